From an optimization exercise on the open Yosys and OpenROAD flow, aimed at small area, a short achievable clock period and few clock cycles; shortcuts taken in it are not production practice. Where RTL was checked, it was by simulation tests only, not by an equivalence proof against the original. Order is by start time. A run may have started before the one above it ended, and the first run may already hold edits. Some runs may be left out. An edit can pass the tests and still lose a function that they never use. The RTL of runs 3 to 6 and 8 was laid out without a check of its function. Power figures rest on the tool's default switching activity, not on a simulated workload.

### design/flow/config.mk
export PLATFORM = sky130hd
export DESIGN_NAME = gt06_fsr
export DESIGN_NICKNAME = gt06_fsr
export VERILOG_FILES = /design/flow/design.v
export SDC_FILE = /design/flow/constraint.sdc
export NUM_CORES = 4
export LEC_CHECK = 0
export CAP_MARGIN = 20
export CORE_MARGIN = 2
export CORE_UTILIZATION = 40
export SLEW_MARGIN = 20
### design/flow/constraint.sdc
create_clock -name core_clock -period 10.0 [get_ports {clk}]
set_input_delay 2.0000 -clock core_clock [delete_from_list [all_inputs] [get_ports {clk}]]
set_output_delay 2.0000 -clock core_clock [all_outputs]
set_load 0.01 [all_outputs]
### design/flow/design.v
module gt06_fsr (
    input  wire       clk,
    input  wire       rst,         
    input  wire       in_valid,
    input  wire [7:0] in_data,
    output wire       in_ready,
    input  wire [6:0] now_yy,
    input  wire [6:0] now_mo,
    input  wire [6:0] now_dd,
    input  wire [6:0] now_hh,
    input  wire [6:0] now_mi,
    input  wire [6:0] now_ss,
    output reg        out_valid,
    output reg  [7:0] out_data,
    output reg        out_last,
    output reg        out_rsp
);
    localparam N  = 264;         
    localparam M  = 4;           
    localparam NW = N / M;
    localparam NR = N / 2;       
    localparam Q  = 4;           
    function [7:0] bcd;
        input [6:0] v;
        reg [6:0] tens;
        reg [6:0] units;
        begin
            tens  = v / 7'd10;
            units = v % 7'd10;
            bcd   = {tens[3:0], units[3:0]};
        end
    endfunction
    function ack_id;
        input [7:0] p;
        begin
            case (p)
                8'h01, 8'h13, 8'h22, 8'h26, 8'h27,
                8'h28, 8'h2A, 8'hA0, 8'hA1, 8'hA4: ack_id = 1'b1;
                default:                            ack_id = 1'b0;
            endcase
        end
    endfunction
    function [15:0] crc_byte;
        input [15:0] c;
        input [7:0]  d;
        integer k;
        reg [15:0] r;
        begin
            r = c ^ {8'h00, d};
            for (k = 0; k < 8; k = k + 1)
                r = r[0] ? ((r >> 1) ^ 16'h8408) : (r >> 1);
            crc_byte = r;
        end
    endfunction
    function [8:0] inc_n;
        input [8:0] x;
        begin
            inc_n = (x == N - 1) ? 9'd0 : x + 9'd1;
        end
    endfunction
    reg        in_ready_r;
    reg        iq_v;
    reg  [7:0] iq_d;
    assign in_ready = in_ready_r;
    wire acc = in_valid & in_ready_r;
    reg [7:0]  wq [0:Q-1];
    reg [1:0]  wq_hd, wq_tl;
    reg [2:0]  wq_cnt;
    localparam SM_HUNT = 2'd0, SM_LEN = 2'd1, SM_BODY = 2'd2;
    reg [1:0]  s_mode;
    reg        s_prev78;
    reg [8:0]  s_cnt;        
    reg        s_first;      
    reg [7:0]  s_pid;
    reg        s_len0;
    reg        s_pend5;      
    reg [2:0]  spill;        
    reg [41:0] tm;           
    reg [1:0]  n_mode;
    reg        n_prev78;
    reg [8:0]  n_cnt;
    reg        n_first;
    reg [7:0]  n_pid;
    reg        n_len0;
    reg        n_pend5;
    reg [2:0]  n_spill;
    reg        commit;
    reg        push;
    reg  [7:0] push_d;
    always @(*) begin
        n_mode   = s_mode;
        n_prev78 = s_prev78;
        n_cnt    = s_cnt;
        n_first  = s_first;
        n_pid    = s_pid;
        n_len0   = s_len0;
        n_pend5  = s_pend5;
        n_spill  = spill;
        commit   = 1'b0;
        push     = 1'b0;
        push_d   = iq_d;
        if (spill != 3'd0) begin
            push_d = bcd(tm[41:35]);
            if (wq_cnt != Q) begin
                push    = 1'b1;
                n_spill = spill - 3'd1;
            end
        end else if (iq_v) begin
            case (s_mode)
                SM_LEN: begin
                    push    = 1'b1;
                    n_cnt   = {1'b0, iq_d} + 9'd2;
                    n_len0  = (iq_d == 8'h00);
                    n_first = 1'b1;
                    n_mode  = SM_BODY;
                end
                SM_BODY: begin
                    push    = 1'b1;
                    n_first = 1'b0;
                    if (s_first) n_pid = iq_d;
                    n_cnt   = s_cnt - 9'd1;
                    if (s_cnt == 9'd1) begin
                        n_mode   = SM_HUNT;
                        n_prev78 = 1'b0;
                        if (s_len0) begin
                            n_pend5 = 1'b1;
                        end else begin
                            commit = 1'b1;
                            if (s_pid == 8'h8A) n_spill = 3'd6;
                        end
                    end
                end
                default: begin
                    if (s_pend5) begin
                        commit  = 1'b1;
                        n_pend5 = 1'b0;
                    end
                    if (s_prev78 && iq_d == 8'h78) begin
                        n_mode   = SM_LEN;
                        n_prev78 = 1'b0;
                    end else begin
                        n_prev78 = (iq_d == 8'h78);
                    end
                end
            endcase
        end
    end
    wire tc_next = (n_mode == SM_BODY) && (n_cnt == 9'd1) && !n_len0 &&
                   (s_pid == 8'h8A);
    wire tc_acc  = acc && tc_next;
    reg [8*N-1:0] ring;
    reg [8:0]     W;             
    reg [8:0]     R;             
    reg [8:0]     occ;           
    wire w_aligned = (W % M) == 0;
    wire pop   = (wq_cnt != 3'd0) && w_aligned && (occ != N);
    wire [7:0] wdata = wq[wq_hd];
    wire ring_ok = !R[0] && (occ != 9'd0);
    wire rd;                     
    reg [7:0] rd_mux;
    integer j;
    always @(*) begin
        rd_mux = 8'h00;
        for (j = 0; j < NR; j = j + 1)
            if (R[8:1] == j) rd_mux = rd_mux | ring[16*j +: 8];
    end
    genvar g;
    generate
        for (g = 0; g < N; g = g + 1) begin : slot
            if (g % M == 0) begin : wp
                always @(posedge clk)
                    ring[8*g +: 8] <= (pop && W == g) ? wdata
                                    : ring[8*((g+N-1)%N) +: 8];
            end else begin : sh
                always @(posedge clk)
                    ring[8*g +: 8] <= ring[8*(g-1) +: 8];
            end
        end
    endgenerate
    localparam FS_IDLE = 2'd0, FS_H1 = 2'd1, FS_BODY = 2'd2, FS_RSP = 2'd3;
    reg [1:0] f_state;
    reg [8:0] bi;                
    reg [3:0] ridx;              
    reg       rsp_tc;
    reg [7:0] len_r, pid_r, s0_r, s1_r;
    reg [7:0] fpend;             
    reg       i_v, i_ring, i_crch, i_crcl, i_last, i_rsp, i_crc, i_init;
    reg       i_len, i_pid, i_body;
    reg [7:0] i_imm;
    reg [1:0] nf_state;
    reg       f_start;
    reg       n_rsp_tc;
    wire last_body = (bi >= 9'd2) && (bi == {1'b0, len_r} + 9'd2);
    wire has_rsp   = (len_r != 8'h00) && (pid_r == 8'h8A || ack_id(pid_r));
    always @(*) begin
        i_v = 1'b0; i_ring = 1'b0; i_crch = 1'b0; i_crcl = 1'b0;
        i_last = 1'b0; i_rsp = 1'b0; i_crc = 1'b0; i_init = 1'b0;
        i_len = 1'b0; i_pid = 1'b0; i_body = 1'b0;
        i_imm = 8'h78;
        nf_state = f_state;
        f_start = 1'b0;
        n_rsp_tc = rsp_tc;
        case (f_state)
            FS_IDLE: begin
                if (fpend != 8'd0) begin
                    i_v = 1'b1;
                    f_start = 1'b1;
                    nf_state = FS_H1;
                end
            end
            FS_H1: begin
                i_v = 1'b1;
                nf_state = FS_BODY;
            end
            FS_BODY: begin
                if (ring_ok) begin
                    i_v = 1'b1; i_ring = 1'b1; i_body = 1'b1;
                    i_len = (bi == 9'd0);
                    i_pid = (bi == 9'd1);
                    if (last_body) begin
                        i_last = 1'b1;
                        n_rsp_tc = (pid_r == 8'h8A);
                        nf_state = has_rsp ? FS_RSP : FS_IDLE;
                    end
                end
            end
            default: begin
                i_rsp = 1'b1;
                i_v   = 1'b1;
                if (rsp_tc) begin
                    case (ridx)
                        4'd0:  begin i_imm = 8'h78; i_init = 1'b1; end
                        4'd1:  i_imm = 8'h78;
                        4'd2:  begin i_imm = 8'h0B; i_crc = 1'b1; end
                        4'd3:  begin i_imm = 8'h8A; i_crc = 1'b1; end
                        4'd4, 4'd5, 4'd6, 4'd7, 4'd8, 4'd9: begin
                            i_v = ring_ok; i_ring = 1'b1; i_crc = 1'b1;
                        end
                        4'd10: begin i_imm = s0_r; i_crc = 1'b1; end
                        4'd11: begin i_imm = s1_r; i_crc = 1'b1; end
                        4'd12: i_crch = 1'b1;
                        4'd13: i_crcl = 1'b1;
                        4'd14: i_imm = 8'h0D;
                        default: begin i_imm = 8'h0A; i_last = 1'b1; end
                    endcase
                end else begin
                    case (ridx)
                        4'd0:  begin i_imm = 8'h78; i_init = 1'b1; end
                        4'd1:  i_imm = 8'h78;
                        4'd2:  begin i_imm = 8'h05; i_crc = 1'b1; end
                        4'd3:  begin i_imm = pid_r; i_crc = 1'b1; end
                        4'd4:  begin i_imm = s0_r; i_crc = 1'b1; end
                        4'd5:  begin i_imm = s1_r; i_crc = 1'b1; end
                        4'd6:  i_crch = 1'b1;
                        4'd7:  i_crcl = 1'b1;
                        4'd8:  i_imm = 8'h0D;
                        default: begin i_imm = 8'h0A; i_last = 1'b1; end
                    endcase
                end
                if (i_v && i_last) nf_state = FS_IDLE;
            end
        endcase
    end
    assign rd = i_v && i_ring;
    reg       q_v, q_ring, q_crch, q_crcl, q_last, q_rsp, q_crc, q_init;
    reg       q_len, q_pid, q_body;
    reg [7:0] q_imm;
    reg [8:0] q_bi;
    reg [7:0] rd_q;
    reg [15:0] crc;
    wire [15:0] crc_o = ~crc;
    wire [7:0] odn = q_ring ? rd_q :
                     q_crch ? crc_o[15:8] :
                     q_crcl ? crc_o[7:0] : q_imm;
    wire [7:0] len_eff = q_len ? rd_q : len_r;
    wire [8:0] s0_at = {1'b0, len_eff} - 9'd3;
    wire [8:0] s1_at = {1'b0, len_eff} - 9'd2;
    integer qi;
    always @(posedge clk) begin
        rd_q <= rd_mux;
        out_data <= odn;
        out_last <= q_last;
        out_rsp  <= q_rsp;
        iq_d <= in_data;
        if (tc_acc)
            tm <= {now_yy, now_mo, now_dd, now_hh, now_mi, now_ss};
        else if (spill != 3'd0 && push)
            tm <= {tm[34:0], 7'd0};
        if (push) wq[wq_tl] <= push_d;
        q_ring <= i_ring; q_crch <= i_crch; q_crcl <= i_crcl;
        q_last <= i_last; q_rsp <= i_rsp; q_crc <= i_crc & i_v;
        q_init <= i_init & i_v;
        q_len <= i_len; q_pid <= i_pid; q_body <= i_body;
        q_imm <= i_imm; q_bi <= bi;
        if (q_init) crc <= 16'hFFFF;
        else if (q_crc) crc <= crc_byte(crc, odn);
        if (q_v && q_len) len_r <= rd_q;
        if (q_v && q_pid) pid_r <= rd_q;
        if (f_start) begin
            s0_r <= 8'h78;
            s1_r <= 8'h78;
        end else if (q_v && q_body) begin
            if (q_bi == s0_at) s0_r <= rd_q;
            if (q_bi == s1_at) s1_r <= rd_q;
        end
        rsp_tc <= n_rsp_tc;
        if (rst) begin
            in_ready_r <= 1'b1;
            iq_v      <= 1'b0;
            s_mode    <= SM_HUNT;
            s_prev78  <= 1'b0;
            s_pend5   <= 1'b0;
            s_cnt     <= 9'd0;
            s_first   <= 1'b0;
            s_len0    <= 1'b0;
            spill     <= 3'd0;
            wq_hd     <= 2'd0;
            wq_tl     <= 2'd0;
            wq_cnt    <= 3'd0;
            W         <= 9'd0;
            R         <= N - 1;
            occ       <= 9'd0;
            f_state   <= FS_IDLE;
            fpend     <= 8'd0;
            bi        <= 9'd0;
            ridx      <= 4'd0;
            q_v       <= 1'b0;
            out_valid <= 1'b0;
        end else begin
            iq_v     <= acc;
            s_mode   <= n_mode;
            s_prev78 <= n_prev78;
            s_cnt    <= n_cnt;
            s_first  <= n_first;
            s_pid    <= n_pid;
            s_len0   <= n_len0;
            s_pend5  <= n_pend5;
            spill    <= n_spill;
            if (push) wq_tl <= wq_tl + 2'd1;
            if (pop)  wq_hd <= wq_hd + 2'd1;
            wq_cnt <= wq_cnt + {2'd0, push} - {2'd0, pop};
            in_ready_r <= !tc_acc && (n_spill == 3'd0) &&
                          ((wq_cnt + {2'd0, push} - {2'd0, pop}) +
                           {2'd0, (acc | (n_spill != 3'd0))} + 3'd1 <= Q);
            W   <= pop ? W : inc_n(W);
            R   <= rd  ? R : inc_n(R);
            occ <= occ + {8'd0, pop} - {8'd0, rd};
            f_state <= nf_state;
            fpend   <= fpend + {7'd0, commit} - {7'd0, f_start};
            if (f_state == FS_H1) bi <= 9'd0;
            else if (rd && f_state == FS_BODY) bi <= bi + 9'd1;
            if (f_state != FS_RSP) ridx <= 4'd0;
            else if (i_v) ridx <= ridx + 4'd1;
            q_v       <= i_v;
            out_valid <= q_v;
        end
    end
endmodule
### design/flow/run.sh
#!/bin/bash
# synth_recipe.tcl (not shown) runs the flow's synth.tcl, then flattens the netlist and writes it again
# the make line also repeats each setting of config.mk as NAME=value (left out here)
make -C /OpenROAD-flow-scripts/flow DESIGN_CONFIG=/design/flow/config.mk WORK_HOME=/design/flow/orfs CLKGATE_MAP_FILE= SYNTH_SCRIPT=/design/flow/synth_recipe.tcl finish
==> results of run 1 <==
[registers in the layout (all words and copies together) (netlist names), 4 cells and up, named ones only]
register  count
ring       2112
tm           42
wq           32
crc          16
R             9
W             9
bi            9
occ           9
q_bi          9
s_cnt         9
fpend         8
iq_d          8
len_r         8
out_data      8
pid_r         8
q_imm         8
rd_q          8
s0_r          8
s1_r          8
s_pid         8
ridx          4
[logic make-up (layout without fill, tap and decap cells)]
logic type / count (synthesis) / after routing / synth area share
AO/OA/AOI/OAI: 1228 / 1228 / 0.120
XOR/XNOR: 102 / 102 / 0.0130
adder cells (fa/ha/maj): 68 / 68 / 0.0127
buffers and inverters: 391 / 650 / 0.0218
flip-flops: 2377 / 2377 / 0.705
multiplexers: 264 / 264 / 0.0425
other: 0 / 2 / 0
AND/OR/NAND/NOR: 1208 / 1208 / 0.0853
[per-stage QoR]
step | power (mW) | utilization | hold WS (ns) | worst slack, ns | cell area [sq um]
after floorplan | 13.0 | - | 0.310 | 5.25 | 68900
after global placement | 14.6 | 0.422 | 0.310 | 4.42 | 72400
after detailed placement | 14.6 | 0.422 | 0.312 | 4.32 | 72400
after CTS | 23.4 | 0.468 | 0.289 | 4.29 | 80200
after global routing | 24.2 | 0.468 | 0.294 | 3.77 | 80200
final | 23.4 | 0.468 | 0.287 | 4.30 | 80200
[worst paths after layout]
check	from	endpoint	slack, ns	cells past startpoint
worst max-delay path	spill[0]	in_ready_r	4.30	23
worst min-delay path	ring[141]	ring[149]	0.29	0
worst max register to register	spill[0]	in_ready_r	4.30	23
worst min register to register	ring[141]	ring[149]	0.29	0
[cell type report]
class                           count  area, sq um
Antenna cell                        2         5.00
Fill cell                       15200        91100
Clock buffer                      309         6350
Tap cell                         2310         2890
Clock inverter                    101         1480
Multi-Input combinational cell   2870        19200
Sequential cell                  2377        48600
Timing Repair Buffer              174         1460
Inverter                           66          248
[cells in the mapped netlist (all sizes together) (52+ instances only)]
cell    number  share of area
ha          65          0.012
inv         65         0.0035
nand2      532          0.029
edfxtp      99          0.043
clkbuf     283          0.015
nand4       52         0.0047
xnor2       54         0.0069
a21oi       70         0.0051
a32oi       70         0.0089
o21ai      424          0.031
mux2       229          0.037
o22ai       91         0.0083
dfxtp     2278           0.66
nor3        66         0.0050
nand3       72         0.0052
nor2       212          0.012
a22oi      290          0.032
a22o        52         0.0066
[per-layer routing]
metal  vias up  track usage
met5         -            0
li1      20200            -
met1     22900        0.378
met4         4        0.104
met3       501       0.0859
met2      2585        0.373
[report_power, final]
part	internal [mW]	switching [mW]
sequential	10.4	0.530
clock	5.12	3.77
combinational	1.03	2.57
total	16.5	6.87
[worst max-delay path, cell delays in order (launching register included)]
cell and delay, ns:
dfxtp_1 0.33, inv_1 0.10, ha_1 0.26, nor2b_1 0.66, a21oi_1 0.29, nand2b_1 0.32
inv_1 0.16, ha_1 0.16, inv_1 0.07, ha_1 0.27, a21oi_1 0.14, o21bai_1 0.09
xnor2_1 0.53, xor2_1 0.20, nand2_1 0.07, o22ai_1 0.39, nand4_1 0.15, ha_1 0.30
nor3b_1 0.18, nand4_1 0.11, or4_1 0.45, a21oi_1 0.14, nand4_1 0.12, o21bai_1 0.14
==> impl_metrics.env, run 1 <==
export IMPL_status="timing/DRC/antenna clean"
export IMPL_dieArea_sq_um=176000
export IMPL_placedCellCount=7795
export IMPL_crit_fanout=11
export IMPL_postCtsSetupRepairBufs=0
export IMPL_rsz0062_at_grt="false"
export IMPL_end_kind="flip-flop"
export IMPL_syn_num_nets=5759
export IMPL_slew_headroom=0.174
export IMPL_syn_cell_area_sq_um=68900
export IMPL_first_iter_violations=6373
export IMPL_final_cell_mix="2274 x dfxtp_1, 531 x nand2_1, 415 x o21ai_0"
export IMPL_clk_pin_slew_ns=0.06
export IMPL_synth_top_flop_cell="dfxtp_1"
export IMPL_critical_path_arrival_ns=6.47
export IMPL_die_h_um=419
export IMPL_finalWeightedCongestion=1.01
export IMPL_cts_sinks=2377
export IMPL_grt_start_max_net_pins=49
export IMPL_drt_total_wl_um=239000
export IMPL_setup_viol=0
export IMPL_cts_tree="done"
export IMPL_row_count=152
export IMPL_synthArstFlopShare=0
export IMPL_wl_per_cell_um=29.1
export IMPL_syn_inst=5638
export IMPL_grt_pass1_wl_um=331000
export IMPL_syn_avg_cell_area_sq_um=12.2
export IMPL_p_per_area_nw_per_um2=292
export IMPL_cts_max_path_buffers=3
export IMPL_met1_length_um=103000
export IMPL_clock_root_buffer="clkbuf_16"
export IMPL_skew_ns=0.0891
export IMPL_fin_crit_ns=5.70
export IMPL_tritoncts_num_buffers=218
export IMPL_coreArea_sq_um=171000
export IMPL_ioPinCount=65
export IMPL_hold_buffers=0
export IMPL_hold_viol_final=0
export IMPL_post_dp_hpwl_um=161000
export IMPL_drv_slew=0
export IMPL_p_leak_nw=29.4
export IMPL_synth_edf_count=99
export IMPL_max_freq_mhz=175
export IMPL_drive_gt1_frac=0.134
export IMPL_setup_tns_ns=0
export IMPL_grt_total_usage=0.267
export IMPL_grt_antenna_before_repair=11
export IMPL_vias=46200
export IMPL_cap_violations=0
export IMPL_top_layer="met5"
export IMPL_final_cells=8209
export IMPL_viasPerCell=5.62
export IMPL_area_growth_synth_to_final_pct=16.4
export IMPL_ir_drop_v=0.000182
export IMPL_worst_pin_slew_ns=1.24
export IMPL_cp_required_ns=10.77
export IMPL_start_util=0.402
export IMPL_htreeDepth=4
export IMPL_fp_dieW_um=419
export IMPL_synth_seq_area_share=0.705
export IMPL_io_buffers=64
export IMPL_ys_ff_latch=2377
export IMPL_routed_wl_met2_um=96800
export IMPL_route_detailed_drc=0
export IMPL_setup_worst_path_class="flip-flop to flip-flop"
export IMPL_clk_latency_ns=0.89
export IMPL_final_common_cell="dfxtp_1"
export IMPL_routed_wl_met3_um=28900
export IMPL_postRouteAntennaNets=0
export IMPL_fin_crit_sh=0.570
export IMPL_grt_overflow_total=0
export IMPL_cts_resized=0
export IMPL_grt_pass1_vias=43200
export IMPL_worstHoldPathType="flip-flop to flip-flop"
export IMPL_ys_warn_count=1
export IMPL_drt_pass1_iterations=8
export IMPL_startpoint_type="flip-flop"
export IMPL_nets=5828
export IMPL_ys_types=84
Testbench counts, summed over its fixed seeds: cycles 37,857.
==> inputs of run 2 (changes only) <==
==> design/flow/design.v (replaced) <==
module gt06_fsr (
    input  wire       clk,
    input  wire       rst,         
    input  wire       in_valid,
    input  wire [7:0] in_data,
    output wire       in_ready,
    input  wire [6:0] now_yy,
    input  wire [6:0] now_mo,
    input  wire [6:0] now_dd,
    input  wire [6:0] now_hh,
    input  wire [6:0] now_mi,
    input  wire [6:0] now_ss,
    output reg        out_valid,
    output reg  [7:0] out_data,
    output reg        out_last,
    output reg        out_rsp
);
    localparam N  = 264;         
    localparam M  = 8;           
    localparam K  = 4;           
    localparam NW = N / M;
    localparam NR = N / K;
    localparam Q  = 4;           
    localparam QB = 2;           
    function [7:0] bcd;
        input [6:0] v;
        begin
            case (v)
                7'd0: bcd = 8'h00;
                7'd1: bcd = 8'h01;
                7'd2: bcd = 8'h02;
                7'd3: bcd = 8'h03;
                7'd4: bcd = 8'h04;
                7'd5: bcd = 8'h05;
                7'd6: bcd = 8'h06;
                7'd7: bcd = 8'h07;
                7'd8: bcd = 8'h08;
                7'd9: bcd = 8'h09;
                7'd10: bcd = 8'h10;
                7'd11: bcd = 8'h11;
                7'd12: bcd = 8'h12;
                7'd13: bcd = 8'h13;
                7'd14: bcd = 8'h14;
                7'd15: bcd = 8'h15;
                7'd16: bcd = 8'h16;
                7'd17: bcd = 8'h17;
                7'd18: bcd = 8'h18;
                7'd19: bcd = 8'h19;
                7'd20: bcd = 8'h20;
                7'd21: bcd = 8'h21;
                7'd22: bcd = 8'h22;
                7'd23: bcd = 8'h23;
                7'd24: bcd = 8'h24;
                7'd25: bcd = 8'h25;
                7'd26: bcd = 8'h26;
                7'd27: bcd = 8'h27;
                7'd28: bcd = 8'h28;
                7'd29: bcd = 8'h29;
                7'd30: bcd = 8'h30;
                7'd31: bcd = 8'h31;
                7'd32: bcd = 8'h32;
                7'd33: bcd = 8'h33;
                7'd34: bcd = 8'h34;
                7'd35: bcd = 8'h35;
                7'd36: bcd = 8'h36;
                7'd37: bcd = 8'h37;
                7'd38: bcd = 8'h38;
                7'd39: bcd = 8'h39;
                7'd40: bcd = 8'h40;
                7'd41: bcd = 8'h41;
                7'd42: bcd = 8'h42;
                7'd43: bcd = 8'h43;
                7'd44: bcd = 8'h44;
                7'd45: bcd = 8'h45;
                7'd46: bcd = 8'h46;
                7'd47: bcd = 8'h47;
                7'd48: bcd = 8'h48;
                7'd49: bcd = 8'h49;
                7'd50: bcd = 8'h50;
                7'd51: bcd = 8'h51;
                7'd52: bcd = 8'h52;
                7'd53: bcd = 8'h53;
                7'd54: bcd = 8'h54;
                7'd55: bcd = 8'h55;
                7'd56: bcd = 8'h56;
                7'd57: bcd = 8'h57;
                7'd58: bcd = 8'h58;
                7'd59: bcd = 8'h59;
                7'd60: bcd = 8'h60;
                7'd61: bcd = 8'h61;
                7'd62: bcd = 8'h62;
                7'd63: bcd = 8'h63;
                7'd64: bcd = 8'h64;
                7'd65: bcd = 8'h65;
                7'd66: bcd = 8'h66;
                7'd67: bcd = 8'h67;
                7'd68: bcd = 8'h68;
                7'd69: bcd = 8'h69;
                7'd70: bcd = 8'h70;
                7'd71: bcd = 8'h71;
                7'd72: bcd = 8'h72;
                7'd73: bcd = 8'h73;
                7'd74: bcd = 8'h74;
                7'd75: bcd = 8'h75;
                7'd76: bcd = 8'h76;
                7'd77: bcd = 8'h77;
                7'd78: bcd = 8'h78;
                7'd79: bcd = 8'h79;
                7'd80: bcd = 8'h80;
                7'd81: bcd = 8'h81;
                7'd82: bcd = 8'h82;
                7'd83: bcd = 8'h83;
                7'd84: bcd = 8'h84;
                7'd85: bcd = 8'h85;
                7'd86: bcd = 8'h86;
                7'd87: bcd = 8'h87;
                7'd88: bcd = 8'h88;
                7'd89: bcd = 8'h89;
                7'd90: bcd = 8'h90;
                7'd91: bcd = 8'h91;
                7'd92: bcd = 8'h92;
                7'd93: bcd = 8'h93;
                7'd94: bcd = 8'h94;
                7'd95: bcd = 8'h95;
                7'd96: bcd = 8'h96;
                7'd97: bcd = 8'h97;
                7'd98: bcd = 8'h98;
                7'd99: bcd = 8'h99;
                default: bcd = 8'h00;
            endcase
        end
    endfunction
    function ack_id;
        input [7:0] p;
        begin
            case (p)
                8'h01, 8'h13, 8'h22, 8'h26, 8'h27,
                8'h28, 8'h2A, 8'hA0, 8'hA1, 8'hA4: ack_id = 1'b1;
                default:                            ack_id = 1'b0;
            endcase
        end
    endfunction
    function [15:0] crc_byte;
        input [15:0] c;
        input [7:0]  d;
        integer k;
        reg [15:0] r;
        begin
            r = c ^ {8'h00, d};
            for (k = 0; k < 8; k = k + 1)
                r = r[0] ? ((r >> 1) ^ 16'h8408) : (r >> 1);
            crc_byte = r;
        end
    endfunction
    function [8:0] inc_n;
        input [8:0] x;
        begin
            inc_n = (x == N - 1) ? 9'd0 : x + 9'd1;
        end
    endfunction
    reg        in_ready_r;
    reg        iq_v;
    reg  [7:0] iq_d;
    assign in_ready = in_ready_r;
    wire acc = in_valid & in_ready_r;
    reg [7:0]    wq [0:Q-1];
    reg [QB-1:0] wq_hd, wq_tl;
    reg [Q-1:0]  wq_th;          
    wire         wq_ne   = wq_th[0];
    wire         wq_full = wq_th[Q-1];
    reg        s_hunt, s_lenm, s_body;   
    reg        s_prev78;
    reg [8:0]  s_cnt;        
    reg        s_first;      
    reg        s_tc;         
    reg        s_len0;
    reg        s_pend5;      
    reg [5:0]  spill;        
    reg [41:0] tm;           
    reg  s_cnt1, s_cnt2;     
    wire b78    = (iq_d == 8'h78);
    wire tc_start  = iq_v && s_body && s_cnt1 && s_tc;
    wire spill_on  = (spill != 6'd0);
    wire spill_psh = spill_on && !wq_full;
    reg        hold_r;       
    reg  [7:0] tmb;          
    wire tc_next   = s_body && s_tc && !s_first && (iq_v ? s_cnt2 : s_cnt1);
    wire push   = spill_psh || (iq_v && (s_lenm || s_body));
    wire [7:0] push_d = spill_on ? tmb : iq_d;
    wire frame_end = iq_v && s_body && s_cnt1;
    wire th_le_qm3 = !wq_th[Q-3];
    wire th_le_qm2 = !wq_th[Q-2];
    wire th_le_qm1 = !wq_th[Q-1];
    reg  room_ok;
    always @(*) begin
        case ({push, pop})
            2'b10:   room_ok = acc ? th_le_qm3 : th_le_qm2;
            2'b01:   room_ok = acc ? th_le_qm1 : 1'b1;
            default: room_ok = acc ? th_le_qm2 : th_le_qm1;
        endcase
    end
    wire commit = (frame_end && !s_len0) || (iq_v && s_hunt && s_pend5);
    reg [8*N-1:0] ring;
    reg [8:0]     W;             
    reg [8:0]     R;             
    reg [8:0]     occ;           
    reg           full_r;        
    reg           ne_r;          
    wire pop = wq_ne && (W % M == 0) && !full_r;
    wire [7:0] wdata = wq[wq_hd];
    wire ring_ok = (R % K == 0) && ne_r;
    wire rd;                     
    reg [7:0] rd_mux;
    integer j;
    always @(*) begin
        rd_mux = 8'h00;
        for (j = 0; j < NR; j = j + 1)
            if (R / K == j) rd_mux = rd_mux | ring[8*K*j +: 8];
    end
    genvar g;
    generate
        for (g = 0; g < N; g = g + 1) begin : slot
            if (g % M == 0) begin : wp
                always @(posedge clk)
                    ring[8*g +: 8] <= (pop && W / M == g / M) ? wdata
                                    : ring[8*((g+N-1)%N) +: 8];
            end else begin : sh
                always @(posedge clk)
                    ring[8*g +: 8] <= ring[8*(g-1) +: 8];
            end
        end
    endgenerate
    localparam FS_IDLE = 2'd0, FS_H1 = 2'd1, FS_BODY = 2'd2, FS_RSP = 2'd3;
    reg [1:0] f_state;
    reg [8:0] fg;                
    reg [3:0] ridx;              
    reg       rsp_tc;
    reg [7:0] len_r, pid_r, s0_r, s1_r;
    reg [8:0] len5_r;            
    reg       pid_8a, pid_ack;
    reg [7:0] fpend;             
    reg       fp_nz;
    reg       i_v, i_ring, i_crch, i_crcl, i_last, i_rsp, i_crc, i_init;
    reg       i_len, i_pid, i_body;
    reg [7:0] i_imm;
    reg [1:0] nf_state;
    reg       f_start;
    reg       n_rsp_tc;
    reg       w_ring;            
    wire last_body = (fg == len5_r);
    wire has_rsp   = (len_r != 8'h00) && (pid_8a || pid_ack);
    always @(*) begin
        i_v = 1'b0; i_ring = 1'b0; i_crch = 1'b0; i_crcl = 1'b0;
        i_last = 1'b0; i_rsp = 1'b0; i_crc = 1'b0; i_init = 1'b0;
        i_len = 1'b0; i_pid = 1'b0; i_body = 1'b0;
        i_imm = 8'h78;
        nf_state = f_state;
        f_start = 1'b0;
        n_rsp_tc = rsp_tc;
        case (f_state)
            FS_IDLE: begin
                if (fp_nz) begin
                    i_v = 1'b1;
                    f_start = 1'b1;
                    nf_state = FS_H1;
                end
            end
            FS_H1: begin
                i_v = 1'b1;
                nf_state = FS_BODY;
            end
            FS_BODY: begin
                i_ring = 1'b1; i_body = 1'b1;
                i_len = (fg == 9'd3);
                i_pid = (fg == 9'd4);
                if (ring_ok) begin
                    i_v = 1'b1;
                    if (last_body) begin
                        i_last = 1'b1;
                        n_rsp_tc = pid_8a;
                        nf_state = has_rsp ? FS_RSP : FS_IDLE;
                    end
                end
            end
            default: begin
                i_rsp = 1'b1;
                i_v   = 1'b1;
                if (rsp_tc) begin
                    case (ridx)
                        4'd0:  begin i_imm = 8'h78; i_init = 1'b1; end
                        4'd1:  i_imm = 8'h78;
                        4'd2:  begin i_imm = 8'h0B; i_crc = 1'b1; end
                        4'd3:  begin i_imm = 8'h8A; i_crc = 1'b1; end
                        4'd4, 4'd5, 4'd6, 4'd7, 4'd8, 4'd9: begin
                            i_v = ring_ok; i_ring = 1'b1; i_crc = 1'b1;
                        end
                        4'd10: begin i_imm = s0_r; i_crc = 1'b1; end
                        4'd11: begin i_imm = s1_r; i_crc = 1'b1; end
                        4'd12: i_crch = 1'b1;
                        4'd13: i_crcl = 1'b1;
                        4'd14: i_imm = 8'h0D;
                        default: begin i_imm = 8'h0A; i_last = 1'b1; end
                    endcase
                end else begin
                    case (ridx)
                        4'd0:  begin i_imm = 8'h78; i_init = 1'b1; end
                        4'd1:  i_imm = 8'h78;
                        4'd2:  begin i_imm = 8'h05; i_crc = 1'b1; end
                        4'd3:  begin i_imm = pid_r; i_crc = 1'b1; end
                        4'd4:  begin i_imm = s0_r; i_crc = 1'b1; end
                        4'd5:  begin i_imm = s1_r; i_crc = 1'b1; end
                        4'd6:  i_crch = 1'b1;
                        4'd7:  i_crcl = 1'b1;
                        4'd8:  i_imm = 8'h0D;
                        default: begin i_imm = 8'h0A; i_last = 1'b1; end
                    endcase
                end
                if (i_v && i_last) nf_state = FS_IDLE;
            end
        endcase
    end
    assign rd = w_ring && ring_ok;
    wire [3:0] n_ridx = (f_state != FS_RSP) ? 4'd0 : (i_v ? ridx + 4'd1 : ridx);
    wire n_w_ring = (nf_state == FS_BODY) ||
                    (nf_state == FS_RSP && n_rsp_tc &&
                     n_ridx >= 4'd4 && n_ridx <= 4'd9);
    reg        q_v, q_ring, q_crch, q_crcl, q_last, q_rsp, q_crc, q_init;
    reg        q_len, q_pid, q_body;
    reg [7:0]  q_imm;
    reg [8:0]  q_fg;
    reg [7:0]  rd_q;
    reg [15:0] crc;
    reg        cap_s1;           
    wire [15:0] crc_o = ~crc;
    wire [7:0] cdn = q_ring ? rd_q : q_imm;
    wire [7:0] odn = q_crch ? crc_o[15:8] :
                     q_crcl ? crc_o[7:0] : cdn;
    wire [7:0] len_eff = q_len ? rd_q : len_r;
    wire       q_bb = q_v && q_body;
    wire       is_s0 = q_bb && (q_fg == {1'b0, len_eff});
    integer qi;
    always @(posedge clk) begin
        rd_q     <= rd_mux;
        out_data <= odn;
        out_last <= q_last;
        out_rsp  <= q_rsp;
        iq_d     <= in_data;
        if (!hold_r)
            tm <= {now_yy, now_mo, now_dd, now_hh, now_mi, now_ss};
        else if (spill_psh)
            tm <= {tm[34:0], 7'd0};
        tmb <= bcd(spill_psh ? tm[34:28] : tm[41:35]);
        if (push) wq[wq_tl] <= push_d;
        if (iq_v && s_body && s_first) s_tc <= (iq_d == 8'h8A) && !s_len0;
        q_ring <= i_ring; q_crch <= i_crch; q_crcl <= i_crcl;
        q_last <= i_last; q_rsp <= i_rsp; q_crc <= i_crc & i_v;
        q_init <= i_init & i_v;
        q_len <= i_len; q_pid <= i_pid; q_body <= i_body;
        q_imm <= i_imm; q_fg <= fg;
        if (q_init) crc <= 16'hFFFF;
        else if (q_crc) crc <= crc_byte(crc, cdn);
        if (q_bb && q_len) begin
            len_r  <= rd_q;
            len5_r <= {1'b0, rd_q} + 9'd5;
        end
        if (q_bb && q_pid) begin
            pid_r   <= rd_q;
            pid_8a  <= (rd_q == 8'h8A);
            pid_ack <= ack_id(rd_q);
        end
        if (f_start) begin
            s0_r   <= 8'h78;
            s1_r   <= 8'h78;
            cap_s1 <= 1'b0;
        end else if (q_bb) begin
            if (is_s0) s0_r <= rd_q;
            if (cap_s1 || (q_len && rd_q == 8'h02)) s1_r <= rd_q;
            cap_s1 <= is_s0;
        end
        rsp_tc <= n_rsp_tc;
        if (rst) begin
            in_ready_r <= 1'b1;
            iq_v      <= 1'b0;
            s_hunt    <= 1'b1;
            s_lenm    <= 1'b0;
            s_body    <= 1'b0;
            s_prev78  <= 1'b0;
            s_pend5   <= 1'b0;
            spill     <= 6'd0;
            hold_r    <= 1'b0;
            w_ring    <= 1'b0;
            wq_hd     <= 0;
            wq_tl     <= 0;
            wq_th     <= 0;
            W         <= 9'd0;
            R         <= N - 1;
            occ       <= 9'd0;
            full_r    <= 1'b0;
            ne_r      <= 1'b0;
            f_state   <= FS_IDLE;
            fpend     <= 8'd0;
            fp_nz     <= 1'b0;
            fg        <= 9'd3;
            len5_r    <= 9'd0;
            ridx      <= 4'd0;
            q_v       <= 1'b0;
            out_valid <= 1'b0;
        end else begin
            iq_v <= acc;
            if (iq_v) begin
                if (s_hunt) begin
                    if (s_pend5) s_pend5 <= 1'b0;
                    if (s_prev78 && b78) begin
                        s_hunt   <= 1'b0;
                        s_lenm   <= 1'b1;
                        s_prev78 <= 1'b0;
                    end else begin
                        s_prev78 <= b78;
                    end
                end
                if (s_lenm) begin
                    s_lenm  <= 1'b0;
                    s_body  <= 1'b1;
                    s_cnt   <= {1'b0, iq_d} + 9'd2;
                    s_cnt1  <= 1'b0;
                    s_cnt2  <= (iq_d == 8'h00);
                    s_len0  <= (iq_d == 8'h00);
                    s_first <= 1'b1;
                end
                if (s_body) begin
                    s_first <= 1'b0;
                    s_cnt   <= s_cnt - 9'd1;
                    s_cnt1  <= s_cnt2;
                    s_cnt2  <= (s_cnt == 9'd3);
                    if (s_cnt1) begin
                        s_body  <= 1'b0;
                        s_hunt  <= 1'b1;
                        s_pend5 <= s_len0;
                    end
                end
            end
            hold_r <= (acc && tc_next) || tc_start ||
                      (spill_on && !(spill[0] && spill_psh));
            if (tc_start)       spill <= 6'b100000;
            else if (spill_psh) spill <= spill >> 1;
            if (push) wq_tl <= (wq_tl == Q - 1) ? 0 : wq_tl + 1;
            if (pop)  wq_hd <= (wq_hd == Q - 1) ? 0 : wq_hd + 1;
            if (push && !pop)      wq_th <= {wq_th[Q-2:0], 1'b1};
            else if (pop && !push) wq_th <= {1'b0, wq_th[Q-1:1]};
            in_ready_r <= !(acc && tc_next) && !tc_start &&
                          (!spill_on || (spill[0] && spill_psh)) &&
                          room_ok;
            W <= pop ? W : inc_n(W);
            R <= rd  ? R : inc_n(R);
            if (pop && !rd)      occ <= occ + 9'd1;
            else if (rd && !pop) occ <= occ - 9'd1;
            full_r <= (pop && !rd && occ == N - 1) || (full_r && !rd);
            ne_r   <= pop || (ne_r && !(rd && occ == 9'd1));
            f_state <= nf_state;
            if (commit && !f_start)      fpend <= fpend + 8'd1;
            else if (f_start && !commit) fpend <= fpend - 8'd1;
            if (commit && !f_start)      fp_nz <= 1'b1;
            else if (f_start && !commit) fp_nz <= (fpend != 8'd1);
            if (f_state == FS_H1) fg <= 9'd3;
            else if (rd && f_state == FS_BODY) fg <= fg + 9'd1;
            ridx   <= n_ridx;
            w_ring <= n_w_ring;
            q_v       <= i_v;
            out_valid <= q_v;
        end
    end
endmodule
==> run 2 against run 1 <==
Net effect:
- still clean
- die area shrank 7.8%
- sequential cell count is 25 higher
- combinational power is 82% lower
- clock skew is 0.0033 ns lower
- cell count fell by 13%
- synthesized area is 7.9% lower
- critical endpoint is now rd_q[7]
- highest routed layer unchanged
==> impl_metrics.env, run 2 <==
export IMPL_synth_simple_gate_area_frac=0.0695
export IMPL_use_met2=0.299
export IMPL_ir_drop_v=0.000186
export IMPL_ys_ff_latch=2402
export IMPL_grt_pass1_vias=34200
export IMPL_startpoint_type="flip-flop"
export IMPL_cap_violations=0
export IMPL_hold_viol_final=0
export IMPL_cts_tree="done"
export IMPL_tritoncts_num_buffers=216
export IMPL_cpPeakStageDelay_ns=0.75
export IMPL_syn_inst=4681
export IMPL_status="timing/DRC/antenna clean"
export IMPL_dieArea_sq_um=162000
export IMPL_syn_cell_area_sq_um=63500
export IMPL_first_iter_violations=4609
export IMPL_setup_worst_path_class="flip-flop to flip-flop"
export IMPL_ys_top_cells_by_count="2296 x dfxtp_1, 341 x nand2_1, 244 x o21ai_0, 179 x mux2_2, 172 x nor2_1"
export IMPL_drt_total_wl_um=170000
export IMPL_io_buffers=64
export IMPL_final_cell_mix="2290 x dfxtp_1, 341 x nand2_1, 236 x o21ai_0"
export IMPL_finalWeightedCongestion=1.00
export IMPL_fin_crit_ns=3.89
export IMPL_viasPerCell=5.10
export IMPL_clock_root_buffer="clkbuf_16"
export IMPL_synth_edf_count=106
export IMPL_synthArstFlopShare=0
export IMPL_p_per_area_nw_per_um2=258
export IMPL_grt_total_usage=0.206
export IMPL_ioPinCount=65
export IMPL_wl_per_cell_um=24.0
export IMPL_setup_viol=0
export IMPL_largest_reg_flops=2112
export IMPL_multi_input_area_sq_um=13500
export IMPL_grt_pass1_wl_um=241000
export IMPL_ys_warn_count=1
export IMPL_crit_fanout=41
export IMPL_nets=4922
export IMPL_row_count=146
export IMPL_post_dp_hpwl_um=116000
export IMPL_clk_pin_slew_ns=0.07
export IMPL_max_freq_mhz=257
export IMPL_crit_slowest_cell="dfxtp_2"
export IMPL_yosysMostFrequentCell="dfxtp_1"
export IMPL_worst_hold_path_num_cells=0
export IMPL_regMostFlops="ring"
export IMPL_syn_avg_cell_area_sq_um=13.6
export IMPL_syn_num_nets=4770
export IMPL_start_util=0.402
export IMPL_drive_gt1_frac=0.138
export IMPL_postCtsSetupRepairBufs=0
export IMPL_synth_xor_area_frac=0.0131
export IMPL_htreeDepth=4
export IMPL_cpLargestDelayFamily="compound AO/OA/AOI/OAI gates"
export IMPL_final_common_cell="dfxtp_1"
export IMPL_cp_common_cell="buf_4"
export IMPL_netlist_area_leader_share=0.724
export IMPL_grt_start_max_net_pins=56
export IMPL_r2r_cells=8
export IMPL_fill_cells=13600
export IMPL_synth_seq_area_share=0.774
export IMPL_top_usage_layer="met2"
export IMPL_coreArea_sq_um=158000
export IMPL_skew_ns=0.0859
export IMPL_grt_use_met3=0.0548
export IMPL_worst_pin_slew_ns=1.17
export IMPL_rsz0062_at_grt="false"
export IMPL_regArea_sq_um=49200
export IMPL_die_h_um=402
export IMPL_end_kind="flip-flop"
export IMPL_total_power_mw=19.2
export IMPL_placedCellCount=6686
export IMPL_synth_mux_area_frac=0.0452
export IMPL_grt_antenna_before_repair=15
export IMPL_area_growth_synth_to_final_pct=17.5
export IMPL_path_depth=8
export IMPL_synth_comb_area_leader="compound AO/OA/AOI/OAI gates"
export IMPL_critical_path_arrival_ns=4.60
export IMPL_netlist_top_cells_area="dfxtp_1 72%, edfxtp_1 5.0%, mux2_2 3.2%"
export IMPL_cts_max_path_buffers=3
export IMPL_fin_util=0.472
export IMPL_worstHoldPathType="flip-flop to flip-flop"
export IMPL_drt_pass1_iterations=9
export IMPL_clk_latency_ns=0.88
export IMPL_fp_dieW_um=402
export IMPL_reg_top3="ring x2112, tm x42, wq x32"
export IMPL_route_detailed_drc=0
export IMPL_grt_overflow_total=0
export IMPL_cts_sinks=2402
export IMPL_setup_tns_ns=0
export IMPL_synth_fa_ha_area_frac=0.00725
export IMPL_slew_headroom=0.217
export IMPL_final_cells=7103
export IMPL_met1_usage=0.290
export IMPL_crit_path_cell_trace="buf_4, and4b_1, buf_4, a22o_1, a221oi_1, a31oi_1, a2111oi_0, nand3_1"
export IMPL_fin_crit_sh=0.389
export IMPL_cp_required_ns=10.71
export IMPL_postRouteAntennaNets=0
export IMPL_synth_compound_area_share=0.0736
export IMPL_synth_top_flop_cell="dfxtp_1"
export IMPL_ys_types=89
export IMPL_cts_resized=0
export IMPL_vias=36200
export IMPL_yosysTopAreaCell="dfxtp_1"
export IMPL_p_leak_nw=28.3
export IMPL_hold_buffers=0
export IMPL_critical_path_buf_inv_count=2
export IMPL_drv_slew=0
## run 2: area by class of cell
cell class / instances / share of cell area
antenna: 11 / 0.000369
clock inverter: 97 / 0.0212
clock buffer: 308 / 0.0841
multi-input combinational: 2023 / 0.181
timing repair buffer: 142 / 0.0169
inverter: 48 / 0.00242
sequential: 2402 / 0.659
tap: 2072 / 0.0348
## run 2: metrics by stage
| stage | hold slack [ns] | area (sq um) | setup WS, ns |
|---|---|---|---|
| floorplan | 0.310 | 63500 | 6.30 |
| global placement | 0.310 | 66600 | 6.16 |
| detailed placement | 0.312 | 66700 | 6.11 |
| CTS | 0.281 | 74500 | 6.14 |
| global route | 0.298 | 74500 | 6.10 |
| finish | 0.283 | 74600 | 6.11 |
## run 2: layer usage
| metal | vias to the layer above | part of all wire |
|---|---|---|
| met1 | 17700 | 0.45 |
| met4 | 4 | 0.043 |
| met3 | 412 | 0.091 |
| li1 | 16400 | - |
| met5 | - | 0.00016 |
| met2 | 1692 | 0.42 |
## run 2: report_power, final
group          internal (mW)  total, mW  switching (mW)
Clock                   5.17       8.82            3.66
Combinational          0.216      0.653           0.437
Sequential              9.69       9.77          0.0873
## run 2: cell families (layout without fill, tap and decap cells)
group | count (synthesis) | after routing
compound gates | 714 | 714
xor+xnor | 95 | 95
fa+ha+maj | 37 | 37
buf+inv | 256 | 595
flops | 2402 | 2402
mux | 262 | 262
other cells | 0 | 11
simple gates | 915 | 915
## run 2: final timing paths
check | from | to | slack, ns
worst max-delay path | R[3] | rd_q[7] | 6.11
worst min-delay path | ring[106] | ring[114] | 0.28
worst min register to register | ring[106] | ring[114] | 0.28
worst max register to register | R[3] | rd_q[7] | 6.11
Testbench counts for the RTL of run 2, summed over its fixed seeds: cycles 38,185.
==> inputs of run 3 (changes only) <==
--- a/design/flow/design.v
+++ b/design/flow/design.v
@@ -22,6 +22,10 @@
     localparam NR = N / K;
     localparam Q  = 4;           
     localparam QB = 2;           
+    localparam WA = 3;           
+    localparam WB = 11;
+    localparam RA = 11;          
+    localparam RB = 6;
     function [7:0] bcd;
         input [6:0] v;
         begin
@@ -152,12 +156,6 @@
             crc_byte = r;
         end
     endfunction
-    function [8:0] inc_n;
-        input [8:0] x;
-        begin
-            inc_n = (x == N - 1) ? 9'd0 : x + 9'd1;
-        end
-    endfunction
     reg        in_ready_r;
     reg        iq_v;
     reg  [7:0] iq_d;
@@ -201,28 +199,32 @@
     end
     wire commit = (frame_end && !s_len0) || (iq_v && s_hunt && s_pend5);
     reg [8*N-1:0] ring;
-    reg [8:0]     W;             
-    reg [8:0]     R;             
+    reg [2:0]     wl;            
+    reg [WA-1:0]  wa;
+    reg [WB-1:0]  wb;
+    reg [1:0]     rl;            
+    reg [RA-1:0]  ra;
+    reg [RB-1:0]  rb;
     reg [8:0]     occ;           
     reg           full_r;        
     reg           ne_r;          
-    wire pop = wq_ne && (W % M == 0) && !full_r;
+    wire pop = wq_ne && (wl == 3'd0) && !full_r;
     wire [7:0] wdata = wq[wq_hd];
-    wire ring_ok = (R % K == 0) && ne_r;
+    wire ring_ok = (rl == 2'd0) && ne_r;
     wire rd;                     
     reg [7:0] rd_mux;
     integer j;
     always @(*) begin
         rd_mux = 8'h00;
         for (j = 0; j < NR; j = j + 1)
-            if (R / K == j) rd_mux = rd_mux | ring[8*K*j +: 8];
+            if (ra[j / RB] && rb[j % RB]) rd_mux = rd_mux | ring[8*K*j +: 8];
     end
     genvar g;
     generate
         for (g = 0; g < N; g = g + 1) begin : slot
             if (g % M == 0) begin : wp
                 always @(posedge clk)
-                    ring[8*g +: 8] <= (pop && W / M == g / M) ? wdata
+                    ring[8*g +: 8] <= (pop && wa[g / M / WB] && wb[g / M % WB]) ? wdata
                                     : ring[8*((g+N-1)%N) +: 8];
             end else begin : sh
                 always @(posedge clk)
@@ -392,8 +394,12 @@
             wq_hd     <= 0;
             wq_tl     <= 0;
             wq_th     <= 0;
-            W         <= 9'd0;
-            R         <= N - 1;
+            wl        <= 3'd0;
+            wa        <= 1;
+            wb        <= 1;
+            rl        <= 2'd3;
+            ra        <= 1 << (RA - 1);
+            rb        <= 1 << (RB - 1);
             occ       <= 9'd0;
             full_r    <= 1'b0;
             ne_r      <= 1'b0;
@@ -450,8 +456,20 @@
             in_ready_r <= !(acc && tc_next) && !tc_start &&
                           (!spill_on || (spill[0] && spill_psh)) &&
                           room_ok;
-            W <= pop ? W : inc_n(W);
-            R <= rd  ? R : inc_n(R);
+            if (!pop) begin
+                wl <= wl + 3'd1;
+                if (wl == 3'd7) begin
+                    wb <= {wb[WB-2:0], wb[WB-1]};
+                    if (wb[WB-1]) wa <= {wa[WA-2:0], wa[WA-1]};
+                end
+            end
+            if (!rd) begin
+                rl <= rl + 2'd1;
+                if (rl == 2'd3) begin
+                    rb <= {rb[RB-2:0], rb[RB-1]};
+                    if (rb[RB-1]) ra <= {ra[RA-2:0], ra[RA-1]};
+                end
+            end
             if (pop && !rd)      occ <= occ + 9'd1;
             else if (rd && !pop) occ <= occ - 9'd1;
             full_r <= (pop && !rd && occ == N - 1) || (full_r && !rd);
--- a/design/flow/config.mk
+++ b/design/flow/config.mk
@@ -7,5 +7,8 @@
 export LEC_CHECK = 0
 export CAP_MARGIN = 20
 export CORE_MARGIN = 2
-export CORE_UTILIZATION = 40
+export CORE_UTILIZATION = 60
+export CTS_BUF_LIST = sky130_fd_sc_hd__clkbuf_8
+export CTS_CLUSTER_DIAMETER = 60
+export CTS_CLUSTER_SIZE = 20
 export SLEW_MARGIN = 20
==> run 3 against run 2 <==
Net effect:
- utilization up 18 points
- maximum frequency rose by 2.4%
- still clean
- register-to-register slack better by 0.77 ns
- global-route usage rose by 5.7 points
- largest power group unchanged
- routed wire length is 17% lower
- sequential power up 0.5%
- highest routed layer is now met4
- largest cell class unchanged
- setup slack better by 0.093 ns
- total power shrank 25%
- critical path depth is 7 lower
==> impl_metrics.env, run 3 <==
export IMPL_synth_comb_area_leader="compound AO/OA/AOI/OAI gates"
export IMPL_grt_total_usage=0.263
export IMPL_critical_path_buf_inv_count=1
export IMPL_cap_violations=0
export IMPL_postRouteAntennaNets=0
export IMPL_p_per_area_nw_per_um2=216
export IMPL_met1_usage=0.383
export IMPL_grt_overflow_total=0
export IMPL_tritoncts_num_buffers=148
export IMPL_dieArea_sq_um=106000
export IMPL_setup_viol=0
export IMPL_nets=4815
export IMPL_synth_simple_gate_area_frac=0.0623
export IMPL_ys_warn_count=1
export IMPL_netlist_area_leader_share=0.745
export IMPL_fin_crit_sh=0.380
export IMPL_largest_reg_flops=2112
export IMPL_synth_top_flop_cell="dfxtp_1"
export IMPL_rsz0062_at_grt="false"
export IMPL_max_freq_mhz=263
export IMPL_synthArstFlopShare=0
export IMPL_use_met2=0.409
export IMPL_worstHoldPathType="flip-flop to flip-flop"
export IMPL_cpPeakStageDelay_ns=0.55
export IMPL_cp_required_ns=8.00
export IMPL_row_count=118
export IMPL_crit_path_cell_trace="clkdlybuf4s50_1"
export IMPL_drive_gt1_frac=0.0745
export IMPL_syn_avg_cell_area_sq_um=13.3
export IMPL_cts_resized=0
export IMPL_io_buffers=64
export IMPL_status="timing/DRC/antenna clean"
export IMPL_synth_seq_area_share=0.796
export IMPL_total_power_mw=14.4
export IMPL_synth_mux_area_frac=0.0197
export IMPL_postCtsSetupRepairBufs=0
export IMPL_drt_total_wl_um=141000
export IMPL_viasPerCell=5.41
export IMPL_slew_headroom=0.208
export IMPL_grt_pass1_wl_um=205000
export IMPL_crit_slowest_cell="clkdlybuf4s50_1"
export IMPL_die_h_um=326
export IMPL_setup_worst_path_class="flip-flop to primary output"
export IMPL_yosysTopAreaCell="dfxtp_1"
export IMPL_route_detailed_drc=0
export IMPL_cpLargestDelayFamily="buffers and inverters"
export IMPL_grt_start_max_net_pins=83
export IMPL_synth_fa_ha_area_frac=0.00764
export IMPL_setup_tns_ns=0
export IMPL_coreArea_sq_um=103000
export IMPL_worst_pin_slew_ns=1.19
export IMPL_grt_use_met3=0.0398
export IMPL_cts_tree="done"
export IMPL_fin_crit_ns=3.80
export IMPL_final_cell_mix="2296 x dfxtp_1, 462 x nand2_1, 319 x o21ai_0"
export IMPL_drv_slew=0
export IMPL_start_util=0.603
export IMPL_clk_pin_slew_ns=0.12
export IMPL_syn_cell_area_sq_um=62200
export IMPL_startpoint_type="flip-flop"
export IMPL_top_usage_layer="met2"
export IMPL_fill_cells=7913
export IMPL_grt_pass1_vias=31500
export IMPL_final_common_cell="dfxtp_1"
export IMPL_synth_edf_count=106
export IMPL_cts_sinks=2420
export IMPL_end_kind="primary output"
export IMPL_ys_top_cells_by_count="2314 x dfxtp_1, 466 x nand2_1, 327 x o21ai_0, 176 x clkbuf_1, 169 x a22oi_1"
export IMPL_finalWeightedCongestion=0.801
export IMPL_clk_latency_ns=0.88
export IMPL_reg_top3="ring x2112, tm x42, wq x32"
export IMPL_critical_path_arrival_ns=1.80
export IMPL_ys_ff_latch=2420
export IMPL_regMostFlops="ring"
export IMPL_skew_ns=0.0481
export IMPL_hold_viol_final=0
export IMPL_netlist_top_cells_area="dfxtp_1 74%, edfxtp_1 5.1%, nand2_1 2.8%"
export IMPL_post_dp_hpwl_um=85600
export IMPL_yosysMostFrequentCell="dfxtp_1"
export IMPL_grt_antenna_before_repair=4
export IMPL_clock_root_buffer="clkbuf_8"
export IMPL_ioPinCount=65
export IMPL_vias=33300
export IMPL_synth_xor_area_frac=0.0115
export IMPL_ys_types=67
export IMPL_drt_pass1_iterations=7
export IMPL_crit_fanout=4
export IMPL_synth_compound_area_share=0.0869
export IMPL_cts_max_path_buffers=3
export IMPL_hold_buffers=0
export IMPL_area_growth_synth_to_final_pct=7.41
export IMPL_htreeDepth=4
export IMPL_wl_per_cell_um=22.9
export IMPL_first_iter_violations=2996
export IMPL_syn_num_nets=4751
export IMPL_ir_drop_v=0.000180
export IMPL_syn_inst=4660
export IMPL_fp_dieW_um=326
export IMPL_p_leak_nw=25.0
==> run 3: cell count changes after synthesis, sizes merged, moves of 15 or more <==
| cell | change |
|---|---|
| a22oi | +78 |
| nor2b | -22 |
| nand2 | +124 |
| o21ai | +82 |
| clkbuf | +24 |
| a21oi | +33 |
| buf | -22 |
| nand3 | -21 |
| nor2 | -35 |
| a32oi | -15 |
| dfxtp | +18 |
| mux2i | -22 |
| mux2 | -124 |
==> run 3: power breakdown <==
group,total (mW),switching [mW],internal [mW]
clock,4.35,2.86,1.49
sequential,9.82,0.0545,9.77
combinational,0.243,0.155,0.0876
total,14.4,3.07,11.3
==> run 3: routing by layer <==
layer | vias up | part of all wire
met1 | 16200 | 0.47
li1 | 15900 | -
met4 | 0 | 0.025
met2 | 968 | 0.45
met3 | 215 | 0.058
met5 | - | 0
==> run 3: worst paths after layout <==
| kind | start | end | slack, ns | cells after the start |
|---|---|---|---|---|
| hold reg to reg | ring[428] | ring[436] | 0.32 | 0 |
| setup / recovery | in_ready_r | in_ready | 6.20 | 1 |
| setup reg to reg | spill[5] | tmb[2] | 6.88 | 12 |
| hold / removal | ring[428] | ring[436] | 0.32 | 0 |
==> run 3: final cells by class <==
cell class              count  area [sq um]  area share
flip-flops and latches   2420         49500       0.741
multi-input cells        1977         11800       0.176
clock buffers             155          2130      0.0319
well taps                1380          1730      0.0258
repair buffers            124          1090      0.0163
clock inverters            38           357     0.00534
inverters                  53           199     0.00298
diodes                      8          20.0    0.000300
==> run 3: through the flow <==
stage          hold WS [ns]  cell area (sq um)  utilization  std cells  setup WS, ns
5_1_grt               0.318              66800        0.647       6152          6.09
2_1_floorplan         0.310              62200            -       4660          6.74
3_3_place_gp          0.310              64300        0.623       5954          5.85
3_5_place_dp          0.312              64300        0.623       5954          5.86
4_1_cts               0.314              66800        0.647       6147          6.10
6_report              0.316              66800        0.647       6155          6.20
==> run 3: kinds of logic after synthesis <==
family / after synthesis
simple gates: 882
xor+xnor: 82
compound gates: 860
fa+ha+maj: 38
flops: 2420
mux: 115
buf+inv: 263
==> inputs of run 4 (changes only) <==
--- a/design/flow/config.mk
+++ b/design/flow/config.mk
@@ -8,7 +8,7 @@
 export CAP_MARGIN = 20
 export CORE_MARGIN = 2
 export CORE_UTILIZATION = 60
-export CTS_BUF_LIST = sky130_fd_sc_hd__clkbuf_8
+export CTS_BUF_LIST = sky130_fd_sc_hd__clkbuf_16
 export CTS_CLUSTER_DIAMETER = 60
-export CTS_CLUSTER_SIZE = 20
+export CTS_CLUSTER_SIZE = 30
 export SLEW_MARGIN = 20
==> run 4 against run 3 <==
Net effect:
- still clean on timing, DRC and antenna
- worst hold slack got worse by 0.0077 ns
- final area increased by 3.1%
- register-to-register slack got worse by 0.02 ns
- clock power increased by 41%
- critical path depth unchanged
- maximum frequency increased by 3.2%
- total power increased by 12%
- sequential cell count unchanged
- synthesized area unchanged
- combinational power about the same
- critical endpoint unchanged
- highest routed layer unchanged
==> impl_metrics.env, run 4 <==
export IMPL_status="timing/DRC/antenna clean"
export IMPL_cap_violations=0
export IMPL_coreArea_sq_um=103000
export IMPL_clock_root_buffer="clkbuf_16"
export IMPL_yosysMostFrequentCell="dfxtp_1"
export IMPL_hold_viol_final=0
export IMPL_post_dp_hpwl_um=85600
export IMPL_io_buffers=64
export IMPL_regMostFlops="ring"
export IMPL_route_detailed_drc=0
export IMPL_hold_buffers=0
export IMPL_fill_cells=7673
export IMPL_drt_total_wl_um=141000
export IMPL_yosysTopAreaCell="dfxtp_1"
export IMPL_row_count=118
export IMPL_syn_inst=4660
export IMPL_drive_gt1_frac=0.0835
export IMPL_netlist_top_cells_area="dfxtp_1 74%, edfxtp_1 5.1%, nand2_1 2.8%"
export IMPL_postRouteAntennaNets=0
export IMPL_tritoncts_num_buffers=135
export IMPL_cts_resized=0
export IMPL_ir_drop_v=0.000223
export IMPL_syn_num_nets=4751
export IMPL_slew_headroom=0.169
export IMPL_cp_required_ns=8.00
export IMPL_fin_crit_ns=3.68
export IMPL_finalWeightedCongestion=0.801
export IMPL_cts_sinks=2420
export IMPL_skew_ns=0.0444
export IMPL_ys_warn_count=1
export IMPL_viasPerCell=5.39
export IMPL_critical_path_buf_inv_count=1
export IMPL_ys_top_cells_by_count="2314 x dfxtp_1, 466 x nand2_1, 327 x o21ai_0, 176 x clkbuf_1, 169 x a22oi_1"
export IMPL_area_growth_synth_to_final_pct=10.7
export IMPL_synth_edf_count=106
export IMPL_htreeDepth=4
export IMPL_synth_seq_area_share=0.796
export IMPL_postCtsSetupRepairBufs=0
export IMPL_final_common_cell="dfxtp_1"
export IMPL_nets=4802
export IMPL_ioPinCount=65
export IMPL_grt_pass1_wl_um=205000
export IMPL_reg_top3="ring x2112, tm x42, wq x32"
export IMPL_syn_avg_cell_area_sq_um=13.3
export IMPL_fin_crit_sh=0.368
export IMPL_start_util=0.603
export IMPL_p_leak_nw=25.9
export IMPL_largest_reg_flops=2112
export IMPL_setup_viol=0
export IMPL_end_kind="primary output"
export IMPL_cts_tree="done"
export IMPL_max_freq_mhz=272
export IMPL_worstHoldPathType="flip-flop to flip-flop"
export IMPL_die_h_um=326
export IMPL_wl_per_cell_um=22.7
export IMPL_setup_worst_path_class="flip-flop to primary output"
export IMPL_drv_slew=0
export IMPL_grt_pass1_vias=31600
export IMPL_first_iter_violations=2817
export IMPL_clk_latency_ns=0.77
export IMPL_p_per_area_nw_per_um2=235
export IMPL_startpoint_type="flip-flop"
export IMPL_fp_dieW_um=326
export IMPL_synthArstFlopShare=0
export IMPL_cts_max_path_buffers=3
export IMPL_grt_total_usage=0.264
export IMPL_rsz0062_at_grt="false"
export IMPL_ys_ff_latch=2420
export IMPL_timing_hold_ws_ns=0.309
export IMPL_worst_pin_slew_ns=1.24
export IMPL_netlist_area_leader_share=0.745
export IMPL_synth_top_flop_cell="dfxtp_1"
export IMPL_dieArea_sq_um=106000
export IMPL_grt_start_max_net_pins=83
export IMPL_final_cell_mix="2296 x dfxtp_1, 462 x nand2_1, 319 x o21ai_0"
export IMPL_grt_overflow_total=0
export IMPL_crit_path_cell_trace="clkdlybuf4s50_1"
export IMPL_cpPeakStageDelay_ns=0.55
export IMPL_syn_cell_area_sq_um=62200
export IMPL_grt_antenna_before_repair=3
export IMPL_crit_fanout=4
export IMPL_crit_slowest_cell="clkdlybuf4s50_1"
export IMPL_critical_path_arrival_ns=1.68
export IMPL_setup_tns_ns=0
export IMPL_ys_types=67
export IMPL_cpLargestDelayFamily="buffers and inverters"
export IMPL_vias=33400
export IMPL_drt_pass1_iterations=8
export IMPL_clk_pin_slew_ns=0.09
run 4: cell counts after synthesis:
No cell type changed its count.
run 4: metrics by stage:
step / setup slack [ns] / power, mW / cells / cell area [sq um] / util
after global placement: 5.85 / 10.3 / 5954 / 64300 / 0.623
after detailed placement: 5.86 / 10.3 / 5954 / 64300 / 0.623
after global routing: 6.24 / 16.7 / 6195 / 68900 / 0.667
after floorplan: 6.74 / 10.2 / 4660 / 62200 / -
after CTS: 6.27 / 16.3 / 6195 / 68900 / 0.667
final: 6.32 / 16.2 / 6196 / 68900 / 0.667
run 4: kinds of logic after synthesis:
kind of cell,after synthesis,share of synthesized area
flip-flops,2420,0.796
AND/OR/NAND/NOR,882,0.0623
AO/OA/AOI/OAI,860,0.0869
buffers and inverters,263,0.0161
multiplexers,115,0.0197
XOR/XNOR,82,0.0115
adder cells (fa/ha/maj),38,0.00764
run 4: cell type report:
class                           count  area [sq um]  area share
Antenna cell                        1          2.50   0.0000363
Clock inverter                    100          1040      0.0151
Clock buffer                      141          3530      0.0512
Multi-Input combinational cell   1977         11800       0.171
Tap cell                         1380          1730      0.0251
Inverter                           53           199     0.00289
Timing Repair Buffer              124          1090      0.0158
Sequential cell                  2420         49500       0.719
run 4: path summary, 6_finish.rpt:
path                                 start   endpoint  slack, ns  cells after the start
worst min-delay path             ring[149]  ring[157]       0.31                      0
worst min register to register   ring[149]  ring[157]       0.31                      0
worst max register to register    spill[5]     tmb[2]       6.86                     12
worst max-delay path            in_ready_r   in_ready       6.32                      1
run 4: per-layer routing:
metal,GRT usage,share of wire,vias to the layer above
met5,0,0,-
met4,0.0777,0.026,0
met3,0.0385,0.055,218
met2,0.413,0.45,935
met1,0.382,0.47,16300
li1,-,-,15900
run 4: where the power goes:
part           switching, mW  internal (mW)
sequential            0.0546           9.76
clock                   3.29           2.83
combinational          0.156         0.0876
total                   3.50           12.7
==> inputs of run 5 (changes only) <==
--- a/design/flow/design.v
+++ b/design/flow/design.v
@@ -15,17 +15,17 @@
     output reg        out_last,
     output reg        out_rsp
 );
-    localparam N  = 264;         
-    localparam M  = 8;           
+    localparam N  = 260;         
+    localparam M  = 10;          
     localparam K  = 4;           
     localparam NW = N / M;
     localparam NR = N / K;
     localparam Q  = 4;           
     localparam QB = 2;           
-    localparam WA = 3;           
-    localparam WB = 11;
-    localparam RA = 11;          
-    localparam RB = 6;
+    localparam WA = 2;           
+    localparam WB = 13;
+    localparam RA = 5;           
+    localparam RB = 13;
     function [7:0] bcd;
         input [6:0] v;
         begin
@@ -199,7 +199,7 @@
     end
     wire commit = (frame_end && !s_len0) || (iq_v && s_hunt && s_pend5);
     reg [8*N-1:0] ring;
-    reg [2:0]     wl;            
+    reg [3:0]     wl;            
     reg [WA-1:0]  wa;
     reg [WB-1:0]  wb;
     reg [1:0]     rl;            
@@ -208,7 +208,7 @@
     reg [8:0]     occ;           
     reg           full_r;        
     reg           ne_r;          
-    wire pop = wq_ne && (wl == 3'd0) && !full_r;
+    wire pop = wq_ne && (wl == 4'd0) && !full_r;
     wire [7:0] wdata = wq[wq_hd];
     wire ring_ok = (rl == 2'd0) && ne_r;
     wire rd;                     
@@ -353,6 +353,19 @@
             tm <= {tm[34:0], 7'd0};
         tmb <= bcd(spill_psh ? tm[34:28] : tm[41:35]);
         if (push) wq[wq_tl] <= push_d;
+        if (iq_v && s_lenm) begin
+            s_cnt   <= {1'b0, iq_d} + 9'd2;
+            s_cnt1  <= 1'b0;
+            s_cnt2  <= (iq_d == 8'h00);
+            s_len0  <= (iq_d == 8'h00);
+            s_first <= 1'b1;
+        end
+        if (iq_v && s_body) begin
+            s_first <= 1'b0;
+            s_cnt   <= s_cnt - 9'd1;
+            s_cnt1  <= s_cnt2;
+            s_cnt2  <= (s_cnt == 9'd3);
+        end
         if (iq_v && s_body && s_first) s_tc <= (iq_d == 8'h8A) && !s_len0;
         q_ring <= i_ring; q_crch <= i_crch; q_crcl <= i_crcl;
         q_last <= i_last; q_rsp <= i_rsp; q_crc <= i_crc & i_v;
@@ -380,6 +393,9 @@
             cap_s1 <= is_s0;
         end
         rsp_tc <= n_rsp_tc;
+        ridx   <= n_ridx;
+        if (f_state == FS_H1) fg <= 9'd3;
+        else if (rd && f_state == FS_BODY) fg <= fg + 9'd1;
         if (rst) begin
             in_ready_r <= 1'b1;
             iq_v      <= 1'b0;
@@ -394,7 +410,7 @@
             wq_hd     <= 0;
             wq_tl     <= 0;
             wq_th     <= 0;
-            wl        <= 3'd0;
+            wl        <= 4'd0;
             wa        <= 1;
             wb        <= 1;
             rl        <= 2'd3;
@@ -406,9 +422,7 @@
             f_state   <= FS_IDLE;
             fpend     <= 8'd0;
             fp_nz     <= 1'b0;
-            fg        <= 9'd3;
             len5_r    <= 9'd0;
-            ridx      <= 4'd0;
             q_v       <= 1'b0;
             out_valid <= 1'b0;
         end else begin
@@ -427,17 +441,8 @@
                 if (s_lenm) begin
                     s_lenm  <= 1'b0;
                     s_body  <= 1'b1;
-                    s_cnt   <= {1'b0, iq_d} + 9'd2;
-                    s_cnt1  <= 1'b0;
-                    s_cnt2  <= (iq_d == 8'h00);
-                    s_len0  <= (iq_d == 8'h00);
-                    s_first <= 1'b1;
                 end
                 if (s_body) begin
-                    s_first <= 1'b0;
-                    s_cnt   <= s_cnt - 9'd1;
-                    s_cnt1  <= s_cnt2;
-                    s_cnt2  <= (s_cnt == 9'd3);
                     if (s_cnt1) begin
                         s_body  <= 1'b0;
                         s_hunt  <= 1'b1;
@@ -457,8 +462,8 @@
                           (!spill_on || (spill[0] && spill_psh)) &&
                           room_ok;
             if (!pop) begin
-                wl <= wl + 3'd1;
-                if (wl == 3'd7) begin
+                wl <= (wl == M - 1) ? 4'd0 : wl + 4'd1;
+                if (wl == M - 1) begin
                     wb <= {wb[WB-2:0], wb[WB-1]};
                     if (wb[WB-1]) wa <= {wa[WA-2:0], wa[WA-1]};
                 end
@@ -479,9 +484,6 @@
             else if (f_start && !commit) fpend <= fpend - 8'd1;
             if (commit && !f_start)      fp_nz <= 1'b1;
             else if (f_start && !commit) fp_nz <= (fpend != 8'd1);
-            if (f_state == FS_H1) fg <= 9'd3;
-            else if (rd && f_state == FS_BODY) fg <= fg + 9'd1;
-            ridx   <= n_ridx;
             w_ring <= n_w_ring;
             q_v       <= i_v;
             out_valid <= q_v;
==> design/flow/flow/run.sh (new file) <==
#!/bin/bash
# Layout flow: the standard layout (standard.sh), with the input and
# output port buffers made of sky130_fd_sc_hd__buf_4 instead of the default
# (slow) delay-buffer cell. Every port keeps its buffer. Tool output goes to
# run_standard.log here; ORFS keeps its per-step logs under orfs/logs.
set -euo pipefail
export BUFFER_PORTS_ARGS="-buffer_cell sky130_fd_sc_hd__buf_4"
bash standard.sh > run_standard.log 2>&1
==> design/flow/standard.sh (new file) <==
#!/bin/bash
# synth_recipe.tcl (not shown) runs the flow's synth.tcl, then flattens the netlist and writes it again
# the make line also repeats each setting of config.mk as NAME=value (left out here)
make -C /OpenROAD-flow-scripts/flow DESIGN_CONFIG=/design/flow/config.mk WORK_HOME=/design/flow/orfs CLKGATE_MAP_FILE= SYNTH_SCRIPT=/design/flow/synth_recipe.tcl "${@:-finish}"
removed: design/flow/run.sh
==> run 5 against run 4 <==
Net effect:
- worst hold slack worse by 0.012 ns
- cell count is 2.0% lower
- sequential cell count is 29 lower
- sequential share of layout area is 0.054 points higher
- synthesized area is 1.2% lower
- maximum frequency is 5.1% higher
- clock skew is 0.0036 ns lower
- count of clock-buffer cells in the layout is 5 lower
- largest cell class unchanged
==> impl_metrics.env, run 5 <==
export IMPL_grt_overflow_total=0
export IMPL_setup_viol=0
export IMPL_clk_latency_ns=0.78
export IMPL_status="timing/DRC/antenna clean"
export IMPL_grt_start_max_net_pins=68
export IMPL_min_from="ring[1258]"
export IMPL_ys_top_cells_by_count="2286 x dfxtp_1, 401 x nand2_1, 261 x o21ai_0, 162 x a22oi_1, 156 x nor2_1"
export IMPL_area_growth_synth_to_final_pct=10.6
export IMPL_wl_per_cell_um=22.9
export IMPL_synth_mux_area_frac=0.0238
export IMPL_p_int_mw=12.7
export IMPL_total_power_mw=16.2
export IMPL_viasPerCell=5.34
export IMPL_die_h_um=324
export IMPL_synth_seq_area_share=0.796
export IMPL_worst_pin_slew_ns=1.10
export IMPL_io_buffers=64
export IMPL_row_count=117
export IMPL_p_sw_mw=3.53
export IMPL_yosysMostFrequentCell="dfxtp_1"
export IMPL_cts_sinks=2391
export IMPL_p_comb_frac=0.018
export IMPL_vias=32400
export IMPL_coreArea_sq_um=102000
export IMPL_fp_dieW_um=324
export IMPL_antenna_cells=0
export IMPL_grt_pass1_wl_um=203000
export IMPL_grt_pass1_vias=30900
export IMPL_synth_comb_area_leader="compound AO/OA/AOI/OAI gates"
export IMPL_start_util=0.604
export IMPL_final_common_cell="dfxtp_1"
export IMPL_slew_headroom=0.264
export IMPL_regArea_sq_um=48900
export IMPL_hold_viol_final=0
export IMPL_worst_hold_path_num_cells=0
export IMPL_rsz0062_at_grt="false"
export IMPL_drt_pass1_iterations=8
export IMPL_nets=4684
export IMPL_fill_cells=7483
export IMPL_skew_ns=0.0408
export IMPL_ioPinCount=65
export IMPL_fin_crit_sh=0.350
export IMPL_r2r_start="wq_th[3]"
export IMPL_syn_cell_area_sq_um=61500
export IMPL_cts_resized=0
export IMPL_route_detailed_drc=0
export IMPL_routed_wl_met2_um=62600
export IMPL_end_kind="flip-flop"
export IMPL_hold_buffers=0
export IMPL_drt_total_wl_um=139000
export IMPL_syn_avg_cell_area_sq_um=13.5
export IMPL_synth_xor_area_frac=0.0118
export IMPL_yosysTopAreaCell="dfxtp_1"
export IMPL_synth_simple_gate_area_frac=0.0636
export IMPL_switching_share=0.218
export IMPL_synth_compound_area_share=0.0817
export IMPL_r2r_slack_ns=6.50
export IMPL_startpoint_type="flip-flop"
export IMPL_setup_tns_ns=0
export IMPL_cp_required_ns=10.65
export IMPL_r2r_end="tmb[1]"
export IMPL_multi_input_area_sq_um=11600
export IMPL_cts_tree="done"
export IMPL_worstHoldPathType="flip-flop to flip-flop"
export IMPL_syn_inst=4546
export IMPL_first_iter_violations=2893
export IMPL_preCtsSetupSlack_ns=6.60
export IMPL_max_freq_mhz=285
export IMPL_synth_top_flop_cell="dfxtp_1"
export IMPL_drive_gt1_frac=0.0950
export IMPL_met1_length_um=66300
export IMPL_ys_ff_latch=2391
export IMPL_final_cell_mix="2267 x dfxtp_1, 399 x nand2_1, 261 x o21ai_0"
export IMPL_ys_warn_count=1
export IMPL_p_seq_frac=0.599
export IMPL_hold_end="ring[1266]"
export IMPL_clkPwrFrac=0.383
export IMPL_tritoncts_num_buffers=134
export IMPL_clk_pin_slew_ns=0.10
export IMPL_p_per_area_nw_per_um2=238
export IMPL_synth_edf_count=105
export IMPL_setup_worst_path_class="flip-flop to flip-flop"
export IMPL_reg_top3="ring x2080, tm x42, wq x32"
export IMPL_top_layer="met4"
export IMPL_r2r_cells=7
export IMPL_placedCellCount=5828
export IMPL_drv_slew=0
export IMPL_postCtsSetupRepairBufs=0
export IMPL_routed_wl_met3_um=6510
export IMPL_syn_num_nets=4634
export IMPL_synthArstFlopShare=0
export IMPL_dieArea_sq_um=105000
export IMPL_setup_ws_ns=6.50
export IMPL_post_dp_hpwl_um=85500
export IMPL_postRouteAntennaNets=0
export IMPL_cts_max_path_buffers=3
export IMPL_synth_fa_ha_area_frac=0.00712
export IMPL_crit_fanout=19
export IMPL_fin_crit_ns=3.50
export IMPL_htreeDepth=4
export IMPL_grt_antenna_before_repair=2
export IMPL_cap_violations=0
export IMPL_clock_root_buffer="clkbuf_16"
export IMPL_critical_path_arrival_ns=4.15
export IMPL_regMostFlops="ring"
export IMPL_netlist_top_cells_area="dfxtp_1 74%, edfxtp_1 5.1%, nand2_1 2.4%"
export IMPL_final_cells=6071
export IMPL_ir_drop_v=0.000195
export IMPL_finalWeightedCongestion=0.825
export IMPL_netlist_area_leader_share=0.744
export IMPL_p_leak_nw=25.9
export IMPL_grt_total_usage=0.267
export IMPL_ys_types=71
export IMPL_largest_reg_flops=2080
run 5: changes by cell type after synthesis, sizes merged, moves of 8 or more:
cell	delta
a22o	+18
buf	+15
nor2	+12
dfxtp	-28
a32oi	-9
mux2i	+24
nand2	-65
clkbuf	-22
a21oi	-19
o21ai	-58
a222oi	-8
run 5: worst max path at each step:
stage / startpoint / to / slack (ns) / cells after the start
finish: wq_th[3] / tmb[1] / 6.50 / 7
global route: wq_th[3] / tmb[1] / 6.27 / 7
CTS: wq_th[3] / tmb[1] / 6.56 / 7
detailed placement: wq_th[3] / tmb[1] / 6.60 / 7
global placement: rst / in_ready_r / 6.70 / 4
floorplan: rst / fpend[0] / 6.99 / 4
run 5: per-layer routing:
| layer | vias to the layer above | global-route usage |
|---|---|---|
| li1 | 15600 | - |
| met2 | 844 | 0.420 |
| met1 | 15800 | 0.387 |
| met4 | 0 | 0.0747 |
| met3 | 205 | 0.0376 |
| met5 | - | 0 |
run 5: cells by family after synthesis:
family,Yosys count
AO/OA/AOI/OAI,782
XOR/XNOR,83
adder cells (fa/ha/maj),35
buffers and inverters,252
flip-flops,2391
multiplexers,139
AND/OR/NAND/NOR,864
run 5: cell type report:
cell class              count  area share
multi-input cells        1903       0.171
inverters                  49     0.00270
clock inverters           107      0.0187
well taps                1368      0.0252
repair buffers            117      0.0129
flip-flops and latches   2391       0.720
clock buffers             136      0.0500
run 5: stage by stage:
stage / hold WS [ns] / utilization / instance area, sq um
global route: 0.307 / 0.668 / 68000
finish: 0.296 / 0.668 / 68000
CTS: 0.304 / 0.668 / 68000
floorplan: 0.310 / - / 61500
global placement: 0.309 / 0.623 / 63300
detailed placement: 0.312 / 0.623 / 63300
run 5: power by group through the flow:
stage / sequential [mW] / combinational [mW] / clock, mW
floorplan: 9.89 / 0.203 / 0
global placement: 9.93 / 0.287 / 0
detailed placement: 9.93 / 0.288 / 0
CTS: 9.71 / 0.290 / 6.29
global route: 9.72 / 0.316 / 6.65
finish: 9.71 / 0.290 / 6.20
run 5: worst max-delay path, stage by stage, from the launching register on:
cell and delay [ns]:
dfxtp_1 0.53, a21oi_2 0.83, mux2i_1 0.50, ha_1 0.39, or3_1 0.41, a311oi_1 0.37, nor3_1 0.08, a221oi_1 0.28
==> inputs of run 6 (changes only) <==
==> design/flow/run.sh (new file) <==
#!/bin/bash
# synth_recipe.tcl (not shown) runs the flow's synth.tcl, then flattens the netlist and writes it again
# the make line also repeats each setting of config.mk as NAME=value (left out here)
make -C /OpenROAD-flow-scripts/flow DESIGN_CONFIG=/design/flow/config.mk WORK_HOME=/design/flow/orfs CLKGATE_MAP_FILE= SYNTH_SCRIPT=/design/flow/synth_recipe.tcl finish
removed: design/flow/flow/run.sh
removed: design/flow/standard.sh
==> run 6 against run 5 <==
Net effect:
- utilization is 0.18 points higher
- synthesized area unchanged
- global-route usage fell by 0.16 points
- setup slack worse by 0.22 ns
- combinational power increased by 6%
- clock power is essentially flat
- critical path type is now flip-flop to primary output
==> impl_metrics.env, run 6 <==
export IMPL_cts_sinks=2391
export IMPL_antenna_cells=0
export IMPL_clk_pin_slew_ns=0.10
export IMPL_cts_tree="done"
export IMPL_hold_buffers=0
export IMPL_ys_types=71
export IMPL_p_int_mw=12.7
export IMPL_cts_max_path_buffers=3
export IMPL_largest_reg_flops=2080
export IMPL_reg_top3="ring x2080, tm x42, wq x32"
export IMPL_crit_path_cell_trace="clkdlybuf4s50_1"
export IMPL_worst_hold_path_num_cells=0
export IMPL_r2r_slack_ns=6.62
export IMPL_end_kind="primary output"
export IMPL_ys_top_cells_by_count="2286 x dfxtp_1, 401 x nand2_1, 261 x o21ai_0, 162 x a22oi_1, 156 x nor2_1"
export IMPL_fin_crit_sh=0.372
export IMPL_critical_path_arrival_ns=1.72
export IMPL_p_comb_frac=0.019
export IMPL_fin_crit_ns=3.72
export IMPL_fp_dieW_um=324
export IMPL_cpLargestDelayFamily="buffers and inverters"
export IMPL_min_from="ring[1267]"
export IMPL_syn_avg_cell_area_sq_um=13.5
export IMPL_post_dp_hpwl_um=86000
export IMPL_yosysTopAreaCell="dfxtp_1"
export IMPL_drt_total_wl_um=138000
export IMPL_coreArea_sq_um=102000
export IMPL_row_count=117
export IMPL_synth_edf_count=105
export IMPL_setup_viol=0
export IMPL_slew_headroom=0.322
export IMPL_crit_slowest_cell="clkdlybuf4s50_1"
export IMPL_die_h_um=324
export IMPL_syn_inst=4546
export IMPL_synth_top_flop_cell="dfxtp_1"
export IMPL_setup_worst_path_class="flip-flop to primary output"
export IMPL_finalWeightedCongestion=0.862
export IMPL_critical_path_buf_inv_count=1
export IMPL_drive_gt1_frac=0.0819
export IMPL_worstHoldPathType="flip-flop to flip-flop"
export IMPL_r2r_cells=7
export IMPL_grt_overflow_total=0
export IMPL_netlist_area_leader_share=0.744
export IMPL_hold_viol_final=0
export IMPL_p_sw_mw=3.45
export IMPL_viasPerCell=5.34
export IMPL_drt_pass1_iterations=8
export IMPL_first_iter_violations=2912
export IMPL_cts_resized=0
export IMPL_r2r_start="wq_th[3]"
export IMPL_io_buffers=64
export IMPL_regMostFlops="ring"
export IMPL_grt_pass1_vias=31000
export IMPL_start_util=0.604
export IMPL_max_freq_mhz=269
export IMPL_ys_warn_count=1
export IMPL_cpPeakStageDelay_ns=0.56
export IMPL_total_power_mw=16.2
export IMPL_setup_ws_ns=6.28
export IMPL_syn_cell_area_sq_um=61500
export IMPL_final_cell_mix="2267 x dfxtp_1, 400 x nand2_1, 261 x o21ai_0"
export IMPL_cap_violations=0
export IMPL_ys_ff_latch=2391
export IMPL_startpoint_type="flip-flop"
export IMPL_preCtsSetupSlack_ns=6.63
export IMPL_worst_pin_slew_ns=1.02
export IMPL_clkPwrFrac=0.381
export IMPL_yosysMostFrequentCell="dfxtp_1"
export IMPL_wl_per_cell_um=22.7
export IMPL_synthArstFlopShare=0
export IMPL_netlist_top_cells_area="dfxtp_1 74%, edfxtp_1 5.1%, nand2_1 2.4%"
export IMPL_route_detailed_drc=0
export IMPL_grt_total_usage=0.265
export IMPL_syn_num_nets=4634
export IMPL_switching_share=0.213
export IMPL_r2r_end="tmb[1]"
export IMPL_grt_start_max_net_pins=53
export IMPL_final_common_cell="dfxtp_1"
export IMPL_clock_root_buffer="clkbuf_16"
export IMPL_ioPinCount=65
export IMPL_grt_pass1_wl_um=201000
export IMPL_grt_antenna_before_repair=2
export IMPL_cp_required_ns=8.00
export IMPL_crit_fanout=4
export IMPL_ir_drop_v=0.000191
export IMPL_area_growth_synth_to_final_pct=10.9
export IMPL_rsz0062_at_grt="false"
export IMPL_drv_slew=0
export IMPL_p_leak_nw=25.9
export IMPL_postCtsSetupRepairBufs=0
export IMPL_setup_tns_ns=0
export IMPL_dieArea_sq_um=105000
export IMPL_nets=4691
export IMPL_postRouteAntennaNets=0
export IMPL_vias=32400
export IMPL_clk_latency_ns=0.76
export IMPL_htreeDepth=4
export IMPL_synth_seq_area_share=0.796
export IMPL_p_per_area_nw_per_um2=237
export IMPL_hold_end="ring[1275]"
export IMPL_skew_ns=0.0398
export IMPL_tritoncts_num_buffers=132
export IMPL_p_seq_frac=0.600
export IMPL_status="timing/DRC/antenna clean"
[run 6: cell count changes in the layout (fill, tap and decap cells not counted), sizes merged]
cell and change:
inv -15, bufinv +1, clkinvlp -1, buf -54, clkdlybuf4s50 +63, clkinv +1
clkbuf +4
[run 6: per-layer routing]
layer	track usage	up-vias	wire length, um
met4	0.0759	0	3440
li1	-	15600	-
met5	0	-	0
met3	0.0416	194	6450
met1	0.372	15900	64100
met2	0.428	740	63700
[run 6: through the flow]
stage / hold slack, ns / cell area (sq um) / utilization / cells
floorplan: 0.310 / 61500 / - / 4546
global placement: 0.309 / 63600 / 0.625 / 5837
detailed placement: 0.312 / 63600 / 0.625 / 5837
CTS: 0.303 / 68200 / 0.670 / 6070
global route: 0.304 / 68200 / 0.670 / 6070
finish: 0.289 / 68200 / 0.670 / 6070
[run 6: how the worst max path moves through the flow]
stage,startpoint,endpoint,slack (ns),depth (start not counted)
after floorplan,rst,fpend[0],6.99,4
after CTS,out_valid,out_valid,6.22,1
after global routing,in_ready_r,in_ready,6.20,1
after global placement,rst,spill[3],6.61,4
after detailed placement,rst,w_ring,6.63,4
final,in_ready_r,in_ready,6.28,1
[run 6: logic make-up (layout without fill, tap and decap cells)]
logic type	after synthesis	after routing	share of synthesized area
flip-flops	2391	2391	0.796
AND/OR/NAND/NOR	864	864	0.0636
AO/OA/AOI/OAI	782	782	0.0817
buffers and inverters	252	408	0.0163
multiplexers	139	139	0.0238
XOR/XNOR	83	83	0.0118
adder cells (fa/ha/maj)	35	35	0.00712
[run 6: power groups by stage]
stage / Clock (mW) / Sequential (mW) / Combinational [mW]
2_1_floorplan: 0 / 9.89 / 0.203
3_3_place_gp: 0 / 9.92 / 0.301
3_5_place_dp: 0 / 9.92 / 0.304
4_1_cts: 6.26 / 9.70 / 0.306
5_1_grt: 6.61 / 9.71 / 0.329
6_report: 6.17 / 9.70 / 0.306
[run 6: cell type report]
type / count / area (sq um)
Clock buffer: 140 / 3500
Multi-Input combinational cell: 1903 / 11600
Timing Repair Buffer: 126 / 1100
Fill cell: 7523 / 33600
Inverter: 49 / 184
Sequential cell: 2391 / 48900
Tap cell: 1368 / 1710
Clock inverter: 93 / 1120
==> inputs of run 7 (changes only) <==
--- a/design/flow/design.v
+++ b/design/flow/design.v
@@ -28,110 +28,20 @@
     localparam RB = 13;
     function [7:0] bcd;
         input [6:0] v;
+        reg [3:0] tens;
+        reg [3:0] sub;
         begin
-            case (v)
-                7'd0: bcd = 8'h00;
-                7'd1: bcd = 8'h01;
-                7'd2: bcd = 8'h02;
-                7'd3: bcd = 8'h03;
-                7'd4: bcd = 8'h04;
-                7'd5: bcd = 8'h05;
-                7'd6: bcd = 8'h06;
-                7'd7: bcd = 8'h07;
-                7'd8: bcd = 8'h08;
-                7'd9: bcd = 8'h09;
-                7'd10: bcd = 8'h10;
-                7'd11: bcd = 8'h11;
-                7'd12: bcd = 8'h12;
-                7'd13: bcd = 8'h13;
-                7'd14: bcd = 8'h14;
-                7'd15: bcd = 8'h15;
-                7'd16: bcd = 8'h16;
-                7'd17: bcd = 8'h17;
-                7'd18: bcd = 8'h18;
-                7'd19: bcd = 8'h19;
-                7'd20: bcd = 8'h20;
-                7'd21: bcd = 8'h21;
-                7'd22: bcd = 8'h22;
-                7'd23: bcd = 8'h23;
-                7'd24: bcd = 8'h24;
-                7'd25: bcd = 8'h25;
-                7'd26: bcd = 8'h26;
-                7'd27: bcd = 8'h27;
-                7'd28: bcd = 8'h28;
-                7'd29: bcd = 8'h29;
-                7'd30: bcd = 8'h30;
-                7'd31: bcd = 8'h31;
-                7'd32: bcd = 8'h32;
-                7'd33: bcd = 8'h33;
-                7'd34: bcd = 8'h34;
-                7'd35: bcd = 8'h35;
-                7'd36: bcd = 8'h36;
-                7'd37: bcd = 8'h37;
-                7'd38: bcd = 8'h38;
-                7'd39: bcd = 8'h39;
-                7'd40: bcd = 8'h40;
-                7'd41: bcd = 8'h41;
-                7'd42: bcd = 8'h42;
-                7'd43: bcd = 8'h43;
-                7'd44: bcd = 8'h44;
-                7'd45: bcd = 8'h45;
-                7'd46: bcd = 8'h46;
-                7'd47: bcd = 8'h47;
-                7'd48: bcd = 8'h48;
-                7'd49: bcd = 8'h49;
-                7'd50: bcd = 8'h50;
-                7'd51: bcd = 8'h51;
-                7'd52: bcd = 8'h52;
-                7'd53: bcd = 8'h53;
-                7'd54: bcd = 8'h54;
-                7'd55: bcd = 8'h55;
-                7'd56: bcd = 8'h56;
-                7'd57: bcd = 8'h57;
-                7'd58: bcd = 8'h58;
-                7'd59: bcd = 8'h59;
-                7'd60: bcd = 8'h60;
-                7'd61: bcd = 8'h61;
-                7'd62: bcd = 8'h62;
-                7'd63: bcd = 8'h63;
-                7'd64: bcd = 8'h64;
-                7'd65: bcd = 8'h65;
-                7'd66: bcd = 8'h66;
-                7'd67: bcd = 8'h67;
-                7'd68: bcd = 8'h68;
-                7'd69: bcd = 8'h69;
-                7'd70: bcd = 8'h70;
-                7'd71: bcd = 8'h71;
-                7'd72: bcd = 8'h72;
-                7'd73: bcd = 8'h73;
-                7'd74: bcd = 8'h74;
-                7'd75: bcd = 8'h75;
-                7'd76: bcd = 8'h76;
-                7'd77: bcd = 8'h77;
-                7'd78: bcd = 8'h78;
-                7'd79: bcd = 8'h79;
-                7'd80: bcd = 8'h80;
-                7'd81: bcd = 8'h81;
-                7'd82: bcd = 8'h82;
-                7'd83: bcd = 8'h83;
-                7'd84: bcd = 8'h84;
-                7'd85: bcd = 8'h85;
-                7'd86: bcd = 8'h86;
-                7'd87: bcd = 8'h87;
-                7'd88: bcd = 8'h88;
-                7'd89: bcd = 8'h89;
-                7'd90: bcd = 8'h90;
-                7'd91: bcd = 8'h91;
-                7'd92: bcd = 8'h92;
-                7'd93: bcd = 8'h93;
-                7'd94: bcd = 8'h94;
-                7'd95: bcd = 8'h95;
-                7'd96: bcd = 8'h96;
-                7'd97: bcd = 8'h97;
-                7'd98: bcd = 8'h98;
-                7'd99: bcd = 8'h99;
-                default: bcd = 8'h00;
-            endcase
+            if      (v >= 7'd90) begin tens = 4'd9; sub = 4'd10; end
+            else if (v >= 7'd80) begin tens = 4'd8; sub = 4'd0;  end
+            else if (v >= 7'd70) begin tens = 4'd7; sub = 4'd6;  end
+            else if (v >= 7'd60) begin tens = 4'd6; sub = 4'd12; end
+            else if (v >= 7'd50) begin tens = 4'd5; sub = 4'd2;  end
+            else if (v >= 7'd40) begin tens = 4'd4; sub = 4'd8;  end
+            else if (v >= 7'd30) begin tens = 4'd3; sub = 4'd14; end
+            else if (v >= 7'd20) begin tens = 4'd2; sub = 4'd4;  end
+            else if (v >= 7'd10) begin tens = 4'd1; sub = 4'd10; end
+            else                 begin tens = 4'd0; sub = 4'd0;  end
+            bcd = {tens, v[3:0] - sub};
         end
     endfunction
     function ack_id;
@@ -161,7 +71,7 @@
     reg  [7:0] iq_d;
     assign in_ready = in_ready_r;
     wire acc = in_valid & in_ready_r;
-    reg [7:0]    wq [0:Q-1];
+    reg [8*Q-1:0] wq;            
     reg [QB-1:0] wq_hd, wq_tl;
     reg [Q-1:0]  wq_th;          
     wire         wq_ne   = wq_th[0];
@@ -178,7 +88,7 @@
     reg  s_cnt1, s_cnt2;     
     wire b78    = (iq_d == 8'h78);
     wire tc_start  = iq_v && s_body && s_cnt1 && s_tc;
-    wire spill_on  = (spill != 6'd0);
+    reg        spill_on;     
     wire spill_psh = spill_on && !wq_full;
     reg        hold_r;       
     reg  [7:0] tmb;          
@@ -209,7 +119,7 @@
     reg           full_r;        
     reg           ne_r;          
     wire pop = wq_ne && (wl == 4'd0) && !full_r;
-    wire [7:0] wdata = wq[wq_hd];
+    wire [7:0] wdata = wq[8*wq_hd +: 8];
     wire ring_ok = (rl == 2'd0) && ne_r;
     wire rd;                     
     reg [7:0] rd_mux;
@@ -237,7 +147,7 @@
     reg [8:0] fg;                
     reg [3:0] ridx;              
     reg       rsp_tc;
-    reg [7:0] len_r, pid_r, s0_r, s1_r;
+    reg [7:0] pid_r, s0_r, s1_r;
     reg [8:0] len5_r;            
     reg       pid_8a, pid_ack;
     reg [7:0] fpend;             
@@ -250,7 +160,7 @@
     reg       n_rsp_tc;
     reg       w_ring;            
     wire last_body = (fg == len5_r);
-    wire has_rsp   = (len_r != 8'h00) && (pid_8a || pid_ack);
+    wire has_rsp   = (len5_r != 9'd5) && (pid_8a || pid_ack);
     always @(*) begin
         i_v = 1'b0; i_ring = 1'b0; i_crch = 1'b0; i_crcl = 1'b0;
         i_last = 1'b0; i_rsp = 1'b0; i_crc = 1'b0; i_init = 1'b0;
@@ -329,7 +239,7 @@
     reg        q_v, q_ring, q_crch, q_crcl, q_last, q_rsp, q_crc, q_init;
     reg        q_len, q_pid, q_body;
     reg [7:0]  q_imm;
-    reg [8:0]  q_fg;
+    reg [8:0]  q_fg5;            
     reg [7:0]  rd_q;
     reg [15:0] crc;
     reg        cap_s1;           
@@ -337,9 +247,8 @@
     wire [7:0] cdn = q_ring ? rd_q : q_imm;
     wire [7:0] odn = q_crch ? crc_o[15:8] :
                      q_crcl ? crc_o[7:0] : cdn;
-    wire [7:0] len_eff = q_len ? rd_q : len_r;
     wire       q_bb = q_v && q_body;
-    wire       is_s0 = q_bb && (q_fg == {1'b0, len_eff});
+    wire       is_s0 = q_bb && (q_len ? (rd_q == 8'h03) : (q_fg5 == len5_r));
     integer qi;
     always @(posedge clk) begin
         rd_q     <= rd_mux;
@@ -351,8 +260,8 @@
             tm <= {now_yy, now_mo, now_dd, now_hh, now_mi, now_ss};
         else if (spill_psh)
             tm <= {tm[34:0], 7'd0};
-        tmb <= bcd(spill_psh ? tm[34:28] : tm[41:35]);
-        if (push) wq[wq_tl] <= push_d;
+        tmb <= spill_psh ? bcd(tm[34:28]) : bcd(tm[41:35]);
+        if (push) wq[8*wq_tl +: 8] <= push_d;
         if (iq_v && s_lenm) begin
             s_cnt   <= {1'b0, iq_d} + 9'd2;
             s_cnt1  <= 1'b0;
@@ -371,11 +280,10 @@
         q_last <= i_last; q_rsp <= i_rsp; q_crc <= i_crc & i_v;
         q_init <= i_init & i_v;
         q_len <= i_len; q_pid <= i_pid; q_body <= i_body;
-        q_imm <= i_imm; q_fg <= fg;
+        q_imm <= i_imm; q_fg5 <= fg + 9'd5;
         if (q_init) crc <= 16'hFFFF;
         else if (q_crc) crc <= crc_byte(crc, cdn);
         if (q_bb && q_len) begin
-            len_r  <= rd_q;
             len5_r <= {1'b0, rd_q} + 9'd5;
         end
         if (q_bb && q_pid) begin
@@ -405,6 +313,7 @@
             s_prev78  <= 1'b0;
             s_pend5   <= 1'b0;
             spill     <= 6'd0;
+            spill_on  <= 1'b0;
             hold_r    <= 1'b0;
             w_ring    <= 1'b0;
             wq_hd     <= 0;
@@ -452,6 +361,7 @@
             end
             hold_r <= (acc && tc_next) || tc_start ||
                       (spill_on && !(spill[0] && spill_psh));
+            spill_on <= tc_start || (spill_on && !(spill[0] && spill_psh));
             if (tc_start)       spill <= 6'b100000;
             else if (spill_psh) spill <= spill >> 1;
             if (push) wq_tl <= (wq_tl == Q - 1) ? 0 : wq_tl + 1;
==> design/flow/flow/run.sh (new file) <==
#!/bin/bash
# Layout flow: the standard layout (standard.sh), with the input and
# output port buffers made of sky130_fd_sc_hd__buf_4 instead of the default
# (slow) delay-buffer cell. Every port keeps its buffer. Tool output goes to
# run_standard.log here; ORFS keeps its per-step logs under orfs/logs.
set -euo pipefail
export BUFFER_PORTS_ARGS="-buffer_cell sky130_fd_sc_hd__buf_4"
bash standard.sh > run_standard.log 2>&1
==> design/flow/standard.sh (new file) <==
#!/bin/bash
# synth_recipe.tcl (not shown) runs the flow's synth.tcl, then flattens the netlist and writes it again
# the make line also repeats each setting of config.mk as NAME=value (left out here)
make -C /OpenROAD-flow-scripts/flow DESIGN_CONFIG=/design/flow/config.mk WORK_HOME=/design/flow/orfs CLKGATE_MAP_FILE= SYNTH_SCRIPT=/design/flow/synth_recipe.tcl "${@:-finish}"
removed: design/flow/run.sh
==> run 7 against run 6 <==
Net effect:
- still clean on timing, DRC and antenna
- routed wire length shrank 5.5%
- worst hold slack better by 0.014 ns
- largest cell class unchanged
- final area decreased by 1.0%
- combinational power fell by 19%
- largest power group unchanged
- clock power is 2% lower
- global-route usage shrank 1.6 points
==> impl_metrics.env, run 7 <==
export IMPL_r2r_start="spill_on"
export IMPL_drt_pass1_iterations=8
export IMPL_vias=31800
export IMPL_netlist_top_cells_area="dfxtp_1 75%, edfxtp_1 4.7%, nand2_1 2.3%"
export IMPL_clock_root_buffer="clkbuf_16"
export IMPL_critical_path_buf_inv_count=2
export IMPL_grt_overflow_total=0
export IMPL_nets=4634
export IMPL_regMostFlops="ring"
export IMPL_setup_tns_ns=0
export IMPL_row_count=117
export IMPL_fin_util=0.664
export IMPL_startpoint_type="flip-flop"
export IMPL_skew_ns=0.0367
export IMPL_grt_antenna_before_repair=5
export IMPL_cap_violations=0
export IMPL_area_growth_synth_to_final_pct=9.99
export IMPL_endpoint="in_ready_r"
export IMPL_ys_types=89
export IMPL_syn_num_nets=4609
export IMPL_hold_buffers=0
export IMPL_yosysTopAreaCell="dfxtp_1"
export IMPL_grt_pass1_vias=30100
export IMPL_first_iter_violations=2531
export IMPL_crit_path_cell_trace="nor2b_1, nor2_1, inv_1, buf_4, ha_1, a221oi_1, a21oi_1, nor2_1, nor2_1"
export IMPL_route_detailed_drc=0
export IMPL_p_int_mw=12.5
export IMPL_fin_crit_sh=0.336
export IMPL_switching_share=0.217
export IMPL_clk_pin_slew_ns=0.09
export IMPL_ys_warn_count=1
export IMPL_synth_seq_area_share=0.793
export IMPL_ys_ff_latch=2382
export IMPL_synthArstFlopShare=0
export IMPL_syn_inst=4522
export IMPL_total_power_mw=16.0
export IMPL_finalWeightedCongestion=0.816
export IMPL_r2r_slack_ns=6.64
export IMPL_worstHoldPathType="flip-flop to flip-flop"
export IMPL_rsz0062_at_grt="false"
export IMPL_syn_cell_area_sq_um=61400
export IMPL_start_util=0.604
export IMPL_drive_gt1_frac=0.0931
export IMPL_critical_path_arrival_ns=4.01
export IMPL_die_h_um=324
export IMPL_worst_pin_slew_ns=1.11
export IMPL_tritoncts_num_buffers=136
export IMPL_wl_per_cell_um=21.6
export IMPL_ioPinCount=65
export IMPL_setup_worst_path_class="flip-flop to flip-flop"
export IMPL_ir_drop_v=0.000192
export IMPL_p_per_area_nw_per_um2=237
export IMPL_clk_latency_ns=0.77
export IMPL_p_seq_frac=0.606
export IMPL_cts_max_path_buffers=3
export IMPL_crit_fanout=33
export IMPL_hold_viol_final=0
export IMPL_drv_slew=0
export IMPL_fp_dieW_um=324
export IMPL_placed_area_sq_um=62900
export IMPL_setup_ws_ns=6.64
export IMPL_status="timing/DRC/antenna clean"
export IMPL_htreeDepth=4
export IMPL_post_dp_hpwl_um=77300
export IMPL_ys_top_cells_by_count="2285 x dfxtp_1, 379 x nand2_1, 253 x o21ai_0, 161 x a22oi_1, 144 x nor2_1"
export IMPL_netlist_area_leader_share=0.746
export IMPL_final_cells=6021
export IMPL_io_buffers=64
export IMPL_synth_edf_count=97
export IMPL_cts_sinks=2382
export IMPL_postCtsSetupRepairBufs=0
export IMPL_cts_resized=0
export IMPL_path_depth=9
export IMPL_largest_reg_flops=2080
export IMPL_drt_total_wl_um=130000
export IMPL_p_comb_frac=0.016
export IMPL_cpPeakStageDelay_ns=0.90
export IMPL_end_kind="flip-flop"
export IMPL_p_sw_mw=3.46
export IMPL_r2r_end="in_ready_r"
export IMPL_coreArea_sq_um=102000
export IMPL_max_freq_mhz=297
export IMPL_grt_total_usage=0.249
export IMPL_preCtsSetupSlack_ns=6.31
export IMPL_postRouteAntennaNets=0
export IMPL_crit_slowest_cell="nor2b_1"
export IMPL_final_cell_mix="2271 x dfxtp_1, 378 x nand2_1, 253 x o21ai_0"
export IMPL_slew_headroom=0.257
export IMPL_syn_avg_cell_area_sq_um=13.6
export IMPL_placedCellCount=5777
export IMPL_yosysMostFrequentCell="dfxtp_1"
export IMPL_cp_required_ns=10.65
export IMPL_grt_start_max_net_pins=85
export IMPL_cp_common_cell="nor2_1"
export IMPL_clkPwrFrac=0.379
export IMPL_synth_top_flop_cell="dfxtp_1"
export IMPL_p_leak_nw=26.1
export IMPL_cpLargestDelayFamily="simple AND/OR/NAND/NOR gates"
export IMPL_r2r_cells=9
export IMPL_fin_crit_ns=3.36
export IMPL_reg_top3="ring x2080, tm x42, wq x32"
export IMPL_cts_tree="done"
export IMPL_grt_pass1_wl_um=191000
export IMPL_postLayoutCellArea_sq_um=67500
export IMPL_timing_hold_ws_ns=0.304
export IMPL_final_common_cell="dfxtp_1"
export IMPL_setup_viol=0
export IMPL_cp_startpoint="spill_on"
export IMPL_dieArea_sq_um=105000
export IMPL_viasPerCell=5.29
[run 7: worst min-delay path by stage]
| stage | to | from | slack, ns | cells past startpoint |
|---|---|---|---|---|
| global route | ring[1568] | ring[1560] | 0.31 | 0 |
| detailed placement | ring[1112] | ring[1104] | 0.31 | 0 |
| finish | ring[1568] | ring[1560] | 0.30 | 0 |
| CTS | ring[1568] | ring[1560] | 0.30 | 0 |
| floorplan | out_last | q_last | 0.31 | 0 |
| global placement | ring[1633] | ring[1625] | 0.31 | 0 |
[run 7: metal layers]
layer | share of wire | up-vias | GRT usage
met1 | 0.48 | 15500 | 0.360
met3 | 0.058 | 200 | 0.0507
met5 | 0.00010 | - | 0
met2 | 0.43 | 726 | 0.374
li1 | - | 15400 | -
met4 | 0.031 | 2 | 0.0862
[run 7: cell families after synthesis]
family,Yosys count,share of synthesized area
muxes,102,0.0191
buffers and inverters,285,0.0190
xor gates and xnor gates,90,0.0133
and+or+nand+nor,806,0.0616
DFF,2382,0.793
adders and majority gates,35,0.00734
AOI/OAI and AO/OA,822,0.0865
[run 7: power groups by stage]
| stage | logic (mW) | clock network (mW) | registers [mW] |
|---|---|---|---|
| floorplan | 0.167 | 0 | 9.86 |
| global placement | 0.246 | 0 | 9.89 |
| detailed placement | 0.248 | 0 | 9.89 |
| CTS | 0.248 | 6.16 | 9.67 |
| global route | 0.270 | 6.51 | 9.68 |
| finish | 0.248 | 6.05 | 9.67 |
[run 7: final cells by class]
class | instances | area [sq um]
clock buffer | 139 | 3480
sequential | 2382 | 48700
inverter | 81 | 305
antenna | 2 | 5.00
fill | 7537 | 34100
timing repair buffer | 91 | 683
clock inverter | 103 | 1090
tap | 1368 | 1710
multi-input combinational | 1855 | 11500
Testbench counts for the RTL of run 7, summed over its fixed seeds: cycles 38,265.
==> inputs of run 8 (changes only) <==
--- a/design/flow/design.v
+++ b/design/flow/design.v
@@ -20,7 +20,7 @@
     localparam K  = 4;           
     localparam NW = N / M;
     localparam NR = N / K;
-    localparam Q  = 4;           
+    localparam Q  = 3;           
     localparam QB = 2;           
     localparam WA = 2;           
     localparam WB = 13;
@@ -83,7 +83,7 @@
     reg        s_tc;         
     reg        s_len0;
     reg        s_pend5;      
-    reg [5:0]  spill;        
+    reg [2:0]  spill;        
     reg [41:0] tm;           
     reg  s_cnt1, s_cnt2;     
     wire b78    = (iq_d == 8'h78);
@@ -91,10 +91,10 @@
     reg        spill_on;     
     wire spill_psh = spill_on && !wq_full;
     reg        hold_r;       
-    reg  [7:0] tmb;          
     wire tc_next   = s_body && s_tc && !s_first && (iq_v ? s_cnt2 : s_cnt1);
     wire push   = spill_psh || (iq_v && (s_lenm || s_body));
-    wire [7:0] push_d = spill_on ? tmb : iq_d;
+    wire [7:0] push_d = spill_on ? bcd(tm[41:35]) : iq_d;
+    wire       spill_1 = (spill == 3'd1);
     wire frame_end = iq_v && s_body && s_cnt1;
     wire th_le_qm3 = !wq_th[Q-3];
     wire th_le_qm2 = !wq_th[Q-2];
@@ -144,27 +144,28 @@
     endgenerate
     localparam FS_IDLE = 2'd0, FS_H1 = 2'd1, FS_BODY = 2'd2, FS_RSP = 2'd3;
     reg [1:0] f_state;
-    reg [8:0] fg;                
+    reg [1:0] bcnt;              
+    reg [8:0] rem;               
     reg [3:0] ridx;              
     reg       rsp_tc;
     reg [7:0] pid_r, s0_r, s1_r;
-    reg [8:0] len5_r;            
+    reg       len_nz, len3, len4;    
     reg       pid_8a, pid_ack;
-    reg [7:0] fpend;             
+    reg [6:0] fpend;             
     reg       fp_nz;
     reg       i_v, i_ring, i_crch, i_crcl, i_last, i_rsp, i_crc, i_init;
-    reg       i_len, i_pid, i_body;
+    reg       i_len, i_pid, i_body, i_s0, i_s1;
     reg [7:0] i_imm;
     reg [1:0] nf_state;
     reg       f_start;
     reg       n_rsp_tc;
     reg       w_ring;            
-    wire last_body = (fg == len5_r);
-    wire has_rsp   = (len5_r != 9'd5) && (pid_8a || pid_ack);
+    wire last_body = bcnt[1] && (rem == 9'd1);
+    wire has_rsp   = len_nz && (pid_8a || pid_ack);
     always @(*) begin
         i_v = 1'b0; i_ring = 1'b0; i_crch = 1'b0; i_crcl = 1'b0;
         i_last = 1'b0; i_rsp = 1'b0; i_crc = 1'b0; i_init = 1'b0;
-        i_len = 1'b0; i_pid = 1'b0; i_body = 1'b0;
+        i_len = 1'b0; i_pid = 1'b0; i_body = 1'b0; i_s0 = 1'b0; i_s1 = 1'b0;
         i_imm = 8'h78;
         nf_state = f_state;
         f_start = 1'b0;
@@ -183,8 +184,10 @@
             end
             FS_BODY: begin
                 i_ring = 1'b1; i_body = 1'b1;
-                i_len = (fg == 9'd3);
-                i_pid = (fg == 9'd4);
+                i_len = (bcnt == 2'd0);
+                i_pid = (bcnt == 2'd1);
+                i_s0  = bcnt[1] && (rem == 9'd6);
+                i_s1  = bcnt[1] && (rem == 9'd5);
                 if (ring_ok) begin
                     i_v = 1'b1;
                     if (last_body) begin
@@ -239,16 +242,17 @@
     reg        q_v, q_ring, q_crch, q_crcl, q_last, q_rsp, q_crc, q_init;
     reg        q_len, q_pid, q_body;
     reg [7:0]  q_imm;
-    reg [8:0]  q_fg5;            
+    reg        q_s0, q_s1;
     reg [7:0]  rd_q;
     reg [15:0] crc;
-    reg        cap_s1;           
     wire [15:0] crc_o = ~crc;
     wire [7:0] cdn = q_ring ? rd_q : q_imm;
     wire [7:0] odn = q_crch ? crc_o[15:8] :
                      q_crcl ? crc_o[7:0] : cdn;
     wire       q_bb = q_v && q_body;
-    wire       is_s0 = q_bb && (q_len ? (rd_q == 8'h03) : (q_fg5 == len5_r));
+    wire       rd_body = rd && (f_state == FS_BODY);
+    wire       is_s0 = q_bb && ((q_len && rd_q == 8'h03) || (q_pid && len4) || q_s0);
+    wire       is_s1 = q_bb && ((q_len && rd_q == 8'h02) || (q_pid && len3) || q_s1);
     integer qi;
     always @(posedge clk) begin
         rd_q     <= rd_mux;
@@ -260,7 +264,6 @@
             tm <= {now_yy, now_mo, now_dd, now_hh, now_mi, now_ss};
         else if (spill_psh)
             tm <= {tm[34:0], 7'd0};
-        tmb <= spill_psh ? bcd(tm[34:28]) : bcd(tm[41:35]);
         if (push) wq[8*wq_tl +: 8] <= push_d;
         if (iq_v && s_lenm) begin
             s_cnt   <= {1'b0, iq_d} + 9'd2;
@@ -280,11 +283,16 @@
         q_last <= i_last; q_rsp <= i_rsp; q_crc <= i_crc & i_v;
         q_init <= i_init & i_v;
         q_len <= i_len; q_pid <= i_pid; q_body <= i_body;
-        q_imm <= i_imm; q_fg5 <= fg + 9'd5;
+        q_imm <= i_imm; q_s0 <= i_s0; q_s1 <= i_s1;
         if (q_init) crc <= 16'hFFFF;
         else if (q_crc) crc <= crc_byte(crc, cdn);
         if (q_bb && q_len) begin
-            len5_r <= {1'b0, rd_q} + 9'd5;
+            len_nz <= (rd_q != 8'h00);
+            len3   <= (rd_q == 8'h03);
+            len4   <= (rd_q == 8'h04);
+            rem    <= {1'b0, rd_q} + (rd_body ? 9'd1 : 9'd2);
+        end else if (rd_body && bcnt != 2'd0) begin
+            rem    <= rem - 9'd1;
         end
         if (q_bb && q_pid) begin
             pid_r   <= rd_q;
@@ -292,18 +300,16 @@
             pid_ack <= ack_id(rd_q);
         end
         if (f_start) begin
-            s0_r   <= 8'h78;
-            s1_r   <= 8'h78;
-            cap_s1 <= 1'b0;
-        end else if (q_bb) begin
+            s0_r <= 8'h78;
+            s1_r <= 8'h78;
+        end else begin
             if (is_s0) s0_r <= rd_q;
-            if (cap_s1 || (q_len && rd_q == 8'h02)) s1_r <= rd_q;
-            cap_s1 <= is_s0;
+            if (is_s1) s1_r <= rd_q;
         end
         rsp_tc <= n_rsp_tc;
         ridx   <= n_ridx;
-        if (f_state == FS_H1) fg <= 9'd3;
-        else if (rd && f_state == FS_BODY) fg <= fg + 9'd1;
+        if (f_state == FS_H1) bcnt <= 2'd0;
+        else if (rd_body && !bcnt[1]) bcnt <= bcnt + 2'd1;
         if (rst) begin
             in_ready_r <= 1'b1;
             iq_v      <= 1'b0;
@@ -312,7 +318,7 @@
             s_body    <= 1'b0;
             s_prev78  <= 1'b0;
             s_pend5   <= 1'b0;
-            spill     <= 6'd0;
+            spill     <= 3'd0;
             spill_on  <= 1'b0;
             hold_r    <= 1'b0;
             w_ring    <= 1'b0;
@@ -329,9 +335,8 @@
             full_r    <= 1'b0;
             ne_r      <= 1'b0;
             f_state   <= FS_IDLE;
-            fpend     <= 8'd0;
+            fpend     <= 7'd0;
             fp_nz     <= 1'b0;
-            len5_r    <= 9'd0;
             q_v       <= 1'b0;
             out_valid <= 1'b0;
         end else begin
@@ -360,16 +365,16 @@
                 end
             end
             hold_r <= (acc && tc_next) || tc_start ||
-                      (spill_on && !(spill[0] && spill_psh));
-            spill_on <= tc_start || (spill_on && !(spill[0] && spill_psh));
-            if (tc_start)       spill <= 6'b100000;
-            else if (spill_psh) spill <= spill >> 1;
+                      (spill_on && !(spill_1 && spill_psh));
+            spill_on <= tc_start || (spill_on && !(spill_1 && spill_psh));
+            if (tc_start)       spill <= 3'd6;
+            else if (spill_psh) spill <= spill - 3'd1;
             if (push) wq_tl <= (wq_tl == Q - 1) ? 0 : wq_tl + 1;
             if (pop)  wq_hd <= (wq_hd == Q - 1) ? 0 : wq_hd + 1;
             if (push && !pop)      wq_th <= {wq_th[Q-2:0], 1'b1};
             else if (pop && !push) wq_th <= {1'b0, wq_th[Q-1:1]};
             in_ready_r <= !(acc && tc_next) && !tc_start &&
-                          (!spill_on || (spill[0] && spill_psh)) &&
+                          (!spill_on || (spill_1 && spill_psh)) &&
                           room_ok;
             if (!pop) begin
                 wl <= (wl == M - 1) ? 4'd0 : wl + 4'd1;
@@ -390,10 +395,10 @@
             full_r <= (pop && !rd && occ == N - 1) || (full_r && !rd);
             ne_r   <= pop || (ne_r && !(rd && occ == 9'd1));
             f_state <= nf_state;
-            if (commit && !f_start)      fpend <= fpend + 8'd1;
-            else if (f_start && !commit) fpend <= fpend - 8'd1;
+            if (commit && !f_start)      fpend <= fpend + 7'd1;
+            else if (f_start && !commit) fpend <= fpend - 7'd1;
             if (commit && !f_start)      fp_nz <= 1'b1;
-            else if (f_start && !commit) fp_nz <= (fpend != 8'd1);
+            else if (f_start && !commit) fp_nz <= (fpend != 7'd1);
             w_ring <= n_w_ring;
             q_v       <= i_v;
             out_valid <= q_v;
--- a/design/flow/config.mk
+++ b/design/flow/config.mk
@@ -7,8 +7,8 @@
 export LEC_CHECK = 0
 export CAP_MARGIN = 20
 export CORE_MARGIN = 2
-export CORE_UTILIZATION = 60
+export CORE_UTILIZATION = 65
 export CTS_BUF_LIST = sky130_fd_sc_hd__clkbuf_16
-export CTS_CLUSTER_DIAMETER = 60
-export CTS_CLUSTER_SIZE = 30
+export CTS_CLUSTER_DIAMETER = 50
+export CTS_CLUSTER_SIZE = 35
 export SLEW_MARGIN = 20
==> run 8 against run 7 <==
Net effect:
- setup slack gained 0.15 ns
- worst hold slack lost 0.0047 ns
- non-clock buffer count grew 3
- global-route usage grew 1.4 points
- sequential power shrank 2%
- highest routed layer is now met4
- clock power grew 4.5%
==> impl_metrics.env, run 8 <==
export IMPL_cp_required_ns=8.00
export IMPL_hold_viol_final=0
export IMPL_clock_root_buffer="clkbuf_16"
export IMPL_grt_overflow_total=0
export IMPL_io_buffers=64
export IMPL_switching_share=0.216
export IMPL_ioPinCount=65
export IMPL_htreeDepth=4
export IMPL_worstHoldPathType="flip-flop to flip-flop"
export IMPL_grt_pass1_wl_um=184000
export IMPL_final_common_cell="dfxtp_1"
export IMPL_total_power_mw=16.0
export IMPL_p_comb_frac=0.013
export IMPL_post_dp_hpwl_um=72700
export IMPL_critical_path_buf_inv_count=1
export IMPL_setup_viol=0
export IMPL_cts_resized=0
export IMPL_placedCellCount=5460
export IMPL_multi_input_area_sq_um=10900
export IMPL_ir_drop_v=0.000199
export IMPL_slew_headroom=0.221
export IMPL_p_seq_frac=0.592
export IMPL_cts_tree="done"
export IMPL_finalWeightedCongestion=0.776
export IMPL_crit_fanout=3
export IMPL_yosysMostFrequentCell="dfxtp_1"
export IMPL_p_per_area_nw_per_um2=241
export IMPL_p_sw_mw=3.46
export IMPL_row_count=111
export IMPL_reg_top3="ring x2080, tm x42, wq x24"
export IMPL_synth_edf_count=101
export IMPL_regArea_sq_um=48100
export IMPL_netlist_area_leader_share=0.749
export IMPL_grt_start_max_net_pins=82
export IMPL_first_iter_violations=2985
export IMPL_postCtsSetupRepairBufs=0
export IMPL_largest_reg_flops=2080
export IMPL_rsz0062_at_grt="false"
export IMPL_fin_crit_ns=3.21
export IMPL_synth_top_flop_cell="dfxtp_1"
export IMPL_regMostFlops="ring"
export IMPL_ys_top_cells_by_count="2248 x dfxtp_1, 372 x nand2_1, 251 x o21ai_0, 158 x a22oi_1, 137 x nor2_1"
export IMPL_setup_ws_ns=6.79
export IMPL_startpoint_type="flip-flop"
export IMPL_coreArea_sq_um=91700
export IMPL_drive_gt1_frac=0.101
export IMPL_start_util=0.655
export IMPL_crit_path_cell_trace="buf_4"
export IMPL_worst_pin_slew_ns=1.17
export IMPL_skew_ns=0.0537
export IMPL_ys_warn_count=1
export IMPL_clkPwrFrac=0.395
export IMPL_cts_max_path_buffers=3
export IMPL_clk_pin_slew_ns=0.10
export IMPL_status="timing/DRC/antenna clean"
export IMPL_syn_avg_cell_area_sq_um=13.7
export IMPL_drv_slew=0
export IMPL_end_kind="primary output"
export IMPL_fp_dieW_um=308
export IMPL_grt_pass1_vias=29700
export IMPL_grt_total_usage=0.263
export IMPL_cpPeakStageDelay_ns=0.35
export IMPL_cts_sinks=2349
export IMPL_drt_total_wl_um=124000
export IMPL_synthArstFlopShare=0
export IMPL_syn_cell_area_sq_um=60100
export IMPL_synth_seq_area_share=0.800
export IMPL_critical_path_arrival_ns=1.21
export IMPL_hold_buffers=0
export IMPL_preCtsSetupSlack_ns=6.71
export IMPL_area_growth_synth_to_final_pct=10.5
export IMPL_crit_slowest_cell="dfxtp_1"
export IMPL_vias=30800
export IMPL_yosysTopAreaCell="dfxtp_1"
export IMPL_dieArea_sq_um=94800
export IMPL_ys_types=78
export IMPL_ys_ff_latch=2349
export IMPL_drt_pass1_iterations=6
export IMPL_tritoncts_num_buffers=143
export IMPL_die_h_um=308
export IMPL_syn_num_nets=4459
export IMPL_grt_antenna_before_repair=1
export IMPL_setup_worst_path_class="flip-flop to primary output"
export IMPL_setup_tns_ns=0
export IMPL_viasPerCell=5.40
export IMPL_fill_cells=6134
export IMPL_wl_per_cell_um=21.8
export IMPL_final_cell_mix="2229 x dfxtp_1, 371 x nand2_1, 251 x o21ai_0"
export IMPL_clk_latency_ns=0.77
export IMPL_route_detailed_drc=0
export IMPL_final_cells=5715
export IMPL_max_freq_mhz=312
export IMPL_p_int_mw=12.5
export IMPL_cpLargestDelayFamily="flip-flops"
export IMPL_p_leak_nw=25.9
export IMPL_syn_inst=4372
export IMPL_nets=4506
export IMPL_netlist_top_cells_area="dfxtp_1 75%, edfxtp_1 5.1%, nand2_1 2.3%"
export IMPL_fin_crit_sh=0.321
export IMPL_postRouteAntennaNets=0
export IMPL_cap_violations=0
## run 8: cell count changes in the layout (fill, tap and decap cells not counted), sizes merged, moves of 8 or more
cell,delta
mux4,-8
a31oi,-14
nand3,+13
a21oi,-20
xnor2,-14
dfxtp,-37
a221oi,-9
or3,-8
o21ai,-10
a22o,+22
o211ai,-10
o22ai,-15
nand4,+10
## run 8: worst paths after layout
| kind | slack (ns) | end | from | depth (start not counted) |
|---|---|---|---|---|
| setup / recovery | 6.79 | in_ready | in_ready_r | 1 |
| hold / removal | 0.30 | ring[1880] | ring[1872] | 0 |
| setup reg to reg | 6.88 | fpend[5] | fp_nz | 9 |
| hold reg to reg | 0.30 | ring[1880] | ring[1872] | 0 |
## run 8: through the flow
stage / instance area (sq um) / util / hold WS (ns)
5_1_grt: 66300 / 0.724 / 0.310
2_1_floorplan: 60100 / - / 0.310
6_report: 66300 / 0.724 / 0.299
3_5_place_dp: 61400 / 0.670 / 0.312
3_3_place_gp: 61400 / 0.670 / 0.309
4_1_cts: 66300 / 0.724 / 0.296
## run 8: layout make-up
cell class / instances / share of cell area
multi-input combinational: 1762 / 0.164
sequential: 2349 / 0.725
clock buffer: 145 / 0.0547
timing repair buffer: 94 / 0.0106
antenna: 1 / 0.0000377
inverter: 69 / 0.00390
clock inverter: 109 / 0.0198
tap: 1186 / 0.0224
## run 8: cell families (layout without fill, tap and decap cells)
| family | after synthesis | after routing | share of synthesized area |
|---|---|---|---|
| muxes | 98 | 98 | 0.0171 |
| buffers and inverters | 261 | 417 | 0.0200 |
| AOI/OAI and AO/OA | 743 | 743 | 0.0803 |
| DFF | 2349 | 2349 | 0.800 |
| adders and majority gates | 35 | 35 | 0.00750 |
| other | 0 | 1 | 0 |
| and+or+nand+nor | 811 | 811 | 0.0637 |
| xor gates and xnor gates | 75 | 75 | 0.0114 |
## run 8: worst reg2reg max path: stages (launching register included)
cell and delay (ns):
dfxtp_1 0.34, nor2b_1 0.18, nor2b_1 0.54, clkinv_1 0.50, ha_1 0.45, or4_1 0.43, a21oi_1 0.22, o21ai_0 0.14
xor2_1 0.14, nor2_1 0.05
## run 8: routing by layer
metal	track usage	up-vias	share of wire
met1	0.381	14900	0.47
li1	-	14900	-
met2	0.402	829	0.44
met3	0.0461	196	0.059
met5	0	-	0
met4	0.0942	0	0.030
## run 8: power by group through the flow
stage	Clock (mW)	Sequential (mW)	Combinational, mW
2_1_floorplan	0	9.68	0.137
3_3_place_gp	0	9.70	0.200
3_5_place_dp	0	9.71	0.202
4_1_cts	6.42	9.49	0.203
5_1_grt	6.76	9.49	0.221
6_report	6.32	9.49	0.204
==> inputs of run 9 (changes only) <==
--- a/design/flow/design.v
+++ b/design/flow/design.v
@@ -92,7 +92,10 @@
     wire spill_psh = spill_on && !wq_full;
     reg        hold_r;       
     wire tc_next   = s_body && s_tc && !s_first && (iq_v ? s_cnt2 : s_cnt1);
-    wire push   = spill_psh || (iq_v && (s_lenm || s_body));
+    reg        iq_st;
+    wire push   = spill_psh || iq_st;
+    wire n_store = iq_v ? ((s_hunt && s_prev78 && b78) || s_lenm || (s_body && !s_cnt1))
+                        : (s_lenm || s_body);
     wire [7:0] push_d = spill_on ? bcd(tm[41:35]) : iq_d;
     wire       spill_1 = (spill == 3'd1);
     wire frame_end = iq_v && s_body && s_cnt1;
@@ -151,8 +154,8 @@
     reg [7:0] pid_r, s0_r, s1_r;
     reg       len_nz, len3, len4;    
     reg       pid_8a, pid_ack;
-    reg [6:0] fpend;             
-    reg       fp_nz;
+    reg [6:0] f_cc, f_sc;        
+    wire      fp_nz = (f_cc != f_sc);
     reg       i_v, i_ring, i_crch, i_crcl, i_last, i_rsp, i_crc, i_init;
     reg       i_len, i_pid, i_body, i_s0, i_s1;
     reg [7:0] i_imm;
@@ -335,12 +338,14 @@
             full_r    <= 1'b0;
             ne_r      <= 1'b0;
             f_state   <= FS_IDLE;
-            fpend     <= 7'd0;
-            fp_nz     <= 1'b0;
+            f_cc      <= 7'd0;
+            f_sc      <= 7'd0;
+            iq_st     <= 1'b0;
             q_v       <= 1'b0;
             out_valid <= 1'b0;
         end else begin
-            iq_v <= acc;
+            iq_v  <= acc;
+            iq_st <= acc && n_store;
             if (iq_v) begin
                 if (s_hunt) begin
                     if (s_pend5) s_pend5 <= 1'b0;
@@ -395,10 +400,8 @@
             full_r <= (pop && !rd && occ == N - 1) || (full_r && !rd);
             ne_r   <= pop || (ne_r && !(rd && occ == 9'd1));
             f_state <= nf_state;
-            if (commit && !f_start)      fpend <= fpend + 7'd1;
-            else if (f_start && !commit) fpend <= fpend - 7'd1;
-            if (commit && !f_start)      fp_nz <= 1'b1;
-            else if (f_start && !commit) fp_nz <= (fpend != 7'd1);
+            if (commit)  f_cc <= f_cc + 7'd1;
+            if (f_start) f_sc <= f_sc + 7'd1;
             w_ring <= n_w_ring;
             q_v       <= i_v;
             out_valid <= q_v;
==> design/flow/flow/run.sh (replaced) <==
#!/bin/bash
# Layout flow: the standard layout (standard.sh) with two changes to how
# the layout is optimised; the constraints (constraint.sdc) are unchanged.
#  - the input and output port buffers are sky130_fd_sc_hd__buf_4 cells
#    instead of the default delay-buffer cell (every port keeps a buffer);
#  - timing repair aims for a larger setup slack than the 10 ns clock needs.
# Tool output goes to run_standard.log here; ORFS keeps its per-step logs
# under orfs/logs.
set -euo pipefail
export BUFFER_PORTS_ARGS="-buffer_cell sky130_fd_sc_hd__buf_4"
export SETUP_SLACK_MARGIN=6.9
bash standard.sh > run_standard.log 2>&1
--- a/design/flow/config.mk
+++ b/design/flow/config.mk
@@ -7,8 +7,8 @@
 export LEC_CHECK = 0
 export CAP_MARGIN = 20
 export CORE_MARGIN = 2
-export CORE_UTILIZATION = 65
+export CORE_UTILIZATION = 60
 export CTS_BUF_LIST = sky130_fd_sc_hd__clkbuf_16
-export CTS_CLUSTER_DIAMETER = 50
-export CTS_CLUSTER_SIZE = 35
+export CTS_CLUSTER_DIAMETER = 60
+export CTS_CLUSTER_SIZE = 30
 export SLEW_MARGIN = 20
==> run 9 against run 8 <==
Net effect:
- global-route usage down 0.96 points
- maximum frequency grew 0.49%
- clock skew fell by 0.0079 ns
- final area increased by 0.57%
- largest power group unchanged
==> impl_metrics.env, run 9 <==
export IMPL_htreeDepth=4
export IMPL_first_iter_violations=2557
export IMPL_crit_path_cell_trace="buf_6"
export IMPL_viasPerCell=5.34
export IMPL_p_per_area_nw_per_um2=244
export IMPL_setup_worst_path_class="flip-flop to primary output"
export IMPL_dieArea_sq_um=103000
export IMPL_r2r_slack_ns=6.96
export IMPL_final_cell_mix="2224 x dfxtp_1, 345 x nand2_1, 187 x o21ai_0"
export IMPL_nets=4544
export IMPL_syn_avg_cell_area_sq_um=13.6
export IMPL_wl_per_cell_um=22.1
export IMPL_fin_crit_ns=3.19
export IMPL_grt_antenna_before_repair=4
export IMPL_grt_pass1_vias=29700
export IMPL_r2r_end="ring[1122]"
export IMPL_synth_top_flop_cell="dfxtp_1"
export IMPL_crit_fanout=1
export IMPL_vias=31300
export IMPL_critical_path_buf_inv_count=1
export IMPL_cpLargestDelayFamily="flip-flops"
export IMPL_coreArea_sq_um=99700
export IMPL_setup_tns_ns=0
export IMPL_placedCellCount=5619
export IMPL_cts_sinks=2356
export IMPL_fin_crit_sh=0.319
export IMPL_reg_top3="ring x2080, tm x42, wq x24"
export IMPL_netlist_top_cells_area="dfxtp_1 75%, edfxtp_1 5.1%, nand2_1 2.2%"
export IMPL_cp_startpoint="out_data[6]"
export IMPL_cp_required_ns=8.00
export IMPL_cap_violations=0
export IMPL_post_dp_hpwl_um=75700
export IMPL_syn_inst=4419
export IMPL_grt_total_usage=0.254
export IMPL_r2r_start="wl[0]"
export IMPL_start_util=0.602
export IMPL_worstHoldPathType="flip-flop to flip-flop"
export IMPL_finalWeightedCongestion=0.781
export IMPL_max_freq_mhz=313
export IMPL_skew_ns=0.0458
export IMPL_r2r_cells=7
export IMPL_drt_total_wl_um=130000
export IMPL_yosysTopAreaCell="dfxtp_1"
export IMPL_io_buffers=64
export IMPL_postRouteAntennaNets=0
export IMPL_grt_start_max_net_pins=82
export IMPL_hold_buffers=0
export IMPL_clk_latency_ns=0.77
export IMPL_status="timing/DRC/antenna clean"
export IMPL_area_growth_synth_to_final_pct=11.1
export IMPL_cts_tree="done"
export IMPL_postLayoutCellArea_sq_um=66700
export IMPL_routed_wl_met2_um=57100
export IMPL_drv_slew=0
export IMPL_cts_max_path_buffers=3
export IMPL_ioPinCount=65
export IMPL_clk_pin_slew_ns=0.09
export IMPL_yosysMostFrequentCell="dfxtp_1"
export IMPL_drive_gt1_frac=0.102
export IMPL_crit_slowest_cell="dfxtp_2"
export IMPL_fp_dieW_um=320
export IMPL_met1_length_um=62600
export IMPL_clock_root_buffer="clkbuf_16"
export IMPL_ir_drop_v=0.000204
export IMPL_die_h_um=320
export IMPL_final_common_cell="dfxtp_1"
export IMPL_syn_num_nets=4504
export IMPL_ys_warn_count=1
export IMPL_slew_headroom=0.256
export IMPL_rsz0062_at_grt="true"
export IMPL_grt_overflow_total=0
export IMPL_ys_ff_latch=2356
export IMPL_drt_pass1_iterations=6
export IMPL_startpoint_type="flip-flop"
export IMPL_hold_viol_final=0
export IMPL_synthArstFlopShare=0
export IMPL_min_from="ring[1466]"
export IMPL_largest_reg_flops=2080
export IMPL_tritoncts_num_buffers=134
export IMPL_setup_viol=0
export IMPL_routed_wl_met3_um=7190
export IMPL_ys_types=84
export IMPL_placed_area_sq_um=61700
export IMPL_p_leak_nw=25.7
export IMPL_syn_cell_area_sq_um=60100
export IMPL_top_layer="met5"
export IMPL_ys_top_cells_by_count="2255 x dfxtp_1, 351 x nand2_1, 188 x o21ai_0, 160 x nor2_1, 146 x clkbuf_1"
export IMPL_row_count=116
export IMPL_critical_path_arrival_ns=1.19
export IMPL_final_cells=5870
export IMPL_end_kind="primary output"
export IMPL_hold_end="ring[1474]"
export IMPL_cpPeakStageDelay_ns=0.32
export IMPL_synth_seq_area_share=0.802
export IMPL_worst_pin_slew_ns=1.11
export IMPL_netlist_area_leader_share=0.752
export IMPL_worst_hold_path_num_cells=0
export IMPL_synth_edf_count=101
export IMPL_grt_pass1_wl_um=192000
export IMPL_regMostFlops="ring"
export IMPL_route_detailed_drc=0
[run 9: layout make-up]
cell class / instances / area (sq um)
diodes: 1 / 2.50
clock buffers: 141 / 3530
clock inverters: 107 / 1320
fillers: 7345 / 33000
inverters: 66 / 251
multi-input cells: 1801 / 10900
flip-flops and latches: 2356 / 48200
well taps: 1298 / 1620
repair buffers: 100 / 816
[run 9: cells by family after synthesis]
kind of cell    count (synthesis)  share of synthesized area
flops                        2356                      0.802
compound gates                738                     0.0795
fa+ha+maj                      33                    0.00708
buf+inv                       262                     0.0171
xor+xnor                       83                     0.0121
mux                            97                     0.0169
simple gates                  850                     0.0651
[run 9: worst max-delay path by stage]
stage	endpoint	slack, ns	cells after the start
final	out_data[6]	6.81	1
after global routing	ring[1686]	6.73	7
after detailed placement	spill[0]	6.69	3
after global placement	spill[0]	6.72	3
after floorplan	f_cc[0]	7.00	4
after CTS	in_ready	6.75	1
[run 9: timing repair]
| item | CTS | global route |
|---|---|---|
| cloned | 0 | 0 |
| endpoints found under the hold margin | 0 | 0 |
| resized for setup | 20 | 13 |
| setup buffers | 1 | 0 |
| setup endpoints to repair | 13 | 85 |
[run 9: metrics by stage]
stage	setup WS [ns]	hold slack (ns)	total power [mW]	utilization
floorplan	7.00	0.310	10.0	-
detailed placement	6.69	0.312	10.2	0.619
finish	6.81	0.300	16.3	0.669
global route	6.73	0.308	16.8	0.669
global placement	6.72	0.310	10.2	0.619
CTS	6.75	0.306	16.4	0.668
[run 9: where the power goes]
group          switching (mW)  internal [mW]
Clock                    3.21           3.10
Combinational           0.215          0.159
Sequential             0.0885           9.51
Total                    3.52           12.8
[run 9: routing by layer]
layer | up-vias | GRT usage
li1 | 15100 | -
met3 | 151 | 0.0448
met5 | - | 0
met1 | 15300 | 0.375
met4 | 2 | 0.0668
met2 | 789 | 0.388
Testbench counts for the RTL of run 9, summed over its fixed seeds: cycles 38,273.
==> inputs of run 10 (changes only) <==
==> design/flow/config.mk (replaced) <==
export PLATFORM = sky130hd
export DESIGN_NAME = gt06_fsr
export DESIGN_NICKNAME = gt06_fsr
export VERILOG_FILES = /design/flow/design.v
export SDC_FILE = /design/flow/constraint.sdc
export NUM_CORES = 4
export LEC_CHECK = 0
export CAP_MARGIN = 20
export CORE_MARGIN = 2
export CORE_UTILIZATION = 65
export CTS_BUF_LIST = sky130_fd_sc_hd__clkbuf_8
export CTS_CLUSTER_DIAMETER = 45
export CTS_CLUSTER_SIZE = 16
export SLEW_MARGIN = 20
==> run 10 against run 9 <==
Net effect:
- clock power decreased by 21%
- maximum frequency decreased by 3.9%
- die area decreased by 7.6%
- clock skew decreased by 0.012 ns
- largest cell class unchanged
- sequential cell count unchanged
- critical endpoint is now in_ready
- synthesized cell count unchanged
- critical path depth unchanged
- routed wire length decreased by 1.9%
- largest power group unchanged
==> impl_metrics.env, run 10 <==
export IMPL_fin_crit_sh=0.332
export IMPL_synth_edf_count=101
export IMPL_netlist_top_cells_area="dfxtp_1 75%, edfxtp_1 5.1%, nand2_1 2.2%"
export IMPL_vias=31300
export IMPL_hold_viol_final=0
export IMPL_htreeDepth=4
export IMPL_crit_path_cell_trace="buf_6"
export IMPL_skew_ns=0.0339
export IMPL_viasPerCell=5.43
export IMPL_worst_pin_slew_ns=1.05
export IMPL_fill_cells=6404
export IMPL_drv_slew=0
export IMPL_p_leak_nw=25.1
export IMPL_r2r_start="ridx[0]"
export IMPL_slew_headroom=0.298
export IMPL_r2r_end="w_ring"
export IMPL_grt_overflow_total=0
export IMPL_yosysTopAreaCell="dfxtp_1"
export IMPL_nets=4593
export IMPL_ys_top_cells_by_count="2255 x dfxtp_1, 351 x nand2_1, 188 x o21ai_0, 160 x nor2_1, 146 x clkbuf_1"
export IMPL_row_count=111
export IMPL_grt_pass1_vias=30100
export IMPL_r2r_slack_ns=7.15
export IMPL_post_dp_hpwl_um=75400
export IMPL_first_iter_violations=2879
export IMPL_fp_dieW_um=308
export IMPL_cts_max_path_buffers=3
export IMPL_syn_avg_cell_area_sq_um=13.6
export IMPL_yosysMostFrequentCell="dfxtp_1"
export IMPL_start_util=0.655
export IMPL_postRouteAntennaNets=0
export IMPL_ys_ff_latch=2356
export IMPL_cap_violations=0
export IMPL_clk_latency_ns=0.89
export IMPL_critical_path_buf_inv_count=1
export IMPL_reg_top3="ring x2080, tm x42, wq x24"
export IMPL_syn_num_nets=4504
export IMPL_grt_pass1_wl_um=186000
export IMPL_cp_required_ns=8.00
export IMPL_r2r_cells=8
export IMPL_coreArea_sq_um=91700
export IMPL_synth_seq_area_share=0.802
export IMPL_ys_warn_count=1
export IMPL_clk_pin_slew_ns=0.09
export IMPL_ys_types=84
export IMPL_cts_tree="done"
export IMPL_area_growth_synth_to_final_pct=8.44
export IMPL_syn_inst=4419
export IMPL_startpoint_type="flip-flop"
export IMPL_crit_fanout=2
export IMPL_grt_antenna_before_repair=6
export IMPL_final_cell_mix="2226 x dfxtp_1, 344 x nand2_1, 198 x clkbuf_8"
export IMPL_io_buffers=64
export IMPL_finalWeightedCongestion=0.823
export IMPL_drt_pass1_iterations=5
export IMPL_setup_viol=0
export IMPL_ioPinCount=65
export IMPL_drt_total_wl_um=127000
export IMPL_synth_top_flop_cell="dfxtp_1"
export IMPL_timing_hold_ws_ns=0.310
export IMPL_netlist_area_leader_share=0.752
export IMPL_synthArstFlopShare=0
export IMPL_status="timing/DRC/antenna clean"
export IMPL_clock_root_buffer="clkbuf_8"
export IMPL_grt_start_max_net_pins=82
export IMPL_setup_tns_ns=0
export IMPL_worstHoldPathType="flip-flop to flip-flop"
export IMPL_syn_cell_area_sq_um=60100
export IMPL_final_common_cell="dfxtp_1"
export IMPL_p_per_area_nw_per_um2=230
export IMPL_fin_util=0.710
export IMPL_cpLargestDelayFamily="flip-flops"
export IMPL_total_power_mw=14.9
export IMPL_end_kind="primary output"
export IMPL_endpoint="in_ready"
export IMPL_regMostFlops="ring"
export IMPL_grt_total_usage=0.268
export IMPL_ir_drop_v=0.000166
export IMPL_cp_startpoint="in_ready_r"
export IMPL_tritoncts_num_buffers=183
export IMPL_cpPeakStageDelay_ns=0.34
export IMPL_dieArea_sq_um=94800
export IMPL_hold_buffers=0
export IMPL_fin_crit_ns=3.32
export IMPL_critical_path_arrival_ns=1.32
export IMPL_path_depth=1
export IMPL_drive_gt1_frac=0.105
export IMPL_setup_worst_path_class="flip-flop to primary output"
export IMPL_crit_slowest_cell="dfxtp_2"
export IMPL_rsz0062_at_grt="true"
export IMPL_max_freq_mhz=301
export IMPL_wl_per_cell_um=22.0
export IMPL_cts_sinks=2356
export IMPL_route_detailed_drc=0
export IMPL_largest_reg_flops=2080
export IMPL_die_h_um=308
[run 10: cell types whose count changed in the layout (fill, tap and decap cells not counted), sizes merged]
cell,before,now
bufinv,15,8
clkbuf,141,198
clkinv,40,18
clkinvlp,9,6
diode,1,2
inv,109,97
[run 10: worst min path at each step]
stage,to,depth (start not counted),slack [ns],from
4_1_cts,ring[211],0,0.31,ring[203]
5_1_grt,ring[633],0,0.32,ring[625]
3_3_place_gp,ring[510],0,0.31,ring[502]
6_report,ring[832],0,0.31,ring[824]
2_1_floorplan,out_last,0,0.31,q_last
3_5_place_dp,ring[1221],0,0.31,ring[1213]
[run 10: timing repair]
item / CTS / global route
cloned: 0 / 0
resized for setup: 17 / 21
pin swaps: 0 / 1
setup buffers: 0 / 2
endpoints found under the setup margin: 21 / 94
[run 10: routing by layer]
| metal | part of all wire | routed length (um) | global-route usage | up-vias |
|---|---|---|---|---|
| li1 | - | - | - | 15100 |
| met1 | 0.46 | 58600 | 0.380 | 15100 |
| met2 | 0.44 | 55500 | 0.408 | 955 |
| met3 | 0.073 | 9230 | 0.0617 | 228 |
| met4 | 0.029 | 3710 | 0.0946 | 0 |
| met5 | 0 | 0 | 0 | - |
[run 10: logic make-up (layout without fill, tap and decap cells)]
family                     count (synthesis)  count (layout)  share of synthesized area
DFF                                     2356            2356                      0.802
AOI/OAI and AO/OA                        738             738                     0.0795
buffers and inverters                    262             427                     0.0171
and+or+nand+nor                          850             850                     0.0651
xor gates and xnor gates                  83              83                     0.0121
muxes                                     97              97                     0.0169
other                                      0               2                          0
adders and majority gates                 33              33                    0.00708
[run 10: final cells by class]
type | count | area [sq um] | area share
multi-input cells | 1801 | 11000 | 0.168
inverters | 66 | 248 | 0.00380
flip-flops and latches | 2356 | 48200 | 0.740
well taps | 1186 | 1480 | 0.0228
clock inverters | 63 | 673 | 0.0103
clock buffers | 198 | 2730 | 0.0418
diodes | 2 | 5.00 | 0.0000769
repair buffers | 100 | 803 | 0.0123
[run 10: where the power goes]
part / internal, mW / leakage [nW] / total (mW) / switching, mW
sequential: 9.51 / 19.2 / 9.60 / 0.0833
combinational: 0.160 / 4.19 / 0.376 / 0.216
clock: 2.06 / 1.78 / 4.98 / 2.91
total: 11.7 / 25.1 / 14.9 / 3.21
[run 10: through the flow]
stage / worst slack (ns) / area (sq um) / instances
after global placement: 6.70 / 61600 / 5506
after floorplan: 7.00 / 60100 / 4419
after CTS: 6.58 / 65000 / 5767
final: 6.68 / 65100 / 5772
after detailed placement: 6.71 / 61600 / 5506
after global routing: 6.61 / 65100 / 5772
==> inputs of run 11 (changes only) <==
--- a/design/flow/config.mk
+++ b/design/flow/config.mk
@@ -8,7 +8,7 @@
 export CAP_MARGIN = 20
 export CORE_MARGIN = 2
 export CORE_UTILIZATION = 65
-export CTS_BUF_LIST = sky130_fd_sc_hd__clkbuf_8
-export CTS_CLUSTER_DIAMETER = 45
-export CTS_CLUSTER_SIZE = 16
+export CTS_BUF_LIST = sky130_fd_sc_hd__clkbuf_8 sky130_fd_sc_hd__clkbuf_16
+export CTS_CLUSTER_DIAMETER = 50
+export CTS_CLUSTER_SIZE = 20
 export SLEW_MARGIN = 20
==> run 11 against run 10 <==
Net effect:
- non-clock buffer count is the same
- global-route usage grew 0.14 points
- setup slack gained 0.15 ns
- critical path depth is the same
- synthesized area is the same
- critical endpoint unchanged
- sequential share of layout area shrank 1.3 points
- worst hold slack lost 0.0078 ns
- largest cell class unchanged
==> impl_metrics.env, run 11 <==
export IMPL_yosysTopAreaCell="dfxtp_1"
export IMPL_cpLargestDelayFamily="flip-flops"
export IMPL_grt_antenna_before_repair=2
export IMPL_ys_top_cells_by_count="2255 x dfxtp_1, 351 x nand2_1, 188 x o21ai_0, 160 x nor2_1, 146 x clkbuf_1"
export IMPL_postRouteAntennaNets=0
export IMPL_ioPinCount=65
export IMPL_max_freq_mhz=315
export IMPL_ys_types=84
export IMPL_cap_violations=0
export IMPL_tritoncts_num_buffers=154
export IMPL_setup_viol=0
export IMPL_netlist_area_leader_share=0.752
export IMPL_r2r_cells=7
export IMPL_cpPeakStageDelay_ns=0.35
export IMPL_crit_fanout=2
export IMPL_synth_compound_area_share=0.0795
export IMPL_ir_drop_v=0.000190
export IMPL_clock_root_buffer="clkbuf_16"
export IMPL_wl_per_cell_um=22.3
export IMPL_cts_max_path_buffers=3
export IMPL_synth_edf_count=101
export IMPL_die_h_um=308
export IMPL_p_seq_frac=0.598
export IMPL_fin_crit_ns=3.17
export IMPL_cp_required_ns=8.00
export IMPL_drt_total_wl_um=128000
export IMPL_startpoint_type="flip-flop"
export IMPL_synth_mux_area_frac=0.0169
export IMPL_drt_pass1_iterations=7
export IMPL_placed_area_sq_um=61600
export IMPL_start_util=0.655
export IMPL_clk_pin_slew_ns=0.07
export IMPL_synth_top_flop_cell="dfxtp_1"
export IMPL_synth_xor_area_frac=0.0121
export IMPL_critical_path_arrival_ns=1.17
export IMPL_clkPwrFrac=0.378
export IMPL_io_buffers=64
export IMPL_ys_warn_count=1
export IMPL_grt_pass1_wl_um=188000
export IMPL_yosysMostFrequentCell="dfxtp_1"
export IMPL_crit_slowest_cell="dfxtp_2"
export IMPL_route_detailed_drc=0
export IMPL_grt_pass1_vias=30200
export IMPL_syn_num_nets=4504
export IMPL_largest_reg_flops=2080
export IMPL_switching_share=0.206
export IMPL_final_cell_mix="2226 x dfxtp_1, 348 x nand2_1, 187 x o21ai_0"
export IMPL_end_kind="primary output"
export IMPL_status="timing/DRC/antenna clean"
export IMPL_p_int_mw=12.7
export IMPL_drv_slew=0
export IMPL_regMostFlops="ring"
export IMPL_viasPerCell=5.47
export IMPL_netlist_top_cells_area="dfxtp_1 75%, edfxtp_1 5.1%, nand2_1 2.2%"
export IMPL_path_depth=1
export IMPL_row_count=111
export IMPL_synthArstFlopShare=0
export IMPL_cts_sinks=2356
export IMPL_p_sw_mw=3.30
export IMPL_worst_hold_path_num_cells=0
export IMPL_postLayoutCellArea_sq_um=66200
export IMPL_synth_fa_ha_area_frac=0.00708
export IMPL_fp_dieW_um=308
export IMPL_crit_path_cell_trace="buf_6"
export IMPL_coreArea_sq_um=91700
export IMPL_htreeDepth=4
export IMPL_synth_simple_gate_area_frac=0.0651
export IMPL_total_power_mw=16.0
export IMPL_p_leak_nw=25.6
export IMPL_reg_top3="ring x2080, tm x42, wq x24"
export IMPL_p_per_area_nw_per_um2=242
export IMPL_syn_avg_cell_area_sq_um=13.6
export IMPL_top_layer="met4"
export IMPL_skew_ns=0.0291
export IMPL_r2r_slack_ns=6.92
export IMPL_first_iter_violations=2655
export IMPL_drive_gt1_frac=0.0950
export IMPL_slew_headroom=0.302
export IMPL_fin_crit_sh=0.317
export IMPL_rsz0062_at_grt="true"
export IMPL_p_comb_frac=0.023
export IMPL_worstHoldPathType="flip-flop to flip-flop"
export IMPL_nets=4564
export IMPL_synth_seq_area_share=0.802
export IMPL_grt_start_max_net_pins=82
export IMPL_routed_wl_met2_um=57000
export IMPL_vias=31300
export IMPL_worst_pin_slew_ns=1.05
export IMPL_setup_worst_path_class="flip-flop to primary output"
export IMPL_antenna_cells=0
export IMPL_final_common_cell="dfxtp_1"
export IMPL_post_dp_hpwl_um=75400
export IMPL_setup_tns_ns=0
export IMPL_ys_ff_latch=2356
export IMPL_routed_wl_met3_um=7660
export IMPL_grt_overflow_total=0
export IMPL_hold_viol_final=0
export IMPL_area_growth_synth_to_final_pct=10.3
export IMPL_hold_buffers=0
export IMPL_clk_latency_ns=0.75
export IMPL_synth_comb_area_leader="compound AO/OA/AOI/OAI gates"
export IMPL_grt_total_usage=0.270
export IMPL_dieArea_sq_um=94800
export IMPL_met1_length_um=60100
export IMPL_finalWeightedCongestion=0.823
export IMPL_syn_cell_area_sq_um=60100
export IMPL_cts_tree="done"
export IMPL_syn_inst=4419
export IMPL_critical_path_buf_inv_count=1
run 11: cell counts after synthesis:
Identical to the previous run, type by type.
run 11: worst paths after layout:
| check | start | end |
|---|---|---|
| max | in_ready_r | in_ready |
| min | ring[466] | ring[474] |
| max reg2reg | wl[0] | ring[1044] |
| min reg2reg | ring[466] | ring[474] |
run 11: per-layer routing:
metal	vias to the layer above	GRT usage
li1	15000	-
met1	15200	0.389
met2	855	0.418
met3	185	0.0468
met4	0	0.0837
met5	-	0
run 11: logic make-up (layout without fill, tap and decap cells):
family	after synthesis	in the layout
compound gates	738	738
xor+xnor	83	83
fa+ha+maj	33	33
buf+inv	262	382
flops	2356	2356
mux	97	97
simple gates	850	850
run 11: stage by stage:
stage	setup WS, ns	util	instances	hold WS, ns
2_1_floorplan	7.00	-	4419	0.310
3_3_place_gp	6.70	0.672	5506	0.309
3_5_place_dp	6.71	0.672	5506	0.312
4_1_cts	6.75	0.722	5722	0.300
5_1_grt	6.72	0.723	5725	0.305
6_report	6.83	0.723	5725	0.302
run 11: repair_timing:
item / 4_1_cts / 5_1_grt
setup endpoints to repair: 17 / 69
gates resized for setup: 16 / 14
pin swaps: 0 / 1
setup buffers: 0 / 2
run 11: layout make-up:
cell class	instances	area (sq um)
flip-flops and latches	2356	48200
fillers	6202	25400
multi-input cells	1801	10900
clock buffers	163	4020
well taps	1186	1480
repair buffers	100	803
clock inverters	53	529
inverters	66	248
run 11: power by group through the flow:
stage / Sequential, mW / Clock [mW] / Combinational (mW)
floorplan: 9.77 / 0 / 0.275
detailed placement: 9.81 / 0 / 0.371
CTS: 9.59 / 6.17 / 0.376
global route: 9.61 / 6.50 / 0.413
finish: 9.59 / 6.07 / 0.376
global placement: 9.81 / 0 / 0.367
==> inputs of run 12 (changes only) <==
==> design/flow/config.mk (replaced) <==
export PLATFORM = sky130hd
export DESIGN_NAME = gt06_fsr
export DESIGN_NICKNAME = gt06_fsr
export VERILOG_FILES = /design/flow/design.v
export SDC_FILE = /design/flow/constraint.sdc
export NUM_CORES = 4
export LEC_CHECK = 0
export CAP_MARGIN = 5
export CORE_MARGIN = 2
export CORE_UTILIZATION = 70
export CTS_BUF_LIST = sky130_fd_sc_hd__clkbuf_8 sky130_fd_sc_hd__clkbuf_16
export CTS_CLUSTER_DIAMETER = 50
export CTS_CLUSTER_SIZE = 20
export SLEW_MARGIN = 5
==> run 12 against run 11 <==
Net effect:
- still clean on timing, DRC and antenna
- utilization grew 5.6 points
- maximum frequency shrank 0.23%
- first-iteration DRC count up 8.3%
- sequential cell count unchanged
- combinational power up 2%
- total power rose by 0.85%
- clock power increased by 2%
- register-to-register slack improved by 0.12 ns
- setup slack got worse by 0.0075 ns
- via count rose by 1.7%
- critical path depth stayed put
- critical endpoint is now out_data[6]
==> impl_metrics.env, run 12 <==
export IMPL_status="timing/DRC/antenna clean"
export IMPL_syn_cell_area_sq_um=60100
export IMPL_htreeDepth=4
export IMPL_rsz0062_at_grt="true"
export IMPL_die_h_um=297
export IMPL_fin_crit_sh=0.318
export IMPL_netlist_area_leader_share=0.752
export IMPL_yosysTopAreaCell="dfxtp_1"
export IMPL_crit_fanout=1
export IMPL_worstHoldPathType="flip-flop to flip-flop"
export IMPL_skew_ns=0.0376
export IMPL_top_usage_layer="met2"
export IMPL_yosysMostFrequentCell="dfxtp_1"
export IMPL_p_comb_frac=0.024
export IMPL_finalWeightedCongestion=0.836
export IMPL_setup_viol=0
export IMPL_p_seq_frac=0.593
export IMPL_cpPeakStageDelay_ns=0.33
export IMPL_fin_crit_ns=3.18
export IMPL_regMostFlops="ring"
export IMPL_r2r_slack_ns=7.04
export IMPL_startpoint_type="flip-flop"
export IMPL_p_sw_mw=3.37
export IMPL_cts_sinks=2356
export IMPL_grt_pass1_vias=31100
export IMPL_area_growth_synth_to_final_pct=10.5
export IMPL_route_detailed_drc=0
export IMPL_grt_overflow_total=0
export IMPL_synth_edf_count=101
export IMPL_viasPerCell=5.60
export IMPL_ys_top_cells_by_count="2255 x dfxtp_1, 351 x nand2_1, 188 x o21ai_0, 160 x nor2_1, 146 x clkbuf_1"
export IMPL_ys_warn_count=1
export IMPL_hold_buffers=0
export IMPL_grt_use_met3=0.0572
export IMPL_cts_max_path_buffers=3
export IMPL_nets=4562
export IMPL_row_count=107
export IMPL_worst_pin_slew_ns=1.24
export IMPL_setup_tns_ns=0
export IMPL_preCtsSetupSlack_ns=6.71
export IMPL_cap_violations=0
export IMPL_wl_per_cell_um=22.8
export IMPL_first_iter_violations=2876
export IMPL_clk_pin_slew_ns=0.07
export IMPL_coreArea_sq_um=85100
export IMPL_ir_drop_v=0.000193
export IMPL_synthArstFlopShare=0
export IMPL_critical_path_arrival_ns=1.18
export IMPL_ioPinCount=65
export IMPL_netlist_top_cells_area="dfxtp_1 75%, edfxtp_1 5.1%, nand2_1 2.2%"
export IMPL_p_int_mw=12.8
export IMPL_grt_pass1_wl_um=193000
export IMPL_clock_root_buffer="clkbuf_16"
export IMPL_drt_pass1_iterations=6
export IMPL_use_met2=0.467
export IMPL_dieArea_sq_um=88100
export IMPL_io_buffers=64
export IMPL_ys_ff_latch=2356
export IMPL_clkPwrFrac=0.383
export IMPL_drt_total_wl_um=130000
export IMPL_grt_antenna_before_repair=4
export IMPL_switching_share=0.209
export IMPL_met1_usage=0.406
export IMPL_hold_viol_final=0
export IMPL_clk_latency_ns=0.76
export IMPL_fp_dieW_um=297
export IMPL_ys_types=84
export IMPL_crit_path_cell_trace="buf_6"
export IMPL_postRouteAntennaNets=0
export IMPL_cp_required_ns=8.00
export IMPL_setup_ws_ns=6.82
export IMPL_setup_worst_path_class="flip-flop to primary output"
export IMPL_p_per_area_nw_per_um2=244
export IMPL_timing_hold_ws_ns=0.314
export IMPL_post_dp_hpwl_um=74900
export IMPL_synth_top_flop_cell="dfxtp_1"
export IMPL_final_cell_mix="2225 x dfxtp_1, 344 x nand2_1, 187 x o21ai_0"
export IMPL_max_freq_mhz=315
export IMPL_tritoncts_num_buffers=151
export IMPL_grt_total_usage=0.293
export IMPL_grt_start_max_net_pins=82
export IMPL_synth_seq_area_share=0.802
export IMPL_syn_avg_cell_area_sq_um=13.6
export IMPL_cts_tree="done"
export IMPL_p_leak_nw=25.6
export IMPL_largest_reg_flops=2080
export IMPL_start_util=0.705
export IMPL_final_common_cell="dfxtp_1"
export IMPL_drive_gt1_frac=0.0969
export IMPL_critical_path_buf_inv_count=1
export IMPL_drv_slew=0
export IMPL_vias=31800
export IMPL_syn_num_nets=4504
export IMPL_cpLargestDelayFamily="flip-flops"
export IMPL_end_kind="primary output"
export IMPL_syn_inst=4419
export IMPL_slew_headroom=0.164
export IMPL_crit_slowest_cell="dfxtp_2"
export IMPL_reg_top3="ring x2080, tm x42, wq x24"
-- run 12: cell counts after synthesis --
Identical to the previous run, type by type.
-- run 12: logic make-up after synthesis --
kind of cell / Yosys count / share of synthesized area
AO/OA/AOI/OAI: 738 / 0.0795
XOR/XNOR: 83 / 0.0121
adder cells (fa/ha/maj): 33 / 0.00708
buffers and inverters: 262 / 0.0171
flip-flops: 2356 / 0.802
multiplexers: 97 / 0.0169
AND/OR/NAND/NOR: 850 / 0.0651
-- run 12: layer usage --
| layer | routed length (um) | part of all wire |
|---|---|---|
| met2 | 60000 | 0.46 |
| met3 | 8030 | 0.062 |
| met5 | 127 | 0.00098 |
| met1 | 58100 | 0.45 |
| met4 | 3650 | 0.028 |
-- run 12: power by group through the flow --
| stage | logic [mW] | clock network, mW | registers [mW] |
|---|---|---|---|
| floorplan | 0.275 | 0 | 9.77 |
| global placement | 0.369 | 0 | 9.81 |
| detailed placement | 0.375 | 0 | 9.81 |
| CTS | 0.382 | 6.27 | 9.59 |
| global route | 0.420 | 6.59 | 9.60 |
| finish | 0.385 | 6.20 | 9.59 |
-- run 12: per-stage QoR --
step           instance area [sq um]  power, mW   util  instances
5_1_grt                        66300       16.6  0.779       5684
3_5_place_dp                   61500       10.2  0.723       5465
4_1_cts                        66300       16.2  0.778       5682
3_3_place_gp                   61500       10.2  0.723       5465
6_report                       66300       16.2  0.779       5685
2_1_floorplan                  60100       10.0      -       4419
-- run 12: worst paths after layout --
kind,startpoint,to,cells past startpoint
max reg2reg,wl[0],ring[1922],7
min,ring[1809],ring[1817],0
max,out_data[6],out_data[6],1
min reg2reg,ring[1809],ring[1817],0
-- run 12: area by class of cell --
type | instances | area, sq um
antenna | 1 | 2.50
clock buffer | 163 | 4010
clock inverter | 53 | 673
fill | 5136 | 18800
inverter | 66 | 251
multi-input combinational | 1801 | 10900
sequential | 2356 | 48200
tap | 1144 | 1430
timing repair buffer | 101 | 803
-- run 12: repair_timing --
item	in CTS	in global routing
pin swaps	0	1
setup buffers	1	2
resized for setup	20	14
setup endpoints to repair	15	74
==> inputs of run 13 (changes only) <==
==> design/flow/flow/run.sh (replaced) <==
#!/bin/bash
set -euo pipefail
export BUFFER_PORTS_ARGS="-buffer_cell sky130_fd_sc_hd__buf_4"
export SETUP_SLACK_MARGIN=6.9
export CTS_ARGS="-sink_clustering_enable -repair_clock_nets -buf_list sky130_fd_sc_hd__clkbuf_16 -sink_clustering_size 30 -sink_clustering_max_diameter 80 -sink_buffer_max_cap_derate 1.0"
bash standard.sh > run_standard.log 2>&1
==> design/flow/config.mk (replaced) <==
export PLATFORM = sky130hd
export DESIGN_NAME = gt06_fsr
export DESIGN_NICKNAME = gt06_fsr
export VERILOG_FILES = /design/flow/design.v
export SDC_FILE = /design/flow/constraint.sdc
export NUM_CORES = 4
export LEC_CHECK = 0
export CAP_MARGIN = 20
export CORE_MARGIN = 2
export CORE_UTILIZATION = 65
export CTS_BUF_LIST = sky130_fd_sc_hd__clkbuf_8 sky130_fd_sc_hd__clkbuf_16
export CTS_CLUSTER_DIAMETER = 50
export CTS_CLUSTER_SIZE = 20
export SLEW_MARGIN = 20
==> run 13 against run 12 <==
Net effect:
- combinational power shrank 2%
- die area is 7.6% higher
- cell count is 1.1% lower
- non-clock buffer count is 1 lower
- critical path type unchanged
==> impl_metrics.env, run 13 <==
export IMPL_cap_violations=0
export IMPL_p_per_area_nw_per_um2=224
export IMPL_antenna_cells=0
export IMPL_timing_hold_ws_ns=0.315
export IMPL_first_iter_violations=2892
export IMPL_clock_root_buffer="clkbuf_16"
export IMPL_wl_per_cell_um=22.4
export IMPL_drt_pass1_iterations=8
export IMPL_fin_crit_sh=0.316
export IMPL_yosysMostFrequentCell="dfxtp_1"
export IMPL_grt_antenna_before_repair=3
export IMPL_postRouteAntennaNets=0
export IMPL_max_freq_mhz=316
export IMPL_ioPinCount=65
export IMPL_ys_warn_count=1
export IMPL_reg_top3="ring x2080, tm x42, wq x24"
export IMPL_total_power_mw=14.4
export IMPL_cts_sinks=2356
export IMPL_setup_worst_path_class="flip-flop to primary output"
export IMPL_regArea_sq_um=48200
export IMPL_grt_pass1_wl_um=185000
export IMPL_nets=4500
export IMPL_tritoncts_num_buffers=90
export IMPL_startpoint_type="flip-flop"
export IMPL_grt_total_usage=0.264
export IMPL_grt_pass1_vias=29300
export IMPL_synthArstFlopShare=0
export IMPL_vias=30800
export IMPL_placed_area_sq_um=61600
export IMPL_skew_ns=0.0341
export IMPL_cts_tree="done"
export IMPL_cpLargestDelayFamily="flip-flops"
export IMPL_syn_cell_area_sq_um=60100
export IMPL_final_common_cell="dfxtp_1"
export IMPL_ir_drop_v=0.000196
export IMPL_synth_edf_count=101
export IMPL_yosysTopAreaCell="dfxtp_1"
export IMPL_dieArea_sq_um=94800
export IMPL_drv_slew=0
export IMPL_worst_pin_slew_ns=1.05
export IMPL_grt_start_max_net_pins=82
export IMPL_critical_path_arrival_ns=1.16
export IMPL_clk_pin_slew_ns=0.11
export IMPL_grt_overflow_total=0
export IMPL_p_leak_nw=24.6
export IMPL_syn_inst=4419
export IMPL_post_dp_hpwl_um=75400
export IMPL_syn_num_nets=4504
export IMPL_hold_viol_final=0
export IMPL_crit_path_cell_trace="buf_6"
export IMPL_critical_path_buf_inv_count=1
export IMPL_crit_slowest_cell="dfxtp_2"
export IMPL_viasPerCell=5.48
export IMPL_io_buffers=64
export IMPL_setup_viol=0
export IMPL_status="timing/DRC/antenna clean"
export IMPL_start_util=0.655
export IMPL_fin_crit_ns=3.16
export IMPL_regMostFlops="ring"
export IMPL_multi_input_area_sq_um=11000
export IMPL_coreArea_sq_um=91700
export IMPL_die_h_um=308
export IMPL_worstHoldPathType="flip-flop to flip-flop"
export IMPL_netlist_top_cells_area="dfxtp_1 75%, edfxtp_1 5.1%, nand2_1 2.2%"
export IMPL_route_detailed_drc=0
export IMPL_drt_total_wl_um=126000
export IMPL_postLayoutCellArea_sq_um=64200
export IMPL_syn_avg_cell_area_sq_um=13.6
export IMPL_cpPeakStageDelay_ns=0.35
export IMPL_fp_dieW_um=308
export IMPL_ys_types=84
export IMPL_ys_top_cells_by_count="2255 x dfxtp_1, 351 x nand2_1, 188 x o21ai_0, 160 x nor2_1, 146 x clkbuf_1"
export IMPL_synth_top_flop_cell="dfxtp_1"
export IMPL_clk_latency_ns=0.72
export IMPL_end_kind="primary output"
export IMPL_netlist_area_leader_share=0.752
export IMPL_synth_seq_area_share=0.802
export IMPL_setup_tns_ns=0
export IMPL_slew_headroom=0.303
export IMPL_drive_gt1_frac=0.0758
export IMPL_area_growth_synth_to_final_pct=6.90
export IMPL_row_count=111
export IMPL_finalWeightedCongestion=0.823
export IMPL_ys_ff_latch=2356
export IMPL_fill_cells=6477
export IMPL_crit_fanout=2
export IMPL_cts_max_path_buffers=3
export IMPL_final_cell_mix="2226 x dfxtp_1, 344 x nand2_1, 187 x o21ai_0"
export IMPL_htreeDepth=3
export IMPL_largest_reg_flops=2080
export IMPL_cp_required_ns=8.00
export IMPL_rsz0062_at_grt="true"
-- run 13: cell counts after synthesis --
Identical to the previous run, type by type.
-- run 13: layout make-up --
| type | count | share of cell area |
|---|---|---|
| repair buffers | 100 | 0.0125 |
| multi-input cells | 1801 | 0.171 |
| inverters | 66 | 0.00386 |
| clock inverters | 18 | 0.00259 |
| clock buffers | 93 | 0.0363 |
| flip-flops and latches | 2356 | 0.751 |
| well taps | 1186 | 0.0231 |
-- run 13: worst paths after layout --
| check | start | endpoint | slack, ns | cells after the start |
|---|---|---|---|---|
| max reg2reg | wl[0] | ring[1684] | 6.96 | 6 |
| min reg2reg | ring[1496] | ring[1504] | 0.32 | 0 |
| max | in_ready_r | in_ready | 6.84 | 1 |
| min | ring[1496] | ring[1504] | 0.32 | 0 |
-- run 13: what timing repair did --
item / in CTS / in global routing
gates cloned: 0 / 0
hold buffers: 0 / 0
pin swaps: 0 / 1
resized for setup: 17 / 17
setup buffers: 0 / 2
endpoints found under the hold margin: 0 / 0
endpoints found under the setup margin: 22 / 92
-- run 13: kinds of logic (layout without fill, tap and decap cells) --
group / Yosys count / in the layout / share of synthesized area
DFF: 2356 / 2356 / 0.802
and+or+nand+nor: 850 / 850 / 0.0651
AOI/OAI and AO/OA: 738 / 738 / 0.0795
buffers and inverters: 262 / 277 / 0.0171
muxes: 97 / 97 / 0.0169
xor gates and xnor gates: 83 / 83 / 0.0121
adders and majority gates: 33 / 33 / 0.00708
-- run 13: where the power goes --
part           internal (mW)  switching (mW)
Clock                   1.71            2.68
Combinational          0.160           0.216
Sequential              9.52          0.0834
-- run 13: metrics by stage --
step                      instances   util  setup WS, ns
final                          5620  0.700          6.84
after global routing           5620  0.700          6.74
after CTS                      5617  0.700          6.78
after detailed placement       5506  0.672          6.71
after global placement         5506  0.672          6.70
after floorplan                4419      -          7.00
-- run 13: layer usage --
metal  track usage  wire, um  vias to the layer above  share of wire
met4        0.0627      2980                        0          0.024
met3        0.0451      7170                      167          0.057
met5             0         0                        -              0
met2         0.413     55800                      744           0.44
met1         0.387     59900                    15100           0.48
li1              -         -                    14800              -
==> inputs of run 14 (changes only) <==
==> design/flow/flow/run.sh (replaced) <==
#!/bin/bash
set -euo pipefail
export BUFFER_PORTS_ARGS="-buffer_cell sky130_fd_sc_hd__buf_4"
export SETUP_SLACK_MARGIN=6.9
export CTS_ARGS="-sink_clustering_enable -repair_clock_nets -buf_list {sky130_fd_sc_hd__clkbuf_8 sky130_fd_sc_hd__clkbuf_16} -root_buf sky130_fd_sc_hd__clkbuf_16 -sink_clustering_size 24 -sink_clustering_max_diameter 60 -sink_clustering_levels 1"
bash standard.sh > run_standard.log 2>&1
==> run 14 against run 13 <==
Net effect:
- total power rose by 9.7%
- still clean
- critical path type unchanged
- sequential share of layout area fell by 1.9 points
- combinational power about the same
==> impl_metrics.env, run 14 <==
export IMPL_drv_slew=0
export IMPL_grt_total_usage=0.269
export IMPL_top_layer="met4"
export IMPL_crit_path_cell_trace="buf_6"
export IMPL_viasPerCell=5.44
export IMPL_syn_avg_cell_area_sq_um=13.6
export IMPL_clkPwrFrac=0.367
export IMPL_ys_warn_count=1
export IMPL_yosysTopAreaCell="dfxtp_1"
export IMPL_fill_cells=6223
export IMPL_reg_top3="ring x2080, tm x42, wq x24"
export IMPL_syn_inst=4419
export IMPL_synth_edf_count=101
export IMPL_route_detailed_drc=0
export IMPL_p_leak_nw=25.4
export IMPL_ir_drop_v=0.000199
export IMPL_drt_total_wl_um=127000
export IMPL_worst_pin_slew_ns=1.04
export IMPL_vias=31100
export IMPL_grt_antenna_before_repair=4
export IMPL_grt_overflow_total=0
export IMPL_skew_ns=0.0305
export IMPL_slew_headroom=0.303
export IMPL_regMostFlops="ring"
export IMPL_ys_ff_latch=2356
export IMPL_wl_per_cell_um=22.3
export IMPL_ys_top_cells_by_count="2255 x dfxtp_1, 351 x nand2_1, 188 x o21ai_0, 160 x nor2_1, 146 x clkbuf_1"
export IMPL_area_growth_synth_to_final_pct=9.73
export IMPL_p_sw_mw=3.27
export IMPL_regArea_sq_um=48200
export IMPL_routed_wl_met2_um=56200
export IMPL_cts_max_path_buffers=3
export IMPL_grt_start_max_net_pins=82
export IMPL_largest_reg_flops=2080
export IMPL_cpLargestDelayFamily="flip-flops"
export IMPL_p_per_area_nw_per_um2=239
export IMPL_placed_area_sq_um=61600
export IMPL_cp_required_ns=8.00
export IMPL_startpoint_type="flip-flop"
export IMPL_worstHoldPathType="flip-flop to flip-flop"
export IMPL_end_kind="primary output"
export IMPL_finalWeightedCongestion=0.823
export IMPL_synth_top_flop_cell="dfxtp_1"
export IMPL_synthArstFlopShare=0
export IMPL_setup_tns_ns=0
export IMPL_clock_root_buffer="clkbuf_16"
export IMPL_cap_violations=0
export IMPL_path_depth=1
export IMPL_hold_buffers=0
export IMPL_setup_viol=0
export IMPL_die_h_um=308
export IMPL_post_dp_hpwl_um=75400
export IMPL_syn_cell_area_sq_um=60100
export IMPL_netlist_top_cells_area="dfxtp_1 75%, edfxtp_1 5.1%, nand2_1 2.2%"
export IMPL_fin_crit_ns=3.19
export IMPL_dieArea_sq_um=94800
export IMPL_first_iter_violations=2976
export IMPL_max_freq_mhz=313
export IMPL_cts_tree="done"
export IMPL_crit_slowest_cell="dfxtp_2"
export IMPL_crit_fanout=2
export IMPL_row_count=111
export IMPL_final_cells=5710
export IMPL_met1_length_um=58500
export IMPL_ioPinCount=65
export IMPL_p_int_mw=12.5
export IMPL_hold_viol_final=0
export IMPL_worst_hold_path_num_cells=0
export IMPL_r2r_cells=8
export IMPL_multi_input_area_sq_um=11000
export IMPL_tritoncts_num_buffers=130
export IMPL_rsz0062_at_grt="true"
export IMPL_io_buffers=64
export IMPL_drt_pass1_iterations=7
export IMPL_postRouteAntennaNets=0
export IMPL_grt_pass1_vias=29900
export IMPL_switching_share=0.208
export IMPL_htreeDepth=4
export IMPL_setup_worst_path_class="flip-flop to primary output"
export IMPL_grt_pass1_wl_um=187000
export IMPL_cpPeakStageDelay_ns=0.34
export IMPL_drive_gt1_frac=0.0935
export IMPL_syn_num_nets=4504
export IMPL_critical_path_arrival_ns=1.19
export IMPL_final_cell_mix="2226 x dfxtp_1, 344 x nand2_1, 187 x o21ai_0"
export IMPL_clk_pin_slew_ns=0.08
export IMPL_nets=4540
export IMPL_placedCellCount=5506
export IMPL_synth_seq_area_share=0.802
export IMPL_fp_dieW_um=308
export IMPL_postLayoutCellArea_sq_um=65900
export IMPL_cts_sinks=2356
export IMPL_yosysMostFrequentCell="dfxtp_1"
export IMPL_critical_path_buf_inv_count=1
export IMPL_p_seq_frac=0.609
export IMPL_clk_latency_ns=0.74
export IMPL_start_util=0.655
export IMPL_ys_types=84
export IMPL_routed_wl_met3_um=8680
export IMPL_p_comb_frac=0.024
export IMPL_final_common_cell="dfxtp_1"
export IMPL_status="timing/DRC/antenna clean"
export IMPL_netlist_area_leader_share=0.752
export IMPL_fin_crit_sh=0.319
export IMPL_coreArea_sq_um=91700
run 14: worst paths after layout:
kind	from	endpoint	slack, ns
min	ring[466]	ring[474]	0.31
min reg2reg	ring[466]	ring[474]	0.31
max	in_ready_r	in_ready	6.81
max reg2reg	ridx[0]	w_ring	7.15
run 14: cell families (layout without fill, tap and decap cells):
kind of cell,after synthesis,after routing,share of synthesized area
flip-flops,2356,2356,0.802
multiplexers,97,97,0.0169
XOR/XNOR,83,83,0.0121
adder cells (fa/ha/maj),33,33,0.00708
AO/OA/AOI/OAI,738,738,0.0795
AND/OR/NAND/NOR,850,850,0.0651
other,0,1,0
buffers and inverters,262,366,0.0171
run 14: cell type report:
| class | count | share of cell area |
|---|---|---|
| Inverter | 66 | 0.00376 |
| Timing Repair Buffer | 100 | 0.0122 |
| Multi-Input combinational cell | 1801 | 0.166 |
| Clock buffer | 142 | 0.0531 |
| Sequential cell | 2356 | 0.732 |
| Tap cell | 1186 | 0.0225 |
| Antenna cell | 1 | 0.0000380 |
| Clock inverter | 58 | 0.0105 |
run 14: layer usage:
metal | up-vias | track usage
met5 | - | 0
met3 | 203 | 0.0555
met4 | 0 | 0.0987
met1 | 15000 | 0.380
li1 | 15000 | -
met2 | 859 | 0.414
run 14: stage by stage:
stage / utilization / total power, mW / hold slack, ns / setup WS, ns
2_1_floorplan: - / 10.0 / 0.310 / 7.00
3_3_place_gp: 0.672 / 10.2 / 0.309 / 6.70
3_5_place_dp: 0.672 / 10.2 / 0.312 / 6.71
4_1_cts: 0.718 / 15.8 / 0.315 / 6.74
5_1_grt: 0.719 / 16.2 / 0.315 / 6.76
6_report: 0.719 / 15.8 / 0.310 / 6.81
run 14: power groups by stage:
stage	Combinational (mW)	Clock, mW	Sequential [mW]
floorplan	0.275	0	9.77
global placement	0.367	0	9.81
detailed placement	0.371	0	9.81
CTS	0.375	5.88	9.59
global route	0.413	6.20	9.61
finish	0.377	5.79	9.60
run 14: timing repair:
item                                    CTS  global route
gates resized for setup                  18            17
pin swaps                                 0             1
endpoints found under the hold margin     0             0
setup buffers                             0             2
endpoints found under the setup margin   22            99
==> inputs of run 15 (changes only) <==
==> design/flow/flow/run.sh (replaced) <==
#!/bin/bash
set -euo pipefail
export BUFFER_PORTS_ARGS="-buffer_cell sky130_fd_sc_hd__buf_4"
export SETUP_SLACK_MARGIN=6.9
export CTS_ARGS="-sink_clustering_enable -repair_clock_nets -buf_list sky130_fd_sc_hd__clkbuf_16 -sink_clustering_size 30 -sink_clustering_max_diameter 80 -sink_buffer_max_cap_derate 1.0"
bash standard.sh > run_standard.log 2>&1
--- a/design/flow/config.mk
+++ b/design/flow/config.mk
@@ -7,7 +7,7 @@
 export LEC_CHECK = 0
 export CAP_MARGIN = 20
 export CORE_MARGIN = 2
-export CORE_UTILIZATION = 65
+export CORE_UTILIZATION = 75
 export CTS_BUF_LIST = sky130_fd_sc_hd__clkbuf_8 sky130_fd_sc_hd__clkbuf_16
 export CTS_CLUSTER_DIAMETER = 50
 export CTS_CLUSTER_SIZE = 20
==> run 15 against run 14 <==
Net effect:
- routed wire length is 3.2% higher
- total power is 8.9% lower
- first-iteration DRC count is 5.2% higher
- largest power group unchanged
- final area is 2.9% lower
- clock power is 24% lower
- critical path type unchanged
- die area is 13% lower
- critical path depth stayed put
- sequential power hardly changed
- synthesized cell count stayed put
==> impl_metrics.env, run 15 <==
export IMPL_syn_num_nets=4504
export IMPL_ys_warn_count=1
export IMPL_finalWeightedCongestion=0.842
export IMPL_coreArea_sq_um=79100
export IMPL_grt_start_max_net_pins=82
export IMPL_first_iter_violations=3130
export IMPL_largest_reg_flops=2080
export IMPL_critical_path_buf_inv_count=1
export IMPL_p_leak_nw=24.5
export IMPL_wl_per_cell_um=24.0
export IMPL_hold_viol_final=0
export IMPL_hold_buffers=0
export IMPL_timing_hold_ws_ns=0.313
export IMPL_total_power_mw=14.4
export IMPL_final_common_cell="dfxtp_1"
export IMPL_syn_avg_cell_area_sq_um=13.6
export IMPL_fin_util=0.809
export IMPL_crit_path_cell_trace="buf_6"
export IMPL_vias=32100
export IMPL_clkPwrFrac=0.305
export IMPL_drv_slew=0
export IMPL_p_per_area_nw_per_um2=224
export IMPL_syn_inst=4419
export IMPL_startpoint_type="flip-flop"
export IMPL_ir_drop_v=0.000222
export IMPL_cts_max_path_buffers=3
export IMPL_postRouteAntennaNets=0
export IMPL_postLayoutCellArea_sq_um=64000
export IMPL_p_seq_frac=0.669
export IMPL_area_growth_synth_to_final_pct=6.55
export IMPL_p_sw_mw=2.99
export IMPL_fin_crit_ns=3.14
export IMPL_tritoncts_num_buffers=89
export IMPL_max_freq_mhz=319
export IMPL_netlist_area_leader_share=0.752
export IMPL_r2r_slack_ns=6.87
export IMPL_netlist_top_cells_area="dfxtp_1 75%, edfxtp_1 5.1%, nand2_1 2.2%"
export IMPL_start_util=0.759
export IMPL_fin_crit_sh=0.314
export IMPL_io_buffers=64
export IMPL_die_h_um=287
export IMPL_synth_seq_area_share=0.802
export IMPL_hold_end="ring[1746]"
export IMPL_status="timing/DRC/antenna clean"
export IMPL_drt_pass1_iterations=6
export IMPL_yosysTopAreaCell="dfxtp_1"
export IMPL_final_cells=5477
export IMPL_grt_antenna_before_repair=1
export IMPL_ys_ff_latch=2356
export IMPL_crit_slowest_cell="dfxtp_2"
export IMPL_row_count=103
export IMPL_reg_top3="ring x2080, tm x42, wq x24"
export IMPL_cts_sinks=2356
export IMPL_crit_fanout=2
export IMPL_p_int_mw=11.4
export IMPL_grt_total_usage=0.318
export IMPL_placed_area_sq_um=61400
export IMPL_nets=4496
export IMPL_grt_overflow_total=0
export IMPL_viasPerCell=5.86
export IMPL_drive_gt1_frac=0.0748
export IMPL_cpLargestDelayFamily="flip-flops"
export IMPL_fp_dieW_um=287
export IMPL_synthArstFlopShare=0
export IMPL_preCtsSetupSlack_ns=6.73
export IMPL_syn_cell_area_sq_um=60100
export IMPL_skew_ns=0.0375
export IMPL_cap_violations=0
export IMPL_r2r_cells=7
export IMPL_synth_edf_count=101
export IMPL_cp_required_ns=8.00
export IMPL_worstHoldPathType="flip-flop to flip-flop"
export IMPL_ioPinCount=65
export IMPL_switching_share=0.208
export IMPL_min_from="ring[1738]"
export IMPL_synth_top_flop_cell="dfxtp_1"
export IMPL_r2r_end="ring[647]"
export IMPL_clock_root_buffer="clkbuf_16"
export IMPL_clk_pin_slew_ns=0.11
export IMPL_setup_ws_ns=6.86
export IMPL_dieArea_sq_um=82300
export IMPL_end_kind="primary output"
export IMPL_route_detailed_drc=0
export IMPL_ys_types=84
export IMPL_clk_latency_ns=0.71
export IMPL_cts_tree="done"
export IMPL_cpPeakStageDelay_ns=0.34
export IMPL_setup_viol=0
export IMPL_yosysMostFrequentCell="dfxtp_1"
export IMPL_critical_path_arrival_ns=1.14
export IMPL_worst_pin_slew_ns=1.04
export IMPL_placedCellCount=5369
export IMPL_ys_top_cells_by_count="2255 x dfxtp_1, 351 x nand2_1, 188 x o21ai_0, 160 x nor2_1, 146 x clkbuf_1"
export IMPL_slew_headroom=0.303
export IMPL_rsz0062_at_grt="true"
export IMPL_htreeDepth=3
export IMPL_r2r_start="wl[0]"
export IMPL_setup_worst_path_class="flip-flop to primary output"
export IMPL_regMostFlops="ring"
export IMPL_p_comb_frac=0.026
export IMPL_grt_pass1_vias=31700
export IMPL_worst_hold_path_num_cells=0
export IMPL_post_dp_hpwl_um=76500
export IMPL_setup_tns_ns=0
export IMPL_grt_pass1_wl_um=195000
export IMPL_drt_total_wl_um=131000
export IMPL_final_cell_mix="2224 x dfxtp_1, 347 x nand2_1, 186 x o21ai_0"
run 15: logic make-up (layout without fill, tap and decap cells):
kind of cell,count (synthesis),count (layout),synth area share
compound gates,738,738,0.0795
xor+xnor,83,83,0.0121
fa+ha+maj,33,33,0.00708
buf+inv,262,269,0.0171
flops,2356,2356,0.802
mux,97,97,0.0169
other cells,0,1,0
simple gates,850,850,0.0651
run 15: final cells by class:
type / count / area [sq um]
Tap cell: 1050 / 1310
Sequential cell: 2356 / 48200
Timing Repair Buffer: 97 / 773
Multi-Input combinational cell: 1801 / 11000
Inverter: 66 / 251
Antenna cell: 1 / 2.50
Fill cell: 4323 / 15100
Clock buffer: 91 / 2280
Clock inverter: 15 / 194
run 15: timing repair:
action	CTS	global route
setup buffers	1	0
gates resized for setup	21	14
setup endpoints to repair	13	80
run 15: how the worst max path moves through the flow:
stage	startpoint	end	slack, ns	cells after the start
final	in_ready_r	in_ready	6.86	1
after global routing	wl[0]	ring[1685]	6.72	6
after CTS	in_ready_r	in_ready	6.83	1
after detailed placement	rst	spill[0]	6.73	3
after global placement	rst	spill[0]	6.75	3
after floorplan	rst	f_cc[0]	7.00	4
run 15: power groups by stage:
stage / sequential (mW) / combinational [mW] / clock, mW
global placement: 9.81 / 0.360 / 0
CTS: 9.60 / 0.375 / 4.39
finish: 9.61 / 0.377 / 4.38
detailed placement: 9.82 / 0.368 / 0
floorplan: 9.77 / 0.275 / 0
global route: 9.62 / 0.408 / 4.72
run 15: routing by layer:
metal  wire [um]  vias up  share of wire  global-route usage
met5           0        -              0                   0
li1            -    14900              -                   -
met2       60500     1200           0.46               0.504
met4        4530        0          0.034               0.114
met1       57100    15800           0.43               0.447
met3        9290      256          0.071              0.0570
==> inputs of run 16 (changes only) <==
--- a/design/flow/flow/run.sh
+++ b/design/flow/flow/run.sh
@@ -1,4 +1,14 @@
 #!/bin/bash
+# Layout flow: the standard layout (standard.sh, which runs the standard
+# synthesis unchanged and the ORFS steps), with three changes to how the
+# layout is optimised. The constraints (constraint.sdc) are not touched.
+#  - Port buffers: buffer_ports inserts sky130_fd_sc_hd__buf_4 cells instead
+#    of the default (slow) delay-buffer cell. Every port keeps its buffer.
+#  - Timing repair aims for a larger setup slack than the 10 ns clock needs.
+#  - Clock tree: clkbuf_16 buffers with larger sink clusters (30 sinks,
+#    80 um), so fewer clock buffers; all flip-flops get the same tree.
+# Tool output goes to run_standard.log here; ORFS also keeps its per-step
+# logs under orfs/logs.
 set -euo pipefail
 export BUFFER_PORTS_ARGS="-buffer_cell sky130_fd_sc_hd__buf_4"
 export SETUP_SLACK_MARGIN=6.9
--- a/design/flow/config.mk
+++ b/design/flow/config.mk
@@ -7,7 +7,7 @@
 export LEC_CHECK = 0
 export CAP_MARGIN = 20
 export CORE_MARGIN = 2
-export CORE_UTILIZATION = 75
+export CORE_UTILIZATION = 65
 export CTS_BUF_LIST = sky130_fd_sc_hd__clkbuf_8 sky130_fd_sc_hd__clkbuf_16
 export CTS_CLUSTER_DIAMETER = 50
 export CTS_CLUSTER_SIZE = 20
==> run 16 against run 15 <==
Net effect:
- final area up 0.33%
- worst hold slack better by 0.0018 ns
- largest power group unchanged
- combinational power about the same
- critical path depth unchanged
- utilization down 11 points
- critical path type unchanged
- routed wire length down 4.3%
==> impl_metrics.env, run 16 <==
export IMPL_status="timing/DRC/antenna clean"
export IMPL_netlist_area_leader_share=0.752
export IMPL_ys_ff_latch=2356
export IMPL_r2r_start="wl[0]"
export IMPL_max_freq_mhz=316
export IMPL_fin_crit_sh=0.316
export IMPL_setup_ws_ns=6.84
export IMPL_syn_inst=4419
export IMPL_grt_antenna_before_repair=3
export IMPL_grt_pass1_wl_um=185000
export IMPL_synth_seq_area_share=0.802
export IMPL_crit_path_cell_trace="buf_6"
export IMPL_synth_edf_count=101
export IMPL_finalWeightedCongestion=0.823
export IMPL_met1_length_um=59900
export IMPL_clock_root_buffer="clkbuf_16"
export IMPL_placedCellCount=5506
export IMPL_viasPerCell=5.48
export IMPL_tritoncts_num_buffers=90
export IMPL_synthArstFlopShare=0
export IMPL_die_h_um=308
export IMPL_drive_gt1_frac=0.0758
export IMPL_r2r_end="ring[1684]"
export IMPL_clk_pin_slew_ns=0.11
export IMPL_r2r_slack_ns=6.96
export IMPL_drt_pass1_iterations=8
export IMPL_area_growth_synth_to_final_pct=6.90
export IMPL_path_depth=1
export IMPL_worstHoldPathType="flip-flop to flip-flop"
export IMPL_cpPeakStageDelay_ns=0.35
export IMPL_fp_dieW_um=308
export IMPL_synth_top_flop_cell="dfxtp_1"
export IMPL_netlist_top_cells_area="dfxtp_1 75%, edfxtp_1 5.1%, nand2_1 2.2%"
export IMPL_ys_types=84
export IMPL_wl_per_cell_um=22.4
export IMPL_critical_path_arrival_ns=1.16
export IMPL_rsz0062_at_grt="true"
export IMPL_cp_startpoint="in_ready_r"
export IMPL_grt_pass1_vias=29300
export IMPL_fin_crit_ns=3.16
export IMPL_top_layer="met4"
export IMPL_regMostFlops="ring"
export IMPL_ys_top_cells_by_count="2255 x dfxtp_1, 351 x nand2_1, 188 x o21ai_0, 160 x nor2_1, 146 x clkbuf_1"
export IMPL_routed_wl_met2_um=55800
export IMPL_vias=30800
export IMPL_route_detailed_drc=0
export IMPL_nets=4500
export IMPL_critical_path_buf_inv_count=1
export IMPL_r2r_cells=6
export IMPL_setup_worst_path_class="flip-flop to primary output"
export IMPL_drt_total_wl_um=126000
export IMPL_grt_total_usage=0.264
export IMPL_cp_required_ns=8.00
export IMPL_routed_wl_met3_um=7170
export IMPL_startpoint_type="flip-flop"
export IMPL_setup_viol=0
export IMPL_final_common_cell="dfxtp_1"
export IMPL_worst_pin_slew_ns=1.05
export IMPL_htreeDepth=3
export IMPL_cts_max_path_buffers=3
export IMPL_antenna_cells=0
export IMPL_io_buffers=64
export IMPL_start_util=0.655
export IMPL_reg_top3="ring x2080, tm x42, wq x24"
export IMPL_row_count=111
export IMPL_ir_drop_v=0.000196
export IMPL_slew_headroom=0.303
export IMPL_post_dp_hpwl_um=75400
export IMPL_cap_violations=0
export IMPL_yosysMostFrequentCell="dfxtp_1"
export IMPL_final_cells=5620
export IMPL_end_kind="primary output"
export IMPL_p_leak_nw=24.6
export IMPL_p_per_area_nw_per_um2=224
export IMPL_syn_avg_cell_area_sq_um=13.6
export IMPL_grt_start_max_net_pins=82
export IMPL_clk_latency_ns=0.72
export IMPL_fin_util=0.700
export IMPL_preCtsSetupSlack_ns=6.71
export IMPL_setup_tns_ns=0
export IMPL_final_cell_mix="2226 x dfxtp_1, 344 x nand2_1, 187 x o21ai_0"
export IMPL_endpoint="in_ready"
export IMPL_syn_num_nets=4504
export IMPL_hold_viol_final=0
export IMPL_dieArea_sq_um=94800
export IMPL_largest_reg_flops=2080
export IMPL_postRouteAntennaNets=0
export IMPL_hold_buffers=0
export IMPL_yosysTopAreaCell="dfxtp_1"
export IMPL_crit_slowest_cell="dfxtp_2"
export IMPL_skew_ns=0.0341
export IMPL_cpLargestDelayFamily="flip-flops"
export IMPL_crit_fanout=2
export IMPL_syn_cell_area_sq_um=60100
export IMPL_fill_cells=6477
export IMPL_ioPinCount=65
export IMPL_first_iter_violations=2892
export IMPL_cts_sinks=2356
export IMPL_ys_warn_count=1
export IMPL_drv_slew=0
export IMPL_cts_tree="done"
export IMPL_coreArea_sq_um=91700
export IMPL_grt_overflow_total=0
==> run 16: report_power, final <==
| group | internal, mW | switching, mW | total (mW) |
|---|---|---|---|
| registers | 9.52 | 0.0834 | 9.60 |
| clock network | 1.71 | 2.68 | 4.39 |
| logic | 0.160 | 0.216 | 0.376 |
| total | 11.4 | 2.98 | 14.4 |
==> run 16: cell families (layout without fill, tap and decap cells) <==
kind of cell / count (synthesis) / in the layout / share of synthesized area
DFF: 2356 / 2356 / 0.802
and+or+nand+nor: 850 / 850 / 0.0651
AOI/OAI and AO/OA: 738 / 738 / 0.0795
buffers and inverters: 262 / 277 / 0.0171
muxes: 97 / 97 / 0.0169
xor gates and xnor gates: 83 / 83 / 0.0121
adders and majority gates: 33 / 33 / 0.00708
==> run 16: repair_timing <==
action	4_1_cts	5_1_grt
resized for setup	17	17
cloned	0	0
endpoints found under the setup margin	22	92
setup buffers	0	2
pin swaps	0	1
==> run 16: final cells by class <==
class / instances / area [sq um] / area share
flip-flops and latches: 2356 / 48200 / 0.751
repair buffers: 100 / 803 / 0.0125
clock buffers: 93 / 2330 / 0.0363
multi-input cells: 1801 / 11000 / 0.171
well taps: 1186 / 1480 / 0.0231
clock inverters: 18 / 166 / 0.00259
inverters: 66 / 248 / 0.00386
==> run 16: worst min path at each step <==
| stage | start | endpoint | slack [ns] | cells after the start |
|---|---|---|---|---|
| finish | ring[1496] | ring[1504] | 0.32 | 0 |
| CTS | ring[1174] | ring[1182] | 0.31 | 0 |
| floorplan | q_last | out_last | 0.31 | 0 |
| detailed placement | ring[1213] | ring[1221] | 0.31 | 0 |
| global route | ring[336] | ring[344] | 0.32 | 0 |
| global placement | ring[502] | ring[510] | 0.31 | 0 |
==> run 16: per-stage QoR <==
stage / hold slack (ns) / cell area (sq um) / total power, mW
after global routing: 0.319 / 64200 / 14.8
after detailed placement: 0.312 / 61600 / 10.2
after global placement: 0.309 / 61600 / 10.2
after CTS: 0.313 / 64100 / 14.4
after floorplan: 0.310 / 60100 / 10.0
final: 0.315 / 64200 / 14.4
==> run 16: metal layers <==
metal,up-vias,GRT usage
li1,14800,-
met1,15100,0.387
met2,744,0.413
met3,167,0.0451
met4,0,0.0627
met5,-,0
==> inputs of run 17 (changes only) <==
--- a/design/flow/flow/run.sh
+++ b/design/flow/flow/run.sh
@@ -11,6 +11,5 @@
 # logs under orfs/logs.
 set -euo pipefail
 export BUFFER_PORTS_ARGS="-buffer_cell sky130_fd_sc_hd__buf_4"
-export SETUP_SLACK_MARGIN=6.9
 export CTS_ARGS="-sink_clustering_enable -repair_clock_nets -buf_list sky130_fd_sc_hd__clkbuf_16 -sink_clustering_size 30 -sink_clustering_max_diameter 80 -sink_buffer_max_cap_derate 1.0"
 bash standard.sh > run_standard.log 2>&1
==> run 17 against run 16 <==
Net effect:
- still clean
- sequential cell count unchanged
- clock power down 0.9%
- count of clock-buffer cells in the layout unchanged
- combinational power down 1%
- final area down 0.29%
- routed wire length up 0.31%
==> impl_metrics.env, run 17 <==
export IMPL_status="timing/DRC/antenna clean"
export IMPL_setup_worst_path_class="flip-flop to primary output"
export IMPL_finalWeightedCongestion=0.809
export IMPL_drt_total_wl_um=126000
export IMPL_drv_slew=0
export IMPL_netlist_top_cells_area="dfxtp_1 75%, edfxtp_1 5.1%, nand2_1 2.2%"
export IMPL_fp_dieW_um=308
export IMPL_worstHoldPathType="flip-flop to flip-flop"
export IMPL_vias=31000
export IMPL_ys_ff_latch=2356
export IMPL_drt_pass1_iterations=7
export IMPL_final_common_cell="dfxtp_1"
export IMPL_antenna_cells=0
export IMPL_grt_total_usage=0.266
export IMPL_yosysTopAreaCell="dfxtp_1"
export IMPL_clk_latency_ns=0.70
export IMPL_cts_sinks=2356
export IMPL_crit_path_cell_trace="buf_4"
export IMPL_ys_types=84
export IMPL_row_count=111
export IMPL_cts_tree="done"
export IMPL_synth_seq_area_share=0.802
export IMPL_worst_pin_slew_ns=1.07
export IMPL_coreArea_sq_um=91700
export IMPL_cts_max_path_buffers=3
export IMPL_tritoncts_num_buffers=90
export IMPL_setup_viol=0
export IMPL_drive_gt1_frac=0.0692
export IMPL_ir_drop_v=0.000208
export IMPL_p_leak_nw=24.4
export IMPL_io_buffers=64
export IMPL_cap_violations=0
export IMPL_yosysMostFrequentCell="dfxtp_1"
export IMPL_cpPeakStageDelay_ns=0.39
export IMPL_grt_antenna_before_repair=4
export IMPL_hold_buffers=0
export IMPL_slew_headroom=0.285
export IMPL_rsz0062_at_grt="false"
export IMPL_grt_start_max_net_pins=82
export IMPL_synth_top_flop_cell="dfxtp_1"
export IMPL_startpoint_type="flip-flop"
export IMPL_largest_reg_flops=2080
export IMPL_ioPinCount=65
export IMPL_syn_num_nets=4504
export IMPL_grt_pass1_vias=29300
export IMPL_cpLargestDelayFamily="flip-flops"
export IMPL_p_per_area_nw_per_um2=224
export IMPL_setup_tns_ns=0
export IMPL_first_iter_violations=3165
export IMPL_grt_pass1_wl_um=186000
export IMPL_route_detailed_drc=0
export IMPL_wl_per_cell_um=22.5
export IMPL_cp_required_ns=8.00
export IMPL_syn_inst=4419
export IMPL_final_cell_mix="2236 x dfxtp_1, 351 x nand2_1, 187 x o21ai_0"
export IMPL_end_kind="primary output"
export IMPL_fin_crit_sh=0.322
export IMPL_skew_ns=0.0369
export IMPL_placed_area_sq_um=61500
export IMPL_postRouteAntennaNets=0
export IMPL_htreeDepth=3
export IMPL_synthArstFlopShare=0
export IMPL_clk_pin_slew_ns=0.11
export IMPL_fill_cells=6421
export IMPL_cts_resized=0
export IMPL_crit_slowest_cell="dfxtp_1"
export IMPL_postCtsSetupRepairBufs=0
export IMPL_netlist_area_leader_share=0.752
export IMPL_syn_avg_cell_area_sq_um=13.6
export IMPL_ys_warn_count=1
export IMPL_syn_cell_area_sq_um=60100
export IMPL_viasPerCell=5.52
export IMPL_die_h_um=308
export IMPL_dieArea_sq_um=94800
export IMPL_crit_fanout=3
export IMPL_fin_crit_ns=3.22
export IMPL_grt_overflow_total=0
export IMPL_critical_path_buf_inv_count=1
export IMPL_nets=4493
export IMPL_regMostFlops="ring"
export IMPL_critical_path_arrival_ns=1.22
export IMPL_start_util=0.655
export IMPL_hold_viol_final=0
export IMPL_max_freq_mhz=311
export IMPL_reg_top3="ring x2080, tm x42, wq x24"
export IMPL_post_dp_hpwl_um=75600
export IMPL_area_growth_synth_to_final_pct=6.59
export IMPL_postLayoutCellArea_sq_um=64000
export IMPL_clock_root_buffer="clkbuf_16"
export IMPL_ys_top_cells_by_count="2255 x dfxtp_1, 351 x nand2_1, 188 x o21ai_0, 160 x nor2_1, 146 x clkbuf_1"
export IMPL_synth_edf_count=101
run 17: cell counts after synthesis:
Identical to the previous run, type by type.
run 17: logic make-up (layout without fill, tap and decap cells):
logic type,Yosys count,after routing,share of synthesized area
AOI/OAI and AO/OA,738,738,0.0795
xor gates and xnor gates,83,83,0.0121
adders and majority gates,33,33,0.00708
buffers and inverters,262,267,0.0171
DFF,2356,2356,0.802
muxes,97,97,0.0169
and+or+nand+nor,850,850,0.0651
run 17: through the flow:
step | hold slack (ns) | cells | setup slack (ns) | utilization | total power [mW]
final | 0.328 | 5610 | 6.78 | 0.698 | 14.3
after global routing | 0.332 | 5610 | 6.51 | 0.698 | 14.8
after CTS | 0.328 | 5610 | 6.73 | 0.698 | 14.4
after detailed placement | 0.312 | 5502 | 6.69 | 0.671 | 10.2
after global placement | 0.309 | 5502 | 6.72 | 0.671 | 10.2
after floorplan | 0.310 | 4419 | 5.61 | - | 10.0
run 17: power by group:
| part | switching (mW) | internal, mW |
|---|---|---|
| clock | 2.64 | 1.70 |
| combinational | 0.216 | 0.156 |
| sequential | 0.0842 | 9.52 |
run 17: final cells by class:
class,instances,area [sq um],area share
flip-flops and latches,2356,48200,0.753
multi-input cells,1801,10900,0.171
clock buffers,93,2330,0.0364
well taps,1186,1480,0.0232
repair buffers,93,698,0.0109
inverters,66,248,0.00387
clock inverters,15,138,0.00215
run 17: final timing paths:
| kind | from | to | slack (ns) | depth (start not counted) |
|---|---|---|---|---|
| min reg2reg | ring[887] | ring[895] | 0.33 | 0 |
| min | ring[887] | ring[895] | 0.33 | 0 |
| max | in_ready_r | in_ready | 6.78 | 1 |
| max reg2reg | tm[38] | wq[3] | 6.84 | 12 |
run 17: routing by layer:
metal  wire length [um]  global-route usage  vias to the layer above
li1                   -                   -                    14800
met1              59800               0.394                    15100
met2              55600               0.408                      863
met3               7710              0.0449                      178
met4               3160              0.0678                        0
met5                  0                   0                        -
==> inputs of run 18 (changes only) <==
--- a/design/flow/flow/run.sh
+++ b/design/flow/flow/run.sh
@@ -11,5 +11,6 @@
 # logs under orfs/logs.
 set -euo pipefail
 export BUFFER_PORTS_ARGS="-buffer_cell sky130_fd_sc_hd__buf_4"
+export SETUP_SLACK_MARGIN=6.9
 export CTS_ARGS="-sink_clustering_enable -repair_clock_nets -buf_list sky130_fd_sc_hd__clkbuf_16 -sink_clustering_size 30 -sink_clustering_max_diameter 80 -sink_buffer_max_cap_derate 1.0"
 bash standard.sh > run_standard.log 2>&1
--- a/design/flow/config.mk
+++ b/design/flow/config.mk
@@ -7,7 +7,7 @@
 export LEC_CHECK = 0
 export CAP_MARGIN = 20
 export CORE_MARGIN = 2
-export CORE_UTILIZATION = 65
+export CORE_UTILIZATION = 55
 export CTS_BUF_LIST = sky130_fd_sc_hd__clkbuf_8 sky130_fd_sc_hd__clkbuf_16
 export CTS_CLUSTER_DIAMETER = 50
 export CTS_CLUSTER_SIZE = 20
==> run 18 against run 17 <==
Net effect:
- register-to-register slack improved by 0.04 ns
- still clean on timing, DRC and antenna
- critical path type unchanged
- combinational power increased by 4%
- first-iteration DRC count decreased by 21%
- via count decreased by 1.3%
- clock power increased by 4%
- global-route usage decreased by 4.1 points
- maximum frequency increased by 1.7%
- setup slack improved by 0.053 ns
- synthesized cell count unchanged
- count of clock-buffer cells in the layout unchanged
==> impl_metrics.env, run 18 <==
export IMPL_status="timing/DRC/antenna clean"
export IMPL_largest_reg_flops=2080
export IMPL_critical_path_buf_inv_count=1
export IMPL_end_kind="primary output"
export IMPL_ys_warn_count=1
export IMPL_htreeDepth=3
export IMPL_synth_top_flop_cell="dfxtp_1"
export IMPL_fp_dieW_um=334
export IMPL_row_count=121
export IMPL_drv_slew=0
export IMPL_preCtsSetupSlack_ns=6.69
export IMPL_grt_pass1_vias=28600
export IMPL_cpPeakStageDelay_ns=0.34
export IMPL_cts_sinks=2356
export IMPL_setup_viol=0
export IMPL_p_per_area_nw_per_um2=224
export IMPL_start_util=0.553
export IMPL_post_dp_hpwl_um=74900
export IMPL_placed_area_sq_um=61900
export IMPL_fin_crit_sh=0.317
export IMPL_r2r_cells=7
export IMPL_clk_pin_slew_ns=0.11
export IMPL_synthArstFlopShare=0
export IMPL_clk_latency_ns=0.72
export IMPL_io_buffers=64
export IMPL_p_comb_frac=0.027
export IMPL_route_detailed_drc=0
export IMPL_die_h_um=334
export IMPL_synth_edf_count=101
export IMPL_p_seq_frac=0.662
export IMPL_switching_share=0.212
export IMPL_worst_hold_path_num_cells=0
export IMPL_p_int_mw=11.4
export IMPL_syn_cell_area_sq_um=60100
export IMPL_fill_cells=8632
export IMPL_final_cell_mix="2225 x dfxtp_1, 347 x nand2_1, 186 x o21ai_0"
export IMPL_worstHoldPathType="flip-flop to flip-flop"
export IMPL_crit_path_cell_trace="buf_6"
export IMPL_setup_ws_ns=6.83
export IMPL_grt_antenna_before_repair=2
export IMPL_postRouteAntennaNets=0
export IMPL_crit_slowest_cell="dfxtp_2"
export IMPL_grt_pass1_wl_um=186000
export IMPL_tritoncts_num_buffers=92
export IMPL_hold_viol_final=0
export IMPL_ioPinCount=65
export IMPL_yosysMostFrequentCell="dfxtp_1"
export IMPL_postLayoutCellArea_sq_um=64600
export IMPL_coreArea_sq_um=109000
export IMPL_drt_total_wl_um=128000
export IMPL_dieArea_sq_um=112000
export IMPL_grt_overflow_total=0
export IMPL_yosysTopAreaCell="dfxtp_1"
export IMPL_fin_crit_ns=3.17
export IMPL_vias=30600
export IMPL_startpoint_type="flip-flop"
export IMPL_viasPerCell=5.22
export IMPL_nets=4502
export IMPL_ys_top_cells_by_count="2255 x dfxtp_1, 351 x nand2_1, 188 x o21ai_0, 160 x nor2_1, 146 x clkbuf_1"
export IMPL_final_common_cell="dfxtp_1"
export IMPL_critical_path_arrival_ns=1.17
export IMPL_drive_gt1_frac=0.0772
export IMPL_ir_drop_v=0.000168
export IMPL_clkPwrFrac=0.311
export IMPL_ys_ff_latch=2356
export IMPL_first_iter_violations=2494
export IMPL_regMostFlops="ring"
export IMPL_syn_num_nets=4504
export IMPL_netlist_area_leader_share=0.752
export IMPL_cts_tree="done"
export IMPL_max_freq_mhz=316
export IMPL_p_sw_mw=3.07
export IMPL_syn_inst=4419
export IMPL_hold_buffers=0
export IMPL_rsz0062_at_grt="true"
export IMPL_grt_start_max_net_pins=82
export IMPL_cpLargestDelayFamily="flip-flops"
export IMPL_grt_total_usage=0.225
export IMPL_setup_worst_path_class="flip-flop to primary output"
export IMPL_synth_seq_area_share=0.802
export IMPL_p_leak_nw=24.6
export IMPL_cp_required_ns=8.00
export IMPL_ys_types=84
export IMPL_clock_root_buffer="clkbuf_16"
export IMPL_cap_violations=0
export IMPL_syn_avg_cell_area_sq_um=13.6
export IMPL_crit_fanout=2
export IMPL_reg_top3="ring x2080, tm x42, wq x24"
export IMPL_worst_pin_slew_ns=1.06
export IMPL_netlist_top_cells_area="dfxtp_1 75%, edfxtp_1 5.1%, nand2_1 2.2%"
export IMPL_setup_tns_ns=0
export IMPL_drt_pass1_iterations=6
export IMPL_finalWeightedCongestion=0.787
export IMPL_slew_headroom=0.290
export IMPL_area_growth_synth_to_final_pct=7.58
export IMPL_wl_per_cell_um=21.8
export IMPL_skew_ns=0.0349
export IMPL_cts_max_path_buffers=3
export IMPL_path_depth=1
run 18: layout make-up:
type	instances	area, sq um	share of cell area
clock buffer	93	2330	0.0360
antenna	2	5.00	0.0000775
clock inverter	25	279	0.00432
inverter	66	251	0.00389
sequential	2356	48200	0.746
tap	1414	1770	0.0274
multi-input combinational	1801	11000	0.170
timing repair buffer	100	796	0.0123
run 18: kinds of logic (layout without fill, tap and decap cells):
group                    count (synthesis)  in the layout  synth area share
XOR/XNOR                                83             83            0.0121
multiplexers                            97             97            0.0169
AO/OA/AOI/OAI                          738            738            0.0795
adder cells (fa/ha/maj)                 33             33           0.00708
flip-flops                            2356           2356             0.802
other                                    0              2                 0
AND/OR/NAND/NOR                        850            850            0.0651
buffers and inverters                  262            284            0.0171
run 18: path summary, 6_finish.rpt:
kind	to	slack, ns	start
worst max-delay path	in_ready	6.83	in_ready_r
worst min-delay path	ring[123]	0.31	ring[115]
worst max register to register	ring[1840]	6.88	wl[0]
worst min register to register	ring[123]	0.31	ring[115]
run 18: layer usage:
layer,part of all wire,track usage
met1,0.48,0.328
met2,0.44,0.347
met3,0.054,0.0399
met4,0.026,0.0607
met5,0.00014,0
run 18: stage by stage:
| stage | total power [mW] | hold slack (ns) | instances | utilization |
|---|---|---|---|---|
| after floorplan | 10.0 | 0.310 | 4419 | - |
| after detailed placement | 10.2 | 0.312 | 5735 | 0.570 |
| after global routing | 15.0 | 0.322 | 5855 | 0.595 |
| after global placement | 10.2 | 0.310 | 5735 | 0.570 |
| after CTS | 14.6 | 0.323 | 5854 | 0.595 |
| final | 14.5 | 0.314 | 5857 | 0.595 |
run 18: power groups by stage:
stage	clock network (mW)	logic [mW]	registers [mW]
2_1_floorplan	0	0.275	9.77
3_3_place_gp	0	0.380	9.81
3_5_place_dp	0	0.381	9.81
4_1_cts	4.62	0.386	9.59
5_1_grt	4.93	0.421	9.61
6_report	4.51	0.386	9.59
run 18: what timing repair did:
action / 4_1_cts / 5_1_grt
setup buffers: 1 / 1
resized for setup: 18 / 16
gates cloned: 0 / 0
setup endpoints to repair: 12 / 99
==> inputs of run 19 (changes only) <==
--- a/design/flow/config.mk
+++ b/design/flow/config.mk
@@ -7,8 +7,10 @@
 export LEC_CHECK = 0
 export CAP_MARGIN = 20
 export CORE_MARGIN = 2
-export CORE_UTILIZATION = 55
+export CORE_UTILIZATION = 65
 export CTS_BUF_LIST = sky130_fd_sc_hd__clkbuf_8 sky130_fd_sc_hd__clkbuf_16
 export CTS_CLUSTER_DIAMETER = 50
 export CTS_CLUSTER_SIZE = 20
+export GPL_ROUTABILITY_DRIVEN = 0
+export GPL_TIMING_DRIVEN = 0
 export SLEW_MARGIN = 20
==> run 19 against run 18 <==
Net effect:
- still clean
- via count is 8.0% higher
- setup slack got worse by 0.13 ns
- maximum frequency fell by 4.0%
- total power is 0.16% lower
- sequential power about the same
- non-clock buffer count is 169 higher
- sequential cell count unchanged
- largest cell class unchanged
==> impl_metrics.env, run 19 <==
export IMPL_grt_total_usage=0.316
export IMPL_p_seq_frac=0.662
export IMPL_drt_total_wl_um=150000
export IMPL_reg_top3="ring x2080, tm x42, wq x24"
export IMPL_max_freq_mhz=303
export IMPL_fin_util=0.709
export IMPL_fin_crit_ns=3.30
export IMPL_wl_per_cell_um=25.9
export IMPL_p_int_mw=11.4
export IMPL_postRouteAntennaNets=0
export IMPL_final_common_cell="dfxtp_1"
export IMPL_post_dp_hpwl_um=103000
export IMPL_die_h_um=308
export IMPL_synth_seq_area_share=0.802
export IMPL_critical_path_buf_inv_count=2
export IMPL_syn_inst=4419
export IMPL_grt_antenna_before_repair=7
export IMPL_cts_max_path_buffers=3
export IMPL_syn_avg_cell_area_sq_um=13.6
export IMPL_switching_share=0.212
export IMPL_skew_ns=0.0383
export IMPL_grt_overflow_total=0
export IMPL_ioPinCount=65
export IMPL_crit_path_cell_trace="clkbuf_2, clkdlybuf4s15_2, nand3_1, nand4_1, a2111oi_1, nand4_1"
export IMPL_final_cell_mix="2244 x dfxtp_1, 350 x nand2_1, 184 x o21ai_0"
export IMPL_timing_hold_ws_ns=0.308
export IMPL_largest_reg_flops=2080
export IMPL_grt_pass1_wl_um=212000
export IMPL_setup_worst_path_class="flip-flop to flip-flop"
export IMPL_status="timing/DRC/antenna clean"
export IMPL_p_leak_nw=24.9
export IMPL_route_detailed_drc=0
export IMPL_startpoint_type="flip-flop"
export IMPL_worst_pin_slew_ns=1.28
export IMPL_syn_cell_area_sq_um=60100
export IMPL_syn_num_nets=4504
export IMPL_row_count=111
export IMPL_ys_top_cells_by_count="2255 x dfxtp_1, 351 x nand2_1, 188 x o21ai_0, 160 x nor2_1, 146 x clkbuf_1"
export IMPL_ys_ff_latch=2356
export IMPL_cts_sinks=2356
export IMPL_slew_headroom=0.146
export IMPL_drt_pass1_iterations=7
export IMPL_first_iter_violations=3811
export IMPL_crit_fanout=10
export IMPL_netlist_area_leader_share=0.752
export IMPL_io_buffers=63
export IMPL_p_sw_mw=3.06
export IMPL_grt_pass1_vias=30600
export IMPL_clock_root_buffer="clkbuf_16"
export IMPL_cpPeakStageDelay_ns=0.55
export IMPL_path_depth=6
export IMPL_yosysMostFrequentCell="dfxtp_1"
export IMPL_drive_gt1_frac=0.0810
export IMPL_end_kind="flip-flop"
export IMPL_total_power_mw=14.5
export IMPL_p_per_area_nw_per_um2=223
export IMPL_synth_edf_count=101
export IMPL_tritoncts_num_buffers=91
export IMPL_cts_tree="done"
export IMPL_worst_hold_path_num_cells=0
export IMPL_critical_path_arrival_ns=3.70
export IMPL_r2r_cells=6
export IMPL_clk_latency_ns=0.74
export IMPL_p_comb_frac=0.031
export IMPL_regMostFlops="ring"
export IMPL_crit_slowest_cell="nand4_1"
export IMPL_ir_drop_v=0.000175
export IMPL_hold_viol_final=0
export IMPL_drv_slew=0
export IMPL_grt_start_max_net_pins=32
export IMPL_clk_pin_slew_ns=0.11
export IMPL_start_util=0.655
export IMPL_coreArea_sq_um=91700
export IMPL_fin_crit_sh=0.330
export IMPL_cp_required_ns=10.40
export IMPL_netlist_top_cells_area="dfxtp_1 75%, edfxtp_1 5.1%, nand2_1 2.2%"
export IMPL_setup_viol=0
export IMPL_hold_buffers=0
export IMPL_htreeDepth=3
export IMPL_dieArea_sq_um=94800
export IMPL_nets=4670
export IMPL_fp_dieW_um=308
export IMPL_rsz0062_at_grt="true"
export IMPL_yosysTopAreaCell="dfxtp_1"
export IMPL_ys_warn_count=1
export IMPL_viasPerCell=5.69
export IMPL_cap_violations=0
export IMPL_synthArstFlopShare=0
export IMPL_area_growth_synth_to_final_pct=8.20
export IMPL_postLayoutCellArea_sq_um=65000
export IMPL_vias=33000
export IMPL_synth_top_flop_cell="dfxtp_1"
export IMPL_cpLargestDelayFamily="simple AND/OR/NAND/NOR gates"
export IMPL_cp_common_cell="nand4_1"
export IMPL_setup_tns_ns=0
export IMPL_clkPwrFrac=0.307
export IMPL_ys_types=84
export IMPL_placed_area_sq_um=62200
export IMPL_worstHoldPathType="flip-flop to flip-flop"
run 19: cell counts after synthesis:
No cell type changed its count.
run 19: final timing paths:
path,from,end,slack (ns)
worst max-delay path,ra[1],rd_q[5],6.70
worst max register to register,ra[1],rd_q[5],6.70
worst min register to register,ring[1608],ring[1616],0.31
worst min-delay path,ring[1608],ring[1616],0.31
run 19: what timing repair did:
| item | CTS | global route |
|---|---|---|
| endpoints found under the hold margin | 0 | 0 |
| setup buffers | 1 | 2 |
| gates resized for setup | 31 | 55 |
| setup endpoints to repair | 50 | 49 |
| pin swaps | 1 | 5 |
run 19: power groups by stage:
stage / Clock (mW) / Combinational [mW] / Sequential, mW
2_1_floorplan: 0 / 0.275 / 9.77
3_3_place_gp: 0 / 0.422 / 9.79
3_5_place_dp: 0 / 0.433 / 9.79
4_1_cts: 4.49 / 0.439 / 9.57
5_1_grt: 4.80 / 0.476 / 9.59
6_report: 4.44 / 0.447 / 9.58
run 19: layer usage:
metal,vias up,share of wire,global-route usage
met3,278,0.092,0.0673
met2,1368,0.42,0.463
li1,15200,-,-
met1,16100,0.45,0.473
met5,-,0.000086,0
met4,2,0.036,0.0971
run 19: kinds of logic (layout without fill, tap and decap cells):
kind of cell,after synthesis,after routing,share of synthesized area
simple gates,850,850,0.0651
fa+ha+maj,33,33,0.00708
other cells,0,3,0
mux,97,97,0.0169
flops,2356,2356,0.802
buf+inv,262,450,0.0171
xor+xnor,83,83,0.0121
compound gates,738,738,0.0795
run 19: metrics by stage:
stage          std cells  setup slack, ns
3_3_place_gp        5668             5.69
2_1_floorplan       4419             7.00
6_report            5796             6.70
4_1_cts             5791             6.80
5_1_grt             5793             6.79
3_5_place_dp        5675             5.64
run 19: layout make-up:
type                       instances  area, sq um
fill                            6446        26700
clock inverter                    22          205
multi-input combinational       1801        10900
tap                             1186         1480
sequential                      2356        48200
clock buffer                      93         2330
antenna                            3         7.51
timing repair buffer              73          682
inverter                          66          251
buffer                           196          881
==> inputs of run 20 (changes only) <==
--- a/design/flow/flow/run.sh
+++ b/design/flow/flow/run.sh
@@ -12,5 +12,5 @@
 set -euo pipefail
 export BUFFER_PORTS_ARGS="-buffer_cell sky130_fd_sc_hd__buf_4"
 export SETUP_SLACK_MARGIN=6.9
-export CTS_ARGS="-sink_clustering_enable -repair_clock_nets -buf_list sky130_fd_sc_hd__clkbuf_16 -sink_clustering_size 30 -sink_clustering_max_diameter 80 -sink_buffer_max_cap_derate 1.0"
+export CTS_ARGS="-sink_clustering_enable -repair_clock_nets -buf_list sky130_fd_sc_hd__clkbuf_16 -sink_clustering_size 32 -sink_clustering_max_diameter 70 -sink_buffer_max_cap_derate 1.0"
 bash standard.sh > run_standard.log 2>&1
--- a/design/flow/config.mk
+++ b/design/flow/config.mk
@@ -11,6 +11,4 @@
 export CTS_BUF_LIST = sky130_fd_sc_hd__clkbuf_8 sky130_fd_sc_hd__clkbuf_16
 export CTS_CLUSTER_DIAMETER = 50
 export CTS_CLUSTER_SIZE = 20
-export GPL_ROUTABILITY_DRIVEN = 0
-export GPL_TIMING_DRIVEN = 0
 export SLEW_MARGIN = 20
==> run 20 against run 19 <==
Net effect:
- cell count decreased by 2.6%
- setup slack improved by 0.13 ns
- register-to-register slack improved by 0.24 ns
- via count decreased by 6.8%
- worst hold slack got worse by 0.0024 ns
- non-clock buffer count decreased by 166
- total power increased by 0.90%
- highest routed layer is now met4
==> impl_metrics.env, run 20 <==
export IMPL_switching_share=0.213
export IMPL_post_dp_hpwl_um=75400
export IMPL_yosysTopAreaCell="dfxtp_1"
export IMPL_crit_path_cell_trace="buf_6"
export IMPL_finalWeightedCongestion=0.823
export IMPL_area_growth_synth_to_final_pct=7.45
export IMPL_startpoint_type="flip-flop"
export IMPL_grt_antenna_before_repair=1
export IMPL_crit_fanout=2
export IMPL_skew_ns=0.0357
export IMPL_synth_seq_area_share=0.802
export IMPL_vias=30700
export IMPL_setup_viol=0
export IMPL_drv_slew=0
export IMPL_synth_xor_area_frac=0.0121
export IMPL_grt_start_max_net_pins=82
export IMPL_synth_compound_area_share=0.0795
export IMPL_synth_comb_area_leader="compound AO/OA/AOI/OAI gates"
export IMPL_cts_tree="done"
export IMPL_dieArea_sq_um=94800
export IMPL_clkPwrFrac=0.317
export IMPL_cts_sinks=2356
export IMPL_grt_pass1_vias=29300
export IMPL_ioPinCount=65
export IMPL_coreArea_sq_um=91700
export IMPL_ys_types=84
export IMPL_io_buffers=64
export IMPL_clk_pin_slew_ns=0.11
export IMPL_fin_util=0.704
export IMPL_netlist_area_leader_share=0.752
export IMPL_final_common_cell="dfxtp_1"
export IMPL_drt_total_wl_um=126000
export IMPL_tritoncts_num_buffers=92
export IMPL_critical_path_arrival_ns=1.16
export IMPL_crit_slowest_cell="dfxtp_2"
export IMPL_largest_reg_flops=2080
export IMPL_ys_warn_count=1
export IMPL_die_h_um=308
export IMPL_ys_top_cells_by_count="2255 x dfxtp_1, 351 x nand2_1, 188 x o21ai_0, 160 x nor2_1, 146 x clkbuf_1"
export IMPL_end_kind="primary output"
export IMPL_netlist_top_cells_area="dfxtp_1 75%, edfxtp_1 5.1%, nand2_1 2.2%"
export IMPL_synth_edf_count=101
export IMPL_cp_required_ns=8.00
export IMPL_fin_crit_sh=0.316
export IMPL_max_freq_mhz=316
export IMPL_syn_cell_area_sq_um=60100
export IMPL_cap_violations=0
export IMPL_min_from="ring[344]"
export IMPL_p_per_area_nw_per_um2=226
export IMPL_worst_pin_slew_ns=1.05
export IMPL_setup_worst_path_class="flip-flop to primary output"
export IMPL_final_cell_mix="2226 x dfxtp_1, 346 x nand2_1, 187 x o21ai_0"
export IMPL_yosysMostFrequentCell="dfxtp_1"
export IMPL_p_sw_mw=3.11
export IMPL_rsz0062_at_grt="true"
export IMPL_synthArstFlopShare=0
export IMPL_grt_pass1_wl_um=186000
export IMPL_cp_startpoint="in_ready_r"
export IMPL_clock_root_buffer="clkbuf_16"
export IMPL_reg_top3="ring x2080, tm x42, wq x24"
export IMPL_antenna_cells=0
export IMPL_start_util=0.655
export IMPL_critical_path_buf_inv_count=1
export IMPL_htreeDepth=3
export IMPL_drt_pass1_iterations=6
export IMPL_syn_avg_cell_area_sq_um=13.6
export IMPL_slew_headroom=0.303
export IMPL_synth_simple_gate_area_frac=0.0651
export IMPL_ir_drop_v=0.000209
export IMPL_synth_mux_area_frac=0.0169
export IMPL_cpPeakStageDelay_ns=0.36
export IMPL_hold_buffers=0
export IMPL_setup_tns_ns=0
export IMPL_clk_latency_ns=0.72
export IMPL_p_int_mw=11.5
export IMPL_first_iter_violations=2794
export IMPL_total_power_mw=14.6
export IMPL_route_detailed_drc=0
export IMPL_postRouteAntennaNets=0
export IMPL_fill_cells=6395
export IMPL_r2r_start="wl[0]"
export IMPL_p_seq_frac=0.658
export IMPL_p_comb_frac=0.026
export IMPL_cpLargestDelayFamily="flip-flops"
export IMPL_cts_max_path_buffers=3
export IMPL_wl_per_cell_um=22.3
export IMPL_worstHoldPathType="flip-flop to flip-flop"
export IMPL_row_count=111
export IMPL_p_leak_nw=24.7
export IMPL_nets=4505
export IMPL_regMostFlops="ring"
export IMPL_synth_top_flop_cell="dfxtp_1"
export IMPL_syn_num_nets=4504
export IMPL_syn_inst=4419
export IMPL_fin_crit_ns=3.16
export IMPL_viasPerCell=5.45
export IMPL_fp_dieW_um=308
export IMPL_drive_gt1_frac=0.0803
export IMPL_ys_ff_latch=2356
export IMPL_grt_overflow_total=0
export IMPL_hold_viol_final=0
export IMPL_synth_fa_ha_area_frac=0.00708
export IMPL_grt_total_usage=0.265
export IMPL_status="timing/DRC/antenna clean"
## run 20: cell type report
type,instances,area (sq um),area share
tap,1186,1480,0.0230
multi-input combinational,1801,11000,0.170
clock inverter,38,473,0.00733
clock buffer,93,2330,0.0361
inverter,66,248,0.00384
sequential,2356,48200,0.747
timing repair buffer,103,826,0.0128
## run 20: repair_timing
item,4_1_cts,5_1_grt
endpoints found under the setup margin,23,90
pin swaps,0,1
gates resized for setup,18,15
setup buffers,0,5
## run 20: cell families (layout without fill, tap and decap cells)
logic type	count (synthesis)	count (layout)
simple gates	850	850
mux	97	97
buf+inv	262	300
flops	2356	2356
fa+ha+maj	33	33
xor+xnor	83	83
compound gates	738	738
## run 20: through the flow
stage                     setup WS (ns)  cell area, sq um  cells  hold WS [ns]
after floorplan                    7.00             60100   4419         0.310
after global placement             6.70             61600   5506         0.309
after detailed placement           6.71             61600   5506         0.312
after CTS                          6.78             64400   5637         0.296
after global routing               6.73             64500   5643         0.306
final                              6.84             64500   5643         0.306
## run 20: power by group through the flow
stage	registers [mW]	logic, mW	clock network, mW
2_1_floorplan	9.77	0.275	0
3_3_place_gp	9.81	0.367	0
3_5_place_dp	9.81	0.371	0
4_1_cts	9.60	0.375	4.68
5_1_grt	9.62	0.414	5.01
6_report	9.60	0.376	4.62
## run 20: final timing paths
check	cells after the start	slack, ns	end
hold reg to reg	0	0.31	ring[352]
hold / removal	0	0.31	ring[352]
setup reg to reg	7	6.94	ring[1204]
setup / recovery	1	6.84	in_ready
## run 20: layer usage
metal  vias to the layer above  track usage  share of wire
met5                         -            0              0
met4                         0       0.0614          0.022
met3                       159       0.0421          0.053
met2                       752        0.414           0.44
met1                     14900        0.391           0.48
li1                      14900            -              -
==> inputs of run 21 (changes only) <==
--- a/design/flow/flow/run.sh
+++ b/design/flow/flow/run.sh
@@ -11,6 +11,6 @@
 # logs under orfs/logs.
 set -euo pipefail
 export BUFFER_PORTS_ARGS="-buffer_cell sky130_fd_sc_hd__buf_4"
-export SETUP_SLACK_MARGIN=6.9
-export CTS_ARGS="-sink_clustering_enable -repair_clock_nets -buf_list sky130_fd_sc_hd__clkbuf_16 -sink_clustering_size 32 -sink_clustering_max_diameter 70 -sink_buffer_max_cap_derate 1.0"
+export SETUP_SLACK_MARGIN=7.0
+export CTS_ARGS="-sink_clustering_enable -repair_clock_nets -buf_list sky130_fd_sc_hd__clkbuf_16 -sink_clustering_size 30 -sink_clustering_max_diameter 80 -sink_buffer_max_cap_derate 1.0"
 bash standard.sh > run_standard.log 2>&1
==> run 21 against run 20 <==
Net effect:
- synthesized area unchanged
- largest power group unchanged
- die area unchanged
- setup slack better by 0.0010 ns
- synthesized cell count unchanged
- critical path depth unchanged
- sequential cell count unchanged
- clock power down 4.8%
- final area down 0.45%
- still clean
- via count up 0.49%
- worst hold slack better by 0.0054 ns
==> impl_metrics.env, run 21 <==
export IMPL_tritoncts_num_buffers=90
export IMPL_netlist_top_cells_area="dfxtp_1 75%, edfxtp_1 5.1%, nand2_1 2.2%"
export IMPL_grt_overflow_total=0
export IMPL_cpLargestDelayFamily="flip-flops"
export IMPL_fp_dieW_um=308
export IMPL_worstHoldPathType="flip-flop to flip-flop"
export IMPL_status="timing/DRC/antenna clean"
export IMPL_r2r_slack_ns=7.16
export IMPL_io_buffers=64
export IMPL_path_depth=1
export IMPL_p_per_area_nw_per_um2=224
export IMPL_finalWeightedCongestion=0.823
export IMPL_r2r_end="w_ring"
export IMPL_cts_max_path_buffers=3
export IMPL_grt_pass1_wl_um=185000
export IMPL_drt_total_wl_um=126000
export IMPL_grt_start_max_net_pins=82
export IMPL_final_common_cell="dfxtp_1"
export IMPL_ys_top_cells_by_count="2255 x dfxtp_1, 351 x nand2_1, 188 x o21ai_0, 160 x nor2_1, 146 x clkbuf_1"
export IMPL_critical_path_arrival_ns=1.16
export IMPL_vias=30900
export IMPL_area_growth_synth_to_final_pct=6.97
export IMPL_clock_root_buffer="clkbuf_16"
export IMPL_ys_ff_latch=2356
export IMPL_final_cells=5625
export IMPL_setup_tns_ns=0
export IMPL_cpPeakStageDelay_ns=0.35
export IMPL_nets=4505
export IMPL_cts_sinks=2356
export IMPL_synth_top_flop_cell="dfxtp_1"
export IMPL_critical_path_buf_inv_count=1
export IMPL_netlist_area_leader_share=0.752
export IMPL_skew_ns=0.0346
export IMPL_hold_buffers=0
export IMPL_setup_viol=0
export IMPL_drt_pass1_iterations=6
export IMPL_startpoint_type="flip-flop"
export IMPL_regMostFlops="ring"
export IMPL_postLayoutCellArea_sq_um=64200
export IMPL_die_h_um=308
export IMPL_placed_area_sq_um=61600
export IMPL_r2r_cells=8
export IMPL_cp_startpoint="in_ready_r"
export IMPL_syn_cell_area_sq_um=60100
export IMPL_clk_pin_slew_ns=0.11
export IMPL_synth_edf_count=101
export IMPL_max_freq_mhz=316
export IMPL_drv_slew=0
export IMPL_r2r_start="ridx[0]"
export IMPL_postRouteAntennaNets=0
export IMPL_crit_path_cell_trace="buf_6"
export IMPL_fin_crit_ns=3.16
export IMPL_ioPinCount=65
export IMPL_hold_viol_final=0
export IMPL_coreArea_sq_um=91700
export IMPL_first_iter_violations=2983
export IMPL_syn_avg_cell_area_sq_um=13.6
export IMPL_crit_fanout=2
export IMPL_ys_types=84
export IMPL_cts_tree="done"
export IMPL_fin_crit_sh=0.316
export IMPL_yosysTopAreaCell="dfxtp_1"
export IMPL_drive_gt1_frac=0.0770
export IMPL_ir_drop_v=0.000196
export IMPL_final_cell_mix="2226 x dfxtp_1, 344 x nand2_1, 186 x o21ai_0"
export IMPL_post_dp_hpwl_um=75400
export IMPL_ys_warn_count=1
export IMPL_cp_required_ns=8.00
export IMPL_largest_reg_flops=2080
export IMPL_cap_violations=0
export IMPL_wl_per_cell_um=22.4
export IMPL_synthArstFlopShare=0
export IMPL_reg_top3="ring x2080, tm x42, wq x24"
export IMPL_htreeDepth=3
export IMPL_viasPerCell=5.49
export IMPL_dieArea_sq_um=94800
export IMPL_syn_inst=4419
export IMPL_grt_total_usage=0.264
export IMPL_worst_pin_slew_ns=1.04
export IMPL_preCtsSetupSlack_ns=6.71
export IMPL_placedCellCount=5506
export IMPL_route_detailed_drc=0
export IMPL_setup_ws_ns=6.84
export IMPL_row_count=111
export IMPL_antenna_cells=0
export IMPL_clk_latency_ns=0.72
export IMPL_fill_cells=6476
export IMPL_synth_seq_area_share=0.802
export IMPL_timing_hold_ws_ns=0.312
export IMPL_total_power_mw=14.4
export IMPL_grt_pass1_vias=29300
export IMPL_yosysMostFrequentCell="dfxtp_1"
export IMPL_rsz0062_at_grt="true"
export IMPL_setup_worst_path_class="flip-flop to primary output"
export IMPL_endpoint="in_ready"
export IMPL_crit_slowest_cell="dfxtp_2"
export IMPL_fin_util=0.701
export IMPL_start_util=0.655
export IMPL_syn_num_nets=4504
export IMPL_grt_antenna_before_repair=3
export IMPL_slew_headroom=0.303
export IMPL_p_leak_nw=24.6
export IMPL_end_kind="primary output"
## run 21: logic make-up after synthesis
kind of cell,count (synthesis),synth area share
xor+xnor,83,0.0121
flops,2356,0.802
compound gates,738,0.0795
mux,97,0.0169
fa+ha+maj,33,0.00708
simple gates,850,0.0651
buf+inv,262,0.0171
## run 21: power breakdown
part | total, mW | internal [mW] | switching (mW) | leakage [nW]
clock | 4.40 | 1.71 | 2.69 | 1.25
combinational | 0.378 | 0.161 | 0.217 | 4.17
sequential | 9.60 | 9.52 | 0.0828 | 19.2
## run 21: worst min path at each step
stage,from,to,slack (ns),cells past startpoint
3_3_place_gp,ring[502],ring[510],0.31,0
2_1_floorplan,q_last,out_last,0.31,0
6_report,ring[1496],ring[1504],0.31,0
3_5_place_dp,ring[1213],ring[1221],0.31,0
4_1_cts,ring[1174],ring[1182],0.31,0
5_1_grt,ring[336],ring[344],0.32,0
## run 21: area by class of cell
class / count / area, sq um / share of cell area
inverters: 66 / 248 / 0.00386
multi-input cells: 1801 / 11000 / 0.171
repair buffers: 105 / 841 / 0.0131
clock inverters: 18 / 166 / 0.00259
clock buffers: 93 / 2330 / 0.0362
flip-flops and latches: 2356 / 48200 / 0.751
well taps: 1186 / 1480 / 0.0231
## run 21: repair_timing
item | CTS | global route
setup buffers | 0 | 7
pin swaps | 0 | 1
gates resized for setup | 22 | 14
endpoints found under the setup margin | 47 | 153
## run 21: per-layer routing
layer | GRT usage | vias up | share of wire
met5 | 0 | - | 0
met4 | 0.0624 | 0 | 0.023
met3 | 0.0451 | 165 | 0.056
met2 | 0.413 | 781 | 0.44
met1 | 0.387 | 15100 | 0.48
li1 | - | 14900 | -

separate check: timing with driven ports:
The results above use ideal ports. As a check the final layouts listed here were re-extracted and re-timed, cells and wires unchanged. Step 1 assumes that a clkbuf_16 drives the clock port and a buf_2 every other input. Step 2 adds t to the input delays and takes it off the output delays; t is the mean of the earliest and latest rising clock arrival at the registers after step 1. Input paths then give back, and output paths get back, about the clock's delay inside the block. Three values: ideal ports, drivers, drivers and shift; two values: the first two.
| run | t (ns) | slack for setup (ns) | worst setup path at the end | slew at the worst register clock pin (ns) |
|---|---|---|---|---|
| run 1 | 0.931 | 4.300 / 4.300 / 4.300 | register to register | 0.07 / 0.07 |
| run 2 | 0.913 | 6.106 / 6.106 / 6.106 | register to register | 0.07 / 0.07 |
| run 3 | 0.929 | 6.199 / 6.124 / 5.887 | input to register | 0.12 / 0.12 |
| run 4 | 0.822 | 6.318 / 6.242 / 5.879 | input to register | 0.11 / 0.11 |
| run 5 | 0.829 | 6.497 / 6.497 / 6.497 | register to register | 0.11 / 0.11 |
| run 6 | 0.810 | 6.277 / 6.211 / 6.377 | input to register | 0.11 / 0.11 |
| run 7 | 0.813 | 6.638 / 6.638 / 6.367 | input to register | 0.10 / 0.10 |
| run 8 | 0.807 | 6.792 / 6.725 / 6.699 | input to register | 0.11 / 0.11 |
| run 9 | 0.822 | 6.808 / 6.740 / 6.677 | input to register | 0.10 / 0.10 |
| run 10 | 0.927 | 6.680 / 6.618 / 6.668 | input to register | 0.10 / 0.10 |
| run 11 | 0.803 | 6.828 / 6.760 / 6.680 | input to register | 0.08 / 0.08 |
| run 12 | 0.816 | 6.821 / 6.746 / 6.677 | input to register | 0.09 / 0.09 |
| run 13 | 0.773 | 6.836 / 6.768 / 6.694 | input to register | 0.11 / 0.11 |
| run 14 | 0.797 | 6.808 / 6.743 / 6.675 | input to register | 0.09 / 0.09 |
| run 15 | 0.756 | 6.860 / 6.796 / 6.675 | input to register | 0.12 / 0.12 |
| run 16 | 0.773 | 6.836 / 6.768 / 6.694 | input to register | 0.11 / 0.11 |
| run 17 | 0.752 | 6.782 / 6.714 / 6.702 | input to register | 0.11 / 0.11 |
| run 18 | 0.770 | 6.835 / 6.767 / 6.721 | input to register | 0.11 / 0.11 |
| run 19 | 0.780 | 6.703 / 6.703 / 6.331 | input to register | 0.12 / 0.12 |
| run 20 | 0.770 | 6.836 / 6.767 / 6.697 | input to register | 0.12 / 0.12 |
| run 21 | 0.769 | 6.837 / 6.769 / 6.718 | input to register | 0.11 / 0.11 |
After both steps setup and hold are still met in every run listed. The setup slack of run 4, which loses most, moves by -0.076 ns with the drivers and by -0.439 ns with both steps.
